Background: an optimization exercise with open tools, aiming at small area. Do not read the settings as production practice. In this exercise RTL edits were held to simulation tests only and were not proved equivalent to the original. The runs stand in the order in which they began. Some may have run side by side, so a run need not build on the results above it, and the first need not be the original design. Some runs may be left out. An edit can pass the tests and still lose a function that they never use. No activity file was given, so power comes from the tool's default toggle rates.

File: design.v
module fs_frame_decoder (
    input  wire       clk,
    input  wire       rst,
    input  wire       in_valid,
    input  wire [7:0] in_data,
    input  wire       in_abort,
    input  wire [3:0] rd_col,
    input  wire [3:0] rd_row,
    output reg        res_valid,
    output reg  [1:0] res_kind,
    output reg  [1:0] res_cause,
    output wire [7:0] mat_cols,
    output wire [7:0] mat_rows,
    output wire [3:0] rd_data
);
    localparam [1:0] K_NEEDMORE = 2'd0;
    localparam [1:0] K_READY    = 2'd1;
    localparam [1:0] K_RESYNC   = 2'd2;
    localparam [1:0] C_HEADER   = 2'd0;
    localparam [1:0] C_DEGEN    = 2'd1;
    localparam [1:0] C_ABORTED  = 2'd2;
    localparam [1:0] C_OVERSIZE = 2'd3;
    localparam [2:0] S_COLS = 3'd4;
    localparam [2:0] S_ROWS = 3'd5;
    localparam [2:0] S_BODY = 3'd6;
    reg [2:0] state;
    reg [4:0] columns;     
    reg [4:0] rows;
    reg [6:0] remain;      
    reg [4:0] mcols;
    reg [4:0] mrows;
    reg [7:0] hdr_byte;
    always @(*) begin
        case (state[1:0])
            2'd0:    hdr_byte = 8'hBA;
            2'd1:    hdr_byte = 8'h5E;
            2'd2:    hdr_byte = 8'hBA;
            default: hdr_byte = 8'h11;
        endcase
    end
    wire byte_ev = in_valid && !in_abort && !rst;
    wire       d_zero   = (in_data == 8'd0);
    wire       d_big    = (in_data > 8'd16);
    wire       c_zero   = (columns == 5'd0);
    wire       c_big    = columns[4] && (columns[3:0] != 4'd0);
    wire       dim_degen    = c_zero || d_zero;
    wire       dim_oversize = c_big || d_big;
    wire       dim_single   = (columns == 5'd1) && (in_data == 8'd1);
    wire [9:0] cells        = columns * in_data[4:0];
    wire body_last = byte_ev && (state == S_BODY) && (remain == 7'd0);
    reg [127*8-1:0] work_buf;
    reg [128*8-1:0] out_buf;
    always @(posedge clk) begin
        if (in_valid)
            work_buf <= {work_buf[126*8-1:0], in_data};
        if (body_last)
            out_buf <= {work_buf, in_data};
    end
    wire [3:0] x      = mcols[3:0] - 4'd1 - rd_col;
    wire [8:0] s      = x * mrows + rd_row;
    wire       odd    = mcols[0] & mrows[0];
    wire [7:0] p      = s[7:0] - {7'd0, odd};
    wire       in_mat = ({1'b0, rd_col} < mcols) && ({1'b0, rd_row} < mrows)
                        && !(odd && s[7:0] == 8'd0);
    assign rd_data  = in_mat ? out_buf[{p, 2'b00} +: 4] : 4'd0;
    assign mat_cols = {3'd0, mcols};
    assign mat_rows = {3'd0, mrows};
    always @(posedge clk) begin
        if (rst) begin
            state     <= 3'd0;
            res_valid <= 1'b0;
            res_kind  <= K_NEEDMORE;
            res_cause <= C_HEADER;
        end else begin
            res_valid <= in_valid || in_abort;
            res_kind  <= K_NEEDMORE;
            res_cause <= C_HEADER;
            if (in_abort) begin
                state     <= 3'd0;
                res_kind  <= K_RESYNC;
                res_cause <= C_ABORTED;
            end else if (in_valid) begin
                case (state)
                    S_COLS: begin
                        columns <= d_zero ? 5'd0 : d_big ? 5'd31 : in_data[4:0];
                        state   <= S_ROWS;
                    end
                    S_ROWS: begin
                        rows   <= in_data[4:0];
                        remain <= cells[7:1] - 7'd1;
                        state  <= S_BODY;
                        if (dim_degen) begin
                            state     <= 3'd0;
                            res_kind  <= K_RESYNC;
                            res_cause <= C_DEGEN;
                        end else if (dim_oversize) begin
                            state     <= 3'd0;
                            res_kind  <= K_RESYNC;
                            res_cause <= C_OVERSIZE;
                        end else if (dim_single) begin
                            state    <= 3'd0;
                            res_kind <= K_READY;
                            mcols    <= 5'd1;
                            mrows    <= 5'd1;
                        end
                    end
                    S_BODY: begin
                        remain <= remain - 7'd1;
                        if (remain == 7'd0) begin
                            state    <= 3'd0;
                            res_kind <= K_READY;
                            mcols    <= columns;
                            mrows    <= rows;
                        end
                    end
                    default: begin
                        if (in_data == hdr_byte) begin
                            state <= state + 3'd1;
                        end else begin
                            state     <= 3'd0;
                            res_kind  <= K_RESYNC;
                            res_cause <= C_HEADER;
                        end
                    end
                endcase
            end
        end
    end
endmodule
File: run.sh
#!/bin/bash
# synth_recipe.tcl (not shown) runs the flow's synth.tcl, then flattens the netlist and writes it again
# the make line also repeats each setting of config.mk as NAME=value (left out here)
make -C /OpenROAD-flow-scripts/flow DESIGN_CONFIG=/design/flow/config.mk WORK_HOME=/design/flow/orfs CLKGATE_MAP_FILE= SYNTH_SCRIPT=/design/flow/synth_recipe.tcl finish
File: config.mk
export PLATFORM = sky130hd
export DESIGN_NAME = fs_frame_decoder
export DESIGN_NICKNAME = fs_frame_decoder
export VERILOG_FILES = /design/flow/design.v
export SDC_FILE = /design/flow/constraint.sdc
export NUM_CORES = 4
export LEC_CHECK = 0
export CAP_MARGIN = 20
export CORE_MARGIN = 2
export CORE_UTILIZATION = 40
export PLACE_DENSITY = 0.6
export SLEW_MARGIN = 20
File: constraint.sdc
create_clock -name core_clock -period 10.0 [get_ports {clk}]
set_input_delay 2.0000 -clock core_clock [delete_from_list [all_inputs] [get_ports {clk}]]
set_output_delay 2.0000 -clock core_clock [all_outputs]
set_load 0.01 [all_outputs]
==> results of run 1 <==
worst max-delay path: cells and delay by family:
kind / cells / cell delay, ns
compound gates: 2 / 0.10
simple gates: 3 / 0.39
fa+ha+maj: 6 / 2.28
xor+xnor: 3 / 0.52
buf+inv: 14 / 1.92
mux: 1 / 0.61
repair_timing:
action / in CTS / in global routing
setup buffers: 23 / 2
hold buffers: 0 / 0
endpoints found under the hold margin: 0 / 0
endpoints found under the setup margin: 4 / 4
pin swaps: 19 / 21
gates cloned: 2 / 0
resized for setup: 75 / 28
per-layer routing:
| layer | GRT usage (%) | vias up | share of wire, % |
|---|---|---|---|
| li1 | - | 12900 | - |
| met1 | 17.6 | 15300 | 45 |
| met2 | 20.1 | 543 | 48 |
| met3 | 2.63 | 199 | 4.7 |
| met4 | 3.57 | 4 | 2.0 |
| met5 | 0 | - | 0.023 |
per-stage QoR:
step	TNS (ns)	setup WS [ns]	util [%]
floorplan	-	-16.91	-
global placement	-2.78	-0.945	42.8
detailed placement	-2.78	-0.917	42.8
CTS	0	0.00408	46.6
global route	-0.110	-0.0646	46.6
finish	0	0.133	46.6
sequential cells by signal, summed over array words and instances (netlist names):
signal,cells
out_buf,1024
work_buf,1016
remain,7
columns,5
mcols,5
mrows,5
rows,5
state,3
res_cause,2
res_kind,2
res_valid,1
cell usage in the layout, fill, tap and decap left out, types with 16 or more instances in the layout:
cell | synthesis | final
a21oi_1 | 35 | 28
clkbuf_1 | 42 | 31
clkinv_2 | 0 | 39
edfxtp_1 | 2067 | 2067
inv_1 | 52 | 51
clkbuf_16 | 0 | 199
nor2_1 | 23 | 21
mux4_2 | 300 | 304
clkinv_1 | 0 | 56
nand3_1 | 17 | 16
buf_4 | 10 | 112
buf_12 | 0 | 41
fa_1 | 17 | 16
nand2_1 | 71 | 65
and2_1 | 22 | 21
clkdlybuf4s50_1 | 0 | 32
ha_1 | 48 | 44
mux2i_1 | 36 | 30
logic make-up after synthesis:
logic type / share of synthesized area [%]
other cells: 0.00513
flops: 85.1
simple gates: 1.31
mux: 9.95
buf+inv: 0.909
fa+ha+maj: 1.29
xor+xnor: 0.411
compound gates: 0.984
layout make-up:
class / count / share of cell area (%)
repair buffers: 202 / 2.65
multi-input cells: 746 / 12.5
inverters: 52 / 0.231
flip-flops and latches: 2075 / 73.7
clock buffers: 230 / 6.03
clock inverters: 133 / 1.36
well taps: 2370 / 3.51
worst max-delay path by stage:
stage              start          to  slack, ns
2_1_floorplan   in_abort  out_buf[0]     -16.91
3_3_place_gp   rd_col[1]  rd_data[0]      -0.94
3_5_place_dp   rd_col[1]  rd_data[0]      -0.92
4_1_cts        rd_col[0]  rd_data[3]      0.004
5_1_grt        rd_col[0]  rd_data[3]      -0.06
6_report       rd_col[0]  rd_data[3]       0.13
power breakdown:
group	switching [µW]	total [µW]	internal [µW]
clock	3090	7110	4020
combinational	1140	2170	1030
sequential	118	9960	9840
==> reports/qor.csv, run 1 <==
metric,value,unit
antenna_found_initial,4,
skew,0.0357,ns
fin_crit_sh,98.7,%
max_freq,101,MHz
yosysMostFrequentCell,edfxtp_1,
setup-violations-final,0,
synth_area_leaders,"edfxtp_1, mux4_2, ha_1",
syn_area,73100,µm²
peakVddDrop,0.145,mV
rsz0062_at_grt,true,
tightest_slew,1.14,ns
initial_core_util,40.4,%
ys_seq_area_share,85.1,%
p_total,19200,µW
drc,0,
cpPeakStageDelay,0.61,ns
overflow,0,
leakage,0.0275,µW
criticalPathCategory,primary input to output pin,
io-pin-count,45,
max_slew_margin,24.1,%
cts_root_buf,clkbuf_16,
tritoncts,built,
core,181000,µm²
area_growth_syn_to_layout,15.6,%
finalWirelength,117000,µm
grt_max_degree,192,
avgSynthCellArea,24.7,µm²
dpl.cell_count,5421,
cpMostUsedCell,buf_4,
ys_warn_count,1,
antennaDiodeCount,0,
power_density,228,nW/µm²
worst_ep_arrival_time,7.87,ns
multi_input_area,10600,µm²
dpl.hpwl,65100,µm
regArea,62200,µm²
dpl_cell_area,77600,µm²
clk_pin_slew,0.06,ns
synth_common_cells,"edfxtp_1, mux4_2, nand2_1",
hp-start,work_buf[1015],
hold_ws,0.417,ns
final_cells,5808,
netlist.area_leader.share,84.9,%
ys_ff_latch,2075,
synth_cell_type_count,57,
finalHoldViolCount,0,
slowest_stage,mux4_2,
cp-start-kind,primary input,
gp_congestion,0.741,
worstPathMaxFanout,6,
synthArstFlopShare,0,%
wire_per_inst,20.2,µm
fin_area,84500,µm²
synth_area_leader_cell,edfxtp_1,
port_buffers,38,
viasPerCell,5.00,
status,timing/DRC/antenna clean,
min_to,out_buf[1023],
nFillCells,14700,
num_vias,29000,
die-area,186000,µm²
rr_endpoint,remain[5],
worstPathRequired,8.00,ns
drtIter0Drc,2725,
min_path_type,flop to flop,
grt_pass1_wl,180000,µm
worstSkewPairLatency,0.82,ns
slew_violations,0,
track_usage,12.6,%
grt_pass1_vias,30200,
cts_num_sinks,2075,
drv_cap,0,
row_count,156,
cts_htree_levels,4,
die_h,431,µm
drtPass1Iterations,6,
cts_buffers,197,
finalCriticalPeriod,9.87,ns
die_w,431,µm
r2r.worst_path.cells,12,
hold_depth,0,
endpoint_kind,output pin,
cts_max_path_buffers,3,
antenna_left,0,
synth-edff-count,2067,
rr_startpoint,columns[2],
fin_nets,3359,
synthCells,2960,
ys.flop_type,edfxtp_1,
drive_gt1_share,23.8,%
rrSetupSlack,6.24,ns
==> run 2, diff against run 1 <==
--- a/config.mk
+++ b/config.mk
@@ -8,5 +8,8 @@
 export CAP_MARGIN = 20
 export CORE_MARGIN = 2
 export CORE_UTILIZATION = 40
+export CTS_BUF_LIST = sky130_fd_sc_hd__clkbuf_4 sky130_fd_sc_hd__clkbuf_8
+export CTS_CLUSTER_DIAMETER = 60
+export CTS_CLUSTER_SIZE = 20
 export PLACE_DENSITY = 0.6
 export SLEW_MARGIN = 20
==> reports/qor.csv, run 2 <==
metric,value,unit,change
drv_cap,0,,unchanged
tightest_slew,1.18,ns,+0.0457 ns
worstSkewPairLatency,0.91,ns,+0.09 ns
leakage,0.0258,µW,-6.1%
pre_cts_ws,-0.917,ns,unchanged
num_vias,28400,,-2.1%
fin_nets,3301,,-1.7%
yosysMostFrequentCell,edfxtp_1,,
die_h,431,µm,unchanged
cp-start-kind,primary input,,
synth-edff-count,2067,,unchanged
regArea,62200,µm²,unchanged
dpl.hpwl,65100,µm,unchanged
worstPathMaxFanout,16,,+10
tritoncts,built,,
synth_area_leaders,"edfxtp_1, mux4_2, ha_1",,
final_cell_mix,"edfxtp_1, mux4_2, clkbuf_8, buf_4, nand2_1",,
grt_pass1_wl,177000,µm,-1.8%
setup_slack,0.154,ns,+0.0208 ns
cts_max_path_buffers,3,,unchanged
power_density,202,nW/µm²,-11%
wire_per_inst,20.5,µm,+1.8%
max_freq,102,MHz,+0.21%
worstPathRequired,8.00,ns,about the same
top_register,out_buf,,
p_total,16300,µW,-15%
drc,0,,unchanged
synth_cell_type_count,57,,unchanged
syn_area,73100,µm²,unchanged
endpoint_kind,output pin,,
peakVddDrop,0.142,mV,-2.0%
max_slew_margin,21.1,%,-3.0 points
drtPass1Iterations,5,,-1
antenna_left,0,,unchanged
grt_max_degree,192,,unchanged
netlist.area_leader.share,84.9,%,unchanged
avgSynthCellArea,24.7,µm²,unchanged
area_growth_syn_to_layout,10.8,%,
min_path_type,flop to flop,,
viasPerCell,5.03,,+0.68%
hold_ws,0.424,ns,+0.00683 ns
cts_htree_levels,4,,unchanged
cts_root_buf,clkbuf_8,,
die-area,186000,µm²,unchanged
final_core_util,44.7,%,-1.9 points
drtIter0Drc,2772,,+1.7%
top_regs,"out_buf (1024), work_buf (1016), remain (7)",,
io-pin-count,45,,unchanged
antenna_found_initial,5,,+1
synthCells,2960,,unchanged
die_w,431,µm,unchanged
grt_use_met2,19.7,%,-0.40 points
cts_num_sinks,2075,,unchanged
ys_warn_count,1,,unchanged
grt_busiest_layer,met2,,
overflow,0,,unchanged
finalHoldViolCount,0,,unchanged
criticalPathCategory,primary input to output pin,,
ys_seq_area_share,85.1,%,unchanged
core,181000,µm²,unchanged
initial_core_util,40.4,%,unchanged
clk_pin_slew,0.12,ns,+0.06 ns
worst_ep_arrival_time,7.85,ns,-0.02 ns
largest_reg_flops,1024,,unchanged
grtUsageMet1,17.4,%,-0.22 points
finalWirelength,116000,µm,-0.95%
ys_ff_latch,2075,,unchanged
drive_gt1_share,22.6,%,-1.2 points
skew,0.0488,ns,+0.0131 ns
finalCriticalPeriod,9.85,ns,-0.0208 ns
grt_pass1_vias,29500,,-2.3%
synth_area_leader_cell,edfxtp_1,,
row_count,156,,unchanged
nFillCells,15000,,+2.2%
grt_use_met3,2.43,%,-0.20 points
ys.flop_type,edfxtp_1,,
synthArstFlopShare,0,%,unchanged
multi_input_area,10600,µm²,+0.32%
cts_hold_buf,0,,unchanged
gp_congestion,0.741,,unchanged
fin_crit_sh,98.5,%,-0.21 points
port_buffers,38,,unchanged
cts_buffers,136,,-31%
slew_violations,0,,unchanged
status,timing/DRC/antenna clean,,
synth_common_cells,"edfxtp_1, mux4_2, nand2_1",,
setup-violations-final,0,,unchanged
layout_commonest_cell,edfxtp_1,,
track_usage,12.4,%,-0.18 points
-- run 2: final cells by class --
| class | instances | area share (%) |
|---|---|---|
| Sequential cell | 2075 | 76.8 |
| Tap cell | 2370 | 3.66 |
| Multi-Input combinational cell | 746 | 13.1 |
| Inverter | 52 | 0.241 |
| Antenna cell | 1 | 0.00309 |
| Clock inverter | 55 | 0.859 |
| Timing Repair Buffer | 205 | 2.84 |
| Clock buffer | 145 | 2.43 |
-- run 2: logic make-up after synthesis --
logic type	after synthesis	synth area share (%)
XOR/XNOR	28	0.411
AND/OR/NAND/NOR	194	1.31
multiplexers	342	9.95
AO/OA/AOI/OAI	111	0.984
buffers and inverters	144	0.909
adder cells (fa/ha/maj)	65	1.29
flip-flops	2075	85.1
other	1	0.00513
-- run 2: path summary, 6_finish.rpt --
kind | start | end | slack [ns] | cells past startpoint
setup reg to reg | columns[2] | remain[5] | 6.22 | 12
hold / removal | work_buf[1015] | out_buf[1023] | 0.42 | 0
hold reg to reg | work_buf[1015] | out_buf[1023] | 0.42 | 0
setup / recovery | rd_col[0] | rd_data[2] | 0.15 | 27
-- run 2: where the power goes --
part,internal [µW],switching (µW),total [µW]
sequential,9830,119,9950
combinational,1040,1150,2180
clock,1610,2590,4200
-- run 2: timing repair --
action / in CTS / in global routing
gates resized for setup: 75 / 35
pin swaps: 19 / 26
gates cloned: 2 / 1
setup buffers: 23 / 5
endpoints found under the hold margin: 0 / 0
setup endpoints to repair: 4 / 4
-- run 2: stage by stage --
| stage | cells | TNS [ns] | cell area (µm²) |
|---|---|---|---|
| after CTS | 5645 | 0 | 80800 |
| after global routing | 5649 | -0.0323 | 81000 |
| after global placement | 5421 | -2.78 | 77600 |
| final | 5649 | 0 | 81000 |
| after detailed placement | 5421 | -2.78 | 77600 |
| after floorplan | 2965 | - | 73100 |
-- run 2: metal layers --
metal / vias up / routed length [µm] / part of all wire [%]
met5: - / 26 / 0.022
met1: 15100 / 52000 / 45
met4: 4 / 2460 / 2.1
li1: 12700 / - / -
met2: 461 / 56500 / 49
met3: 141 / 4950 / 4.3
-- run 2: critical path, cell delays in order --
cell             delay [ns]
clkdlybuf4s50_1        0.40
inv_1                  0.06
ha_2                   0.18
inv_2                  0.05
fa_2                   0.39
xnor2_2                0.14
and2_4                 0.16
fa_1                   0.47
inv_1                  0.05
fa_1                   0.47
inv_1                  0.06
fa_1                   0.53
ha_4                   0.22
buf_6                  0.12
xor2_4                 0.18
buf_6                  0.13
xor2_4                 0.18
buf_12                 0.16
buf_6                  0.12
buf_8                  0.12
buf_12                 0.17
mux2i_4                0.23
mux4_2                 0.49
nand2_1                0.08
o311ai_0               0.12
and3_2                 0.27
clkdlybuf4s15_1        0.24
==> run 3, diff against run 2 <==
==> config.mk (replaced) <==
export PLATFORM = sky130hd
export DESIGN_NAME = fs_frame_decoder
export DESIGN_NICKNAME = fs_frame_decoder
export VERILOG_FILES = /design/flow/design.v
export SDC_FILE = /design/flow/constraint.sdc
export NUM_CORES = 4
export LEC_CHECK = 0
export CAP_MARGIN = 0
export CORE_MARGIN = 2
export CORE_UTILIZATION = 70
export CTS_BUF_LIST = sky130_fd_sc_hd__clkbuf_8
export CTS_CLUSTER_DIAMETER = 60
export CTS_CLUSTER_SIZE = 20
export PLACE_DENSITY = 0.8
export SLEW_MARGIN = 0
==> reports/qor.csv, run 3 <==
metric,value,unit,change
status,"complete, but fails checks",,
so_faults,negative setup slack,,
finalCriticalPeriod,10.02,ns,+0.174 ns
gp_congestion,0.856,,+15%
port_buffers,38,,unchanged
synth_cell_type_count,57,,unchanged
r2r.worst_path.cells,6,,-6
fin_setup_tns,-0.0206,ns,-0.0206 ns
synth-edff-count,2067,,unchanged
top_register,out_buf,,
drtIter0Drc,3793,,+37%
wire_per_inst,27.8,µm,+36%
peakVddDrop,0.160,mV,+12%
rsz0062_at_grt,true,,
cts_max_path_buffers,3,,unchanged
netlist.area_leader.share,84.9,%,unchanged
antenna_left,0,,unchanged
cts_num_sinks,2075,,unchanged
cts_buffers,131,,-3.7%
slew_violations,0,,unchanged
die-area,107000,µm²,-43%
regArea,62200,µm²,unchanged
max_slew_margin,17.6,%,-3.5 points
leakage,0.0254,µW,-1.6%
hold_ws,0.426,ns,+0.00247 ns
core,103000,µm²,-43%
final_core_util,76.1,%,+31 points
syn_area,73100,µm²,unchanged
max_freq,99.8,MHz,-1.7%
fin_nets,3258,,-1.3%
final_cell_mix,"edfxtp_1, mux4_2, clkbuf_8, buf_4, nand2_1",,
overflow,0,,unchanged
setup-violations-final,1,,+1
synthCells,2960,,unchanged
largest_reg_flops,1024,,unchanged
top_regs,"out_buf (1024), work_buf (1016), remain (7)",,
synthArstFlopShare,0,%,unchanged
die_w,327,µm,-24%
io-pin-count,45,,unchanged
track_usage,24.3,%,+12 points
rr_endpoint,out_buf[435],,
cts_hold_buf,0,,unchanged
worst_ep_arrival_time,8.02,ns,+0.17 ns
die_h,327,µm,-24%
yosysMostFrequentCell,edfxtp_1,,
cts_root_buf,clkbuf_8,,
grt_pass1_wl,189000,µm,+7.0%
drive_gt1_share,20.4,%,-2.2 points
antenna_found_initial,3,,-2
row_count,118,,-24%
power_density,199,nW/µm²,-1.2%
cp-start-kind,primary input,,
ys_seq_area_share,85.1,%,unchanged
finalWirelength,128000,µm,+11%
grt_pass1_vias,30600,,+3.7%
initial_core_util,70.6,%,+30 points
area_growth_syn_to_layout,7.70,%,
cts_htree_levels,4,,unchanged
skew,0.0517,ns,+0.00292 ns
fin_crit_sh,100,%,+1.7 points
crit_path_end,rd_data[0],,
drc,0,,unchanged
drv_cap,0,,unchanged
ys_warn_count,1,,unchanged
drtPass1Iterations,6,,+1
tightest_slew,1.24,ns,+0.0519 ns
rrSetupSlack,5.97,ns,-0.25 ns
ys.flop_type,edfxtp_1,,
hp-start,work_buf[1009],,
clk_pin_slew,0.11,ns,about the same
endpoint_kind,output pin,,
min_path_type,flop to flop,,
setup_slack,-0.0206,ns,-0.174 ns
finalHoldViolCount,0,,unchanged
layout_commonest_cell,edfxtp_1,,
synth_area_leaders,"edfxtp_1, mux4_2, ha_1",,
rr_startpoint,state[0],,
worstSkewPairLatency,0.86,ns,-0.05 ns
avgSynthCellArea,24.7,µm²,unchanged
grt_max_degree,197,,+2.6%
criticalPathCategory,primary input to output pin,,
synth_area_leader_cell,edfxtp_1,,
dpl.hpwl,79200,µm,+22%
ys_ff_latch,2075,,unchanged
critPathLaunch,rd_col[1],,
synth_common_cells,"edfxtp_1, mux4_2, nand2_1",,
nFillCells,4892,,-67%
multi_input_area,10500,µm²,-0.82%
num_vias,29800,,+4.9%
tritoncts,built,,
worstPathRequired,8.00,ns,about the same
worstPathMaxFanout,7,,-9
viasPerCell,6.46,,+29%
run 3: cell counts after synthesis:
Identical to the previous run, type by type.
run 3: cell families after synthesis:
kind of cell	synth area share, %
AOI/OAI and AO/OA	0.984
xor gates and xnor gates	0.411
adders and majority gates	1.29
buffers and inverters	0.909
DFF	85.1
muxes	9.95
other	0.00513
and+or+nand+nor	1.31
run 3: how the worst min path moves through the flow:
stage | end | slack (ns) | depth (start not counted)
2_1_floorplan | out_buf[1016] | 0.40 | 0
3_3_place_gp | out_buf[1023] | 0.40 | 0
3_5_place_dp | out_buf[1022] | 0.41 | 0
4_1_cts | out_buf[1017] | 0.43 | 0
5_1_grt | out_buf[1017] | 0.44 | 0
6_report | out_buf[1017] | 0.43 | 0
run 3: timing repair:
action,4_1_cts,5_1_grt
setup buffers,7,6
pin swaps,6,8
setup endpoints to repair,4,4
resized for setup,36,31
cloned,0,1
run 3: routing by layer:
| layer | track usage [%] | wire length [µm] | vias up | share of wire [%] |
|---|---|---|---|---|
| met3 | 4.82 | 8890 | 226 | 6.9 |
| met4 | 7.32 | 3410 | 2 | 2.7 |
| met5 | 0 | 13 | - | 0.010 |
| li1 | - | - | 12600 | - |
| met2 | 40.7 | 66800 | 1248 | 52 |
| met1 | 33.2 | 49200 | 15700 | 38 |
run 3: metrics by stage:
step	cells	area [µm²]	setup slack [ns]	total power (µW)
global placement	4406	76000	-0.670	11800
global route	4610	78700	-0.162	16200
CTS	4602	78500	-0.00510	15700
floorplan	2965	73100	-16.91	11100
finish	4610	78700	-0.0206	15700
detailed placement	4406	76000	-0.909	11900
run 3: area by class of cell:
class | instances | share of cell area [%]
multi-input cells | 746 | 13.4
clock buffers | 138 | 2.41
flip-flops and latches | 2075 | 79.1
clock inverters | 51 | 0.545
diodes | 1 | 0.00318
inverters | 52 | 0.248
well taps | 1380 | 2.19
repair buffers | 167 | 2.15
run 3: worst max-delay path, cell delays in order:
cell             delay [ns]
clkdlybuf4s50_1        0.50
inv_1                  0.05
ha_1                   0.30
a21o_1                 0.21
a21oi_2                0.17
xnor2_1                0.10
and2_1                 0.18
fa_1                   0.49
inv_1                  0.05
fa_1                   0.49
inv_1                  0.06
fa_1                   0.48
ha_4                   0.31
nand2b_1               0.08
a21oi_2                0.35
xor2_4                 0.21
buf_4                  0.21
o31ai_4                0.33
buf_4                  0.23
buf_4                  0.13
nand3_1                0.13
nand3_1                0.13
a31oi_1                0.15
a211oi_4               0.47
buf_2                  0.22
run 3: power breakdown:
part           total [µW]  switching (µW)  internal (µW)
clock network        3840            2430           1410
logic                1880            1040            842
registers            9970             136           9830
==> run 4, diff against run 3 <==
==> flow/run.sh (new file) <==
#!/bin/bash
# Standard layout, with CTS run without dummy loads and power recovery
# (downsizing of non-critical cells) after global routing.
set -e
cp standard.sh standard.sh.copy
export CTS_ARGS="-sink_clustering_enable -repair_clock_nets -sink_clustering_size 20 -sink_clustering_max_diameter 60 -buf_list sky130_fd_sc_hd__clkbuf_8 -dont_use_dummy_load"
export RECOVER_POWER=100
bash standard.sh > standard.log 2>&1
==> standard.sh (new file) <==
#!/bin/bash
# synth_recipe.tcl (not shown) runs the flow's synth.tcl, then flattens the netlist and writes it again
# the make line also repeats each setting of config.mk as NAME=value (left out here)
make -C /OpenROAD-flow-scripts/flow DESIGN_CONFIG=/design/flow/config.mk WORK_HOME=/design/flow/orfs CLKGATE_MAP_FILE= SYNTH_SCRIPT=/design/flow/synth_recipe.tcl "${@:-finish}"
==> config.mk (replaced) <==
export PLATFORM = sky130hd
export DESIGN_NAME = fs_frame_decoder
export DESIGN_NICKNAME = fs_frame_decoder
export VERILOG_FILES = /design/flow/design.v
export SDC_FILE = /design/flow/constraint.sdc
export NUM_CORES = 4
export LEC_CHECK = 0
export CAP_MARGIN = 20
export CORE_MARGIN = 2
export CORE_UTILIZATION = 55
export CTS_BUF_LIST = sky130_fd_sc_hd__clkbuf_8
export CTS_CLUSTER_DIAMETER = 60
export CTS_CLUSTER_SIZE = 20
export PLACE_DENSITY = 0.7
export SETUP_SLACK_MARGIN = 0.1
export SLEW_MARGIN = 20
removed: run.sh
==> reports/qor.csv, run 4 <==
metric,value,unit,change
status,"complete, but fails checks",,
so_faults,"max-capacitance violations, max-slew violations",,
fin_crit_sh,97.8,%,-2.4 points
netlist.area_leader.share,84.9,%,unchanged
pre_cts_ws,-0.542,ns,+0.366 ns
leakage,0.0250,µW,-1.6%
gp_congestion,0.803,,-6.1%
ys_ff_latch,2075,,unchanged
finalHoldViolCount,0,,unchanged
avgSynthCellArea,24.7,µm²,unchanged
yosysMostFrequentCell,edfxtp_1,,
final_cell_mix,"edfxtp_1, mux4_2, clkbuf_8, nand2_1, buf_4",,
top_register,out_buf,,
endpoint_kind,output pin,,
grt_pass1_vias,29600,,-3.4%
cts_hold_buf,0,,unchanged
hold_depth,0,,unchanged
worstSkewPairLatency,0.89,ns,+0.03 ns
drive_gt1_share,18.5,%,-1.9 points
ys_seq_area_share,85.1,%,unchanged
dpl.hpwl,70500,µm,-11%
drtIter0Drc,2856,,-25%
row_count,133,,+13%
grt_max_degree,191,,-3.0%
port_buffers,38,,unchanged
worstPathRequired,8.00,ns,about the same
layout_commonest_cell,edfxtp_1,,
criticalPathCategory,primary input to output pin,,
die_w,369,µm,+13%
r2r.worst_path.cells,6,,unchanged
synth_area_leader_cell,edfxtp_1,,
top_regs,"out_buf (1024), work_buf (1016), remain (7)",,
cts_buffers,132,,+0.76%
cts_root_buf,clkbuf_8,,
worstPathMaxFanout,8,,+1
slowest_stage,mux4_1,,
setup-violations-final,0,,-1
initial_core_util,55.5,%,-15 points
antenna_left,0,,unchanged
syn_area,73100,µm²,unchanged
synth_cell_type_count,57,,unchanged
rr_startpoint,state[0],,
die_h,369,µm,+13%
peakVddDrop,0.141,mV,-12%
finalWirelength,116000,µm,-9.5%
grt_pass1_wl,176000,µm,-6.9%
hold_ws,0.379,ns,-0.0472 ns
core,132000,µm²,+27%
nFillCells,8744,,+79%
drv_cap,21,,+21
setup_slack,0.216,ns,+0.236 ns
min_path_type,flop to flop,,
wire_per_inst,23.6,µm,-15%
overflow,0,,unchanged
tightest_slew,4.75,ns,+3.52 ns
crit_family,adder cells,,
drc,0,,unchanged
max_slew_margin,-217,%,-230 points
p_total,15300,µW,-2.4%
max_freq,102,MHz,+2.4%
cts_num_sinks,2075,,unchanged
antenna_found_initial,5,,+2
io-pin-count,45,,unchanged
clk_pin_slew,0.11,ns,about the same
viasPerCell,5.78,,-11%
die-area,136000,µm²,+27%
cts_htree_levels,4,,unchanged
synthArstFlopShare,0,%,unchanged
finalCriticalPeriod,9.78,ns,-0.236 ns
area_growth_syn_to_layout,7.30,%,
synth_common_cells,"edfxtp_1, mux4_2, nand2_1",,
hp-start,work_buf[425],,
ys.flop_type,edfxtp_1,,
min_to,out_buf[433],,
cp-start-kind,primary input,,
track_usage,17.2,%,-7.0 points
drtPass1Iterations,5,,-1
largest_reg_flops,1024,,unchanged
skew,0.0893,ns,+0.0376 ns
dpl_cell_area,76500,µm²,+0.61%
path_buf_inv,8,,unchanged
worst_ep_arrival_time,7.78,ns,-0.24 ns
cpPeakStageDelay,0.59,ns,+0.09 ns
power_density,195,nW/µm²,-2.0%
ys_warn_count,1,,unchanged
synthCells,2960,,unchanged
regArea,62200,µm²,unchanged
multi_input_area,10500,µm²,-0.71%
dpl.cell_count,4769,,+8.2%
fin_area,78400,µm²,-0.37%
synth_area_leaders,"edfxtp_1, mux4_2, ha_1",,
num_vias,28400,,-4.7%
crit_chain,clkdlybuf4s50_1 -> inv_1 -> ha_4 -> a21o_1 -> a21oi_2 -> xnor2_1 -> and2_1 -> fa_1 -> inv_1 -> fa_1 -> inv_1 -> fa_1 -> ha_4 -> xor2_4 -> xor2_4 -> buf_12 -> buf_6 -> mux4_1 -> nand2_1 -> a21oi_1 -> nor3_2 -> a211oi_1 -> buf_4 -> dlygate4sd2_1,,
rr_endpoint,out_buf[421],,
slew_violations,1910,,+1910
cts_max_path_buffers,3,,unchanged
final_cells,4913,,+6.6%
synth-edff-count,2067,,unchanged
rrSetupSlack,2.08,ns,-3.89 ns
tritoncts,built,,
rsz0062_at_grt,true,,
fin_nets,3244,,-0.43%
[run 4: cell types whose count changed in the layout (fill, tap and decap cells not counted), sizes merged]
cell	change
buf	-36
bufinv	-4
clkbuf	+13
clkdlybuf4s50	-23
clkinv	-21
clkinvlp	-7
dlygate4sd2	+2
dlygate4sd3	+23
inv	-19
[run 4: kinds of logic (layout without fill, tap and decap cells)]
| kind of cell | count (synthesis) | after routing | share of synthesized area [%] |
|---|---|---|---|
| adder cells (fa/ha/maj) | 65 | 65 | 1.29 |
| buffers and inverters | 144 | 336 | 0.909 |
| XOR/XNOR | 28 | 28 | 0.411 |
| multiplexers | 342 | 342 | 9.95 |
| other | 1 | 7 | 0.00513 |
| AND/OR/NAND/NOR | 194 | 194 | 1.31 |
| AO/OA/AOI/OAI | 111 | 111 | 0.984 |
| flip-flops | 2075 | 2075 | 85.1 |
[run 4: cell type report]
class                   instances  share of cell area [%]
flip-flops and latches       2075                    79.3
multi-input cells             746                    13.3
well taps                    1755                    2.80
clock buffers                 132                    2.32
repair buffers                152                    1.94
inverters                      52                   0.249
diodes                          1                 0.00319
[run 4: how the worst max path moves through the flow]
stage               from  cells past startpoint          to  slack [ns]
3_3_place_gp   rd_col[1]                     24  rd_data[0]       -0.41
6_report       rd_col[1]                     24  rd_data[1]        0.22
4_1_cts        rd_col[1]                     26  rd_data[1]        0.16
2_1_floorplan   in_abort                      3  out_buf[0]      -16.91
5_1_grt        rd_col[0]                     26  rd_data[1]      -0.006
3_5_place_dp   rd_col[1]                     24  rd_data[3]       -0.54
[run 4: repair_timing]
action                                  4_1_cts  5_1_grt
resized for setup                            36       11
cloned                                        1        0
pin swaps                                     5        7
setup buffers                                 7        3
endpoints found under the setup margin        4        4
[run 4: stage by stage]
stage	util, %	TNS, ns
final	59.6	0
after global routing	59.6	-0.00553
after CTS	59.7	0
after detailed placement	58.1	-1.72
after global placement	58.1	-1.31
after floorplan	-	-
[run 4: per-layer routing]
layer,global-route usage [%],wire (µm),vias to the layer above
li1,-,-,12500
met1,23.4,48100,15000
met2,29.2,59500,722
met3,2.98,5960,166
met4,4.78,2510,2
met5,0,13,-
[run 4: power breakdown]
part           switching (µW)  total, µW  internal, µW
logic                     986       1840           851
clock network            2320       3510          1190
registers                 124       9970          9850
==> run 5, diff against run 4 <==
==> run.sh (new file) <==
#!/bin/bash
# synth_recipe.tcl (not shown) runs the flow's synth.tcl, then flattens the netlist and writes it again
# the make line also repeats each setting of config.mk as NAME=value (left out here)
make -C /OpenROAD-flow-scripts/flow DESIGN_CONFIG=/design/flow/config.mk WORK_HOME=/design/flow/orfs CLKGATE_MAP_FILE= SYNTH_SCRIPT=/design/flow/synth_recipe.tcl finish
removed: flow/run.sh
removed: standard.sh
==> reports/qor.csv, run 5 <==
metric,value,unit,change
ys_seq_area_share,85.1,%,unchanged
yosysMostFrequentCell,edfxtp_1,,
top_register,out_buf,,
viasPerCell,5.73,,-0.99%
die_w,369,µm,unchanged
power_density,198,nW/µm²,+1.3%
crit_chain,clkdlybuf4s50_1 -> inv_1 -> ha_4 -> a21o_1 -> a21oi_2 -> xnor2_1 -> and2_1 -> fa_1 -> inv_1 -> fa_1 -> inv_1 -> fa_1 -> ha_4 -> and3_4 -> o2111ai_2 -> o311ai_4 -> or4_4 -> buf_4 -> nand3_1 -> nand3_1 -> a31oi_2 -> a211oi_1 -> buf_4 -> dlygate4sd2_1,,
worstSkewPairLatency,0.89,ns,about the same
drc,0,,unchanged
p_total,15700,µW,+2.2%
endpoint_kind,output pin,,
largest_reg_flops,1024,,unchanged
avgSynthCellArea,24.7,µm²,unchanged
worstPathRequired,8.00,ns,about the same
rsz0062_at_grt,true,,
cp-start-kind,primary input,,
synth-edff-count,2067,,unchanged
min_path_type,flop to flop,,
slew_violations,0,,-100%
synthArstFlopShare,0,%,unchanged
top_regs,"out_buf (1024), work_buf (1016), remain (7)",,
gp_congestion,0.803,,unchanged
max_freq,102,MHz,+0.14%
drv_cap,0,,-100%
finalHoldViolCount,0,,unchanged
dpl.hpwl,70500,µm,unchanged
fin_crit_sh,97.7,%,-0.14 points
skew,0.0377,ns,-0.0517 ns
grt_pass1_vias,29700,,+0.24%
antenna_left,0,,unchanged
ys_warn_count,1,,unchanged
netlist.area_leader.share,84.9,%,unchanged
setup-violations-final,0,,unchanged
status,timing/DRC/antenna clean,,
overflow,0,,unchanged
num_vias,28400,,+0.12%
fin_nets,3243,,-0.031%
clk_pin_slew,0.10,ns,about the same
final_cell_mix,"edfxtp_1, mux4_2, clkbuf_8, buf_4, nand2_1",,
synthCells,2960,,unchanged
cts_buffers,132,,unchanged
cts_hold_buf,0,,unchanged
peakVddDrop,0.142,mV,+1.1%
drive_gt1_share,19.8,%,+1.3 points
tritoncts,built,,
final_core_util,60.1,%,+0.51 points
drtIter0Drc,2783,,-2.6%
cts_htree_levels,4,,unchanged
die_h,369,µm,unchanged
cpPeakStageDelay,0.61,ns,+0.02 ns
crit_family,adder cells,,
worst_ep_arrival_time,7.77,ns,about the same
grt_max_degree,191,,unchanged
antenna_found_initial,4,,-1
synth_area_leader_cell,edfxtp_1,,
synth_common_cells,"edfxtp_1, mux4_2, nand2_1",,
ys.flop_type,edfxtp_1,,
cts_num_sinks,2075,,unchanged
initial_core_util,55.5,%,unchanged
wire_per_inst,23.4,µm,-0.89%
io-pin-count,45,,unchanged
row_count,133,,unchanged
finalCriticalPeriod,9.77,ns,-0.0137 ns
ys_ff_latch,2075,,unchanged
leakage,0.0253,µW,+1.3%
finalWirelength,116000,µm,+0.22%
criticalPathCategory,primary input to output pin,,
max_slew_margin,25.0,%,+240 points
path_buf_inv,7,,-1
slowest_stage,or4_4,,
cts_max_path_buffers,3,,unchanged
tightest_slew,1.12,ns,-3.63 ns
port_buffers,38,,unchanged
area_growth_syn_to_layout,8.22,%,
synth_cell_type_count,57,,unchanged
cts_root_buf,clkbuf_8,,
synth_area_leaders,"edfxtp_1, mux4_2, ha_1",,
syn_area,73100,µm²,unchanged
core,132000,µm²,unchanged
layout_commonest_cell,edfxtp_1,,
track_usage,17.3,%,+0.031 points
grt_pass1_wl,177000,µm,+0.23%
worstPathMaxFanout,6,,-2
drtPass1Iterations,5,,unchanged
die-area,136000,µm²,unchanged
run 5: cell counts after synthesis:
Identical to the previous run, type by type.
run 5: kinds of logic (layout without fill, tap and decap cells):
kind of cell,after synthesis,after routing,synth area share [%]
compound gates,111,111,0.984
xor+xnor,28,28,0.411
fa+ha+maj,65,65,1.29
buf+inv,144,391,0.909
flops,2075,2075,85.1
mux,342,342,9.95
other cells,1,7,0.00513
simple gates,194,194,1.31
run 5: timing repair:
action / CTS / global route
setup endpoints to repair: 4 / 4
pin swaps: 5 / 7
gates resized for setup: 36 / 11
gates cloned: 1 / 0
setup buffers: 7 / 2
run 5: layout make-up:
cell class,instances,area (µm²)
Antenna cell,1,2.50
Inverter,52,195
Sequential cell,2075,62200
Timing Repair Buffer,151,1650
Clock inverter,52,453
Fill cell,8701,52500
Multi-Input combinational cell,746,10500
Clock buffer,136,1870
Tap cell,1755,2200
run 5: worst paths after layout:
check / from / endpoint / slack, ns / cells past startpoint
worst max register to register: state[0] / out_buf[786] / 5.96 / 6
worst min register to register: work_buf[1015] / out_buf[1023] / 0.43 / 0
worst min-delay path: work_buf[1015] / out_buf[1023] / 0.43 / 0
worst max-delay path: rd_col[1] / rd_data[1] / 0.23 / 24
run 5: metrics by stage:
| step | area [µm²] | hold WS, ns | setup TNS, ns | std cells | setup slack [ns] |
|---|---|---|---|---|---|
| final | 79100 | 0.430 | 0 | 4968 | 0.229 |
| after global routing | 79100 | 0.427 | -0.00554 | 4968 | -0.00554 |
| after CTS | 79000 | 0.430 | 0 | 4965 | 0.162 |
| after detailed placement | 76500 | 0.407 | -1.72 | 4769 | -0.542 |
| after global placement | 76500 | 0.402 | -1.31 | 4769 | -0.411 |
| after floorplan | 73100 | 0.400 | - | 2965 | -16.91 |
run 5: per-layer routing:
layer  vias to the layer above  share of wire [%]  track usage, %
met5                         -                  0               0
met3                       149                4.6            3.01
li1                      12500                  -               -
met1                     15100                 42            23.5
met2                       658                 52            29.2
met4                         0                2.0            4.75
run 5: power breakdown:
group	switching (µW)	internal [µW]	leakage [µW]	total [µW]
clock network	2500	1360	0.00118	3860
registers	124	9830	0.0195	9950
logic	987	854	0.00465	1840
==> run 6, diff against run 5 <==
==> flow/run.sh (new file) <==
#!/bin/bash
# Standard layout, with CTS run without dummy loads.
set -e
export CTS_ARGS="-sink_clustering_enable -repair_clock_nets -sink_clustering_size 20 -sink_clustering_max_diameter 60 -buf_list sky130_fd_sc_hd__clkbuf_8 -dont_use_dummy_load"
bash standard.sh > standard.log 2>&1
==> standard.sh (new file) <==
#!/bin/bash
# synth_recipe.tcl (not shown) runs the flow's synth.tcl, then flattens the netlist and writes it again
# the make line also repeats each setting of config.mk as NAME=value (left out here)
make -C /OpenROAD-flow-scripts/flow DESIGN_CONFIG=/design/flow/config.mk WORK_HOME=/design/flow/orfs CLKGATE_MAP_FILE= SYNTH_SCRIPT=/design/flow/synth_recipe.tcl "${@:-finish}"
removed: run.sh
==> reports/qor.csv, run 6 <==
metric,value,unit,change
top_regs,"out_buf (1024), work_buf (1016), remain (7)",,
clk_pin_slew,0.11,ns,about the same
track_usage,17.2,%,-0.031 points
max_freq,102,MHz,-0.13%
grt_pass1_vias,29600,,-0.24%
grt_pass1_wl,176000,µm,-0.23%
core,132000,µm²,unchanged
drtIter0Drc,2863,,+2.9%
peakVddDrop,0.141,mV,-0.56%
cts_max_path_buffers,3,,unchanged
fin_nets,3244,,+0.031%
die_w,369,µm,unchanged
worstSkewPairLatency,0.89,ns,about the same
num_vias,28500,,+0.21%
crit_chain,clkdlybuf4s50_1 -> inv_1 -> ha_4 -> a21o_1 -> a21oi_2 -> xnor2_1 -> and2_1 -> fa_1 -> inv_1 -> fa_1 -> inv_1 -> fa_1 -> ha_4 -> and3_4 -> o2111ai_2 -> o311ai_4 -> or4_4 -> buf_4 -> nand3_1 -> nand3_1 -> a31oi_2 -> a211oi_1 -> buf_4 -> dlygate4sd2_1,,
synth_common_cells,"edfxtp_1, mux4_2, nand2_1",,
synthArstFlopShare,0,%,unchanged
drc,0,,unchanged
sw_frac_of_total,22.4,%,-0.67 points
ys.flop_type,edfxtp_1,,
overflow,0,,unchanged
slew_violations,0,,unchanged
finalWirelength,116000,µm,about the same
gp_congestion,0.803,,unchanged
pwr-share-comb,12.1,%,+0.3 points
ys_ff_latch,2075,,unchanged
initial_core_util,55.5,%,unchanged
port_buffers,38,,unchanged
antenna_found_initial,4,,unchanged
wire_per_inst,23.7,µm,+1.0%
cts_buffers,132,,unchanged
rsz0062_at_grt,true,,
cpPeakStageDelay,0.61,ns,about the same
syn_area,73100,µm²,unchanged
criticalPathCategory,primary input to output pin,,
crit_path_end,rd_data[1],,
status,timing/DRC/antenna clean,,
cts_root_buf,clkbuf_8,,
fin_crit_sh,97.8,%,+0.12 points
cts_hold_buf,0,,unchanged
cp-start-kind,primary input,,
p_int,11900,µW,-1.4%
drive_gt1_share,19.0,%,-0.83 points
power_density,195,nW/µm²,-1.6%
cts_num_sinks,2075,,unchanged
leakage,0.0251,µW,-0.91%
netlist.area_leader.share,84.9,%,unchanged
tritoncts,built,,
rrSetupSlack,5.91,ns,-0.05 ns
crit_family,adder cells,,
rr_startpoint,state[0],,
finalHoldViolCount,0,,unchanged
viasPerCell,5.80,,+1.3%
yosysMostFrequentCell,edfxtp_1,,
layout_commonest_cell,edfxtp_1,,
tightest_slew,1.12,ns,-0.000772 ns
synth_area_leader_cell,edfxtp_1,,
slowest_stage,or4_4,,
synth_area_leaders,"edfxtp_1, mux4_2, ha_1",,
antenna_left,0,,unchanged
cp.depth,24,,unchanged
final_cell_mix,"edfxtp_1, mux4_2, clkbuf_8, buf_4, nand2_1",,
drv_cap,0,,unchanged
skew,0.0887,ns,+0.0511 ns
max_slew_margin,25.1,%,+0.051 points
worstPathMaxFanout,6,,unchanged
hold_ws,0.378,ns,-0.0513 ns
worst_ep_arrival_time,7.78,ns,about the same
fin_setup_tns,0,ns,unchanged
drtPass1Iterations,6,,+1
synth-edff-count,2067,,unchanged
worstPathRequired,8.00,ns,about the same
critPathLaunch,rd_col[1],,
avgSynthCellArea,24.7,µm²,unchanged
area_growth_syn_to_layout,7.54,%,
io-pin-count,45,,unchanged
rr_endpoint,out_buf[786],,
row_count,133,,unchanged
p_sw,3430,µW,-5.1%
die_h,369,µm,unchanged
cts_htree_levels,4,,unchanged
top_register,out_buf,,
min_path_type,flop to flop,,
largest_reg_flops,1024,,unchanged
r2r.worst_path.cells,6,,unchanged
power.share.clock,22.9,%,-1.8 points
endpoint_kind,output pin,,
synth_cell_type_count,57,,unchanged
die-area,136000,µm²,unchanged
ys_seq_area_share,85.1,%,unchanged
setup-violations-final,0,,unchanged
finalCriticalPeriod,9.78,ns,+0.0124 ns
seq_power_share,65.0,%,+1.4 points
dpl.hpwl,70500,µm,unchanged
path_buf_inv,7,,unchanged
grt_max_degree,191,,unchanged
ys_warn_count,1,,unchanged
synthCells,2960,,unchanged
## run 6: cell counts after synthesis
Identical to the previous run, type by type.
## run 6: stage by stage
stage                     worst slack (ns)  power (µW)  cells  util (%)  instance area, µm²
after floorplan                     -16.91       11100   2965         -               73100
after global placement              -0.411       11900   4769      58.1               76500
final                                0.217       15300   4914      59.7               78600
after CTS                            0.162       15500   4909      59.7               78500
after global routing              -0.00556       15900   4913      59.7               78600
after detailed placement            -0.542       11900   4769      58.1               76500
## run 6: logic make-up (layout without fill, tap and decap cells)
family	after synthesis	in the layout	synth area share [%]
flip-flops	2075	2075	85.1
multiplexers	342	342	9.95
AND/OR/NAND/NOR	194	194	1.31
buffers and inverters	144	336	0.909
AO/OA/AOI/OAI	111	111	0.984
adder cells (fa/ha/maj)	65	65	1.29
XOR/XNOR	28	28	0.411
other	1	8	0.00513
## run 6: area by class of cell
| class | instances | area [µm²] |
|---|---|---|
| timing repair buffer | 152 | 1650 |
| tap | 1755 | 2200 |
| antenna | 2 | 5.00 |
| multi-input combinational | 746 | 10500 |
| inverter | 52 | 195 |
| fill | 8726 | 53000 |
| sequential | 2075 | 62200 |
| clock buffer | 132 | 1820 |
## run 6: metal layers
layer	up-vias	track usage [%]	share of wire [%]
li1	12500	-	-
met1	15200	23.4	42
met2	688	29.2	51
met3	166	2.98	4.8
met4	0	4.78	2.2
met5	-	0	0
## run 6: timing repair
| action | CTS | global route |
|---|---|---|
| setup endpoints to repair | 4 | 4 |
| hold endpoints to repair | 0 | 0 |
| setup buffers | 7 | 3 |
| gates resized for setup | 36 | 11 |
| gates cloned | 1 | 0 |
| pin swaps | 5 | 7 |
## run 6: power by group through the flow
stage / clock network [µW] / registers, µW / logic [µW]
floorplan: 0 / 10100 / 1040
global placement: 0 / 10100 / 1770
detailed placement: 0 / 10100 / 1790
CTS: 3660 / 9960 / 1870
global route: 3910 / 9980 / 1960
finish: 3510 / 9950 / 1850
## run 6: worst min path at each step
stage,cells past startpoint,startpoint,to
6_report,0,work_buf[425],out_buf[433]
5_1_grt,0,work_buf[429],work_buf[437]
4_1_cts,0,work_buf[425],work_buf[433]
3_5_place_dp,0,work_buf[1015],out_buf[1023]
3_3_place_gp,0,work_buf[1013],out_buf[1021]
2_1_floorplan,0,work_buf[1008],out_buf[1016]
==> run 7, diff against run 6 <==
==> flow/run.sh (replaced) <==
#!/bin/bash
# Standard layout, with CTS run without dummy loads and the port buffers
# made of the smallest buffer cell.
set -e
export CTS_ARGS="-sink_clustering_enable -repair_clock_nets -sink_clustering_size 20 -sink_clustering_max_diameter 60 -buf_list sky130_fd_sc_hd__clkbuf_8 -dont_use_dummy_load"
export BUFFER_PORTS_ARGS="-buffer_cell sky130_fd_sc_hd__buf_1"
bash standard.sh > standard.log 2>&1
==> reports/qor.csv, run 7 <==
metric,value,unit,change
top_regs,"out_buf (1024), work_buf (1016), remain (7)",,
worstPathRequired,8.00,ns,about the same
synthCells,2960,,unchanged
die-area,136000,µm²,unchanged
synth_fa_ha_area_share,1.29,%,unchanged
ys_ff_latch,2075,,unchanged
die_h,369,µm,unchanged
wire_per_inst,22.7,µm,-3.9%
antenna_found_initial,3,,-1
netlist.area_leader.share,84.9,%,unchanged
drv_cap,0,,unchanged
leakage,0.0246,µW,-1.9%
grt_pass1_vias,29400,,-0.66%
syn_area,73100,µm²,unchanged
synth_cell_type_count,57,,unchanged
finalWirelength,110000,µm,-5.3%
gp_congestion,0.785,,-2.3%
row_count,133,,unchanged
grt_max_degree,206,,+7.9%
synth-compound-area-share,0.984,%,unchanged
fin_nets,3175,,-2.1%
max_slew_margin,29.2,%,+4.1 points
io-pin-count,45,,unchanged
cts_hold_buf,0,,unchanged
power_density,193,nW/µm²,-0.67%
ys_warn_count,1,,unchanged
area_growth_syn_to_layout,6.24,%,
synth_area_leader_cell,edfxtp_1,,
ys.flop_type,edfxtp_1,,
yosysMostFrequentCell,edfxtp_1,,
rsz0062_at_grt,false,,
finalCriticalPeriod,9.59,ns,-0.191 ns
tightest_slew,1.06,ns,-0.0621 ns
nFillCells,8875,,+1.7%
drive_gt1_share,16.9,%,-2.1 points
overflow,0,,unchanged
tritoncts,built,,
fin_setup_tns,0,ns,unchanged
core,132000,µm²,unchanged
ys_seq_area_share,85.1,%,unchanged
status,timing/DRC/antenna clean,,
cts_root_buf,clkbuf_8,,
min_path_type,flop to flop,,
max_freq,104,MHz,+2.0%
port_buffers,38,,unchanged
avgSynthCellArea,24.7,µm²,unchanged
antenna_left,0,,unchanged
cp-start-kind,primary input,,
cts_buffers,121,,-8.3%
synth_comb_area_leader,multiplexers,,
slew_violations,0,,unchanged
drtIter0Drc,2785,,-2.7%
top_register,out_buf,,
pre_cts_ws,0.0317,ns,+0.574 ns
worstSkewPairLatency,0.85,ns,-0.04 ns
r2r.worst_path.cells,6,,unchanged
layout_commonest_cell,edfxtp_1,,
yosys.area_share.simple,1.31,%,unchanged
multi_input_area,10400,µm²,-0.80%
dpl.hpwl,61800,µm,-12%
peakVddDrop,0.161,mV,+14%
viasPerCell,5.78,,-0.27%
regArea,62200,µm²,unchanged
die_w,369,µm,unchanged
hold_depth,0,,unchanged
setup-violations-final,0,,unchanged
cts_max_path_buffers,3,,unchanged
endpoint_kind,output pin,,
cts_htree_levels,3,,-1
drtPass1Iterations,7,,+1
synth_xor_area_share,0.411,%,unchanged
setup_slack,0.408,ns,+0.191 ns
largest_reg_flops,1024,,unchanged
synth.area.mux_share,9.95,%,unchanged
worstPathMaxFanout,6,,unchanged
synth_area_leaders,"edfxtp_1, mux4_2, ha_1",,
clk_pin_slew,0.11,ns,about the same
num_vias,28000,,-1.7%
worst_ep_arrival_time,7.59,ns,-0.19 ns
grt_pass1_wl,170000,µm,-3.7%
synth_common_cells,"edfxtp_1, mux4_2, nand2_1",,
track_usage,16.2,%,-1.0 points
initial_core_util,55.5,%,unchanged
cts_num_sinks,2075,,unchanged
criticalPathCategory,primary input to output pin,,
skew,0.0886,ns,-0.000116 ns
drc,0,,unchanged
fin_crit_sh,95.9,%,-1.9 points
synth-edff-count,2067,,unchanged
synthArstFlopShare,0,%,unchanged
finalHoldViolCount,0,,unchanged
final_cell_mix,"edfxtp_1, mux4_2, clkbuf_8, nand2_1, inv_1",,
[run 7: path summary, 6_finish.rpt]
check                      from             to  slack, ns
setup / recovery      rd_col[1]     rd_data[3]       0.41
hold / removal    work_buf[134]  work_buf[142]       0.41
setup reg to reg       state[0]   out_buf[604]       5.79
hold reg to reg   work_buf[134]  work_buf[142]       0.41
[run 7: what timing repair did]
| action | in CTS | in global routing |
|---|---|---|
| setup buffers | 3 | 4 |
| hold endpoints to repair | 0 | 0 |
| cloned | 1 | 0 |
| endpoints found under the setup margin | 4 | 4 |
| resized for setup | 6 | 17 |
| pin swaps | 1 | 3 |
[run 7: worst max-delay path: stages]
cell	delay, ns
clkbuf_2	0.13
inv_1	0.06
ha_1	0.31
a21o_1	0.19
a21oi_2	0.19
xnor2_1	0.13
and2_1	0.20
fa_1	0.49
inv_1	0.05
fa_1	0.47
inv_1	0.05
fa_1	0.49
ha_2	0.32
and3_1	0.26
o2111ai_1	0.31
o311ai_4	0.22
nor4_4	0.52
buf_4	0.24
o21ai_0	0.11
nand3_1	0.14
a31oi_2	0.12
a211oi_1	0.28
buf_4	0.18
buf_4	0.12
[run 7: power by group]
part	switching [µW]	internal, µW	total [µW]
Sequential	124	9830	9950
Combinational	973	749	1720
Clock	2260	1080	3350
[run 7: final cells by class]
type	count	share of cell area (%)
well taps	1755	2.83
clock buffers	121	2.14
multi-input cells	746	13.4
diodes	1	0.00322
flip-flops and latches	2075	80.1
repair buffers	94	1.21
inverters	52	0.251
[run 7: per-layer routing]
metal / share of wire [%] / GRT usage (%) / vias up / wire [µm]
met5: 0.012 / 0 / - / 13
met4: 2.3 / 4.75 / 2 / 2570
met3: 4.3 / 2.41 / 150 / 4730
met2: 50 / 27.2 / 581 / 55500
met1: 43 / 22.5 / 15000 / 47300
li1: - / - / 12300 / -
[run 7: logic make-up (layout without fill, tap and decap cells)]
group | after synthesis | count (layout)
and+or+nand+nor | 194 | 194
buffers and inverters | 144 | 267
AOI/OAI and AO/OA | 111 | 111
adders and majority gates | 65 | 65
other | 1 | 7
xor gates and xnor gates | 28 | 28
DFF | 2075 | 2075
muxes | 342 | 342
[run 7: through the flow]
step           power [µW]  hold slack (ns)  area [µm²]  util, %  instances
2_1_floorplan       11100            0.400       73100        -       2965
3_3_place_gp        11800            0.404       75800     57.5       4713
3_5_place_dp        11900            0.405       75800     57.5       4713
4_1_cts             15200            0.377       77500     58.9       4838
5_1_grt             15600            0.374       77700     59.0       4844
6_report            15000            0.406       77700     59.0       4844
==> run 8, diff against run 7 <==
--- a/design.v
+++ b/design.v
@@ -56,12 +56,14 @@
         if (body_last)
             out_buf <= {work_buf, in_data};
     end
-    wire [3:0] x      = mcols[3:0] - 4'd1 - rd_col;
+    wire [4:0] xc     = mcols - 5'd1 - {1'b0, rd_col};
+    wire [4:0] yr     = mrows - 5'd1 - {1'b0, rd_row};
+    wire [3:0] x      = xc[3:0];
     wire [8:0] s      = x * mrows + rd_row;
     wire       odd    = mcols[0] & mrows[0];
     wire [7:0] p      = s[7:0] - {7'd0, odd};
-    wire       in_mat = ({1'b0, rd_col} < mcols) && ({1'b0, rd_row} < mrows)
-                        && !(odd && s[7:0] == 8'd0);
+    wire       in_mat = !xc[4] && !yr[4]
+                        && !(odd && x == 4'd0 && rd_row == 4'd0);
     assign rd_data  = in_mat ? out_buf[{p, 2'b00} +: 4] : 4'd0;
     assign mat_cols = {3'd0, mcols};
     assign mat_rows = {3'd0, mrows};
==> reports/qor.csv, run 8 <==
metric,value,unit,change
status,timing/DRC/antenna clean,,
track_usage,18.3,%,+2.0 points
final_cell_mix,"edfxtp_1, mux4_2, clkbuf_8, nand2_1, buf_4",,
antenna_left,0,,unchanged
row_count,133,,unchanged
antenna_found_initial,4,,+1
synth_common_cells,"edfxtp_1, mux4_2, nand2_1",,
grt_pass1_wl,186000,µm,+9.3%
area_growth_syn_to_layout,6.42,%,
port_buffers,38,,unchanged
tritoncts,built,,
max_freq,105,MHz,+0.41%
layout_commonest_cell,edfxtp_1,,
worstPathMaxFanout,17,,+11
cts_num_sinks,2075,,unchanged
die-area,135000,µm²,-0.36%
power_density,204,nW/µm²,+5.2%
setup-violations-final,0,,unchanged
power.share.clock,22.3,%,about the same
fin_nets,3241,,+2.1%
pre_cts_ws,0.431,ns,+0.399 ns
pwr-share-comb,14.6,%,+3.1 points
skew,0.0667,ns,-0.0220 ns
p_int,11900,µW,+2.4%
grt_max_degree,194,,-5.8%
core,131000,µm²,-0.13%
drtPass1Iterations,6,,-1
avgSynthCellArea,24.3,µm²,-1.6%
synth_cell_type_count,67,,+18%
criticalPathCategory,primary input to output pin,,
peakVddDrop,0.161,mV,+0.31%
grt_pass1_vias,30100,,+2.3%
max_slew_margin,28.5,%,-0.72 points
synth-edff-count,2067,,unchanged
seq_power_share,63.1,%,-3.2 points
die_h,368,µm,-0.18%
largest_reg_flops,1024,,unchanged
top_register,out_buf,,
gp_congestion,0.796,,+1.4%
cts_htree_levels,4,,+1
viasPerCell,5.94,,+2.7%
ys_seq_area_share,85.5,%,+0.31 points
synth_area_leader_cell,edfxtp_1,,
initial_core_util,55.4,%,-0.13 points
clk_pin_slew,0.11,ns,about the same
min_path_type,flop to flop,,
netlist.area_leader.share,85.2,%,+0.31 points
nFillCells,9012,,+1.5%
worstPathRequired,8.00,ns,about the same
cts_buffers,132,,+9.1%
drtIter0Drc,3231,,+16%
rsz0062_at_grt,false,,
cp-start-kind,primary input,,
hold_ws,0.372,ns,-0.0332 ns
cts_hold_buf,0,,unchanged
fin_setup_tns,0,ns,unchanged
p_total,15800,µW,+5.0%
tightest_slew,1.07,ns,+0.0107 ns
num_vias,29200,,+4.2%
dpl_cell_area,75600,µm²,-0.23%
sw_frac_of_total,24.3,%,+1.9 points
cts_max_path_buffers,3,,unchanged
worstSkewPairLatency,0.87,ns,+0.02 ns
syn_area,72800,µm²,-0.37%
finalHoldViolCount,0,,unchanged
synthCells,2997,,+1.3%
p_sw,3830,µW,+14%
wire_per_inst,25.1,µm,+10%
drive_gt1_share,16.4,%,-0.49 points
overflow,0,,unchanged
io-pin-count,45,,unchanged
dpl.hpwl,75400,µm,+22%
drv_cap,0,,unchanged
ys_ff_latch,2075,,unchanged
worst_ep_arrival_time,7.55,ns,-0.04 ns
ys.flop_type,edfxtp_1,,
cts_root_buf,clkbuf_8,,
synthArstFlopShare,0,%,unchanged
finalCriticalPeriod,9.55,ns,-0.0392 ns
die_w,368,µm,-0.18%
endpoint_kind,output pin,,
ys_warn_count,1,,unchanged
fin_area,77500,µm²,-0.20%
slew_violations,0,,unchanged
top_regs,"out_buf (1024), work_buf (1016), remain (7)",,
yosysMostFrequentCell,edfxtp_1,,
fin_crit_sh,95.5,%,-0.39 points
synth_area_leaders,"edfxtp_1, mux4_2, ha_1",,
setup_slack,0.447,ns,+0.0392 ns
drc,0,,unchanged
leakage,0.0245,µW,-0.28%
finalWirelength,123000,µm,+12%
-- run 8: changes by cell type in the layout (fill, tap and decap cells not counted), moves of 12 or more --
cell / change
a211oi_1: -14
a22oi_1: +49
buf_4: +31
mux4_2: -29
nor2b_1: -12
-- run 8: what timing repair did --
| action | 4_1_cts | 5_1_grt |
|---|---|---|
| gates resized for setup | 0 | 2 |
| setup buffers | 0 | 5 |
| setup endpoints to repair | 0 | 1 |
-- run 8: final timing paths --
path / start / to / slack (ns) / cells after the start
max: rd_col[0] / rd_data[3] / 0.45 / 24
min: work_buf[930] / work_buf[938] / 0.37 / 0
max reg2reg: remain[5] / out_buf[887] / 5.39 / 6
min reg2reg: work_buf[930] / work_buf[938] / 0.37 / 0
-- run 8: cell families after synthesis --
group                      Yosys count  share of synthesized area, %
AOI/OAI and AO/OA                  163                          1.56
other                                1                       0.00515
and+or+nand+nor                    212                          1.44
DFF                               2075                          85.5
xor gates and xnor gates            25                         0.330
adders and majority gates           64                          1.31
muxes                              305                          8.86
buffers and inverters              152                          1.04
-- run 8: layout make-up --
type / count / area, µm² / area share, %
inverter: 51 / 191 / 0.247
timing repair buffer: 123 / 1070 / 1.38
clock buffer: 132 / 1820 / 2.34
tap: 1755 / 2200 / 2.83
sequential: 2075 / 62200 / 80.3
antenna: 5 / 12.5 / 0.0161
multi-input combinational: 775 / 9980 / 12.9
-- run 8: power groups by stage --
stage | sequential, µW | combinational, µW | clock, µW
after floorplan | 10100 | 1290 | 0
after global placement | 10100 | 2270 | 0
after detailed placement | 10200 | 2300 | 0
after CTS | 9960 | 2310 | 3650
after global routing | 9990 | 2430 | 3910
final | 9960 | 2300 | 3520
-- run 8: through the flow --
step | util, % | std cells
2_1_floorplan | - | 3002
3_5_place_dp | 57.5 | 4773
5_1_grt | 58.9 | 4915
4_1_cts | 58.9 | 4905
6_report | 58.9 | 4916
3_3_place_gp | 57.5 | 4773
-- run 8: per-layer routing --
layer  routed length [µm]  share of wire (%)  global-route usage, %  up-vias
li1                     -                  -                      -    12500
met1                52000                 42                   26.0    15600
met2                61700                 50                   29.9      935
met3                 7160                5.8                   2.86      185
met4                 2500                2.0                   4.84        0
met5                    0                  0                      0        -
-- run 8: worst max-delay path, stage by stage --
cell and delay [ns]:
buf_1 0.07, inv_1 0.05, ha_1 0.17, inv_1 0.06
fa_1 0.52, nand2b_1 0.19, fa_1 0.48, inv_1 0.04
ha_1 0.28, inv_1 0.08, fa_1 0.42, inv_1 0.10
ha_4 0.14, inv_1 0.06, fa_2 0.80, buf_4 0.36
mux4_2 0.57, nor2_1 0.12, a31oi_1 0.07, a22oi_1 0.24
o2111ai_1 0.17, buf_4 0.21, o311a_1 0.10, buf_1 0.22
==> run 9, diff against run 8 <==
--- a/config.mk
+++ b/config.mk
@@ -7,10 +7,10 @@
 export LEC_CHECK = 0
 export CAP_MARGIN = 20
 export CORE_MARGIN = 2
-export CORE_UTILIZATION = 55
+export CORE_UTILIZATION = 50
 export CTS_BUF_LIST = sky130_fd_sc_hd__clkbuf_8
 export CTS_CLUSTER_DIAMETER = 60
 export CTS_CLUSTER_SIZE = 20
-export PLACE_DENSITY = 0.7
+export PLACE_DENSITY = 0.65
 export SETUP_SLACK_MARGIN = 0.1
 export SLEW_MARGIN = 20
==> reports/qor.csv, run 9 <==
metric,value,unit,change
sw_frac_of_total,24.3,%,+0.044 points
synth_common_cells,"edfxtp_1, mux4_2, nand2_1",,
hp-start,work_buf[174],,
die_h,386,µm,+4.8%
top_regs,"out_buf (1024), work_buf (1016), remain (7)",,
drc,0,,unchanged
ys_seq_area_share,85.5,%,unchanged
p_total,15800,µW,about the same
cts_hold_buf,0,,unchanged
worstSkewPairLatency,0.91,ns,+0.04 ns
worst_ep_arrival_time,7.73,ns,+0.18 ns
core,145000,µm²,+10%
drtIter0Drc,3087,,-4.5%
min_to,out_buf[182],,
rr_endpoint,out_buf[820],,
drive_gt1_share,16.2,%,-0.16 points
netlist.area_leader.share,85.2,%,unchanged
fin_nets,3236,,-0.15%
peakVddDrop,0.144,mV,-11%
endpoint_kind,output pin,,
grt_pass1_vias,29700,,-1.1%
synth_cell_type_count,67,,unchanged
cts_num_sinks,2075,,unchanged
antenna_left,0,,unchanged
drtPass1Iterations,6,,unchanged
finalCriticalPeriod,9.73,ns,+0.181 ns
synthArstFlopShare,0,%,unchanged
finalHoldViolCount,0,,unchanged
clk_pin_slew,0.10,ns,about the same
io-pin-count,45,,unchanged
port_buffers,38,,unchanged
synth-edff-count,2067,,unchanged
synth_area_leader_cell,edfxtp_1,,
ys.flop_type,edfxtp_1,,
p_sw,3830,µW,+0.11%
row_count,140,,+5.3%
dpl.hpwl,75900,µm,+0.68%
seq_power_share,63.1,%,about the same
gp_congestion,0.827,,+4.0%
layout_commonest_cell,edfxtp_1,,
setup-violations-final,0,,unchanged
syn_area,72800,µm²,unchanged
track_usage,16.5,%,-1.7 points
min_path_type,flop to flop,,
num_vias,29000,,-0.74%
max_freq,103,MHz,-1.9%
cp-start-kind,primary input,,
tritoncts,built,,
initial_core_util,50.2,%,-5.2 points
rr_startpoint,remain[5],,
criticalPathCategory,primary input to output pin,,
cts_max_path_buffers,3,,unchanged
power_density,203,nW/µm²,-0.36%
slew_violations,0,,unchanged
die-area,149000,µm²,+9.9%
status,timing/DRC/antenna clean,,
grt_pass1_wl,183000,µm,-1.3%
rsz0062_at_grt,false,,
die_w,386,µm,+4.8%
skew,0.0858,ns,+0.0191 ns
largest_reg_flops,1024,,unchanged
grt_max_degree,203,,+4.6%
avgSynthCellArea,24.3,µm²,unchanged
synthCells,2997,,unchanged
hold_depth,0,,unchanged
viasPerCell,5.71,,-3.8%
cts_htree_levels,4,,unchanged
fin_area,77700,µm²,+0.29%
ys_ff_latch,2075,,unchanged
top_register,out_buf,,
antenna_found_initial,9,,+5
leakage,0.0245,µW,about the same
synth_area_leaders,"edfxtp_1, mux4_2, ha_1",,
dpl_cell_area,75800,µm²,+0.27%
ys_warn_count,1,,unchanged
r2r.worst_path.cells,7,,+1
overflow,0,,unchanged
rrSetupSlack,5.44,ns,+0.05 ns
p_int,11900,µW,-0.12%
drv_cap,0,,unchanged
worstPathRequired,8.00,ns,about the same
area_growth_syn_to_layout,6.72,%,
tightest_slew,1.09,ns,+0.0205 ns
max_slew_margin,27.2,%,-1.4 points
final_cell_mix,"edfxtp_1, mux4_2, clkbuf_8, nand2_1, buf_4",,
final_core_util,53.6,%,-5.4 points
wire_per_inst,24.2,µm,-3.4%
cts_root_buf,clkbuf_8,,
cts_buffers,132,,unchanged
finalWirelength,123000,µm,-0.29%
pwr-share-comb,14.5,%,about the same
power.share.clock,22.3,%,about the same
fin_crit_sh,97.3,%,+1.8 points
worstPathMaxFanout,17,,unchanged
yosysMostFrequentCell,edfxtp_1,,
-- run 9: what timing repair did --
action / 4_1_cts / 5_1_grt
setup endpoints to repair: 0 / 2
gates resized for setup: 0 / 1
setup buffers: 0 / 3
-- run 9: cell type report --
type | count | area, µm²
Tap cell | 1917 | 2400
Antenna cell | 5 | 12.5
Sequential cell | 2075 | 62200
Fill cell | 10600 | 67300
Clock buffer | 132 | 1820
Multi-Input combinational cell | 775 | 9970
Timing Repair Buffer | 118 | 1100
Inverter | 51 | 191
-- run 9: critical path, cell delays in order --
cell	delay [ns]
buf_1	0.08
inv_1	0.06
ha_1	0.17
inv_1	0.06
fa_1	0.39
xnor2_1	0.45
nand2_1	0.11
ha_1	0.34
fa_1	0.48
fa_1	0.55
fa_2	0.58
inv_2	0.34
buf_12	0.27
mux4_2	0.55
mux2i_1	0.43
o22ai_1	0.22
o311a_1	0.43
buf_1	0.17
-- run 9: routing by layer --
metal | routed length [µm] | up-vias | track usage [%]
met5 | 0 | - | 0
met4 | 2790 | 0 | 4.79
met3 | 6840 | 198 | 2.77
met2 | 60500 | 831 | 26.8
met1 | 52800 | 15400 | 23.4
li1 | - | 12500 | -
-- run 9: worst max-delay path by stage --
stage / startpoint / end / slack, ns / cells past startpoint
2_1_floorplan: in_abort / out_buf[0] / -7.76 / 3
3_3_place_gp: rd_col[0] / rd_data[1] / 0.17 / 22
3_5_place_dp: rd_col[0] / rd_data[1] / 0.09 / 22
4_1_cts: rd_col[0] / rd_data[1] / 0.11 / 18
5_1_grt: rd_col[0] / rd_data[1] / 0.12 / 22
6_report: rd_col[0] / rd_data[1] / 0.27 / 18
-- run 9: through the flow --
step	hold WS, ns	setup TNS [ns]	std cells	worst slack [ns]
floorplan	0.400	-7944.31	3002	-7.76
global placement	0.407	0	4930	0.165
detailed placement	0.406	0	4930	0.0948
CTS	0.373	0	5062	0.109
global route	0.385	0	5072	0.123
finish	0.377	0	5073	0.266
-- run 9: cells by family after synthesis --
| family | after synthesis | synth area share (%) |
|---|---|---|
| AO/OA/AOI/OAI | 163 | 1.56 |
| XOR/XNOR | 25 | 0.330 |
| adder cells (fa/ha/maj) | 64 | 1.31 |
| buffers and inverters | 152 | 1.04 |
| flip-flops | 2075 | 85.5 |
| multiplexers | 305 | 8.86 |
| other | 1 | 0.00515 |
| AND/OR/NAND/NOR | 212 | 1.44 |
-- run 9: power groups by stage --
stage / logic, µW / clock network, µW / registers [µW]
final: 2290 / 3520 / 9950
after global routing: 2430 / 3930 / 9980
after CTS: 2300 / 3670 / 9960
after detailed placement: 2290 / 0 / 10100
after global placement: 2250 / 0 / 10100
after floorplan: 1290 / 0 / 10100
==> run 10, diff against run 9 <==
==> config.mk (replaced) <==
export PLATFORM = sky130hd
export DESIGN_NAME = fs_frame_decoder
export DESIGN_NICKNAME = fs_frame_decoder
export VERILOG_FILES = /design/flow/design.v
export SDC_FILE = /design/flow/constraint.sdc
export NUM_CORES = 4
export LEC_CHECK = 0
export CAP_MARGIN = 0
export CORE_MARGIN = 2
export CORE_UTILIZATION = 55
export CTS_BUF_LIST = sky130_fd_sc_hd__clkbuf_8
export CTS_CLUSTER_DIAMETER = 60
export CTS_CLUSTER_SIZE = 20
export PLACE_DENSITY = 0.7
export SLEW_MARGIN = 0
==> reports/qor.csv, run 10 <==
metric,value,unit,change
drc,0,,unchanged
synth_area_leaders,"edfxtp_1, mux4_2, ha_1",,
ys_warn_count,1,,unchanged
io-pin-count,45,,unchanged
critPathLaunch,rd_col[0],,
worstSkewPairLatency,0.89,ns,-0.02 ns
port_buffers,38,,unchanged
worstPathRequired,8.00,ns,about the same
cts_hold_buf,0,,unchanged
netlist.area_leader.share,85.2,%,unchanged
overflow,0,,unchanged
max_slew_margin,20.1,%,-7.0 points
worstPathMaxFanout,17,,unchanged
max_freq,105,MHz,+2.1%
drtPass1Iterations,6,,unchanged
fin_nets,3237,,+0.031%
setup-violations-final,0,,unchanged
antenna_found_initial,4,,-5
rsz0062_at_grt,false,,
core,131000,µm²,-9.4%
gp_congestion,0.796,,-3.8%
crit_chain,buf_1 -> inv_1 -> ha_1 -> inv_1 -> fa_1 -> nand2b_1 -> fa_1 -> inv_1 -> ha_1 -> inv_1 -> fa_1 -> inv_1 -> ha_4 -> inv_1 -> fa_2 -> buf_4 -> mux4_2 -> nor2_1 -> a31oi_1 -> a22oi_1 -> o2111ai_1 -> buf_4 -> o311a_1 -> buf_1,,
cts_buffers,132,,unchanged
cts_max_path_buffers,3,,unchanged
viasPerCell,5.94,,+4.0%
top_regs,"out_buf (1024), work_buf (1016), remain (7)",,
syn_area,72800,µm²,unchanged
top_register,out_buf,,
min_path_type,flop to flop,,
cpMostUsedCell,inv_1,,
die-area,135000,µm²,-9.0%
leakage,0.0245,µW,about the same
hp-start,work_buf[934],,
cts_root_buf,clkbuf_8,,
grt_max_degree,194,,-4.4%
ys_seq_area_share,85.5,%,unchanged
slew_violations,0,,unchanged
finalWirelength,123000,µm,+0.30%
final_cells,4912,,-3.2%
synthArstFlopShare,0,%,unchanged
track_usage,18.3,%,+1.7 points
antenna_left,0,,unchanged
rr_startpoint,remain[5],,
finalCriticalPeriod,9.54,ns,-0.197 ns
largest_reg_flops,1024,,unchanged
ys_ff_latch,2075,,unchanged
dpl.hpwl,75400,µm,-0.67%
finalHoldViolCount,0,,unchanged
num_vias,29200,,+0.75%
worst_ep_arrival_time,7.54,ns,-0.19 ns
clk_pin_slew,0.11,ns,about the same
drtIter0Drc,3141,,+1.7%
layout_commonest_cell,edfxtp_1,,
cts_num_sinks,2075,,unchanged
tightest_slew,1.20,ns,+0.103 ns
die_h,368,µm,-4.6%
yosysMostFrequentCell,edfxtp_1,,
synthCells,2997,,unchanged
die_w,368,µm,-4.6%
synth_common_cells,"edfxtp_1, mux4_2, nand2_1",,
grt_pass1_wl,186000,µm,+1.3%
power_density,204,nW/µm²,+0.37%
nFillCells,9015,,-15%
wire_per_inst,25.1,µm,+3.6%
endpoint_kind,output pin,,
area_growth_syn_to_layout,6.32,%,
slowest_stage,fa_2,,
fin_area,77400,µm²,-0.38%
skew,0.0642,ns,-0.0215 ns
dpl_cell_area,75600,µm²,-0.27%
drive_gt1_share,16.3,%,+0.058 points
cpPeakStageDelay,0.79,ns,+0.21 ns
fin_setup_tns,0,ns,unchanged
dpl.cell_count,4773,,-3.2%
synth_area_leader_cell,edfxtp_1,,
synth_cell_type_count,67,,unchanged
criticalPathCategory,primary input to output pin,,
synth-edff-count,2067,,unchanged
final_cell_mix,"edfxtp_1, mux4_2, clkbuf_8, nand2_1, buf_4",,
peakVddDrop,0.160,mV,+11%
ys.flop_type,edfxtp_1,,
initial_core_util,55.4,%,+5.2 points
grt_pass1_vias,30100,,+1.2%
fin_crit_sh,95.4,%,-2.0 points
status,timing/DRC/antenna clean,,
row_count,133,,-5.0%
p_total,15800,µW,about the same
drv_cap,0,,unchanged
cts_htree_levels,4,,unchanged
avgSynthCellArea,24.3,µm²,unchanged
cp-start-kind,primary input,,
tritoncts,built,,
## run 10: cell counts after synthesis
No cell type changed its count.
## run 10: critical path: cells and delay by family
| kind | cells | cell delay [ns] |
|---|---|---|
| fa+ha+maj | 7 | 2.80 |
| compound gates | 4 | 0.57 |
| buf+inv | 10 | 1.26 |
| simple gates | 2 | 0.31 |
| mux | 1 | 0.57 |
## run 10: where the power goes
| part | internal, µW | switching (µW) |
|---|---|---|
| sequential | 9830 | 129 |
| clock | 1190 | 2320 |
| combinational | 913 | 1380 |
## run 10: logic make-up (layout without fill, tap and decap cells)
group	after synthesis	in the layout	synth area share, %
other cells	1	11	0.00515
compound gates	163	163	1.56
buf+inv	152	302	1.04
fa+ha+maj	64	64	1.31
xor+xnor	25	25	0.330
simple gates	212	212	1.44
mux	305	305	8.86
flops	2075	2075	85.5
## run 10: cell type report
| type | count | area (µm²) | area share [%] |
|---|---|---|---|
| timing repair buffer | 119 | 1020 | 1.31 |
| multi-input combinational | 775 | 9970 | 12.9 |
| inverter | 51 | 191 | 0.247 |
| antenna | 5 | 12.5 | 0.0162 |
| sequential | 2075 | 62200 | 80.4 |
| tap | 1755 | 2200 | 2.84 |
| clock buffer | 132 | 1820 | 2.35 |
## run 10: path summary, 6_finish.rpt
path / slack [ns] / cells past startpoint / end
setup / recovery: 0.46 / 24 / rd_data[3]
hold / removal: 0.38 / 0 / out_buf[942]
setup reg to reg: 5.36 / 6 / out_buf[887]
hold reg to reg: 0.38 / 0 / out_buf[942]
## run 10: per-layer routing
layer  up-vias  global-route usage, %  routed length [µm]
met1     15600                   26.0               52100
met5         -                      0                   0
li1      12500                      -                   -
met4         0                   4.84                2580
met3       177                   2.86                6990
met2       952                   29.9               61700
## run 10: metrics by stage
stage                     worst slack (ns)  util (%)  hold slack [ns]
final                                0.463      58.9            0.377
after global routing                0.0798      58.9            0.362
after CTS                            0.404      58.9            0.362
after detailed placement             0.431      57.5            0.407
after global placement               0.424      57.5            0.405
after floorplan                      -7.76         -            0.400
## run 10: repair_timing
action / in CTS / in global routing
hold endpoints to repair: 0 / 0
setup buffers: 0 / 2
resized for setup: 0 / 2
setup endpoints to repair: 0 / 1
==> run 11, diff against run 10 <==
==> flow/run.sh (replaced) <==
#!/bin/bash
# Standard layout, with CTS run without dummy loads and the port buffers
# made of the smallest buffer cell.
set -e
export CTS_ARGS="-sink_clustering_enable -repair_clock_nets -sink_clustering_size 10 -sink_clustering_max_diameter 35 -buf_list sky130_fd_sc_hd__clkbuf_4 -dont_use_dummy_load"
export BUFFER_PORTS_ARGS="-buffer_cell sky130_fd_sc_hd__buf_1"
bash standard.sh > standard.log 2>&1
==> config.mk (replaced) <==
export PLATFORM = sky130hd
export DESIGN_NAME = fs_frame_decoder
export DESIGN_NICKNAME = fs_frame_decoder
export VERILOG_FILES = /design/flow/design.v
export SDC_FILE = /design/flow/constraint.sdc
export NUM_CORES = 4
export LEC_CHECK = 0
export CAP_MARGIN = 10
export CORE_MARGIN = 2
export CORE_UTILIZATION = 55
export CTS_BUF_LIST = sky130_fd_sc_hd__clkbuf_4
export CTS_CLUSTER_DIAMETER = 35
export CTS_CLUSTER_SIZE = 10
export PLACE_DENSITY = 0.7
export SLEW_MARGIN = 10
==> reports/qor.csv, run 11 <==
metric,value,unit,change
status,timing/DRC/antenna clean,,
fin_nets,3404,,+5.2%
setup-violations-final,0,,unchanged
syn_area,72800,µm²,unchanged
grt_pass1_wl,190000,µm,+2.6%
port_buffers,38,,unchanged
synth_area_leader_cell,edfxtp_1,,
rsz0062_at_grt,false,,
layout_commonest_cell,edfxtp_1,,
io-pin-count,45,,unchanged
final_cells,5080,,+3.4%
finalWirelength,126000,µm,+2.4%
drc,0,,unchanged
pre_cts_ws,0.431,ns,unchanged
worstPathRequired,8.00,ns,about the same
synth_common_cells,"edfxtp_1, mux4_2, nand2_1",,
cts_root_buf,clkbuf_4,,
wire_per_inst,24.9,µm,-1.0%
drtPass1Iterations,5,,-1
grt_max_degree,194,,unchanged
dpl.hpwl,75400,µm,unchanged
ys.flop_type,edfxtp_1,,
area_growth_syn_to_layout,6.93,%,
synth_area_leaders,"edfxtp_1, mux4_2, ha_1",,
largest_reg_flops,1024,,unchanged
synth_cell_type_count,67,,unchanged
cts_num_sinks,2075,,unchanged
synth-edff-count,2067,,unchanged
top_register,out_buf,,
max_freq,104,MHz,-1.0%
num_vias,30200,,+3.3%
avgSynthCellArea,24.3,µm²,unchanged
fin_setup_tns,0,ns,unchanged
criticalPathCategory,primary input to output pin,,
ys_warn_count,1,,unchanged
met3_length,7430,µm,+6.2%
endpoint_kind,output pin,,
final_core_util,59.2,%,+0.34 points
antenna_left,0,,unchanged
synthArstFlopShare,0,%,unchanged
leakage,0.0249,µW,+1.7%
die_h,368,µm,unchanged
overflow,0,,unchanged
tightest_slew,1.17,ns,-0.0240 ns
row_count,133,,unchanged
antenna_found_initial,4,,unchanged
ys_ff_latch,2075,,unchanged
track_usage,18.7,%,+0.44 points
route.met2.wl,62400,µm,+1.1%
die-area,135000,µm²,unchanged
tritoncts,built,,
drive_gt1_share,20.5,%,+4.2 points
finalCriticalPeriod,9.63,ns,+0.0973 ns
worst_ep_arrival_time,7.63,ns,+0.09 ns
hold_ws,0.352,ns,-0.0255 ns
worstPathMaxFanout,11,,-6
final_cell_mix,"edfxtp_1, clkbuf_4, mux4_2, nand2_1, buf_4",,
min_path_type,flop to flop,,
drtIter0Drc,3120,,-0.67%
drv_cap,0,,unchanged
initial_core_util,55.4,%,unchanged
peakVddDrop,0.149,mV,-7.2%
dpl.cell_count,4773,,unchanged
ys_seq_area_share,85.5,%,unchanged
clk_pin_slew,0.10,ns,about the same
cp-start-kind,primary input,,
cts_max_path_buffers,4,,+1
fin_crit_sh,96.3,%,+0.97 points
power_density,207,nW/µm²,+1.8%
top_regs,"out_buf (1024), work_buf (1016), remain (7)",,
worstSkewPairLatency,1.26,ns,+0.37 ns
yosysMostFrequentCell,edfxtp_1,,
cts_htree_levels,5,,+1
met1_length,53200,µm,+2.1%
setup_slack,0.365,ns,-0.0973 ns
viasPerCell,5.94,,-0.10%
die_w,368,µm,unchanged
nFillCells,9082,,+0.74%
gp_congestion,0.796,,unchanged
netlist.area_leader.share,85.2,%,unchanged
top_layer,met4,,
slew_violations,0,,unchanged
grt_pass1_vias,31500,,+4.6%
cts_buffers,299,,+130%
finalHoldViolCount,0,,unchanged
synthCells,2997,,unchanged
skew,0.116,ns,+0.0521 ns
max_slew_margin,21.9,%,+1.8 points
core,131000,µm²,unchanged
run 11: cell counts after synthesis:
No cell type changed its count.
run 11: final timing paths:
check             endpoint  cells past startpoint          start  slack [ns]
max             rd_data[2]                     24      rd_col[0]        0.37
max reg2reg  out_buf[1015]                      6      remain[5]        5.34
min          work_buf[942]                      0  work_buf[934]        0.35
min reg2reg  work_buf[942]                      0  work_buf[934]        0.35
run 11: power breakdown:
part / leakage, µW / internal (µW) / switching (µW)
registers: 0.0195 / 9830 / 130
clock network: 0.00138 / 1380 / 2500
logic: 0.00408 / 913 / 1380
run 11: cells by family (layout without fill, tap and decap cells):
family / count (synthesis) / after routing / synth area share, %
XOR/XNOR: 25 / 25 / 0.330
AO/OA/AOI/OAI: 163 / 163 / 1.56
other: 1 / 12 / 0.00515
buffers and inverters: 152 / 469 / 1.04
flip-flops: 2075 / 2075 / 85.5
adder cells (fa/ha/maj): 64 / 64 / 1.31
AND/OR/NAND/NOR: 212 / 212 / 1.44
multiplexers: 305 / 305 / 8.86
run 11: layout make-up:
| cell class | count | area (µm²) | share of cell area [%] |
|---|---|---|---|
| inverter | 51 | 191 | 0.246 |
| multi-input combinational | 775 | 9980 | 12.8 |
| antenna | 6 | 15.0 | 0.0193 |
| tap | 1755 | 2200 | 2.82 |
| timing repair buffer | 119 | 1020 | 1.31 |
| clock buffer | 299 | 2240 | 2.88 |
| sequential | 2075 | 62200 | 79.9 |
run 11: routing by layer:
| metal | GRT usage (%) | up-vias |
|---|---|---|
| li1 | - | 13000 |
| met2 | 30.0 | 1097 |
| met3 | 3.58 | 273 |
| met5 | 0 | - |
| met1 | 26.2 | 15800 |
| met4 | 6.31 | 0 |
run 11: worst max-delay path, cell delays in order:
cell       delay (ns)
buf_1            0.07
inv_1            0.05
ha_1             0.18
inv_1            0.06
fa_1             0.52
nand2b_1         0.19
fa_1             0.48
inv_1            0.04
ha_1             0.28
inv_1            0.08
fa_1             0.42
inv_1            0.10
ha_4             0.14
inv_1            0.06
fa_2             0.79
buf_4            0.28
or3_1            0.22
o22ai_1          0.09
a2111oi_0        0.53
a32o_1           0.24
nor4_1           0.08
nor3b_1          0.32
buf_4            0.22
buf_1            0.16
run 11: what timing repair did:
item	in CTS	in global routing
hold buffers	0	0
endpoints found under the setup margin	0	1
setup buffers	0	2
gates resized for setup	0	2
run 11: per-stage QoR:
| step | power [µW] | area, µm² |
|---|---|---|
| final | 16100 | 77900 |
| after global routing | 16800 | 77900 |
| after CTS | 16300 | 77800 |
| after detailed placement | 12500 | 75600 |
| after global placement | 12400 | 75600 |
| after floorplan | 11400 | 72900 |
==> run 12, diff against run 11 <==
==> flow/run.sh (replaced) <==
#!/bin/bash
# Standard layout, with CTS run without dummy loads and the port buffers
# made of the smallest buffer cell.
set -e
export CTS_ARGS="-sink_clustering_enable -repair_clock_nets -sink_clustering_size 20 -sink_clustering_max_diameter 60 -buf_list sky130_fd_sc_hd__clkbuf_8 -dont_use_dummy_load"
export BUFFER_PORTS_ARGS="-buffer_cell sky130_fd_sc_hd__buf_1"
bash standard.sh > standard.log 2>&1
--- a/config.mk
+++ b/config.mk
@@ -8,8 +8,8 @@
 export CAP_MARGIN = 10
 export CORE_MARGIN = 2
 export CORE_UTILIZATION = 55
-export CTS_BUF_LIST = sky130_fd_sc_hd__clkbuf_4
-export CTS_CLUSTER_DIAMETER = 35
-export CTS_CLUSTER_SIZE = 10
+export CTS_BUF_LIST = sky130_fd_sc_hd__clkbuf_8
+export CTS_CLUSTER_DIAMETER = 60
+export CTS_CLUSTER_SIZE = 20
 export PLACE_DENSITY = 0.7
 export SLEW_MARGIN = 10
==> reports/qor.csv, run 12 <==
metric,value,unit,change
ys_seq_area_share,85.5,%,unchanged
core,131000,µm²,unchanged
rsz0062_at_grt,false,,
slew_violations,0,,unchanged
port_buffers,38,,unchanged
drc,0,,unchanged
overflow,0,,unchanged
top_register,out_buf,,
ys_warn_count,1,,unchanged
dpl.cell_count,4773,,unchanged
cts_buffers,132,,-56%
endpoint_kind,output pin,,
largest_reg_flops,1024,,unchanged
drtPass1Iterations,5,,unchanged
ys.flop_type,edfxtp_1,,
synthArstFlopShare,0,%,unchanged
num_vias,29200,,-3.3%
finalWirelength,123000,µm,-2.3%
r2r.worst_path.cells,6,,unchanged
skew,0.0648,ns,-0.0515 ns
synth-edff-count,2067,,unchanged
path_buf_inv,12,,+2
antenna_left,0,,unchanged
cts_root_buf,clkbuf_8,,
worstPathMaxFanout,11,,unchanged
fin_setup_tns,0,ns,unchanged
slowest_stage,fa_2,,
power_density,203,nW/µm²,-1.8%
rr_startpoint,remain[5],,
tritoncts,built,,
wire_per_inst,25.1,µm,+1.1%
hp-start,work_buf[934],,
area_growth_syn_to_layout,6.34,%,
cpMostUsedCell,inv_1,,
syn_area,72800,µm²,unchanged
track_usage,18.3,%,-0.44 points
layout_commonest_cell,edfxtp_1,,
die-area,135000,µm²,unchanged
grt_max_degree,194,,unchanged
dpl.hpwl,75400,µm,unchanged
cts_max_path_buffers,3,,-1
die_h,368,µm,unchanged
synth_area_leaders,"edfxtp_1, mux4_2, ha_1",,
io-pin-count,45,,unchanged
ys_ff_latch,2075,,unchanged
setup-violations-final,0,,unchanged
top_regs,"out_buf (1024), work_buf (1016), remain (7)",,
pre_cts_ws,0.431,ns,unchanged
avgSynthCellArea,24.3,µm²,unchanged
initial_core_util,55.4,%,unchanged
status,timing/DRC/antenna clean,,
dpl_cell_area,75600,µm²,unchanged
grt_pass1_vias,30100,,-4.4%
setup_slack,0.463,ns,+0.0972 ns
row_count,133,,unchanged
drtIter0Drc,3252,,+4.2%
worstPathRequired,8.00,ns,about the same
fin_area,77400,µm²,-0.55%
finalHoldViolCount,0,,unchanged
gp_congestion,0.796,,unchanged
yosysMostFrequentCell,edfxtp_1,,
leakage,0.0245,µW,-1.7%
clk_pin_slew,0.11,ns,about the same
criticalPathCategory,primary input to output pin,,
min_to,work_buf[942],,
grt_pass1_wl,186000,µm,-2.6%
rr_endpoint,out_buf[887],,
hold_depth,0,,unchanged
fin_crit_sh,95.4,%,-0.97 points
drive_gt1_share,16.3,%,-4.2 points
netlist.area_leader.share,85.2,%,unchanged
min_path_type,flop to flop,,
nFillCells,9015,,-0.74%
final_cells,4912,,-3.3%
cp.depth,26,,+8.3%
max_slew_margin,22.1,%,+0.20 points
finalCriticalPeriod,9.54,ns,-0.0972 ns
tightest_slew,1.17,ns,-0.00297 ns
max_freq,105,MHz,+1.0%
cts_htree_levels,4,,-1
peakVddDrop,0.160,mV,+7.6%
final_cell_mix,"edfxtp_1, mux4_2, clkbuf_8, nand2_1, buf_4",,
viasPerCell,5.94,,about the same
die_w,368,µm,unchanged
drv_cap,0,,unchanged
synth_common_cells,"edfxtp_1, mux4_2, nand2_1",,
crit_family,adder cells,,
worst_ep_arrival_time,7.54,ns,-0.09 ns
cp-start-kind,primary input,,
cpPeakStageDelay,0.79,ns,about the same
synth_cell_type_count,67,,unchanged
synthCells,2997,,unchanged
antenna_found_initial,4,,unchanged
rrSetupSlack,5.36,ns,+0.02 ns
synth_area_leader_cell,edfxtp_1,,
cts_num_sinks,2075,,unchanged
critPathLaunch,rd_col[0],,
fin_nets,3237,,-4.9%
worstSkewPairLatency,0.86,ns,-0.40 ns
-- run 12: cell counts after synthesis --
No cell type changed its count.
-- run 12: power by group --
part           switching [µW]  total (µW)  internal (µW)
clock network            2320        3510           1190
logic                    1370        2290            913
registers                 130        9960           9830
total                    3820       15800          11900
-- run 12: worst register-to-register path: cells and delay by family, from the launching register on --
| family | cells | cell delay [ns] |
|---|---|---|
| AND/OR/NAND/NOR | 4 | 2.09 |
| buffers and inverters | 2 | 1.59 |
| flip-flops | 1 | 0.38 |
-- run 12: cell type report --
cell class | count | area [µm²] | area share (%)
Antenna cell | 5 | 12.5 | 0.0162
Multi-Input combinational cell | 775 | 9980 | 12.9
Clock buffer | 132 | 1820 | 2.35
Timing Repair Buffer | 119 | 1020 | 1.31
Sequential cell | 2075 | 62200 | 80.4
Inverter | 51 | 191 | 0.247
Tap cell | 1755 | 2200 | 2.84
-- run 12: routing by layer --
metal | GRT usage [%] | wire length [µm] | share of wire [%]
met1 | 26.0 | 52600 | 43
met2 | 29.9 | 61700 | 50
met3 | 2.86 | 6590 | 5.3
met4 | 4.84 | 2510 | 2.0
met5 | 0 | 0 | 0
-- run 12: cells by family after synthesis --
| family | share of synthesized area (%) |
|---|---|
| XOR/XNOR | 0.330 |
| adder cells (fa/ha/maj) | 1.31 |
| AO/OA/AOI/OAI | 1.56 |
| buffers and inverters | 1.04 |
| multiplexers | 8.86 |
| flip-flops | 85.5 |
| other | 0.00515 |
| AND/OR/NAND/NOR | 1.44 |
-- run 12: how the worst max path moves through the flow --
| stage | endpoint | slack, ns |
|---|---|---|
| finish | rd_data[2] | 0.46 |
| global route | rd_data[2] | 0.08 |
| CTS | rd_data[2] | 0.40 |
| detailed placement | rd_data[2] | 0.43 |
| global placement | rd_data[2] | 0.42 |
| floorplan | out_buf[0] | -7.76 |
-- run 12: what timing repair did --
action	in CTS	in global routing
endpoints found under the setup margin	0	1
setup buffers	0	2
hold buffers	0	0
gates resized for setup	0	2
-- run 12: per-stage QoR --
step	hold slack (ns)	total power, µW	utilization (%)
after floorplan	0.400	11400	-
after detailed placement	0.407	12500	57.5
after CTS	0.362	15900	58.9
final	0.376	15800	58.9
after global placement	0.405	12400	57.5
after global routing	0.362	16300	58.9
==> run 13, diff against run 12 <==
--- a/design.v
+++ b/design.v
@@ -64,7 +64,31 @@
     wire [7:0] p      = s[7:0] - {7'd0, odd};
     wire       in_mat = !xc[4] && !yr[4]
                         && !(odd && x == 4'd0 && rd_row == 4'd0);
-    assign rd_data  = in_mat ? out_buf[{p, 2'b00} +: 4] : 4'd0;
+    wire [15:0] rd_lo, rd_hi;
+    wire [127:0] rd_half;
+    fs_rd_pre u_pre (.en(in_mat), .addr(p), .lo(rd_lo), .hi(rd_hi));
+    genvar gi, gb;
+    generate
+        for (gi = 0; gi < 16; gi = gi + 1) begin : g_grp
+            for (gb = 0; gb < 4; gb = gb + 1) begin : g_bit
+                wire [15:0] d;
+                wire [5:0]  t;
+                genvar gj;
+                for (gj = 0; gj < 16; gj = gj + 1) begin : g_n
+                    assign d[gj] = out_buf[(gi*16+gj)*4+gb];
+                end
+                fs_aoi222 u_t0 (.a0(rd_lo[0]),  .b0(d[0]),  .a1(rd_lo[1]),  .b1(d[1]),  .a2(rd_lo[2]),  .b2(d[2]),  .y(t[0]));
+                fs_aoi222 u_t1 (.a0(rd_lo[3]),  .b0(d[3]),  .a1(rd_lo[4]),  .b1(d[4]),  .a2(rd_lo[5]),  .b2(d[5]),  .y(t[1]));
+                fs_aoi222 u_t2 (.a0(rd_lo[6]),  .b0(d[6]),  .a1(rd_lo[7]),  .b1(d[7]),  .a2(rd_lo[8]),  .b2(d[8]),  .y(t[2]));
+                fs_aoi222 u_t3 (.a0(rd_lo[9]),  .b0(d[9]),  .a1(rd_lo[10]), .b1(d[10]), .a2(rd_lo[11]), .b2(d[11]), .y(t[3]));
+                fs_aoi222 u_t4 (.a0(rd_lo[12]), .b0(d[12]), .a1(rd_lo[13]), .b1(d[13]), .a2(rd_lo[14]), .b2(d[14]), .y(t[4]));
+                fs_nand2  u_t5 (.a(rd_lo[15]), .b(d[15]), .y(t[5]));
+                fs_nand3  u_h0 (.a(t[0]), .b(t[1]), .c(t[2]), .y(rd_half[(gi*4+gb)*2]));
+                fs_nand3  u_h1 (.a(t[3]), .b(t[4]), .c(t[5]), .y(rd_half[(gi*4+gb)*2+1]));
+            end
+        end
+    endgenerate
+    fs_rd_top u_top (.hi(rd_hi), .half(rd_half), .q(rd_data));
     assign mat_cols = {3'd0, mcols};
     assign mat_rows = {3'd0, mrows};
     always @(posedge clk) begin
@@ -129,3 +153,46 @@
         end
     end
 endmodule
+module fs_rd_pre (
+    input  wire        en,
+    input  wire [7:0]  addr,
+    output wire [15:0] lo,
+    output wire [15:0] hi
+);
+    assign lo = 16'd1 << addr[3:0];
+    assign hi = en ? (16'd1 << addr[7:4]) : 16'd0;
+endmodule
+module fs_rd_top (
+    input  wire [15:0]  hi,
+    input  wire [127:0] half,
+    output wire [3:0]   q
+);
+    genvar gb, gi;
+    generate
+        for (gb = 0; gb < 4; gb = gb + 1) begin : g_bit
+            wire [15:0] t;
+            for (gi = 0; gi < 16; gi = gi + 1) begin : g_i
+                assign t[gi] = hi[gi] & (half[(gi*4+gb)*2] | half[(gi*4+gb)*2+1]);
+            end
+            assign q[gb] = |t;
+        end
+    endgenerate
+endmodule
+module fs_aoi222 (
+    input  wire a0, b0, a1, b1, a2, b2,
+    output wire y
+);
+    assign y = ~((a0 & b0) | (a1 & b1) | (a2 & b2));
+endmodule
+module fs_nand3 (
+    input  wire a, b, c,
+    output wire y
+);
+    assign y = ~(a & b & c);
+endmodule
+module fs_nand2 (
+    input  wire a, b,
+    output wire y
+);
+    assign y = ~(a & b);
+endmodule
--- a/config.mk
+++ b/config.mk
@@ -13,3 +13,5 @@
 export CTS_CLUSTER_SIZE = 20
 export PLACE_DENSITY = 0.7
 export SLEW_MARGIN = 10
+export SYNTH_HIERARCHICAL = 1
+export SYNTH_MINIMUM_KEEP_SIZE = 0
==> reports/qor.csv, run 13 <==
metric,value,unit,change
area_growth_syn_to_layout,9.58,%,
netlist.area_leader.share,89.3,%,+4.1 points
seq_power_share,64.6,%,+1.4 points
p_int,11700,µW,-2.1%
min_path_type,flop to flop,,
synth_comb_area_leader,compound AO/OA/AOI/OAI gates,,
final_cell_mix,"edfxtp_1, a222oi_1, buf_4, nand3_1, clkbuf_8",,
slew_violations,0,,unchanged
finalWirelength,142000,µm,+15%
fin_nets,3526,,+8.9%
synthArstFlopShare,0,%,unchanged
drive_gt1_share,12.7,%,-3.6 points
top_regs,"out_buf (1024), work_buf (1016), remain (7)",,
die_h,359,µm,-2.3%
drtPass1Iterations,9,,+4
synth_fa_ha_area_share,1.38,%,+0.063 points
final_cells,5099,,+3.8%
pre_cts_ws,-0.245,ns,-0.676 ns
rr_endpoint,out_buf[78],,
viasPerCell,6.35,,+7.0%
core,125000,µm²,-4.6%
grt_max_degree,192,,-1.0%
setup_slack,0.115,ns,-0.348 ns
die_w,359,µm,-2.3%
grt_pass1_vias,32100,,+6.6%
synth.area.mux_share,0.0288,%,-8.8 points
grt_pass1_wl,205000,µm,+10%
endpoint_kind,output pin,,
worstPathMaxFanout,12,,+1
synth_area_leader_cell,edfxtp_1,,
synth_xor_area_share,0.315,%,-0.015 points
layout_commonest_cell,edfxtp_1,,
ys_ff_latch,2075,,unchanged
cpPeakStageDelay,0.69,ns,-0.10 ns
nFillCells,8278,,-8.2%
dpl.hpwl,84600,µm,+12%
synth-compound-area-share,5.51,%,+4.0 points
hp-start,work_buf[66],,
fin_setup_tns,0,ns,unchanged
yosysMostFrequentCell,edfxtp_1,,
status,timing/DRC/antenna clean,,
cp-start-kind,primary input,,
drv_cap,0,,unchanged
ys.flop_type,edfxtp_1,,
worstSkewPairLatency,0.86,ns,about the same
top_register,out_buf,,
p_total,15400,µW,-2.1%
yosys.area_share.simple,2.74,%,+1.3 points
port_buffers,38,,unchanged
antenna_found_initial,6,,+2
synth_common_cells,"edfxtp_1, a222oi_1, nand3_1",,
clk_pin_slew,0.11,ns,about the same
rrSetupSlack,5.87,ns,+0.51 ns
largest_reg_flops,1024,,unchanged
synthCells,3047,,+1.7%
drc,0,,unchanged
initial_core_util,55.4,%,about the same
avgSynthCellArea,22.8,µm²,-6.2%
ys_seq_area_share,89.6,%,+4.1 points
cts_htree_levels,3,,-1
io-pin-count,45,,unchanged
rr_startpoint,state[0],,
cts_buffers,120,,-9.1%
pwr-share-comb,13.4,%,-1.1 points
criticalPathCategory,primary input to output pin,,
crit_chain,buf_1 -> inv_1 -> ha_2 -> inv_1 -> fa_2 -> nor2b_1 -> fa_1 -> inv_1 -> fa_1 -> fa_2 -> fa_1 -> inv_2 -> nand2b_4 -> nor3_4 -> buf_8 -> a222oi_1 -> nand3_1 -> o21ai_1 -> buf_4 -> nand4_1 -> or4_4 -> buf_6,,
hold_ws,0.414,ns,+0.0381 ns
track_usage,21.3,%,+3.0 points
leakage,0.0245,µW,about the same
row_count,130,,-2.3%
slowest_stage,or4_4,,
antenna_left,0,,unchanged
synth_cell_type_count,53,,-21%
drtIter0Drc,5608,,+72%
cts_max_path_buffers,3,,unchanged
p_sw,3740,µW,-2.1%
tightest_slew,1.16,ns,-0.00680 ns
finalCriticalPeriod,9.89,ns,+0.348 ns
fin_crit_sh,98.9,%,+3.5 points
max_freq,101,MHz,-3.5%
overflow,0,,unchanged
gp_congestion,0.845,,+6.1%
r2r.worst_path.cells,7,,+1
cts_num_sinks,2075,,unchanged
worst_ep_arrival_time,7.89,ns,+0.35 ns
worstPathRequired,8.00,ns,about the same
synth_area_leaders,"edfxtp_1, a222oi_1, nand3_1",,
max_slew_margin,22.5,%,+0.45 points
peakVddDrop,0.140,mV,-12%
synth-edff-count,2067,,unchanged
crit_path_end,rd_data[3],,
dpl.cell_count,4915,,+3.0%
die-area,129000,µm²,-4.5%
sw_frac_of_total,24.2,%,about the same
ys_warn_count,7,,+6
cts_hold_buf,0,,unchanged
cts_root_buf,clkbuf_8,,
skew,0.107,ns,+0.0422 ns
num_vias,32400,,+11%
critPathLaunch,rd_col[0],,
finalHoldViolCount,0,,unchanged
power.share.clock,22.0,%,-0.3 points
syn_area,69500,µm²,-4.6%
setup-violations-final,0,,unchanged
tritoncts,built,,
wire_per_inst,27.9,µm,+11%
power_density,203,nW/µm²,-0.41%
==> run 13: changes by cell type in the layout (fill, tap and decap cells not counted), sizes merged, moves of 19 or more <==
cell    delta
mux2i     -27
a222oi   +320
o21ai     +63
nand2     +22
a21oi     -19
mux4     -271
nand3    +116
a22oi     -48
buf      +154
==> run 13: worst min-delay path by stage <==
| stage | cells after the start | slack [ns] | to |
|---|---|---|---|
| floorplan | 0 | 0.40 | out_buf[1016] |
| global placement | 0 | 0.40 | out_buf[1020] |
| detailed placement | 0 | 0.42 | out_buf[1020] |
| CTS | 0 | 0.42 | work_buf[36] |
| global route | 0 | 0.43 | out_buf[881] |
| finish | 0 | 0.41 | out_buf[74] |
==> run 13: power by group through the flow <==
| stage | logic (µW) | clock network, µW | registers, µW |
|---|---|---|---|
| after floorplan | 793 | 0 | 10100 |
| after global placement | 1800 | 0 | 10100 |
| after detailed placement | 1840 | 0 | 10200 |
| after CTS | 1890 | 3470 | 9960 |
| after global routing | 2150 | 3760 | 9990 |
| final | 2060 | 3400 | 9960 |
==> run 13: cell families (layout without fill, tap and decap cells) <==
family / count (synthesis) / in the layout
flops: 2075 / 2075
compound gates: 431 / 431
simple gates: 377 / 382
buf+inv: 72 / 456
fa+ha+maj: 64 / 64
xor+xnor: 25 / 25
mux: 2 / 2
other cells: 1 / 14
==> run 13: modules after synthesis, one instance, submodules excluded <==
module | cells inside | area (µm²)
fs_nand3 | 1 | 5.00
fs_nand2 | 1 | 3.75
fs_rd_pre | 45 | 220
fs_aoi222 | 1 | 10.0
fs_frame_decoder | 2406 | 64700
fs_rd_top | 84 | 450
==> run 13: cell type report <==
cell class	instances	area (µm²)	share of cell area (%)
diodes	8	20.0	0.0263
flip-flops and latches	2075	62200	81.7
repair buffers	278	2680	3.52
well taps	1650	2060	2.71
clock buffers	120	1650	2.17
multi-input cells	910	7270	9.55
inverters	58	218	0.286
==> run 13: layer usage <==
metal / up-vias / share of wire [%] / global-route usage [%]
li1: 13700 / - / -
met2: 1828 / 48 / 34.4
met3: 195 / 9.9 / 3.20
met1: 16700 / 39 / 30.7
met4: 2 / 2.2 / 5.89
met5: - / 0.0063 / 0
==> run 13: metrics by stage <==
stage                     utilization, %  instance area, µm²
after floorplan                        -               69600
after detailed placement            58.8               73700
after global placement              58.7               73600
final                               60.7               76100
after global routing                60.7               76100
after CTS                           60.2               75500
==> run 13: worst max-delay path: cells and delay by family <==
family | cells | cell delay, ns
buffers and inverters | 8 | 0.88
and+or+nand+nor | 6 | 1.69
adders and majority gates | 6 | 2.76
AOI/OAI and AO/OA | 2 | 0.52
==> run 13: what timing repair did <==
item / in CTS / in global routing
pin swaps: 16 / 50
setup endpoints to repair: 4 / 4
cloned: 1 / 7
gates resized for setup: 19 / 55
hold endpoints to repair: 0 / 0
setup buffers: 13 / 37
==> run 14, diff against run 13 <==
--- a/design.v
+++ b/design.v
@@ -64,31 +64,29 @@
     wire [7:0] p      = s[7:0] - {7'd0, odd};
     wire       in_mat = !xc[4] && !yr[4]
                         && !(odd && x == 4'd0 && rd_row == 4'd0);
-    wire [15:0] rd_lo, rd_hi;
-    wire [127:0] rd_half;
+    wire [7:0]   rd_lo;
+    wire [31:0]  rd_hi;
+    wire [127:0] rd_grp;
     fs_rd_pre u_pre (.en(in_mat), .addr(p), .lo(rd_lo), .hi(rd_hi));
     genvar gi, gb;
     generate
-        for (gi = 0; gi < 16; gi = gi + 1) begin : g_grp
+        for (gi = 0; gi < 32; gi = gi + 1) begin : g_grp
             for (gb = 0; gb < 4; gb = gb + 1) begin : g_bit
-                wire [15:0] d;
-                wire [5:0]  t;
+                wire [7:0] d;
+                wire [3:0] t;
                 genvar gj;
-                for (gj = 0; gj < 16; gj = gj + 1) begin : g_n
-                    assign d[gj] = out_buf[(gi*16+gj)*4+gb];
+                for (gj = 0; gj < 8; gj = gj + 1) begin : g_n
+                    assign d[gj] = out_buf[(gi*8+gj)*4+gb];
                 end
-                fs_aoi222 u_t0 (.a0(rd_lo[0]),  .b0(d[0]),  .a1(rd_lo[1]),  .b1(d[1]),  .a2(rd_lo[2]),  .b2(d[2]),  .y(t[0]));
-                fs_aoi222 u_t1 (.a0(rd_lo[3]),  .b0(d[3]),  .a1(rd_lo[4]),  .b1(d[4]),  .a2(rd_lo[5]),  .b2(d[5]),  .y(t[1]));
-                fs_aoi222 u_t2 (.a0(rd_lo[6]),  .b0(d[6]),  .a1(rd_lo[7]),  .b1(d[7]),  .a2(rd_lo[8]),  .b2(d[8]),  .y(t[2]));
-                fs_aoi222 u_t3 (.a0(rd_lo[9]),  .b0(d[9]),  .a1(rd_lo[10]), .b1(d[10]), .a2(rd_lo[11]), .b2(d[11]), .y(t[3]));
-                fs_aoi222 u_t4 (.a0(rd_lo[12]), .b0(d[12]), .a1(rd_lo[13]), .b1(d[13]), .a2(rd_lo[14]), .b2(d[14]), .y(t[4]));
-                fs_nand2  u_t5 (.a(rd_lo[15]), .b(d[15]), .y(t[5]));
-                fs_nand3  u_h0 (.a(t[0]), .b(t[1]), .c(t[2]), .y(rd_half[(gi*4+gb)*2]));
-                fs_nand3  u_h1 (.a(t[3]), .b(t[4]), .c(t[5]), .y(rd_half[(gi*4+gb)*2+1]));
+                fs_aoi222 u_t0 (.a0(rd_lo[0]), .b0(d[0]), .a1(rd_lo[1]), .b1(d[1]), .a2(rd_lo[2]), .b2(d[2]), .y(t[0]));
+                fs_aoi222 u_t1 (.a0(rd_lo[3]), .b0(d[3]), .a1(rd_lo[4]), .b1(d[4]), .a2(rd_lo[5]), .b2(d[5]), .y(t[1]));
+                fs_nand2  u_t2 (.a(rd_lo[6]), .b(d[6]), .y(t[2]));
+                fs_nand2  u_t3 (.a(rd_lo[7]), .b(d[7]), .y(t[3]));
+                fs_nand4  u_g  (.a(t[0]), .b(t[1]), .c(t[2]), .d(t[3]), .y(rd_grp[gi*4+gb]));
             end
         end
     endgenerate
-    fs_rd_top u_top (.hi(rd_hi), .half(rd_half), .q(rd_data));
+    fs_rd_top u_top (.hi(rd_hi), .grp(rd_grp), .q(rd_data));
     assign mat_cols = {3'd0, mcols};
     assign mat_rows = {3'd0, mrows};
     always @(posedge clk) begin
@@ -156,23 +154,23 @@
 module fs_rd_pre (
     input  wire        en,
     input  wire [7:0]  addr,
-    output wire [15:0] lo,
-    output wire [15:0] hi
+    output wire [7:0]  lo,
+    output wire [31:0] hi
 );
-    assign lo = 16'd1 << addr[3:0];
-    assign hi = en ? (16'd1 << addr[7:4]) : 16'd0;
+    assign lo = 8'd1 << addr[2:0];
+    assign hi = en ? (32'd1 << addr[7:3]) : 32'd0;
 endmodule
 module fs_rd_top (
-    input  wire [15:0]  hi,
-    input  wire [127:0] half,
+    input  wire [31:0]  hi,
+    input  wire [127:0] grp,
     output wire [3:0]   q
 );
     genvar gb, gi;
     generate
         for (gb = 0; gb < 4; gb = gb + 1) begin : g_bit
-            wire [15:0] t;
-            for (gi = 0; gi < 16; gi = gi + 1) begin : g_i
-                assign t[gi] = hi[gi] & (half[(gi*4+gb)*2] | half[(gi*4+gb)*2+1]);
+            wire [31:0] t;
+            for (gi = 0; gi < 32; gi = gi + 1) begin : g_i
+                assign t[gi] = hi[gi] & grp[gi*4+gb];
             end
             assign q[gb] = |t;
         end
@@ -184,15 +182,15 @@
 );
     assign y = ~((a0 & b0) | (a1 & b1) | (a2 & b2));
 endmodule
-module fs_nand3 (
-    input  wire a, b, c,
-    output wire y
-);
-    assign y = ~(a & b & c);
-endmodule
 module fs_nand2 (
     input  wire a, b,
     output wire y
 );
     assign y = ~(a & b);
 endmodule
+module fs_nand4 (
+    input  wire a, b, c, d,
+    output wire y
+);
+    assign y = ~(a & b & c & d);
+endmodule
==> reports/qor.csv, run 14 <==
metric,value,unit,change
status,timing/DRC/antenna clean,,
ys.flop_type,edfxtp_1,,
cts_htree_levels,4,,+1
cts_buffers,132,,+10%
netlist.area_leader.share,88.8,%,-0.54 points
rsz0062_at_grt,false,,
endpoint_kind,output pin,,
drive_gt1_share,7.93,%,-4.8 points
drtPass1Iterations,9,,unchanged
skew,0.102,ns,-0.00505 ns
io-pin-count,45,,unchanged
worstSkewPairLatency,0.90,ns,+0.04 ns
rr_startpoint,state[0],,
final_core_util,59.7,%,-0.99 points
p_total,15600,µW,+1.2%
synth_common_cells,"edfxtp_1, nand2_1, a222oi_1",,
finalHoldViolCount,0,,unchanged
synth_cell_type_count,50,,-5.7%
drv_cap,0,,unchanged
worstPathRequired,8.00,ns,about the same
seq_power_share,63.8,%,-0.8 points
r2r.worst_path.cells,8,,+1
cts_num_sinks,2075,,unchanged
ys_seq_area_share,89.0,%,-0.54 points
top_regs,"out_buf (1024), work_buf (1016), remain (7)",,
power.share.clock,22.6,%,+0.6 points
sw_frac_of_total,25.3,%,+1.1 points
setup-violations-final,0,,unchanged
row_count,130,,unchanged
fin_crit_sh,96.6,%,-2.3 points
min_path_type,flop to flop,,
criticalPathCategory,primary input to output pin,,
top_register,out_buf,,
synth_area_leader_cell,edfxtp_1,,
finalCriticalPeriod,9.66,ns,-0.230 ns
syn_area,69900,µm²,+0.61%
rrSetupSlack,5.38,ns,-0.49 ns
gp_congestion,0.826,,-2.1%
avgSynthCellArea,21.9,µm²,-3.7%
dpl_cell_area,73300,µm²,-0.48%
max_freq,104,MHz,+2.4%
tritoncts,built,,
grt_pass1_vias,30900,,-3.5%
clk_pin_slew,0.09,ns,-0.02 ns
rr_endpoint,out_buf[428],,
num_vias,31800,,-1.7%
fin_area,75200,µm²,-1.3%
synthArstFlopShare,0,%,unchanged
ys_warn_count,7,,unchanged
synth_area_leaders,"edfxtp_1, a222oi_1, nand2_1",,
peakVddDrop,0.129,mV,-8.0%
max_slew_margin,25.7,%,+3.2 points
cp-start-kind,primary input,,
cts_hold_buf,0,,unchanged
cts_root_buf,clkbuf_8,,
fin_nets,3541,,+0.43%
antenna_found_initial,5,,-1
final_cell_mix,"edfxtp_1, nand2_1, a222oi_1, nand4_1, clkbuf_8",,
worst_ep_arrival_time,7.66,ns,-0.23 ns
dpl.hpwl,76900,µm,-9.1%
p_sw,3950,µW,+5.7%
overflow,0,,unchanged
die-area,130000,µm²,+0.60%
largest_reg_flops,1024,,unchanged
yosysMostFrequentCell,edfxtp_1,,
grt_max_degree,178,,-7.3%
die_h,361,µm,+0.30%
core,126000,µm²,+0.39%
die_w,361,µm,+0.30%
area_growth_syn_to_layout,7.55,%,
finalWirelength,133000,µm,-6.3%
port_buffers,38,,unchanged
critPathLaunch,rd_col[1],,
drtIter0Drc,5141,,-8.3%
cts_max_path_buffers,3,,unchanged
track_usage,20.2,%,-1.0 points
power_density,208,nW/µm²,+2.5%
hold_depth,0,,unchanged
synthCells,3185,,+4.5%
p_int,11700,µW,-0.26%
pwr-share-comb,13.7,%,+0.3 points
viasPerCell,6.23,,-1.9%
wire_per_inst,26.1,µm,-6.4%
crit_path_end,rd_data[2],,
leakage,0.0237,µW,-3.2%
synth-edff-count,2067,,unchanged
drc,0,,unchanged
initial_core_util,55.5,%,+0.12 points
worstPathMaxFanout,8,,-4
slew_violations,0,,unchanged
grt_pass1_wl,195000,µm,-4.7%
ys_ff_latch,2075,,unchanged
antenna_left,0,,unchanged
layout_commonest_cell,edfxtp_1,,
tightest_slew,1.11,ns,-0.0475 ns
## run 14: cell types whose count changed after synthesis, sizes merged, moves of 4 or more
cell | previous run | this run
a22oi | 1 | 65
nor2 | 33 | 42
o21ai | 78 | 13
clkbuf | 2 | 7
nor3 | 18 | 10
nand2b | 9 | 5
nand4 | 16 | 146
nand3 | 137 | 3
a222oi | 320 | 256
nand2 | 102 | 297
## run 14: routing by layer
metal / wire length (µm) / GRT usage [%] / part of all wire (%)
met1: 55700 / 30.4 / 42
met2: 62700 / 31.2 / 47
met3: 11900 / 3.26 / 8.9
met4: 2990 / 5.68 / 2.2
met5: 13 / 0 / 0.0098
## run 14: how the worst min path moves through the flow
| stage | end | slack, ns | from |
|---|---|---|---|
| floorplan | out_buf[1016] | 0.40 | work_buf[1008] |
| global placement | out_buf[1022] | 0.40 | work_buf[1014] |
| detailed placement | out_buf[1019] | 0.41 | work_buf[1011] |
| CTS | out_buf[300] | 0.37 | work_buf[292] |
| global route | out_buf[300] | 0.37 | work_buf[292] |
| finish | out_buf[300] | 0.38 | work_buf[292] |
## run 14: per-stage QoR
stage	setup slack (ns)	setup TNS, ns	std cells	hold WS [ns]
floorplan	-7.77	-7954.63	3190	0.400
global placement	0.213	0	4974	0.401
detailed placement	0.171	0	4974	0.414
CTS	0.162	0	5106	0.374
global route	0.0393	0	5108	0.367
finish	0.345	0	5108	0.379
## run 14: layout make-up
cell class	instances	area, µm²
flip-flops and latches	2075	62200
fillers	8791	50700
multi-input cells	1040	7490
well taps	1650	2060
clock buffers	132	1820
repair buffers	151	1360
inverters	58	218
diodes	2	5.00
## run 14: logic make-up (layout without fill, tap and decap cells)
kind of cell    count (synthesis)  after routing  synth area share (%)
xor+xnor                       25             25                 0.313
mux                             2              2                0.0286
flops                        2075           2075                  89.0
buf+inv                        75            341                 0.451
simple gates                  577            577                  4.03
fa+ha+maj                      64             64                  1.37
compound gates                366            366                  4.78
other cells                     1              8               0.00536
## run 14: timing repair
item,4_1_cts,5_1_grt
endpoints found under the setup margin,0,4
setup buffers,0,0
endpoints found under the hold margin,0,0
gates resized for setup,0,6
## run 14: power by group through the flow
| stage | sequential, µW | clock [µW] | combinational (µW) |
|---|---|---|---|
| after floorplan | 10100 | 0 | 826 |
| after global placement | 10100 | 0 | 2160 |
| after detailed placement | 10100 | 0 | 2150 |
| after CTS | 9950 | 3640 | 2160 |
| after global routing | 9980 | 3890 | 2230 |
| final | 9950 | 3520 | 2130 |
## run 14: critical path, cell delays in order
cell and delay [ns]:
buf_1 0.14, inv_1 0.06, ha_1 0.28, a21o_1 0.16, a21oi_1 0.16, xnor2_1 0.27
nand2_1 0.12, ha_1 0.35, fa_1 0.52, fa_1 0.60, inv_1 0.06, ha_1 0.28
a21o_1 0.17, a21oi_1 0.23, o21bai_1 0.10, a21oi_1 0.24, xnor2_2 0.18, nand2_1 0.31
nor2_1 0.19, a22oi_1 0.21, nand4_1 0.13, or4_1 0.59, buf_4 0.19, buf_1 0.12
## run 14: modules after synthesis, one instance, submodules excluded
module / times used / cells / cell area (µm²)
fs_rd_top: 1 / 84 / 621
fs_nand2: 256 / 1 / 3.75
fs_nand4: 128 / 1 / 6.26
fs_aoi222: 256 / 1 / 10.0
fs_rd_pre: 1 / 56 / 293
fs_frame_decoder: 1 / 2405 / 64700
==> run 15, diff against run 14 <==
==> design.v: back to that of run 13 <==
--- a/config.mk
+++ b/config.mk
@@ -7,11 +7,11 @@
 export LEC_CHECK = 0
 export CAP_MARGIN = 10
 export CORE_MARGIN = 2
-export CORE_UTILIZATION = 55
+export CORE_UTILIZATION = 42
 export CTS_BUF_LIST = sky130_fd_sc_hd__clkbuf_8
 export CTS_CLUSTER_DIAMETER = 60
 export CTS_CLUSTER_SIZE = 20
-export PLACE_DENSITY = 0.7
+export PLACE_DENSITY = 0.6
 export SLEW_MARGIN = 10
 export SYNTH_HIERARCHICAL = 1
 export SYNTH_MINIMUM_KEEP_SIZE = 0
==> reports/qor.csv, run 15 <==
metric,value,unit,change
die_h,411,µm,+14%
antenna_found_initial,6,,+1
cts_buffers,137,,+3.8%
ys_seq_area_share,89.6,%,+0.54 points
worstPathRequired,8.00,ns,about the same
syn_area,69500,µm²,-0.61%
antenna_left,0,,unchanged
grt_max_degree,177,,-0.56%
clk_pin_slew,0.11,ns,+0.02 ns
status,timing/DRC/antenna clean,,
track_usage,16.3,%,-3.9 points
tightest_slew,1.29,ns,+0.173 ns
area_growth_syn_to_layout,9.86,%,
yosysMostFrequentCell,edfxtp_1,,
synth_cell_type_count,53,,+6.0%
worst_ep_arrival_time,7.82,ns,+0.16 ns
cp-start-kind,primary input,,
peakVddDrop,0.132,mV,+2.5%
drc,0,,unchanged
row_count,149,,+15%
grt_pass1_wl,204000,µm,+4.6%
cts_root_buf,clkbuf_8,,
final_cells,5589,,+9.4%
worstPathMaxFanout,17,,+9
pre_cts_ws,-0.321,ns,-0.491 ns
synthArstFlopShare,0,%,unchanged
synth_area_leader_cell,edfxtp_1,,
top_regs,"out_buf (1024), work_buf (1016), remain (7)",,
core,165000,µm²,+31%
cpMostUsedCell,fa_1,,
drtPass1Iterations,8,,-1
top_register,out_buf,,
overflow,0,,unchanged
drive_gt1_share,11.2,%,+3.2 points
final_cell_mix,"edfxtp_1, a222oi_1, nand3_1, clkbuf_8, buf_4",,
netlist.area_leader.share,89.3,%,+0.54 points
synth_common_cells,"edfxtp_1, a222oi_1, nand3_1",,
slew_violations,0,,unchanged
skew,0.0915,ns,-0.0105 ns
io-pin-count,45,,unchanged
dpl_cell_area,74100,µm²,+1.1%
wire_per_inst,25.2,µm,-3.4%
fin_area,76300,µm²,+1.5%
layout_commonest_cell,edfxtp_1,,
max_slew_margin,14.0,%,-12 points
drtIter0Drc,5534,,+7.6%
slowest_stage,or4_4,,
avgSynthCellArea,22.8,µm²,+3.9%
synthCells,3047,,-4.3%
finalCriticalPeriod,9.82,ns,+0.167 ns
die-area,169000,µm²,+30%
finalHoldViolCount,0,,unchanged
cpPeakStageDelay,0.62,ns,+0.02 ns
dpl.cell_count,5428,,+9.1%
endpoint_kind,output pin,,
dpl.hpwl,79200,µm,+3.0%
ys_ff_latch,2075,,unchanged
ys.flop_type,edfxtp_1,,
rsz0062_at_grt,true,,
setup-violations-final,0,,unchanged
port_buffers,38,,unchanged
die_w,411,µm,+14%
leakage,0.0242,µW,+2.1%
fin_crit_sh,98.2,%,+1.7 points
cts_htree_levels,4,,unchanged
max_freq,102,MHz,-1.7%
grt_pass1_vias,31100,,+0.60%
fin_nets,3479,,-1.8%
ys_warn_count,7,,unchanged
cts_num_sinks,2075,,unchanged
min_path_type,flop to flop,,
viasPerCell,5.60,,-10%
criticalPathCategory,primary input to output pin,,
num_vias,31300,,-1.8%
finalWirelength,141000,µm,+5.7%
crit_chain,buf_1 -> inv_1 -> ha_1 -> inv_1 -> fa_2 -> nor2b_1 -> fa_1 -> inv_1 -> fa_1 -> fa_1 -> fa_1 -> inv_2 -> nand2b_1 -> buf_4 -> nor2_4 -> buf_6 -> a222oi_1 -> nand3_1 -> o21ai_2 -> nand4_1 -> or4_4 -> buf_4,,
largest_reg_flops,1024,,unchanged
synth-edff-count,2067,,unchanged
cts_max_path_buffers,3,,unchanged
fin_setup_tns,0,ns,unchanged
drv_cap,0,,unchanged
gp_congestion,0.751,,-9.1%
power_density,202,nW/µm²,-2.7%
worstSkewPairLatency,0.88,ns,-0.02 ns
final_core_util,46.4,%,-13 points
setup_slack,0.178,ns,-0.167 ns
initial_core_util,42.2,%,-13 points
tritoncts,built,,
synth_area_leaders,"edfxtp_1, a222oi_1, nand3_1",,
cts_hold_buf,0,,unchanged
## run 15: critical path: cells and delay by family
kind | cells | cell delay (ns)
AO/OA/AOI/OAI | 2 | 0.57
adder cells (fa/ha/maj) | 6 | 2.76
buffers and inverters | 8 | 0.94
AND/OR/NAND/NOR | 6 | 1.52
## run 15: path summary, 6_finish.rpt
check / start / to / slack [ns] / cells after the start
setup / recovery: rd_col[0] / rd_data[0] / 0.18 / 22
hold / removal: work_buf[204] / work_buf[212] / 0.38 / 0
setup reg to reg: state[0] / out_buf[834] / 5.82 / 7
hold reg to reg: work_buf[204] / work_buf[212] / 0.38 / 0
## run 15: per-layer routing
metal  up-vias  track usage [%]  share of wire (%)  routed length (µm)
li1      13600                -                  -                   -
met1     16200             23.7                 43               60500
met5         -                0             0.0050                   7
met2      1276             25.4                 47               66100
met4         2             4.32                1.9                2730
met3       177             3.15                8.1               11500
## run 15: cell families (layout without fill, tap and decap cells)
group,count (synthesis),in the layout,share of synthesized area [%]
flip-flops,2075,2075,89.6
AO/OA/AOI/OAI,431,431,5.51
AND/OR/NAND/NOR,377,381,2.74
buffers and inverters,72,410,0.454
adder cells (fa/ha/maj),64,64,1.38
XOR/XNOR,25,25,0.315
multiplexers,2,2,0.0288
other,1,12,0.00540
## run 15: cell type report
cell class,count,area [µm²]
inverters,58,218
repair buffers,215,2020
diodes,6,15.0
well taps,2189,2740
multi-input cells,909,7220
flip-flops and latches,2075,62200
clock buffers,137,1890
fillers,13500,88300
## run 15: what timing repair did
action / CTS / global route
setup buffers: 12 / 1
pin swaps: 8 / 12
endpoints found under the setup margin: 4 / 4
gates resized for setup: 15 / 24
gates cloned: 3 / 2
## run 15: power breakdown
part	internal [µW]	leakage (µW)	total [µW]	switching [µW]
sequential	9830	0.0195	9950	123
combinational	656	0.00378	1820	1170
clock	1240	0.000985	3650	2410
## run 15: per-module statistics from Yosys, one instance, submodules excluded
module,flip-flops and latches,times used
fs_rd_pre,0,1
fs_nand3,0,128
fs_nand2,0,64
fs_rd_top,0,1
fs_aoi222,0,320
fs_frame_decoder,2075,1
## run 15: metrics by stage
step / power, µW / hold slack (ns)
floorplan: 10900 / 0.400
global placement: 11900 / 0.404
detailed placement: 11900 / 0.405
CTS: 15500 / 0.365
global route: 16000 / 0.376
finish: 15400 / 0.377
==> run 16, diff against run 15 <==
==> design.v: back to that of run 14 <==
==> flow/run.sh (replaced) <==
#!/bin/bash
# Standard layout, with CTS run without dummy loads and the port buffers
# made of the smallest buffer cell.
set -e
export CTS_ARGS="-sink_clustering_enable -repair_clock_nets -sink_clustering_size 18 -sink_clustering_max_diameter 60 -buf_list sky130_fd_sc_hd__clkbuf_8 -dont_use_dummy_load"
export BUFFER_PORTS_ARGS="-buffer_cell sky130_fd_sc_hd__buf_1"
bash standard.sh > standard.log 2>&1
--- a/config.mk
+++ b/config.mk
@@ -7,11 +7,11 @@
 export LEC_CHECK = 0
 export CAP_MARGIN = 10
 export CORE_MARGIN = 2
-export CORE_UTILIZATION = 42
+export CORE_UTILIZATION = 50
 export CTS_BUF_LIST = sky130_fd_sc_hd__clkbuf_8
 export CTS_CLUSTER_DIAMETER = 60
-export CTS_CLUSTER_SIZE = 20
-export PLACE_DENSITY = 0.6
+export CTS_CLUSTER_SIZE = 18
+export PLACE_DENSITY = 0.65
 export SLEW_MARGIN = 10
 export SYNTH_HIERARCHICAL = 1
 export SYNTH_MINIMUM_KEEP_SIZE = 0
==> reports/qor.csv, run 16 <==
metric,value,unit,change
status,timing/DRC/antenna clean,,
dpl.hpwl,77900,µm,-1.6%
die-area,143000,µm²,-15%
hp-start,work_buf[460],,
crit_family,adder cells,,
num_vias,31700,,+1.4%
cts_max_path_buffers,3,,unchanged
worst_ep_arrival_time,7.71,ns,-0.11 ns
ys.flop_type,edfxtp_1,,
finalCriticalPeriod,9.71,ns,-0.112 ns
ys_seq_area_share,89.0,%,-0.54 points
fin_nets,3559,,+2.3%
endpoint_kind,output pin,,
synthArstFlopShare,0,%,unchanged
drtPass1Iterations,10,,+2
tightest_slew,1.17,ns,-0.117 ns
cp-start-kind,primary input,,
cts_htree_levels,4,,unchanged
fin_area,76000,µm²,-0.45%
synth_cell_type_count,50,,-5.7%
ys_warn_count,7,,unchanged
synth_area_leaders,"edfxtp_1, a222oi_1, nand2_1",,
row_count,137,,-8.1%
tritoncts,built,,
finalWirelength,135000,µm,-4.3%
antenna_found_initial,2,,-4
cts_buffers,139,,+1.5%
rsz0062_at_grt,false,,
max_freq,103,MHz,+1.2%
port_buffers,38,,unchanged
track_usage,18.8,%,+2.5 points
path_buf_inv,5,,-3
min_to,out_buf[468],,
rr_startpoint,state[0],,
slew_violations,0,,unchanged
drv_cap,0,,unchanged
overflow,0,,unchanged
antenna_left,0,,unchanged
final_cell_mix,"edfxtp_1, nand2_1, a222oi_1, nand4_1, clkbuf_8",,
pre_cts_ws,0.178,ns,+0.499 ns
largest_reg_flops,1024,,unchanged
syn_area,69900,µm²,+0.61%
grt_pass1_wl,198000,µm,-2.9%
worstPathMaxFanout,8,,-9
io-pin-count,45,,unchanged
min_path_type,flop to flop,,
core,139000,µm²,-15%
leakage,0.0239,µW,-1.2%
clk_pin_slew,0.10,ns,about the same
power_density,209,nW/µm²,+3.3%
criticalPathCategory,primary input to output pin,,
cpPeakStageDelay,0.60,ns,-0.02 ns
layout_commonest_cell,edfxtp_1,,
max_slew_margin,21.8,%,+7.8 points
die_h,378,µm,-8.0%
peakVddDrop,0.155,mV,+18%
synth-edff-count,2067,,unchanged
worstPathRequired,8.00,ns,about the same
grt_pass1_vias,31200,,+0.17%
drtIter0Drc,4719,,-15%
setup_slack,0.290,ns,+0.112 ns
setup-violations-final,0,,unchanged
rrSetupSlack,5.92,ns,+0.10 ns
r2r.worst_path.cells,8,,+1
drc,0,,unchanged
cts_hold_buf,0,,unchanged
cp.depth,24,,+9.1%
skew,0.0754,ns,-0.0161 ns
wire_per_inst,25.2,µm,-0.11%
synth_common_cells,"edfxtp_1, nand2_1, a222oi_1",,
multi_input_area,7490,µm²,+3.7%
initial_core_util,50.2,%,+8.0 points
ys_ff_latch,2075,,unchanged
slowest_stage,fa_1,,
top_register,out_buf,,
drive_gt1_share,8.41,%,-2.8 points
gp_congestion,0.885,,+18%
regArea,62200,µm²,unchanged
yosysMostFrequentCell,edfxtp_1,,
final_cells,5352,,-4.2%
finalHoldViolCount,0,,unchanged
top_regs,"out_buf (1024), work_buf (1016), remain (7)",,
worstSkewPairLatency,0.90,ns,+0.02 ns
cts_root_buf,clkbuf_8,,
hold_depth,0,,unchanged
fin_crit_sh,97.1,%,-1.1 points
avgSynthCellArea,21.9,µm²,-3.7%
synthCells,3185,,+4.5%
fin_setup_tns,0,ns,unchanged
hold_ws,0.397,ns,+0.0193 ns
area_growth_syn_to_layout,8.69,%,
dpl_cell_area,74000,µm²,-0.15%
die_w,378,µm,-8.0%
viasPerCell,5.92,,+5.8%
netlist.area_leader.share,88.8,%,-0.54 points
rr_endpoint,out_buf[1016],,
nFillCells,10400,,-23%
synth_area_leader_cell,edfxtp_1,,
dpl.cell_count,5211,,-4.0%
grt_max_degree,162,,-8.5%
crit_chain,buf_1 -> inv_1 -> ha_1 -> a21o_1 -> a21oi_1 -> xnor2_1 -> nand2_1 -> ha_1 -> fa_1 -> fa_1 -> inv_1 -> ha_1 -> a21o_1 -> a21oi_1 -> o21bai_1 -> a21oi_1 -> xnor2_2 -> or2_2 -> nor2_1 -> a22oi_1 -> nand4_1 -> or4_1 -> buf_12 -> buf_1,,
cts_num_sinks,2075,,unchanged
run 16: worst max path at each step:
stage | startpoint | endpoint | slack, ns
global placement | rd_col[0] | rd_data[1] | 0.30
finish | rd_col[1] | rd_data[1] | 0.29
CTS | rd_col[0] | rd_data[1] | 0.17
global route | rd_col[0] | rd_data[1] | 0.07
floorplan | in_abort | out_buf[0] | -7.77
detailed placement | rd_col[0] | rd_data[1] | 0.18
run 16: cell type report:
cell class / instances / share of cell area [%]
clock buffers: 139 / 2.52
inverters: 58 / 0.287
well taps: 1876 / 3.09
multi-input cells: 1040 / 9.85
diodes: 2 / 0.00659
flip-flops and latches: 2075 / 81.9
repair buffers: 162 / 2.34
run 16: report_power, final:
part	internal [µW]	total, µW	switching, µW
clock	1250	3620	2360
sequential	9830	9950	121
combinational	760	2290	1530
run 16: kinds of logic (layout without fill, tap and decap cells):
logic type	after synthesis	count (layout)	share of synthesized area, %
XOR/XNOR	25	25	0.313
AO/OA/AOI/OAI	366	366	4.78
buffers and inverters	75	359	0.451
multiplexers	2	2	0.0286
flip-flops	2075	2075	89.0
AND/OR/NAND/NOR	577	577	4.03
adder cells (fa/ha/maj)	64	64	1.37
other	1	8	0.00536
run 16: per-module statistics from Yosys (local to each module, per instance):
module,flip-flops and latches,cell area [µm²],cells
fs_rd_pre,0,293,56
fs_nand4,0,6.26,1
fs_nand2,0,3.75,1
fs_frame_decoder,2075,64700,2405
fs_rd_top,0,621,84
fs_aoi222,0,10.0,1
run 16: worst register-to-register path: cells and delay by family, from the launching register on:
family | cells | cell delay, ns
DFF | 1 | 0.36
and+or+nand+nor | 4 | 1.04
adders and majority gates | 1 | 0.40
buffers and inverters | 3 | 1.87
run 16: through the flow:
step | utilization, % | total power (µW)
2_1_floorplan | - | 10900
3_3_place_gp | 53.2 | 12400
3_5_place_dp | 53.2 | 12500
4_1_cts | 54.6 | 16000
5_1_grt | 54.6 | 16400
6_report | 54.6 | 15900
run 16: layer usage:
layer	vias up	track usage (%)	part of all wire (%)
li1	13800	-	-
met4	0	5.97	2.9
met3	222	3.81	7.6
met1	16400	27.1	43
met5	-	0	0
met2	1235	29.2	47
run 16: what timing repair did:
action | CTS | global route
setup endpoints to repair | 0 | 4
setup buffers | 0 | 0
gates resized for setup | 0 | 4
==> run 17, diff against run 16 <==
==> flow/run.sh (replaced) <==
#!/bin/bash
# Standard layout, with CTS run without dummy loads and the port buffers
# made of the smallest buffer cell.
set -e
export CTS_ARGS="-sink_clustering_enable -repair_clock_nets -sink_clustering_size 20 -sink_clustering_max_diameter 60 -buf_list sky130_fd_sc_hd__clkbuf_8 -dont_use_dummy_load"
export BUFFER_PORTS_ARGS="-buffer_cell sky130_fd_sc_hd__buf_1"
bash standard.sh > standard.log 2>&1
--- a/config.mk
+++ b/config.mk
@@ -7,11 +7,11 @@
 export LEC_CHECK = 0
 export CAP_MARGIN = 10
 export CORE_MARGIN = 2
-export CORE_UTILIZATION = 50
+export CORE_UTILIZATION = 45
 export CTS_BUF_LIST = sky130_fd_sc_hd__clkbuf_8
 export CTS_CLUSTER_DIAMETER = 60
-export CTS_CLUSTER_SIZE = 18
-export PLACE_DENSITY = 0.65
+export CTS_CLUSTER_SIZE = 20
+export PLACE_DENSITY = 0.62
 export SLEW_MARGIN = 10
 export SYNTH_HIERARCHICAL = 1
 export SYNTH_MINIMUM_KEEP_SIZE = 0
==> reports/qor.csv, run 17 <==
metric,value,unit,change
status,timing/DRC/antenna clean,,
cts_num_sinks,2075,,unchanged
die_h,398,µm,+5.4%
ys_ff_latch,2075,,unchanged
min_path_type,flop to flop,,
dpl.hpwl,76400,µm,-1.9%
die_w,398,µm,+5.4%
netlist.area_leader.share,88.8,%,unchanged
max_freq,103,MHz,-0.11%
rr_startpoint,state[0],,
criticalPathCategory,primary input to output pin,,
die-area,159000,µm²,+11%
hp-start,work_buf[1004],,
drtIter0Drc,5009,,+6.1%
power_density,207,nW/µm²,-0.99%
port_buffers,38,,unchanged
p_total,15600,µW,-1.4%
gp_congestion,0.860,,-2.8%
cts_buffers,121,,-13%
overflow,0,,unchanged
synthCells,3185,,unchanged
hold_ws,0.366,ns,-0.0308 ns
grt_pass1_wl,201000,µm,+1.5%
max_slew_margin,29.6,%,+7.8 points
endpoint_kind,output pin,,
clk_pin_slew,0.11,ns,about the same
antenna_found_initial,6,,+4
syn_area,69900,µm²,unchanged
rr_endpoint,out_buf[1002],,
cts_root_buf,clkbuf_8,,
setup-violations-final,0,,unchanged
core,154000,µm²,+11%
worstPathRequired,8.00,ns,about the same
tightest_slew,1.06,ns,-0.115 ns
peakVddDrop,0.108,mV,-30%
ys.flop_type,edfxtp_1,,
layout_commonest_cell,edfxtp_1,,
drv_cap,0,,unchanged
cts_max_path_buffers,3,,unchanged
yosysMostFrequentCell,edfxtp_1,,
hold_depth,0,,unchanged
drc,0,,unchanged
synth-edff-count,2067,,unchanged
initial_core_util,45.3,%,-4.9 points
finalWirelength,136000,µm,+0.93%
cp-start-kind,primary input,,
worstPathMaxFanout,8,,unchanged
cts_htree_levels,3,,-1
num_vias,31600,,-0.40%
worstSkewPairLatency,0.86,ns,-0.04 ns
row_count,144,,+5.1%
worst_ep_arrival_time,7.72,ns,about the same
min_to,work_buf[1012],,
ys_warn_count,7,,unchanged
finalHoldViolCount,0,,unchanged
fin_crit_sh,97.2,%,+0.11 points
viasPerCell,5.73,,-3.2%
leakage,0.0237,µW,-0.91%
track_usage,16.9,%,-1.9 points
wire_per_inst,24.7,µm,-1.9%
tritoncts,built,,
ys_seq_area_share,89.0,%,unchanged
top_register,out_buf,,
synth_area_leader_cell,edfxtp_1,,
drtPass1Iterations,9,,-1
synth_common_cells,"edfxtp_1, nand2_1, a222oi_1",,
synthArstFlopShare,0,%,unchanged
final_cell_mix,"edfxtp_1, nand2_1, a222oi_1, nand4_1, clkbuf_8",,
top_regs,"out_buf (1024), work_buf (1016), remain (7)",,
synth_cell_type_count,50,,unchanged
drive_gt1_share,8.09,%,-0.32 points
fin_nets,3546,,-0.37%
synth_area_leaders,"edfxtp_1, a222oi_1, nand2_1",,
finalCriticalPeriod,9.72,ns,+0.0112 ns
grt_max_degree,171,,+5.6%
area_growth_syn_to_layout,8.21,%,
io-pin-count,45,,unchanged
nFillCells,12400,,+19%
skew,0.0954,ns,+0.0200 ns
antenna_left,0,,unchanged
rrSetupSlack,5.81,ns,-0.11 ns
r2r.worst_path.cells,8,,unchanged
avgSynthCellArea,21.9,µm²,unchanged
rsz0062_at_grt,false,,
slew_violations,0,,unchanged
grt_pass1_vias,31300,,+0.29%
largest_reg_flops,1024,,unchanged
==> run 17: changes by cell type in the layout (fill, tap and decap cells not counted) <==
| cell | previous run | this run |
|---|---|---|
| diode_2 | 2 | 1 |
| buf_12 | 56 | 29 |
| nand2b_4 | 0 | 1 |
| or4_1 | 6 | 5 |
| xnor2_2 | 3 | 1 |
| clkbuf_8 | 139 | 121 |
| nand2b_1 | 4 | 3 |
| nand2_2 | 0 | 1 |
| nand2_1 | 296 | 295 |
| xnor2_1 | 11 | 13 |
| or4_4 | 1 | 2 |
| buf_4 | 68 | 100 |
==> run 17: kinds of logic after synthesis <==
kind of cell / share of synthesized area [%]
xor gates and xnor gates: 0.313
other: 0.00536
buffers and inverters: 0.451
and+or+nand+nor: 4.03
adders and majority gates: 1.37
AOI/OAI and AO/OA: 4.78
muxes: 0.0286
DFF: 89.0
==> run 17: per-module statistics from Yosys (local to each module, per instance) <==
| module | cells | flops+latches |
|---|---|---|
| fs_frame_decoder | 2405 | 2075 |
| fs_rd_top | 84 | 0 |
| fs_rd_pre | 56 | 0 |
| fs_aoi222 | 1 | 0 |
| fs_nand4 | 1 | 0 |
| fs_nand2 | 1 | 0 |
==> run 17: stage by stage <==
step	area, µm²	setup TNS (ns)	utilization (%)	worst slack, ns	cells
2_1_floorplan	70000	-7954.63	-	-7.77	3190
3_3_place_gp	73900	0	47.9	0.236	5384
3_5_place_dp	73900	0	47.9	0.203	5384
4_1_cts	75600	0	49.0	0.204	5505
5_1_grt	75600	0	49.0	0.00555	5506
6_report	75600	0	49.0	0.279	5506
==> run 17: critical path, stage by stage <==
cell      delay, ns
buf_1          0.14
inv_1          0.06
ha_1           0.30
a21o_1         0.16
a21oi_1        0.16
xnor2_1        0.27
nand2_1        0.12
ha_1           0.34
fa_1           0.51
fa_1           0.60
inv_1          0.06
ha_1           0.29
a21o_1         0.18
a21oi_1        0.22
o21bai_1       0.09
a21oi_1        0.23
xnor2_2        0.25
or2_2          0.30
nor2_1         0.13
a22oi_1        0.21
nand4_1        0.14
or4_1          0.61
buf_4          0.21
buf_1          0.13
==> run 17: power breakdown <==
group	internal [µW]	switching [µW]
clock	1080	2350
combinational	697	1550
sequential	9830	120
total	11600	4020
==> run 17: cell type report <==
| cell class | count | area (µm²) | area share [%] |
|---|---|---|---|
| Inverter | 58 | 218 | 0.288 |
| Tap cell | 2044 | 2560 | 3.38 |
| Antenna cell | 1 | 2.50 | 0.00331 |
| Multi-Input combinational cell | 1040 | 7490 | 9.90 |
| Clock buffer | 121 | 1670 | 2.20 |
| Timing Repair Buffer | 167 | 1480 | 1.95 |
| Sequential cell | 2075 | 62200 | 82.3 |
==> run 17: how the worst max path moves through the flow <==
| stage | cells after the start | to | from |
|---|---|---|---|
| after detailed placement | 23 | rd_data[3] | rd_col[0] |
| final | 24 | rd_data[1] | rd_col[1] |
| after global routing | 24 | rd_data[0] | rd_col[0] |
| after floorplan | 3 | out_buf[0] | in_abort |
| after CTS | 23 | rd_data[3] | rd_col[1] |
| after global placement | 23 | rd_data[3] | rd_col[1] |
==> run 17: what timing repair did <==
| item | in CTS | in global routing |
|---|---|---|
| setup buffers | 0 | 0 |
| resized for setup | 0 | 6 |
| endpoints found under the setup margin | 0 | 4 |
| hold buffers | 0 | 0 |
==> run 17: per-layer routing <==
layer	GRT usage (%)	part of all wire [%]
met5	0	0
met4	4.72	2.3
met3	2.46	7.8
met1	25.3	44
met2	26.1	46

[what the ideal ports hide]
Ports are ideal in the flow. The routed layouts listed here were re-timed in OpenROAD.
Step 1 sets driving cells, clkbuf_16 on the clock port and buf_2 on the other inputs (assumed; they add their load-dependent delay and slew).
Step 2 moves the port delays by t, midway between the first and last clock arrival at a register: inputs arrive t later, outputs are due t later. That takes back most of the time a late clock gives input paths.
Slacks: no drivers / after step 1 / after step 2; pairs: no drivers / after step 1.
run | shift t [ns] | slack for setup (ns) | worst data-port slew with drivers (ns)
run 1 | 0.873 | 0.133 / 0.106 / 0.106 | 0.10
run 2 | 0.952 | 0.154 / 0.127 / 0.127 | 0.09
run 3 | 0.905 | -0.021 / -0.046 / -0.046 | 0.06
run 4 | 0.907 | 0.216 / 0.182 / 0.182 | 0.05
run 5 | 0.930 | 0.229 / 0.196 / 0.196 | 0.05
run 6 | 0.907 | 0.217 / 0.183 / 0.183 | 0.05
run 7 | 0.863 | 0.408 / 0.373 / 0.373 | 0.06
run 8 | 0.915 | 0.447 / 0.426 / 0.426 | 0.08
run 9 | 0.918 | 0.266 / 0.241 / 0.241 | 0.04
run 10 | 0.910 | 0.463 / 0.441 / 0.441 | 0.08
run 11 | 1.272 | 0.365 / 0.344 / 0.344 | 0.08
run 12 | 0.910 | 0.463 / 0.441 / 0.441 | 0.08
run 13 | 0.875 | 0.115 / 0.093 / 0.093 | 0.06
run 14 | 0.911 | 0.345 / 0.312 / 0.312 | 0.03
run 15 | 0.916 | 0.178 / 0.155 / 0.155 | 0.04
run 16 | 0.925 | 0.290 / 0.269 / 0.269 | 0.06
run 17 | 0.892 | 0.279 / 0.256 / 0.256 | 0.04
The setup slack of run 7, which loses most, moves by -0.035 ns with the drivers and by -0.035 ns with both steps.
